This is an optimization exercise on Yosys and OpenROAD, whose aim is small area, a short achievable clock period and few clock cycles, not a production implementation.
RTL that was checked went through simulation tests only; none was proved equivalent to the original.
Runs are listed by start time; runs that overlapped did not see each other's results, and the first one shown may already differ from the original design.
The series may have gaps, and a smaller design here may also do less where the tests do not look.
Function not checked in runs 2 to 8, 11 and 13 to 16: the RTL went through the layout flow alone.
Power and IR drop assume default switching activity.

==> flow/design.v <==
module x86rs_mmu #(
    parameter TLB_ENTRIES = 8
) (
    input  wire        clk,
    input  wire        rst,             
    input  wire        req_valid,
    output wire        req_ready,
    input  wire [1:0]  req_op,          
    input  wire [1:0]  req_kind,        
    input  wire        req_user,        
    input  wire [63:0] req_opa,
    output reg         resp_valid,
    output reg  [1:0]  resp_status,     
    output reg  [51:0] resp_pa,
    output wire        mem_req,
    output wire [51:3] mem_addr,
    input  wire        mem_gnt,
    input  wire        mem_rvalid,
    input  wire [63:0] mem_rdata
);
    localparam OP_TRANSLATE = 2'd0;
    localparam OP_WRROOT    = 2'd1;
    localparam OP_INVPG     = 2'd2;
    localparam KIND_FETCH = 2'd0;
    localparam KIND_WRITE = 2'd2;
    localparam ST_IDLE   = 2'd0;
    localparam ST_LOOKUP = 2'd1;
    localparam ST_MREQ   = 2'd2;
    localparam ST_MWAIT  = 2'd3;
    localparam RS_OK = 2'd0;
    localparam RS_PF = 2'd1;
    localparam RS_GP = 2'd2;
    localparam IW = (TLB_ENTRIES > 1) ? $clog2(TLB_ENTRIES) : 1;
    function permits;
        input w, u, x;
        input [1:0] kind;
        input user;
        begin
            permits = 1'b1;
            if (user && !u) permits = 1'b0;
            if (kind == KIND_WRITE && !w) permits = 1'b0;
            if (kind == KIND_FETCH && !x) permits = 1'b0;
        end
    endfunction
    reg  [1:0]  state;
    reg  [51:12] root;
    reg  [1:0]  c_kind;
    reg         c_user;
    reg  [47:0] c_la;
    reg  [1:0]  level;                  
    reg  [51:12] tbase;
    reg         pw, pu, px;
    reg                tlb_v   [0:TLB_ENTRIES-1];
    reg  [47:12]       tlb_vpn [0:TLB_ENTRIES-1];
    reg  [51:12]       tlb_pfn [0:TLB_ENTRIES-1];
    reg                tlb_w   [0:TLB_ENTRIES-1];
    reg                tlb_u   [0:TLB_ENTRIES-1];
    reg                tlb_x   [0:TLB_ENTRIES-1];
    reg  [IW-1:0]      repl;
    wire req_canonical = (req_opa[63:47] == {17{1'b0}}) || (req_opa[63:47] == {17{1'b1}});
    reg           hit;
    reg  [IW-1:0] hit_idx;
    integer       i;
    always @* begin
        hit     = 1'b0;
        hit_idx = {IW{1'b0}};
        for (i = 0; i < TLB_ENTRIES; i = i + 1) begin
            if (!hit && tlb_v[i] && tlb_vpn[i] == c_la[47:12]) begin
                hit     = 1'b1;
                hit_idx = i[IW-1:0];
            end
        end
    end
    wire hit_ok = permits(tlb_w[hit_idx], tlb_u[hit_idx], tlb_x[hit_idx], c_kind, c_user);
    reg [8:0] widx;
    always @* begin
        case (level)
            2'd3:    widx = c_la[47:39];
            2'd2:    widx = c_la[38:30];
            2'd1:    widx = c_la[29:21];
            default: widx = c_la[20:12];
        endcase
    end
    assign req_ready = (state == ST_IDLE);
    assign mem_req   = (state == ST_MREQ);
    assign mem_addr  = {tbase, widx};
    wire nw = pw & mem_rdata[1];
    wire nu = pu & mem_rdata[2];
    wire nx = px & ~mem_rdata[63];
    always @(posedge clk) begin
        resp_valid <= 1'b0;
        if (rst) begin
            state <= ST_IDLE;
            root  <= 40'd0;
            repl  <= {IW{1'b0}};
            for (i = 0; i < TLB_ENTRIES; i = i + 1)
                tlb_v[i] <= 1'b0;
        end else begin
            case (state)
                ST_IDLE: if (req_valid) begin
                    c_kind <= req_kind;
                    c_user <= req_user;
                    c_la   <= req_opa[47:0];
                    resp_pa <= 52'd0;
                    case (req_op)
                        OP_WRROOT: begin
                            resp_valid <= 1'b1;
                            if (req_user) begin
                                resp_status <= RS_GP;
                            end else begin
                                resp_status <= RS_OK;
                                root <= req_opa[51:12];
                                for (i = 0; i < TLB_ENTRIES; i = i + 1)
                                    tlb_v[i] <= 1'b0;
                            end
                        end
                        OP_INVPG: begin
                            resp_valid <= 1'b1;
                            if (req_user) begin
                                resp_status <= RS_GP;
                            end else begin
                                resp_status <= RS_OK;
                                if (req_canonical)
                                    for (i = 0; i < TLB_ENTRIES; i = i + 1)
                                        if (tlb_vpn[i] == req_opa[47:12])
                                            tlb_v[i] <= 1'b0;
                            end
                        end
                        default: begin
                            if (!req_canonical) begin
                                resp_valid  <= 1'b1;
                                resp_status <= RS_PF;
                            end else begin
                                state <= ST_LOOKUP;
                            end
                        end
                    endcase
                end
                ST_LOOKUP: begin
                    if (hit && hit_ok) begin
                        resp_valid  <= 1'b1;
                        resp_status <= RS_OK;
                        resp_pa     <= {tlb_pfn[hit_idx], c_la[11:0]};
                        state       <= ST_IDLE;
                    end else begin
                        if (hit)
                            tlb_v[hit_idx] <= 1'b0;
                        level <= 2'd3;
                        tbase <= root;
                        pw    <= 1'b1;
                        pu    <= 1'b1;
                        px    <= 1'b1;
                        state <= ST_MREQ;
                    end
                end
                ST_MREQ: if (mem_gnt) state <= ST_MWAIT;
                ST_MWAIT: if (mem_rvalid) begin
                    pw    <= nw;
                    pu    <= nu;
                    px    <= nx;
                    tbase <= mem_rdata[51:12];
                    if (!mem_rdata[0]) begin
                        resp_valid  <= 1'b1;
                        resp_status <= RS_PF;
                        state       <= ST_IDLE;
                    end else if (level != 2'd0) begin
                        level <= level - 2'd1;
                        state <= ST_MREQ;
                    end else begin
                        resp_valid <= 1'b1;
                        state      <= ST_IDLE;
                        if (permits(nw, nu, nx, c_kind, c_user)) begin
                            resp_status <= RS_OK;
                            resp_pa     <= {mem_rdata[51:12], c_la[11:0]};
                            tlb_v[repl]   <= 1'b1;
                            tlb_vpn[repl] <= c_la[47:12];
                            tlb_pfn[repl] <= mem_rdata[51:12];
                            tlb_w[repl]   <= nw;
                            tlb_u[repl]   <= nu;
                            tlb_x[repl]   <= nx;
                            repl <= (repl == TLB_ENTRIES - 1) ? {IW{1'b0}} : repl + 1'b1;
                        end else begin
                            resp_status <= RS_PF;
                        end
                    end
                end
            endcase
        end
    end
endmodule
==> flow/run.sh <==
#!/bin/bash
# synth_recipe.tcl (not shown) runs the flow's synth.tcl, then flattens the netlist and writes it again
# the make line also repeats each setting of config.mk as NAME=value (left out here)
make -C /OpenROAD-flow-scripts/flow DESIGN_CONFIG=/design/flow/config.mk WORK_HOME=/design/flow/orfs CLKGATE_MAP_FILE= SYNTH_SCRIPT=/design/flow/synth_recipe.tcl finish
==> flow/config.mk <==
export PLATFORM = sky130hd
export DESIGN_NAME = x86rs_mmu
export DESIGN_NICKNAME = x86rs_mmu
export VERILOG_FILES = /design/flow/design.v
export SDC_FILE = /design/flow/constraint.sdc
export NUM_CORES = 4
export LEC_CHECK = 0
export CAP_MARGIN = 20
export CORE_MARGIN = 2
export CORE_UTILIZATION = 40
export SLEW_MARGIN = 20
==> flow/constraint.sdc <==
create_clock -name core_clock -period 8.0 [get_ports {clk}]
set_input_delay 1.6000 -clock core_clock [delete_from_list [all_inputs] [get_ports {clk}]]
set_output_delay 1.6000 -clock core_clock [all_outputs]
set_load 0.01 [all_outputs]
==> impl_metrics.json, run 1 <==
{
  "status": "timing/DRC/antenna clean",
  "portBuffers": 223,
  "cp_max_fo": 43,
  "htreeDepth": 3,
  "vias": 25300,
  "postCtsSetupBuffers": 0,
  "clock_latency_ps": 660,
  "cap_violations": 0,
  "detail_route.first_pass.iterations": 10,
  "grt_max_degree": 121,
  "synth_comb_area_leader": "XOR/XNOR gates",
  "fin_nets": 3230,
  "die_w_um": 314,
  "ys_ff_latch": 836,
  "setup_viol": 0,
  "synthMuxAreaShare_pct": 7.62,
  "met3_length_mm": 11.0,
  "synth_compound_area_share_pct": 2.93,
  "finalSetupTns_ps": 0,
  "post_synth_num_cell_types": 65,
  "synth.yosys.seq_area_share_pct": 64.0,
  "rsz0062_at_grt": "false",
  "core_sq_mm": 0.0952,
  "ant_nets": 0,
  "ioPinCount": 244,
  "slew_violations": 0,
  "die_area_sq_mm": 0.0987,
  "ir_worst_vdd_mv": 0.142,
  "grt_pass1_wl_mm": 177,
  "dpl_worst_slack_ps": 1840,
  "synth_flop_cell": "edfxtp_1",
  "synth.cell_area_sq_mm": 0.0385,
  "via_per_inst": 5.72,
  "netlist_instances": 2809,
  "cts_buffer_depth": 3,
  "yosys_warnings": 1,
  "die_h_um": 314,
  "hpwl_mm": 80.4,
  "min_path_cells": 2,
  "power_density_mw_per_mm2": 210,
  "wl_mm": 125,
  "top_layer_used": "met5",
  "setup_slack_ps": 2120,
  "grt_pass1_vias": 25000,
  "synth_xor_area_share_pct": 12.9,
  "synth.avg_cell_area_sq_um": 13.7,
  "multi_input_area_sq_mm": 0.0132,
  "clock-root-buffer": "clkbuf_16",
  "tightest_slew_ps": 1240,
  "hp-class": "flop to flop",
  "grt_antenna_before_repair": 4,
  "crit_type": "flop to flop",
  "syn_nets": 2955,
  "hold_viol": 0,
  "met2_length_mm": 57.7,
  "async_flop_share_pct": 0,
  "skew_ps": 38.4,
  "cts_tree": "done",
  "timing.fmax_mhz": 170,
  "timing.final.crit_share_pct": 73.5,
  "synth_simple_gate_area_share_pct": 10.3,
  "crit_required_ps": 8280,
  "rows": 113,
  "regArea_sq_mm": 0.0246,
  "clk_pin_slew_ps": 60,
  "numCtsBuffers": 90,
  "period_needed_ps": 5880,
  "drt_iter0_drc": 2848,
  "clock-sinks": 836,
  "n_fill_cell": 8245,
  "cp-end-kind": "flop",
  "synthToLayoutAreaGrowth_pct": 18.7,
  "synth-edff-count": 790,
  "avgRoutedWirePerCell_um": 28.3,
  "gp_congestion": 0.987,
  "initial_utilization_pct": 40.5,
  "grt_overflow": 0,
  "met1_length_mm": 51.7,
  "drc_errors": 0,
  "crit_arrival_ps": 6150,
  "postCtsHoldBufs": 0,
  "synthAdderAreaFrac_pct": 0.260,
  "post_cts_resized": 0,
  "grt_usage_pct": 25.0,
  "r2r_cells": 13,
  "fin_util_pct": 48.0,
  "slew_headroom_pct": 16.9,
  "start_kind": "flop",
  "layout-drive-gt1-share_pct": 8.83,
  "leakage_nw": 14.2
}
critical path, stage by stage (launching register included):
cell,delay (ps)
edfxtp_1,930
buf_4,340
xnor2_1,160
nand4_1,130
nor4_1,950
nand3_1,230
and4b_4,300
or2_2,340
a2111oi_0,530
a41oi_1,120
o21a_1,180
o211ai_4,430
o21ba_2,220
buf_4,560
layer usage:
| metal | vias to the layer above | track usage (%) |
|---|---|---|
| met1 | 12800 | 34.0 |
| li1 | 11000 | - |
| met4 | 2 | 9.97 |
| met2 | 1335 | 39.9 |
| met5 | - | 0 |
| met3 | 271 | 4.39 |
path summary, 6_finish.rpt:
path            start   endpoint  slack (ps)
max reg2reg  c_la[28]  tbase[36]        2120
min          root[48]   root[48]         460
min reg2reg  root[48]   root[48]         460
max          c_la[28]  tbase[36]        2120
layout make-up:
cell class                      instances  area share [%]
Sequential cell                       836            53.9
Multi-Input combinational cell       1801            28.9
Timing Repair Buffer                  335            6.91
Clock buffer                          124            5.54
Tap cell                             1265            3.46
Clock inverter                         42            1.03
Inverter                               20           0.164
Antenna cell                            1         0.00548
cells by family after synthesis:
group	Yosys count
AND/OR/NAND/NOR	756
XOR/XNOR	567
multiplexers	293
AO/OA/AOI/OAI	177
flip-flops	836
buffers and inverters	172
adder cells (fa/ha/maj)	8
cell usage after synthesis (54+ instances only):
cell,number,area (sq um)
a21oi_1,54,270
and2_1,55,344
buf_2,56,280
clkbuf_1,82,308
edfxtp_1,790,23700
mux2i_1,292,2920
nand2_1,279,1050
nand4_1,135,845
nor4_1,116,726
o21ai_0,57,285
xnor2_1,330,2890
xor2_1,237,2080
stage by stage:
stage	std cells	hold slack, ps	instance area [sq um]	power (mW)
after floorplan	2809	437	38500	5.13
after global placement	4255	444	42600	5.42
after detailed placement	4256	448	42700	5.42
after CTS	4422	457	45700	9.63
after global routing	4424	470	45700	9.82
final	4424	456	45700	9.58
state kept, by name, summed over array words and instances, names as in the netlist:
name         cells
resp_valid       1
state            2
c_user           1
resp_pa         52
root            40
tlb_vpn        288
tlb_u            8
c_kind           2
resp_status      2
level            2
tlb_x            8
repl             3
px               1
c_la            48
tlb_w            8
pw               1
tlb_v            8
tbase           40
pu               1
tlb_pfn        320
placed cells by master, fill, tap and decap left out, types with 4 or more instances in the layout:
cell | netlist | final
a21oi_1 | 54 | 54
a222oi_1 | 9 | 9
a31o_2 | 5 | 5
and2_1 | 55 | 53
and3_1 | 6 | 6
buf_12 | 0 | 5
buf_4 | 2 | 105
bufinv_16 | 0 | 10
clkbuf_1 | 82 | 21
clkbuf_16 | 0 | 92
clkbuf_8 | 0 | 11
clkdlybuf4s50_1 | 0 | 222
clkinv_1 | 1 | 15
clkinv_2 | 0 | 11
clkinvlp_4 | 0 | 4
dfxtp_1 | 46 | 44
edfxtp_1 | 790 | 790
ha_1 | 8 | 8
inv_1 | 19 | 19
mux2i_1 | 292 | 292
nand2_1 | 279 | 278
nand2b_1 | 28 | 28
nand3_1 | 26 | 26
nand4_1 | 135 | 135
nand4b_1 | 6 | 6
nor2_1 | 39 | 32
nor2_4 | 0 | 7
nor2b_1 | 7 | 6
nor3_1 | 27 | 25
nor4_1 | 116 | 114
nor4b_1 | 6 | 6
o211ai_1 | 8 | 8
o21a_1 | 4 | 4
o21ai_0 | 57 | 56
or4_1 | 10 | 10
xnor2_1 | 330 | 330
xor2_1 | 237 | 237
power breakdown:
group	internal, mW	switching, mW	total, mW
logic	0.182	0.321	0.504
registers	4.80	0.0379	4.84
clock network	2.53	1.71	4.24
total	7.51	2.07	9.58
Testbench counts, summed over its fixed seeds: cycles 554,541.
==> inputs of run 2 (changes only) <==
==> flow/design.v (replaced) <==
module x86rs_mmu #(
    parameter NT = 8,       
    parameter N2 = 8        
) (
    input  wire        clk,
    input  wire        rst,             
    input  wire        req_valid,
    output reg         req_ready,
    input  wire [1:0]  req_op,          
    input  wire [1:0]  req_kind,        
    input  wire        req_user,        
    input  wire [63:0] req_opa,
    output reg         resp_valid,
    output reg  [1:0]  resp_status,     
    output reg  [51:0] resp_pa,
    output reg         mem_req,
    output reg  [51:3] mem_addr,
    input  wire        mem_gnt,
    input  wire        mem_rvalid,
    input  wire [63:0] mem_rdata
);
    localparam OP_TRANSLATE = 2'd0;
    localparam OP_WRROOT    = 2'd1;
    localparam OP_INVPG     = 2'd2;
    localparam KIND_FETCH = 2'd0;
    localparam KIND_WRITE = 2'd2;
    localparam RS_OK = 2'd0;
    localparam RS_PF = 2'd1;
    localparam RS_GP = 2'd2;
    localparam IT = (NT > 1) ? $clog2(NT) : 1;
    localparam I2 = (N2 > 1) ? $clog2(N2) : 1;
    function permits;
        input w, u, x;
        input [1:0] kind;
        input user;
        begin
            permits = 1'b1;
            if (user && !u) permits = 1'b0;
            if (kind == KIND_WRITE && !w) permits = 1'b0;
            if (kind == KIND_FETCH && !x) permits = 1'b0;
        end
    endfunction
    reg  [51:12] root;
    reg          mwait;                 
    reg  [1:0]   level;                 
    reg          pw, pu, px;            
    reg  [1:0]   c_kind;
    reg          c_user;
    reg  [47:12] c_la;
    reg  [11:0]  c_off;
    reg  [IT-1:0] c_tvict;
    reg  [I2-1:0] c_pvict;
    reg          tlb_v   [0:NT-1];
    reg  [47:12] tlb_vpn [0:NT-1];
    reg  [51:12] tlb_pfn [0:NT-1];
    reg          tlb_w   [0:NT-1];
    reg          tlb_u   [0:NT-1];
    reg          tlb_x   [0:NT-1];
    reg  [NT-1:0] t_ref;                
    reg          p2_v    [0:N2-1];
    reg  [47:21] p2_tag  [0:N2-1];
    reg  [51:12] p2_base [0:N2-1];
    reg          p2_w    [0:N2-1];
    reg          p2_u    [0:N2-1];
    reg          p2_x    [0:N2-1];
    reg  [N2-1:0] p_ref;
    wire req_canonical = (req_opa[63:47] == {17{1'b0}}) || (req_opa[63:47] == {17{1'b1}});
    reg  [NT-1:0] t_hitv;
    reg  [51:12]  t_pfn;
    reg           t_w, t_u, t_x;
    reg  [IT-1:0] t_vict;
    reg  [N2-1:0] p_hitv;
    reg  [51:12]  p_base;
    reg           p_w, p_u, p_x;
    reg  [I2-1:0] p_vict;
    integer       i;
    always @* begin
        t_pfn = 40'd0; t_w = 1'b0; t_u = 1'b0; t_x = 1'b0;
        t_vict = {IT{1'b0}};
        for (i = NT - 1; i >= 0; i = i - 1) begin
            t_hitv[i] = tlb_v[i] && tlb_vpn[i] == req_opa[47:12];
            if (t_hitv[i]) begin
                t_pfn = t_pfn | tlb_pfn[i];
                t_w = t_w | tlb_w[i];
                t_u = t_u | tlb_u[i];
                t_x = t_x | tlb_x[i];
            end
            if (!(tlb_v[i] && t_ref[i])) t_vict = i;
        end
        p_base = 40'd0; p_w = 1'b0; p_u = 1'b0; p_x = 1'b0;
        p_vict = {I2{1'b0}};
        for (i = N2 - 1; i >= 0; i = i - 1) begin
            p_hitv[i] = p2_v[i] && p2_tag[i] == req_opa[47:21];
            if (p_hitv[i]) begin
                p_base = p_base | p2_base[i];
                p_w = p_w | p2_w[i];
                p_u = p_u | p2_u[i];
                p_x = p_x | p2_x[i];
            end
            if (!(p2_v[i] && p_ref[i])) p_vict = i;
        end
    end
    wire t_hit = |t_hitv;
    wire p_hit = |p_hitv;
    reg [8:0] nidx;
    always @* begin
        case (level)
            2'd3:    nidx = c_la[38:30];
            2'd2:    nidx = c_la[29:21];
            default: nidx = c_la[20:12];
        endcase
    end
    wire nw = pw & mem_rdata[1];
    wire nu = pu & mem_rdata[2];
    wire nx = px & ~mem_rdata[63];
    wire [NT-1:0] t_fill = {{(NT-1){1'b0}}, 1'b1} << c_tvict;
    wire [N2-1:0] p_fill = {{(N2-1){1'b0}}, 1'b1} << c_pvict;
    always @(posedge clk) begin
        resp_valid <= 1'b0;
        if (rst) begin
            req_ready <= 1'b1;
            mem_req   <= 1'b0;
            mwait     <= 1'b0;
            root      <= 40'd0;
            t_ref     <= {NT{1'b0}};
            p_ref     <= {N2{1'b0}};
            for (i = 0; i < NT; i = i + 1) tlb_v[i] <= 1'b0;
            for (i = 0; i < N2; i = i + 1) p2_v[i] <= 1'b0;
        end else begin
            if (req_ready && req_valid) begin
                c_kind  <= req_kind;
                c_user  <= req_user;
                c_la    <= req_opa[47:12];
                c_off   <= req_opa[11:0];
                c_tvict <= t_vict;
                c_pvict <= p_vict;
                resp_pa <= {t_pfn, req_opa[11:0]};
                case (req_op)
                    OP_WRROOT: begin
                        resp_valid <= 1'b1;
                        if (req_user) begin
                            resp_status <= RS_GP;
                        end else begin
                            resp_status <= RS_OK;
                            root <= req_opa[51:12];
                            for (i = 0; i < NT; i = i + 1) tlb_v[i] <= 1'b0;
                            for (i = 0; i < N2; i = i + 1) p2_v[i] <= 1'b0;
                        end
                    end
                    OP_INVPG: begin
                        resp_valid <= 1'b1;
                        if (req_user) begin
                            resp_status <= RS_GP;
                        end else begin
                            resp_status <= RS_OK;
                            if (req_canonical)
                                for (i = 0; i < NT; i = i + 1)
                                    if (t_hitv[i]) tlb_v[i] <= 1'b0;
                        end
                    end
                    default: begin
                        if (!req_canonical) begin
                            resp_valid  <= 1'b1;
                            resp_status <= RS_PF;
                        end else if (t_hit) begin
                            resp_valid  <= 1'b1;
                            resp_status <= permits(t_w, t_u, t_x, req_kind, req_user) ? RS_OK : RS_PF;
                            t_ref <= ((t_ref | t_hitv) == {NT{1'b1}}) ? t_hitv : (t_ref | t_hitv);
                        end else begin
                            req_ready <= 1'b0;
                            mem_req   <= 1'b1;
                            if (p_hit) begin
                                p_ref <= ((p_ref | p_hitv) == {N2{1'b1}}) ? p_hitv : (p_ref | p_hitv);
                                level    <= 2'd0;
                                mem_addr <= {p_base, req_opa[20:12]};
                                pw <= p_w; pu <= p_u; px <= p_x;
                            end else begin
                                level    <= 2'd3;
                                mem_addr <= {root, req_opa[47:39]};
                                pw <= 1'b1; pu <= 1'b1; px <= 1'b1;
                            end
                        end
                    end
                endcase
            end
            if (mem_req && mem_gnt) begin
                mem_req <= 1'b0;
                mwait   <= 1'b1;
            end
            if (mwait && mem_rvalid) begin
                mwait <= 1'b0;
                pw    <= nw;
                pu    <= nu;
                px    <= nx;
                resp_pa <= {mem_rdata[51:12], c_off};
                if (!mem_rdata[0]) begin
                    resp_valid  <= 1'b1;
                    resp_status <= RS_PF;
                    req_ready   <= 1'b1;
                end else if (level != 2'd0) begin
                    level    <= level - 2'd1;
                    mem_req  <= 1'b1;
                    mem_addr <= {mem_rdata[51:12], nidx};
                    if (level == 2'd1) begin
                        for (i = 0; i < N2; i = i + 1)
                            if (p_fill[i]) begin
                                p2_v[i]    <= 1'b1;
                                p2_tag[i]  <= c_la[47:21];
                                p2_base[i] <= mem_rdata[51:12];
                                p2_w[i]    <= nw;
                                p2_u[i]    <= nu;
                                p2_x[i]    <= nx;
                            end
                        p_ref <= ((p_ref | p_fill) == {N2{1'b1}}) ? p_fill : (p_ref | p_fill);
                    end
                end else begin
                    resp_valid  <= 1'b1;
                    req_ready   <= 1'b1;
                    resp_status <= permits(nw, nu, nx, c_kind, c_user) ? RS_OK : RS_PF;
                    for (i = 0; i < NT; i = i + 1)
                        if (t_fill[i]) begin
                            tlb_v[i]   <= 1'b1;
                            tlb_vpn[i] <= c_la;
                            tlb_pfn[i] <= mem_rdata[51:12];
                            tlb_w[i]   <= nw;
                            tlb_u[i]   <= nu;
                            tlb_x[i]   <= nx;
                        end
                    t_ref <= ((t_ref | t_fill) == {NT{1'b1}}) ? t_fill : (t_ref | t_fill);
                end
            end
        end
    end
endmodule
--- a/flow/config.mk
+++ b/flow/config.mk
@@ -5,7 +5,9 @@
 export SDC_FILE = /design/flow/constraint.sdc
 export NUM_CORES = 4
 export LEC_CHECK = 0
+export ABC_CLOCK_PERIOD_IN_PS = 3000
 export CAP_MARGIN = 20
 export CORE_MARGIN = 2
 export CORE_UTILIZATION = 40
+export SETUP_SLACK_MARGIN = 5
 export SLEW_MARGIN = 20
==> impl_metrics.json, run 2 <==
{
  "vias": 37700,
  "core_sq_mm": 0.141,
  "grt_pass1_vias": 35000,
  "fin_nets": 4402,
  "clock_latency_ps": 790,
  "crit_arrival_ps": 4380,
  "hp-class": "flop to flop",
  "portBuffers": 223,
  "rsz0062_at_grt": "true",
  "initial_utilization_pct": 40.2,
  "synth_top_area_share_pct": 71.9,
  "reg_top3": "p2_base x320, tlb_pfn x320, tlb_vpn x288",
  "clock-root-buffer": "clkbuf_16",
  "internal-power_mw": 12.4,
  "cp-end-kind": "flop",
  "cap_violations": 0,
  "clk_pin_slew_ps": 60,
  "clockPowerShare_pct": 42.8,
  "finalSetupTns_ps": 0,
  "synth_flop_cell": "edfxtp_1",
  "postCtsHoldBufs": 0,
  "synthToLayoutAreaGrowth_pct": 30.3,
  "gp_congestion": 0.915,
  "layout-drive-gt1-share_pct": 27.8,
  "grt_antenna_before_repair": 8,
  "synth.most_common_cell": "edfxtp_1",
  "final_common_cell": "edfxtp_1",
  "drc_errors": 0,
  "regToRegEndpoint": "mem_addr[45]",
  "switching_share_pct": 22.1,
  "yosys_warnings": 13,
  "met2_length_mm": 90.8,
  "hpwl_mm": 102,
  "status": "timing/DRC/antenna clean",
  "timing.final.crit_share_pct": 48.0,
  "slew_headroom_pct": 22.2,
  "p_comb_share_pct": 4.9,
  "yosys-top-cells-count": "edfxtp_1 (1357), xnor2_1 (298), nand2_1 (246)",
  "die_h_um": 380,
  "p_sw_mw": 3.50,
  "clock-sinks": 1433,
  "synth.area.top_cells": "edfxtp_1 (72%), xnor2_1 (4.6%), xor2_1 (3.2%)",
  "ant_nets": 0,
  "reg2reg_slack_ps": 4880,
  "post_synth_num_cell_types": 62,
  "wl_mm": 203,
  "grt_usage_pct": 27.0,
  "holdCritStartpoint": "root[49]",
  "numCtsBuffers": 148,
  "grt_overflow": 0,
  "r2r_cells": 12,
  "synth.avg_cell_area_sq_um": 15.8,
  "slew_violations": 0,
  "netlist_instances": 3584,
  "met3_length_mm": 23.0,
  "timing.fmax_mhz": 261,
  "avgRoutedWirePerCell_um": 32.3,
  "crit_required_ps": 8550,
  "synth.yosys.seq_area_share_pct": 74.6,
  "htreeDepth": 4,
  "cts_tree": "done",
  "grt_pass1_wl_mm": 275,
  "start_kind": "primary input",
  "via_per_inst": 6.01,
  "finalHoldWorstSlack_ps": 472,
  "met1_length_mm": 81.3,
  "startpoint": "req_opa[36]",
  "power_density_mw_per_mm2": 215,
  "detail_route.first_pass.iterations": 7,
  "top_layer_used": "met4",
  "grt_max_degree": 101,
  "setup_viol": 0,
  "syn_nets": 3724,
  "reg2reg_from": "p2_tag[2][41]",
  "endpoint": "mem_addr[40]",
  "skew_ps": 34.7,
  "cts_buffer_depth": 3,
  "die_w_um": 380,
  "power_mw": 15.9,
  "period_needed_ps": 3840,
  "crit_type": "primary input to flop",
  "ys_ff_latch": 1433,
  "ir_worst_vdd_mv": 0.223,
  "async_flop_share_pct": 0,
  "rows": 138,
  "yosysTopAreaCell": "edfxtp_1",
  "ioPinCount": 244,
  "hold_viol": 0,
  "leakage_nw": 25.0,
  "die_area_sq_mm": 0.145,
  "synth-edff-count": 1357,
  "mostFrequentLayoutCells": "edfxtp_1 (1357), buf_4 (260), xnor2_1 (245)",
  "synth.cell_area_sq_mm": 0.0567,
  "cp_max_fo": 12,
  "drt_iter0_drc": 5466,
  "n_fill_cell": 11300,
  "seq_power_share_pct": 52.3,
  "tightest_slew_ps": 1170
}
[run 2: cell type report]
class	instances	area (sq um)	area share, %
sequential	1433	42300	57.2
clock buffer	194	4060	5.50
antenna	4	10.0	0.0136
timing repair buffer	717	8650	11.7
multi-input combinational	1939	15800	21.3
inverter	23	91.3	0.124
clock inverter	74	662	0.896
tap	1890	2360	3.20
[run 2: critical path, cell delays in order]
cell,delay (ps)
buf_6,150
bufbuf_16,300
buf_4,140
xnor2_1,200
nand4_1,140
nor4bb_2,410
nand4_1,320
o2111ai_4,240
nor4_4,70
buf_12,180
buf_16,190
nor2_1,130
a211oi_2,60
a21o_1,180
[run 2: power groups by stage]
stage	clock [mW]	combinational, mW	sequential (mW)
finish	6.79	0.769	8.29
floorplan	0	0.297	8.43
global placement	0	0.604	8.46
detailed placement	0	0.612	8.46
CTS	6.82	0.721	8.30
global route	7.12	0.798	8.29
[run 2: logic make-up after synthesis]
family          count (synthesis)  share of synthesized area (%)
compound gates                692                           9.08
xor+xnor                      504                           7.79
fa+ha+maj                       2                         0.0441
buf+inv                       222                           1.69
flops                        1433                           74.6
mux                            32                          0.596
simple gates                  699                           6.25
[run 2: how the worst min path moves through the flow]
stage | cells past startpoint | slack [ps] | end
after CTS | 2 | 470 | root[12]
after global routing | 2 | 490 | root[16]
final | 2 | 470 | root[49]
after global placement | 2 | 460 | root[12]
after floorplan | 2 | 450 | root[46]
after detailed placement | 2 | 460 | root[12]
[run 2: per-stage QoR]
step | cells | instance area, sq um | worst slack (ps) | util, %
2_1_floorplan | 3584 | 58200 | 3900 | -
3_3_place_gp | 5619 | 62300 | 1290 | 44.2
3_5_place_dp | 5622 | 62400 | 1670 | 44.2
4_1_cts | 6186 | 72100 | 4250 | 51.1
5_1_grt | 6271 | 73900 | 4110 | 52.4
6_report | 6274 | 73900 | 4160 | 52.4
[run 2: routing by layer]
metal  global-route usage, %  vias to the layer above
met4                    9.66                        0
met2                    40.9                     2490
met1                    38.7                    19400
li1                        -                    15400
met3                    5.30                      401
met5                       0                        -
[run 2: timing repair]
item / 4_1_cts / 5_1_grt
gates cloned: 58 / 10
setup buffers: 238 / 73
pin swaps: 140 / 127
endpoints found under the setup margin: 1529 / 771
gates resized for setup: 992 / 187
==> inputs of run 3 (changes only) <==
==> flow/design.v (replaced) <==
module x86rs_mmu #(
    parameter NT = 8,       
    parameter N2 = 8        
) (
    input  wire        clk,
    input  wire        rst,             
    input  wire        req_valid,
    output reg         req_ready,
    input  wire [1:0]  req_op,          
    input  wire [1:0]  req_kind,        
    input  wire        req_user,        
    input  wire [63:0] req_opa,
    output reg         resp_valid,
    output reg  [1:0]  resp_status,     
    output reg  [51:0] resp_pa,
    output reg         mem_req,
    output reg  [51:3] mem_addr,
    input  wire        mem_gnt,
    input  wire        mem_rvalid,
    input  wire [63:0] mem_rdata
);
    localparam OP_TRANSLATE = 2'd0;
    localparam OP_WRROOT    = 2'd1;
    localparam OP_INVPG     = 2'd2;
    localparam KIND_FETCH = 2'd0;
    localparam KIND_WRITE = 2'd2;
    localparam RS_OK = 2'd0;
    localparam RS_PF = 2'd1;
    localparam RS_GP = 2'd2;
    localparam IT = (NT > 1) ? $clog2(NT) : 1;
    localparam I2 = (N2 > 1) ? $clog2(N2) : 1;
    function permits;
        input w, u, x;
        input [1:0] kind;
        input user;
        begin
            permits = 1'b1;
            if (user && !u) permits = 1'b0;
            if (kind == KIND_WRITE && !w) permits = 1'b0;
            if (kind == KIND_FETCH && !x) permits = 1'b0;
        end
    endfunction
    reg  [51:12] root;
    reg          mwait;                 
    reg  [1:0]   level;                 
    reg          pw, pu, px;            
    reg  [1:0]   c_kind;
    reg          c_user;
    reg  [47:12] c_la;
    reg  [IT-1:0] c_tvict;              
    reg  [I2-1:0] c_pidx;               
    reg          p2_v    [0:N2-1];
    reg  [47:21] p2_tag  [0:N2-1];
    reg  [51:12] p2_base [0:N2-1];
    reg          p2_w    [0:N2-1];
    reg          p2_u    [0:N2-1];
    reg          p2_x    [0:N2-1];
    reg  [N2-1:0] p_ref;                
    reg          tlb_v   [0:NT-1];
    reg  [I2-1:0] tlb_ptr [0:NT-1];
    reg  [20:12] tlb_idx [0:NT-1];
    reg  [51:12] tlb_pfn [0:NT-1];
    reg          tlb_w   [0:NT-1];
    reg          tlb_u   [0:NT-1];
    reg          tlb_x   [0:NT-1];
    reg  [NT-1:0] t_ref;                
    wire req_canonical = (req_opa[63:47] == {17{1'b0}}) || (req_opa[63:47] == {17{1'b1}});
    reg  [N2-1:0] p_hitv;
    reg  [51:12]  p_base;
    reg           p_w, p_u, p_x;
    reg  [I2-1:0] p_hidx;
    reg  [I2-1:0] p_vict;
    reg  [NT-1:0] t_hitv;
    reg  [51:12]  t_pfn;
    reg           t_w, t_u, t_x;
    reg  [IT-1:0] t_vict;
    integer       i;
    always @* begin
        p_base = 40'd0; p_w = 1'b0; p_u = 1'b0; p_x = 1'b0;
        p_hidx = {I2{1'b0}};
        p_vict = {I2{1'b0}};
        for (i = N2 - 1; i >= 0; i = i - 1) begin
            p_hitv[i] = p2_v[i] && p2_tag[i] == req_opa[47:21];
            if (p_hitv[i]) begin
                p_base = p_base | p2_base[i];
                p_w = p_w | p2_w[i];
                p_u = p_u | p2_u[i];
                p_x = p_x | p2_x[i];
                p_hidx = p_hidx | i[I2-1:0];
            end
            if (!(p2_v[i] && p_ref[i])) p_vict = i[I2-1:0];
        end
        t_pfn = 40'd0; t_w = 1'b0; t_u = 1'b0; t_x = 1'b0;
        t_vict = {IT{1'b0}};
        for (i = NT - 1; i >= 0; i = i - 1) begin
            t_hitv[i] = tlb_v[i] && p_hitv[tlb_ptr[i]] && tlb_idx[i] == req_opa[20:12];
            if (t_hitv[i]) begin
                t_pfn = t_pfn | tlb_pfn[i];
                t_w = t_w | tlb_w[i];
                t_u = t_u | tlb_u[i];
                t_x = t_x | tlb_x[i];
            end
            if (!(tlb_v[i] && t_ref[i])) t_vict = i[IT-1:0];
        end
    end
    wire t_hit = |t_hitv;
    wire p_hit = |p_hitv;
    reg [8:0] nidx;
    always @* begin
        case (level)
            2'd3:    nidx = c_la[38:30];
            2'd2:    nidx = c_la[29:21];
            default: nidx = c_la[20:12];
        endcase
    end
    wire nw = pw & mem_rdata[1];
    wire nu = pu & mem_rdata[2];
    wire nx = px & ~mem_rdata[63];
    wire [NT-1:0] t_fill = {{(NT-1){1'b0}}, 1'b1} << c_tvict;
    wire [N2-1:0] p_fill = {{(N2-1){1'b0}}, 1'b1} << c_pidx;
    wire t_load = mwait && level == 2'd0;
    wire p_load = mwait && level == 2'd1;
    always @(posedge clk) begin
        if (req_ready) begin
            c_kind  <= req_kind;
            c_user  <= req_user;
            c_la    <= req_opa[47:12];
            c_tvict <= t_vict;
            c_pidx  <= p_hit ? p_hidx : p_vict;
            resp_pa <= {t_pfn, req_opa[11:0]};
            if (p_hit) begin
                level    <= 2'd0;
                mem_addr <= {p_base, req_opa[20:12]};
                pw <= p_w; pu <= p_u; px <= p_x;
            end else begin
                level    <= 2'd3;
                mem_addr <= {root, req_opa[47:39]};
                pw <= 1'b1; pu <= 1'b1; px <= 1'b1;
            end
        end
        if (mwait) begin
            resp_pa[51:12] <= mem_rdata[51:12];
            mem_addr       <= {mem_rdata[51:12], nidx};
        end
        if (mwait && mem_rvalid) begin
            pw    <= nw;
            pu    <= nu;
            px    <= nx;
            if (level != 2'd0) level <= level - 2'd1;
        end
        for (i = 0; i < NT; i = i + 1)
            if (t_load && t_fill[i]) begin
                tlb_ptr[i] <= c_pidx;
                tlb_idx[i] <= c_la[20:12];
                tlb_pfn[i] <= mem_rdata[51:12];
                tlb_w[i]   <= nw;
                tlb_u[i]   <= nu;
                tlb_x[i]   <= nx;
            end
        for (i = 0; i < N2; i = i + 1)
            if (p_load && p_fill[i]) begin
                p2_tag[i]  <= c_la[47:21];
                p2_base[i] <= mem_rdata[51:12];
                p2_w[i]    <= nw;
                p2_u[i]    <= nu;
                p2_x[i]    <= nx;
            end
    end
    always @(posedge clk) begin
        resp_valid <= 1'b0;
        if (rst) begin
            req_ready <= 1'b1;
            mem_req   <= 1'b0;
            mwait     <= 1'b0;
            root      <= 40'd0;
            t_ref     <= {NT{1'b0}};
            p_ref     <= {N2{1'b0}};
            for (i = 0; i < NT; i = i + 1) tlb_v[i] <= 1'b0;
            for (i = 0; i < N2; i = i + 1) p2_v[i] <= 1'b0;
        end else begin
            if (req_ready && req_valid) begin
                case (req_op)
                    OP_WRROOT: begin
                        resp_valid <= 1'b1;
                        if (req_user) begin
                            resp_status <= RS_GP;
                        end else begin
                            resp_status <= RS_OK;
                            root <= req_opa[51:12];
                            for (i = 0; i < NT; i = i + 1) tlb_v[i] <= 1'b0;
                            for (i = 0; i < N2; i = i + 1) p2_v[i] <= 1'b0;
                        end
                    end
                    OP_INVPG: begin
                        resp_valid <= 1'b1;
                        if (req_user) begin
                            resp_status <= RS_GP;
                        end else begin
                            resp_status <= RS_OK;
                            if (req_canonical)
                                for (i = 0; i < NT; i = i + 1)
                                    if (t_hitv[i]) tlb_v[i] <= 1'b0;
                        end
                    end
                    default: begin
                        if (p_hit && req_canonical)
                            p_ref <= ((p_ref | p_hitv) == {N2{1'b1}}) ? p_hitv : (p_ref | p_hitv);
                        if (!req_canonical) begin
                            resp_valid  <= 1'b1;
                            resp_status <= RS_PF;
                        end else if (t_hit) begin
                            resp_valid  <= 1'b1;
                            resp_status <= permits(t_w, t_u, t_x, req_kind, req_user) ? RS_OK : RS_PF;
                            t_ref <= ((t_ref | t_hitv) == {NT{1'b1}}) ? t_hitv : (t_ref | t_hitv);
                        end else begin
                            req_ready <= 1'b0;
                            mem_req   <= 1'b1;
                        end
                    end
                endcase
            end
            if (mem_req && mem_gnt) begin
                mem_req <= 1'b0;
                mwait   <= 1'b1;
            end
            if (mwait && mem_rvalid) begin
                mwait <= 1'b0;
                if (!mem_rdata[0]) begin
                    resp_valid  <= 1'b1;
                    resp_status <= RS_PF;
                    req_ready   <= 1'b1;
                end else if (level != 2'd0) begin
                    mem_req <= 1'b1;
                end else begin
                    resp_valid  <= 1'b1;
                    req_ready   <= 1'b1;
                    resp_status <= permits(nw, nu, nx, c_kind, c_user) ? RS_OK : RS_PF;
                    t_ref <= ((t_ref | t_fill) == {NT{1'b1}}) ? t_fill : (t_ref | t_fill);
                end
                if (level == 2'd0)
                    for (i = 0; i < NT; i = i + 1)
                        if (t_fill[i]) tlb_v[i] <= mem_rdata[0];
                if (level == 2'd1) begin
                    for (i = 0; i < N2; i = i + 1)
                        if (p_fill[i]) p2_v[i] <= mem_rdata[0];
                    for (i = 0; i < NT; i = i + 1)
                        if (tlb_ptr[i] == c_pidx) tlb_v[i] <= 1'b0;
                    if (mem_rdata[0])
                        p_ref <= ((p_ref | p_fill) == {N2{1'b1}}) ? p_fill : (p_ref | p_fill);
                end
            end
        end
    end
endmodule
==> impl_metrics.json, run 3 <==
{
  "hold_viol": 0,
  "setup_slack_ps": 3920,
  "drc_errors": 0,
  "grt_pass1_wl_mm": 227,
  "layout.cells.non_filler": 5520,
  "min_path_cells": 2,
  "ir_worst_vdd_mv": 0.218,
  "clk_pin_slew_ps": 60,
  "crit_arrival_ps": 4550,
  "placedCellCount": 4993,
  "synth_top_area_share_pct": 70.0,
  "status": "timing/DRC/antenna clean",
  "yosys-top-cells-count": "edfxtp_1 (1151), xnor2_1 (286), nand2_1 (285)",
  "die_w_um": 355,
  "power_density_mw_per_mm2": 207,
  "synth_flop_cell": "edfxtp_1",
  "synthToLayoutAreaGrowth_pct": 30.5,
  "cp-end-kind": "flop",
  "synth.yosys.seq_area_share_pct": 73.2,
  "via_per_inst": 5.96,
  "fin_util_pct": 52.8,
  "yosysTopAreaCell": "edfxtp_1",
  "clock-sinks": 1229,
  "grt_pass1_vias": 31000,
  "clock_latency_ps": 730,
  "ys_ff_latch": 1229,
  "die_area_sq_mm": 0.126,
  "rsz0062_at_grt": "true",
  "layout-drive-gt1-share_pct": 27.7,
  "crit_required_ps": 8470,
  "grt_max_degree": 74,
  "htreeDepth": 3,
  "hpwl_mm": 87.9,
  "rows": 128,
  "synth-edff-count": 1151,
  "synth.most_common_cell": "edfxtp_1",
  "initial_utilization_pct": 40.4,
  "cts_buffer_depth": 3,
  "grt_overflow": 0,
  "gp_congestion": 0.907,
  "portBuffers": 223,
  "netlist_instances": 3252,
  "synth_simple_gate_area_share_pct": 8.35,
  "vias": 32900,
  "synthAdderAreaFrac_pct": 0.0507,
  "yosys_warnings": 14,
  "slew_violations": 0,
  "die_h_um": 355,
  "timing.fmax_mhz": 245,
  "async_flop_share_pct": 0,
  "hp-class": "flop to flop",
  "fin_nets": 3926,
  "ioPinCount": 244,
  "final_common_cell": "edfxtp_1",
  "drt_iter0_drc": 4478,
  "avgRoutedWirePerCell_um": 29.5,
  "mostFrequentLayoutCells": "edfxtp_1 (1151), nand2_1 (267), xnor2_1 (204)",
  "synth.cell_area_sq_mm": 0.0493,
  "skew_ps": 38.1,
  "detail_route.first_pass.iterations": 6,
  "placed_area_sq_mm": 0.0538,
  "synth.avg_cell_area_sq_um": 15.2,
  "post_synth_num_cell_types": 79,
  "synth.area.top_cells": "edfxtp_1 (70%), xnor2_1 (5.1%), dfxtp_1 (3.2%)",
  "design_area_sq_mm": 0.0644,
  "core_sq_mm": 0.122,
  "finalSetupTns_ps": 0,
  "grt_usage_pct": 24.9,
  "numCtsBuffers": 120,
  "crit_type": "primary input to flop",
  "reg_top3": "p2_base x320, tlb_pfn x320, p2_tag x216",
  "synthMuxAreaShare_pct": 1.41,
  "timing.final.crit_share_pct": 51.0,
  "syn_nets": 3392,
  "synth_comb_area_leader": "compound AO/OA/AOI/OAI gates",
  "dpl_worst_slack_ps": 1490,
  "synth_xor_area_share_pct": 5.47,
  "start_kind": "primary input",
  "tightest_slew_ps": 1110,
  "clock-root-buffer": "clkbuf_16",
  "grt_antenna_before_repair": 8,
  "ant_nets": 0,
  "cap_violations": 0,
  "synth_compound_area_share_pct": 9.43,
  "setup_viol": 0,
  "cts_tree": "done",
  "slew_headroom_pct": 26.3,
  "period_needed_ps": 4080,
  "cp_max_fo": 7,
  "leakage_nw": 21.5,
  "wl_mm": 163,
  "r2r_cells": 15
}
-- run 3: per-layer routing --
metal / up-vias / part of all wire [%] / GRT usage (%)
li1: 14000 / - / -
met4: 0 / 3.9 / 8.12
met5: - / 0 / 0
met1: 16800 / 41 / 34.5
met2: 1799 / 47 / 39.8
met3: 305 / 8.9 / 4.39
-- run 3: final timing paths --
path / from / slack (ps) / end
setup / recovery: req_opa[23] / 3920 / resp_pa[34]
hold / removal: root[39] / 460 / root[39]
setup reg to reg: p2_tag[5][41] / 4540 / t_ref[5]
hold reg to reg: root[39] / 460 / root[39]
-- run 3: cell type report --
class,instances,area (sq um)
clock inverter,74,827
sequential,1229,36100
multi-input combinational,1810,14900
fill,9742,57700
antenna,5,12.5
inverter,21,78.8
tap,1625,2030
clock buffer,152,3210
timing repair buffer,604,7220
-- run 3: power by group --
part           leakage (nW)  internal (mW)  total [mW]  switching [mW]
Sequential             11.4           7.04        7.09          0.0511
Combinational          8.12          0.190       0.454           0.264
Clock                  1.97           3.30        5.78            2.47
-- run 3: metrics by stage --
stage          hold slack, ps  total power [mW]
4_1_cts                   456              13.3
6_report                  460              13.3
2_1_floorplan             433              7.37
3_3_place_gp              442              7.61
5_1_grt                   480              13.6
3_5_place_dp              448              7.61
-- run 3: cells by family (layout without fill, tap and decap cells) --
logic type / Yosys count / count (layout)
other: 0 / 5
muxes: 63 / 63
and+or+nand+nor: 785 / 792
xor gates and xnor gates: 308 / 308
buffers and inverters: 220 / 851
adders and majority gates: 2 / 2
DFF: 1229 / 1229
AOI/OAI and AO/OA: 645 / 645
-- run 3: timing repair --
action,in CTS,in global routing
gates resized for setup,962,243
hold buffers,0,0
pin swaps,172,121
setup buffers,185,64
cloned,38,7
endpoints found under the setup margin,1037,258
-- run 3: critical path, stage by stage --
cell and delay [ps]:
buf_16 140, buf_6 160, xnor2_1 130, nand4_1 240
nor3_4 120, and2_4 190, buf_12 130, mux2_4 260
o31a_1 270, and2_4 260, buf_12 160, buf_16 130
a222oi_1 330, nand4_1 120, mux2_4 280
==> inputs of run 4 (changes only) <==
--- a/flow/design.v
+++ b/flow/design.v
@@ -49,6 +49,8 @@
     reg  [47:12] c_la;
     reg  [IT-1:0] c_tvict;              
     reg  [I2-1:0] c_pidx;               
+    reg  [NT-1:0] c_thitv;              
+    reg  [N2-1:0] c_phitv;              
     reg          p2_v    [0:N2-1];
     reg  [47:21] p2_tag  [0:N2-1];
     reg  [51:12] p2_base [0:N2-1];
@@ -57,7 +59,7 @@
     reg          p2_x    [0:N2-1];
     reg  [N2-1:0] p_ref;                
     reg          tlb_v   [0:NT-1];
-    reg  [I2-1:0] tlb_ptr [0:NT-1];
+    reg  [N2-1:0] tlb_ptr [0:NT-1];     
     reg  [20:12] tlb_idx [0:NT-1];
     reg  [51:12] tlb_pfn [0:NT-1];
     reg          tlb_w   [0:NT-1];
@@ -93,7 +95,7 @@
         t_pfn = 40'd0; t_w = 1'b0; t_u = 1'b0; t_x = 1'b0;
         t_vict = {IT{1'b0}};
         for (i = NT - 1; i >= 0; i = i - 1) begin
-            t_hitv[i] = tlb_v[i] && p_hitv[tlb_ptr[i]] && tlb_idx[i] == req_opa[20:12];
+            t_hitv[i] = tlb_v[i] && |(p_hitv & tlb_ptr[i]) && tlb_idx[i] == req_opa[20:12];
             if (t_hitv[i]) begin
                 t_pfn = t_pfn | tlb_pfn[i];
                 t_w = t_w | tlb_w[i];
@@ -127,7 +129,7 @@
             c_la    <= req_opa[47:12];
             c_tvict <= t_vict;
             c_pidx  <= p_hit ? p_hidx : p_vict;
-            resp_pa <= {t_pfn, req_opa[11:0]};
+            resp_pa[11:0] <= req_opa[11:0];
             if (p_hit) begin
                 level    <= 2'd0;
                 mem_addr <= {p_base, req_opa[20:12]};
@@ -138,10 +140,11 @@
                 pw <= 1'b1; pu <= 1'b1; px <= 1'b1;
             end
         end
-        if (mwait) begin
-            resp_pa[51:12] <= mem_rdata[51:12];
-            mem_addr       <= {mem_rdata[51:12], nidx};
-        end
+        if (mwait)
+            mem_addr <= {mem_rdata[51:12], nidx};
+        resp_pa[51:12] <= req_ready ? t_pfn : mem_rdata[51:12];
+        c_thitv <= (req_ready && req_valid && req_op == OP_TRANSLATE) ? t_hitv : {NT{1'b0}};
+        c_phitv <= (req_ready && req_valid && req_op == OP_TRANSLATE) ? p_hitv : {N2{1'b0}};
         if (mwait && mem_rvalid) begin
             pw    <= nw;
             pu    <= nu;
@@ -150,7 +153,7 @@
         end
         for (i = 0; i < NT; i = i + 1)
             if (t_load && t_fill[i]) begin
-                tlb_ptr[i] <= c_pidx;
+                tlb_ptr[i] <= p_fill;
                 tlb_idx[i] <= c_la[20:12];
                 tlb_pfn[i] <= mem_rdata[51:12];
                 tlb_w[i]   <= nw;
@@ -203,15 +206,12 @@
                         end
                     end
                     default: begin
-                        if (p_hit && req_canonical)
-                            p_ref <= ((p_ref | p_hitv) == {N2{1'b1}}) ? p_hitv : (p_ref | p_hitv);
                         if (!req_canonical) begin
                             resp_valid  <= 1'b1;
                             resp_status <= RS_PF;
                         end else if (t_hit) begin
                             resp_valid  <= 1'b1;
                             resp_status <= permits(t_w, t_u, t_x, req_kind, req_user) ? RS_OK : RS_PF;
-                            t_ref <= ((t_ref | t_hitv) == {NT{1'b1}}) ? t_hitv : (t_ref | t_hitv);
                         end else begin
                             req_ready <= 1'b0;
                             mem_req   <= 1'b1;
@@ -219,6 +219,10 @@
                     end
                 endcase
             end
+            if (|c_thitv)
+                t_ref <= ((t_ref | c_thitv) == {NT{1'b1}}) ? c_thitv : (t_ref | c_thitv);
+            if (|c_phitv)
+                p_ref <= ((p_ref | c_phitv) == {N2{1'b1}}) ? c_phitv : (p_ref | c_phitv);
             if (mem_req && mem_gnt) begin
                 mem_req <= 1'b0;
                 mwait   <= 1'b1;
@@ -244,7 +248,7 @@
                     for (i = 0; i < N2; i = i + 1)
                         if (p_fill[i]) p2_v[i] <= mem_rdata[0];
                     for (i = 0; i < NT; i = i + 1)
-                        if (tlb_ptr[i] == c_pidx) tlb_v[i] <= 1'b0;
+                        if (|(tlb_ptr[i] & p_fill)) tlb_v[i] <= 1'b0;
                     if (mem_rdata[0])
                         p_ref <= ((p_ref | p_fill) == {N2{1'b1}}) ? p_fill : (p_ref | p_fill);
                 end
==> impl_metrics.json, run 4 <==
{
  "setup_slack_ps": 4160,
  "status": "timing/DRC/antenna clean",
  "ant_nets": 0,
  "grt_antenna_before_repair": 7,
  "die_area_sq_mm": 0.128,
  "cts_tree": "done",
  "fin_nets": 3903,
  "hold_viol": 0,
  "power_density_mw_per_mm2": 219,
  "synth_top_area_share_pct": 69.3,
  "rsz0062_at_grt": "true",
  "reg2reg_from": "p2_tag[3][33]",
  "finalSetupTns_ps": 0,
  "ioPinCount": 244,
  "cp-end-kind": "flop",
  "grt_usage_pct": 25.9,
  "wl_mm": 170,
  "synth.cell_area_sq_mm": 0.0499,
  "period_needed_ps": 3840,
  "skew_ps": 41.5,
  "design_area_sq_mm": 0.0659,
  "initial_utilization_pct": 40.3,
  "reg2reg_slack_ps": 4880,
  "crit_type": "primary input to flop",
  "synth_flop_cell": "edfxtp_1",
  "leakage_nw": 22.2,
  "vias": 33500,
  "die_h_um": 357,
  "core_sq_mm": 0.124,
  "final_common_cell": "edfxtp_1",
  "clock-root-buffer": "clkbuf_16",
  "grt_max_degree": 73,
  "fin_util_pct": 53.3,
  "clock-sinks": 1285,
  "dpl_worst_slack_ps": 1490,
  "yosys_warnings": 14,
  "netlist_instances": 3187,
  "syn_nets": 3328,
  "min_to": "root[29]",
  "drt_iter0_drc": 4659,
  "rows": 129,
  "yosys-top-cells-count": "edfxtp_1 (1151), nand2_1 (204), a21oi_1 (192)",
  "setup_viol": 0,
  "synth-edff-count": 1151,
  "synthToLayoutAreaGrowth_pct": 32.2,
  "gp_congestion": 0.917,
  "numCtsBuffers": 133,
  "drc_errors": 0,
  "portBuffers": 223,
  "hpwl_mm": 91.0,
  "reg_top3": "p2_base x320, tlb_pfn x320, p2_tag x216",
  "crit_arrival_ps": 4480,
  "crit_required_ps": 8640,
  "synth.yosys.seq_area_share_pct": 74.6,
  "cts_buffer_depth": 3,
  "placed_area_sq_mm": 0.0544,
  "yosysTopAreaCell": "edfxtp_1",
  "synth.avg_cell_area_sq_um": 15.7,
  "timing.fmax_mhz": 260,
  "grt_overflow": 0,
  "via_per_inst": 6.07,
  "hp-class": "flop to flop",
  "ir_worst_vdd_mv": 0.223,
  "power_mw": 14.5,
  "htreeDepth": 4,
  "grt_pass1_vias": 31600,
  "slew_headroom_pct": 28.0,
  "start_kind": "primary input",
  "ys_ff_latch": 1285,
  "synth.area.top_cells": "edfxtp_1 (69%), dfxtp_1 (5.4%), xnor2_1 (2.9%)",
  "regToRegEndpoint": "resp_pa[27]",
  "die_w_um": 357,
  "avgRoutedWirePerCell_um": 30.9,
  "min_path_cells": 2,
  "r2r_cells": 15,
  "grt_pass1_wl_mm": 235,
  "tightest_slew_ps": 1080,
  "timing.final.crit_share_pct": 48.0,
  "clk_pin_slew_ps": 60,
  "slew_violations": 0,
  "holdCritStartpoint": "root[29]",
  "async_flop_share_pct": 0,
  "cap_violations": 0,
  "synth.most_common_cell": "edfxtp_1",
  "post_synth_num_cell_types": 77,
  "cp_max_fo": 6,
  "mostFrequentLayoutCells": "edfxtp_1 (1151), nand2_1 (197), buf_4 (149)",
  "clock_latency_ps": 770,
  "detail_route.first_pass.iterations": 27,
  "layout-drive-gt1-share_pct": 29.3
}
## run 4: changes by cell type after synthesis, moves of 81 or more
cell / previous run / this run
a22oi_1: 203 / 69
xnor2_1: 286 / 168
xor2_1: 22 / 120
nand2_1: 285 / 204
a21oi_1: 79 / 192
## run 4: layer usage
metal  global-route usage (%)  vias up  part of all wire (%)
li1                         -    13800                     -
met1                     35.8    17100                    40
met2                     41.1     2100                    47
met3                     5.16      350                    10
met4                     8.99        6                   3.7
met5                        0        -                 0.025
## run 4: worst max path at each step
stage                            from        endpoint  cells past startpoint
final                     req_opa[30]     resp_pa[24]                     19
after global routing      req_opa[30]     resp_pa[24]                     19
after CTS                 req_opa[33]     resp_pa[17]                     16
after detailed placement  req_opa[41]     mem_addr[5]                     11
after global placement    req_opa[41]  resp_status[0]                     11
after floorplan           req_opa[46]  resp_status[0]                     11
## run 4: cells by family after synthesis
kind of cell / share of synthesized area (%)
flops: 74.6
compound gates: 10.0
simple gates: 7.39
xor+xnor: 5.06
buf+inv: 2.35
mux: 0.466
fa+ha+maj: 0.0752
## run 4: stage by stage
step / hold slack (ps) / cells
floorplan: 437 / 3187
global placement: 442 / 4975
detailed placement: 447 / 4975
CTS: 467 / 5454
global route: 495 / 5509
finish: 472 / 5512
## run 4: power by group
group	switching, mW	internal (mW)	total, mW
clock network	2.72	3.66	6.38
registers	0.0866	7.37	7.46
logic	0.382	0.238	0.620
## run 4: repair_timing
item                                    4_1_cts  5_1_grt
cloned                                       40        8
hold buffers                                  0        0
pin swaps                                   187      144
setup buffers                               195       46
endpoints found under the setup margin      915      744
gates resized for setup                    1109      207
## run 4: layout make-up
| cell class | instances | area, sq um |
|---|---|---|
| sequential | 1285 | 37300 |
| inverter | 60 | 240 |
| tap | 1637 | 2050 |
| multi-input combinational | 1672 | 14400 |
| fill | 9653 | 57900 |
| clock buffer | 171 | 3590 |
| timing repair buffer | 610 | 7430 |
| antenna | 4 | 10.0 |
| clock inverter | 73 | 930 |
## run 4: critical path, stage by stage
cell      delay, ps
buf_6           100
buf_12          140
buf_12          140
buf_12          120
xor2_4          180
nor4_4           60
nand4_1         130
buf_6           180
buf_6           120
nor3_4           40
nor4_4          270
buf_6           170
a21oi_4          60
buf_12          150
buf_12          150
buf_16          150
a222oi_1        370
a41o_1          240
o21ai_1          70
==> inputs of run 5 (changes only) <==
--- a/flow/config.mk
+++ b/flow/config.mk
@@ -5,9 +5,9 @@
 export SDC_FILE = /design/flow/constraint.sdc
 export NUM_CORES = 4
 export LEC_CHECK = 0
-export ABC_CLOCK_PERIOD_IN_PS = 3000
+export ABC_CLOCK_PERIOD_IN_PS = 3500
 export CAP_MARGIN = 20
 export CORE_MARGIN = 2
 export CORE_UTILIZATION = 40
-export SETUP_SLACK_MARGIN = 5
+export SETUP_SLACK_MARGIN = 4.4
 export SLEW_MARGIN = 20
==> impl_metrics.json, run 5 <==
{
  "status": "timing/DRC/antenna clean",
  "htreeDepth": 4,
  "syn_nets": 3328,
  "gp_congestion": 0.898,
  "fin_nets": 3766,
  "period_needed_ps": 3730,
  "leakage_nw": 20.6,
  "ys_ff_latch": 1285,
  "initial_utilization_pct": 40.3,
  "slew_headroom_pct": 23.3,
  "power_density_mw_per_mm2": 231,
  "hpwl_mm": 90.6,
  "drc_errors": 0,
  "reg_top3": "p2_base x320, tlb_pfn x320, p2_tag x216",
  "yosys-top-cells-count": "edfxtp_1 (1151), nand2_1 (204), a21oi_1 (192)",
  "setup_viol": 0,
  "drt_iter0_drc": 4524,
  "slew_violations": 0,
  "clk_pin_slew_ps": 60,
  "avgRoutedWirePerCell_um": 30.1,
  "synth-edff-count": 1151,
  "ioPinCount": 244,
  "start_kind": "primary input",
  "crit_type": "primary input to flop",
  "netlist_instances": 3187,
  "reg2reg_slack_ps": 4580,
  "multi_input_area_sq_mm": 0.0128,
  "numCtsBuffers": 136,
  "clock-sinks": 1285,
  "n_fill_cell": 10200,
  "die_area_sq_mm": 0.128,
  "ir_worst_vdd_mv": 0.198,
  "ant_nets": 0,
  "synth.cell_area_sq_mm": 0.0499,
  "grt_pass1_wl_mm": 224,
  "finalSetupTns_ps": 0,
  "postCtsHoldBufs": 0,
  "core_sq_mm": 0.124,
  "async_flop_share_pct": 0,
  "timing.fmax_mhz": 268,
  "synth.avg_cell_area_sq_um": 15.7,
  "portBuffers": 223,
  "vias": 32300,
  "regArea_sq_mm": 0.0373,
  "cts_tree": "done",
  "cp-end-kind": "flop",
  "synth.most_common_cell": "edfxtp_1",
  "synth.yosys.seq_area_share_pct": 74.6,
  "post_synth_num_cell_types": 77,
  "via_per_inst": 6.00,
  "placedCellCount": 4961,
  "yosysTopAreaCell": "edfxtp_1",
  "die_w_um": 357,
  "cts_buffer_depth": 3,
  "layout-drive-gt1-share_pct": 19.3,
  "wl_mm": 162,
  "synth_flop_cell": "edfxtp_1",
  "hold_viol": 0,
  "clock_latency_ps": 770,
  "grt_antenna_before_repair": 3,
  "crit_required_ps": 8640,
  "grt_usage_pct": 24.6,
  "synth_top_area_share_pct": 69.3,
  "cp_max_fo": 7,
  "final_common_cell": "edfxtp_1",
  "die_h_um": 357,
  "synthToLayoutAreaGrowth_pct": 25.2,
  "cap_violations": 0,
  "layout.cells.non_filler": 5378,
  "rsz0062_at_grt": "true",
  "yosys_warnings": 14,
  "detail_route.first_pass.iterations": 27,
  "grt_max_degree": 77,
  "hp-class": "flop to flop",
  "skew_ps": 53.0,
  "tightest_slew_ps": 1150,
  "grt_pass1_vias": 30500,
  "clock-root-buffer": "clkbuf_16",
  "r2r_cells": 3,
  "min_path_cells": 2,
  "fin_util_pct": 50.5,
  "rows": 129,
  "synth.area.top_cells": "edfxtp_1 (69%), dfxtp_1 (5.4%), xnor2_1 (2.9%)",
  "grt_overflow": 0,
  "timing.final.crit_share_pct": 46.6,
  "crit_arrival_ps": 4370,
  "mostFrequentLayoutCells": "edfxtp_1 (1151), nand2_1 (201), clkdlybuf4s50_1 (187)"
}
[run 5: area by class of cell]
type	count	share of cell area, %
Timing Repair Buffer	481	8.84
Sequential cell	1285	59.6
Inverter	60	0.361
Tap cell	1637	3.28
Clock inverter	55	1.19
Multi-Input combinational cell	1661	20.5
Clock buffer	198	6.16
Antenna cell	1	0.00401
[run 5: report_power, final]
part	switching (mW)	total, mW	internal [mW]
clock	2.69	6.41	3.72
combinational	0.361	0.578	0.216
sequential	0.0825	7.45	7.37
total	3.14	14.4	11.3
[run 5: what timing repair did]
action,CTS,global route
resized for setup,431,129
setup endpoints to repair,124,136
pin swaps,82,61
gates cloned,15,11
setup buffers,99,38
[run 5: final timing paths]
check                            startpoint             end
worst max-delay path            req_opa[44]     resp_pa[32]
worst min-delay path               root[29]        root[29]
worst max register to register     level[1]  p2_base[1][45]
worst min register to register     root[29]        root[29]
[run 5: cell families after synthesis]
| group | synth area share (%) |
|---|---|
| compound gates | 10.0 |
| xor+xnor | 5.06 |
| fa+ha+maj | 0.0752 |
| buf+inv | 2.35 |
| flops | 74.6 |
| mux | 0.466 |
| simple gates | 7.39 |
[run 5: worst max-delay path: stages]
cell	delay (ps)
buf_8	100
buf_12	150
xnor2_4	130
nand4_1	230
nor4_2	60
buf_4	160
and4_4	150
a2111oi_4	310
buf_4	200
a21boi_4	80
buf_12	140
buf_16	150
buf_6	130
a222oi_1	380
a41oi_1	170
a21o_1	210
[run 5: layer usage]
layer  track usage, %  vias to the layer above  wire length (um)
met5                0                        -                 0
met4             7.75                        0              4800
met3             4.47                      275             15600
met2             39.8                     1875             77100
met1             33.8                    16600             64400
li1                 -                    13600                 -
[run 5: metrics by stage]
stage,setup slack [ps],cell area (sq um),hold WS [ps],power (mW)
finish,4270,62500,460,14.4
CTS,4350,61200,459,14.5
detailed placement,1550,54200,450,8.12
global route,4200,62500,482,14.8
floorplan,3610,50000,437,7.76
global placement,1480,54200,446,8.12
==> inputs of run 6 (changes only) <==
--- a/flow/design.v
+++ b/flow/design.v
@@ -41,16 +41,17 @@
         end
     endfunction
     reg  [51:12] root;
+    reg          look;                  
     reg          mwait;                 
     reg  [1:0]   level;                 
     reg          pw, pu, px;            
     reg  [1:0]   c_kind;
     reg          c_user;
     reg  [47:12] c_la;
-    reg  [IT-1:0] c_tvict;              
-    reg  [I2-1:0] c_pidx;               
     reg  [NT-1:0] c_thitv;              
     reg  [N2-1:0] c_phitv;              
+    reg  [IT-1:0] c_tvict;              
+    reg  [N2-1:0] c_pfill;              
     reg          p2_v    [0:N2-1];
     reg  [47:21] p2_tag  [0:N2-1];
     reg  [51:12] p2_base [0:N2-1];
@@ -68,45 +69,46 @@
     reg  [NT-1:0] t_ref;                
     wire req_canonical = (req_opa[63:47] == {17{1'b0}}) || (req_opa[63:47] == {17{1'b1}});
     reg  [N2-1:0] p_hitv;
+    reg  [NT-1:0] t_hitv;
+    integer       i;
+    always @* begin
+        for (i = 0; i < N2; i = i + 1)
+            p_hitv[i] = p2_v[i] && p2_tag[i] == req_opa[47:21];
+        for (i = 0; i < NT; i = i + 1)
+            t_hitv[i] = tlb_v[i] && |(p_hitv & tlb_ptr[i]) && tlb_idx[i] == req_opa[20:12];
+    end
+    reg  [51:12]  t_pfn;
+    reg           t_w, t_u, t_x;
     reg  [51:12]  p_base;
     reg           p_w, p_u, p_x;
-    reg  [I2-1:0] p_hidx;
-    reg  [I2-1:0] p_vict;
-    reg  [NT-1:0] t_hitv;
-    reg  [51:12]  t_pfn;
-    reg           t_w, t_u, t_x;
     reg  [IT-1:0] t_vict;
-    integer       i;
+    reg  [N2-1:0] p_vict;
     always @* begin
+        t_pfn = 40'd0; t_w = 1'b0; t_u = 1'b0; t_x = 1'b0;
+        for (i = 0; i < NT; i = i + 1)
+            if (c_thitv[i]) begin
+                t_pfn = t_pfn | tlb_pfn[i];
+                t_w = t_w | tlb_w[i];
+                t_u = t_u | tlb_u[i];
+                t_x = t_x | tlb_x[i];
+            end
         p_base = 40'd0; p_w = 1'b0; p_u = 1'b0; p_x = 1'b0;
-        p_hidx = {I2{1'b0}};
-        p_vict = {I2{1'b0}};
-        for (i = N2 - 1; i >= 0; i = i - 1) begin
-            p_hitv[i] = p2_v[i] && p2_tag[i] == req_opa[47:21];
-            if (p_hitv[i]) begin
+        for (i = 0; i < N2; i = i + 1)
+            if (c_phitv[i]) begin
                 p_base = p_base | p2_base[i];
                 p_w = p_w | p2_w[i];
                 p_u = p_u | p2_u[i];
                 p_x = p_x | p2_x[i];
-                p_hidx = p_hidx | i[I2-1:0];
-            end
-            if (!(p2_v[i] && p_ref[i])) p_vict = i[I2-1:0];
-        end
-        t_pfn = 40'd0; t_w = 1'b0; t_u = 1'b0; t_x = 1'b0;
+            end
         t_vict = {IT{1'b0}};
-        for (i = NT - 1; i >= 0; i = i - 1) begin
-            t_hitv[i] = tlb_v[i] && |(p_hitv & tlb_ptr[i]) && tlb_idx[i] == req_opa[20:12];
-            if (t_hitv[i]) begin
-                t_pfn = t_pfn | tlb_pfn[i];
-                t_w = t_w | tlb_w[i];
-                t_u = t_u | tlb_u[i];
-                t_x = t_x | tlb_x[i];
-            end
+        for (i = NT - 1; i >= 0; i = i - 1)
             if (!(tlb_v[i] && t_ref[i])) t_vict = i[IT-1:0];
-        end
-    end
-    wire t_hit = |t_hitv;
-    wire p_hit = |p_hitv;
+        p_vict = {N2{1'b0}};
+        for (i = N2 - 1; i >= 0; i = i - 1)
+            if (!(p2_v[i] && p_ref[i])) p_vict = {{(N2-1){1'b0}}, 1'b1} << i;
+    end
+    wire t_hit = |c_thitv;
+    wire p_hit = |c_phitv;
     reg [8:0] nidx;
     always @* begin
         case (level)
@@ -119,7 +121,6 @@
     wire nu = pu & mem_rdata[2];
     wire nx = px & ~mem_rdata[63];
     wire [NT-1:0] t_fill = {{(NT-1){1'b0}}, 1'b1} << c_tvict;
-    wire [N2-1:0] p_fill = {{(N2-1){1'b0}}, 1'b1} << c_pidx;
     wire t_load = mwait && level == 2'd0;
     wire p_load = mwait && level == 2'd1;
     always @(posedge clk) begin
@@ -127,33 +128,35 @@
             c_kind  <= req_kind;
             c_user  <= req_user;
             c_la    <= req_opa[47:12];
+            c_thitv <= t_hitv;
+            c_phitv <= p_hitv;
+            resp_pa[11:0] <= req_opa[11:0];
+        end
+        if (look) begin
             c_tvict <= t_vict;
-            c_pidx  <= p_hit ? p_hidx : p_vict;
-            resp_pa[11:0] <= req_opa[11:0];
+            c_pfill <= p_hit ? c_phitv : p_vict;
             if (p_hit) begin
                 level    <= 2'd0;
-                mem_addr <= {p_base, req_opa[20:12]};
+                mem_addr <= {p_base, c_la[20:12]};
                 pw <= p_w; pu <= p_u; px <= p_x;
             end else begin
                 level    <= 2'd3;
-                mem_addr <= {root, req_opa[47:39]};
+                mem_addr <= {root, c_la[47:39]};
                 pw <= 1'b1; pu <= 1'b1; px <= 1'b1;
             end
         end
         if (mwait)
             mem_addr <= {mem_rdata[51:12], nidx};
-        resp_pa[51:12] <= req_ready ? t_pfn : mem_rdata[51:12];
-        c_thitv <= (req_ready && req_valid && req_op == OP_TRANSLATE) ? t_hitv : {NT{1'b0}};
-        c_phitv <= (req_ready && req_valid && req_op == OP_TRANSLATE) ? p_hitv : {N2{1'b0}};
         if (mwait && mem_rvalid) begin
             pw    <= nw;
             pu    <= nu;
             px    <= nx;
             if (level != 2'd0) level <= level - 2'd1;
         end
+        resp_pa[51:12] <= look ? t_pfn : mem_rdata[51:12];
         for (i = 0; i < NT; i = i + 1)
             if (t_load && t_fill[i]) begin
-                tlb_ptr[i] <= p_fill;
+                tlb_ptr[i] <= c_pfill;
                 tlb_idx[i] <= c_la[20:12];
                 tlb_pfn[i] <= mem_rdata[51:12];
                 tlb_w[i]   <= nw;
@@ -161,7 +164,7 @@
                 tlb_x[i]   <= nx;
             end
         for (i = 0; i < N2; i = i + 1)
-            if (p_load && p_fill[i]) begin
+            if (p_load && c_pfill[i]) begin
                 p2_tag[i]  <= c_la[47:21];
                 p2_base[i] <= mem_rdata[51:12];
                 p2_w[i]    <= nw;
@@ -171,6 +174,7 @@
     end
     always @(posedge clk) begin
         resp_valid <= 1'b0;
+        look       <= 1'b0;
         if (rst) begin
             req_ready <= 1'b1;
             mem_req   <= 1'b0;
@@ -209,20 +213,25 @@
                         if (!req_canonical) begin
                             resp_valid  <= 1'b1;
                             resp_status <= RS_PF;
-                        end else if (t_hit) begin
-                            resp_valid  <= 1'b1;
-                            resp_status <= permits(t_w, t_u, t_x, req_kind, req_user) ? RS_OK : RS_PF;
                         end else begin
                             req_ready <= 1'b0;
-                            mem_req   <= 1'b1;
+                            look      <= 1'b1;
                         end
                     end
                 endcase
             end
-            if (|c_thitv)
-                t_ref <= ((t_ref | c_thitv) == {NT{1'b1}}) ? c_thitv : (t_ref | c_thitv);
-            if (|c_phitv)
-                p_ref <= ((p_ref | c_phitv) == {N2{1'b1}}) ? c_phitv : (p_ref | c_phitv);
+            if (look) begin
+                if (p_hit)
+                    p_ref <= ((p_ref | c_phitv) == {N2{1'b1}}) ? c_phitv : (p_ref | c_phitv);
+                if (t_hit) begin
+                    resp_valid  <= 1'b1;
+                    req_ready   <= 1'b1;
+                    resp_status <= permits(t_w, t_u, t_x, c_kind, c_user) ? RS_OK : RS_PF;
+                    t_ref <= ((t_ref | c_thitv) == {NT{1'b1}}) ? c_thitv : (t_ref | c_thitv);
+                end else begin
+                    mem_req <= 1'b1;
+                end
+            end
             if (mem_req && mem_gnt) begin
                 mem_req <= 1'b0;
                 mwait   <= 1'b1;
@@ -246,11 +255,11 @@
                         if (t_fill[i]) tlb_v[i] <= mem_rdata[0];
                 if (level == 2'd1) begin
                     for (i = 0; i < N2; i = i + 1)
-                        if (p_fill[i]) p2_v[i] <= mem_rdata[0];
+                        if (c_pfill[i]) p2_v[i] <= mem_rdata[0];
                     for (i = 0; i < NT; i = i + 1)
-                        if (|(tlb_ptr[i] & p_fill)) tlb_v[i] <= 1'b0;
+                        if (|(tlb_ptr[i] & c_pfill)) tlb_v[i] <= 1'b0;
                     if (mem_rdata[0])
-                        p_ref <= ((p_ref | p_fill) == {N2{1'b1}}) ? p_fill : (p_ref | p_fill);
+                        p_ref <= ((p_ref | c_pfill) == {N2{1'b1}}) ? c_pfill : (p_ref | c_pfill);
                 end
             end
         end
==> flow/config.mk (replaced) <==
export PLATFORM = sky130hd
export DESIGN_NAME = x86rs_mmu
export DESIGN_NICKNAME = x86rs_mmu
export VERILOG_FILES = /design/flow/design.v
export SDC_FILE = /design/flow/constraint.sdc
export NUM_CORES = 4
export LEC_CHECK = 0
export ABC_CLOCK_PERIOD_IN_PS = 3000
export CAP_MARGIN = 20
export CORE_MARGIN = 2
export CORE_UTILIZATION = 40
export SETUP_SLACK_MARGIN = 5
export SLEW_MARGIN = 20
==> impl_metrics.json, run 6 <==
{
  "ir_worst_vdd_mv": 0.213,
  "async_flop_share_pct": 0,
  "post_synth_num_cell_types": 59,
  "grt_antenna_before_repair": 5,
  "drc_errors": 0,
  "synth.cell_area_sq_mm": 0.0492,
  "mostFrequentLayoutCells": "edfxtp_1 (1172), nand2_1 (179), a21oi_1 (178)",
  "reg_top3": "p2_base x320, tlb_pfn x320, p2_tag x216",
  "grt_overflow": 0,
  "die_area_sq_mm": 0.126,
  "synth.yosys.seq_area_share_pct": 76.4,
  "ioPinCount": 244,
  "synth.area.top_cells": "edfxtp_1 (72%), dfxtp_1 (4.8%), xnor2_1 (2.7%)",
  "cp-end-kind": "flop",
  "grt_pass1_vias": 28400,
  "yosys-top-cells-count": "edfxtp_1 (1172), a21oi_1 (190), nand2_1 (185)",
  "p_comb_share_pct": 2.9,
  "synth_flop_cell": "edfxtp_1",
  "clockPowerShare_pct": 44.6,
  "syn_nets": 3223,
  "crit_arrival_ps": 3720,
  "grt_max_degree": 78,
  "via_per_inst": 5.78,
  "ys_ff_latch": 1291,
  "placedCellCount": 4813,
  "clock_latency_ps": 750,
  "power_density_mw_per_mm2": 237,
  "vias": 29700,
  "internal-power_mw": 11.2,
  "crit_required_ps": 8560,
  "initial_utilization_pct": 40.3,
  "tightest_slew_ps": 1070,
  "synth.avg_cell_area_sq_um": 15.9,
  "start_kind": "primary input",
  "timing.fmax_mhz": 316,
  "hpwl_mm": 81.5,
  "seq_power_share_pct": 52.5,
  "clock-sinks": 1291,
  "drt_iter0_drc": 3666,
  "wl_mm": 145,
  "hp-class": "flop to flop",
  "status": "timing/DRC/antenna clean",
  "yosysTopAreaCell": "edfxtp_1",
  "rsz0062_at_grt": "true",
  "clk_pin_slew_ps": 60,
  "synth-edff-count": 1172,
  "numCtsBuffers": 135,
  "clock-root-buffer": "clkbuf_16",
  "synthToLayoutAreaGrowth_pct": 21.1,
  "synth_top_area_share_pct": 71.6,
  "slew_violations": 0,
  "detail_route.first_pass.iterations": 6,
  "gp_congestion": 0.915,
  "grt_usage_pct": 22.4,
  "hold_viol": 0,
  "synth.most_common_cell": "edfxtp_1",
  "cts_buffer_depth": 3,
  "grt_pass1_wl_mm": 204,
  "netlist_instances": 3083,
  "dpl_worst_slack_ps": 2550,
  "leakage_nw": 19.0,
  "finalSetupTns_ps": 0,
  "final_common_cell": "edfxtp_1",
  "die_w_um": 355,
  "p_sw_mw": 2.93,
  "cts_tree": "done",
  "avgRoutedWirePerCell_um": 28.2,
  "core_sq_mm": 0.122,
  "timing.final.crit_share_pct": 39.5,
  "skew_ps": 35.4,
  "setup_slack_ps": 4840,
  "layout.cells.non_filler": 5137,
  "layout-drive-gt1-share_pct": 16.8,
  "slew_headroom_pct": 28.6,
  "rows": 128,
  "die_h_um": 355,
  "fin_nets": 3537,
  "portBuffers": 223,
  "switching_share_pct": 20.8,
  "n_fill_cell": 10200,
  "crit_type": "primary input to flop",
  "cap_violations": 0,
  "yosys_warnings": 14,
  "setup_viol": 0,
  "htreeDepth": 4,
  "ant_nets": 0,
  "period_needed_ps": 3160,
  "cp_max_fo": 6
}
==> run 6: cell count changes after synthesis, moves of 19 or more <==
cell and delta:
a21o_1 -21, a222oi_1 -35, a22o_1 +22, a22oi_1 +57
buf_4 -19, clkbuf_1 +56, edfxtp_1 +21, inv_1 -23
nand2_1 -19, nand3_1 -19, nor2b_1 +32, nor3_1 -20
==> run 6: what timing repair did <==
| action | in CTS | in global routing |
|---|---|---|
| endpoints found under the setup margin | 513 | 202 |
| hold buffers | 0 | 0 |
| setup buffers | 38 | 24 |
| gates cloned | 6 | 4 |
| hold endpoints to repair | 0 | 0 |
| gates resized for setup | 586 | 68 |
| pin swaps | 49 | 34 |
==> run 6: final timing paths <==
path / cells after the start / slack [ps] / to / startpoint
worst max register to register: 3 / 4970 / tlb_pfn[2][43] / mwait
worst min register to register: 2 / 460 / root[47] / root[47]
worst min-delay path: 2 / 460 / root[47] / root[47]
worst max-delay path: 11 / 4840 / tlb_v[4] / req_opa[47]
==> run 6: cell families after synthesis <==
family / count (synthesis) / synth area share (%)
flops: 1291 / 76.4
compound gates: 688 / 10.2
simple gates: 568 / 5.82
xor+xnor: 288 / 5.13
buf+inv: 227 / 1.94
mux: 19 / 0.389
fa+ha+maj: 2 / 0.0509
==> run 6: worst max-delay path: stages <==
cell,delay (ps)
buf_12,110
buf_12,130
buf_6,110
xnor2_2,110
nand4_1,90
or4_4,640
buf_4,180
o32ai_2,280
nor4_2,130
o31ai_2,230
a221oi_1,100
==> run 6: power groups by stage <==
stage / clock (mW) / combinational [mW] / sequential, mW
global placement: 0 / 0.372 / 7.56
floorplan: 0 / 0.159 / 7.54
global route: 6.63 / 0.433 / 7.41
finish: 6.29 / 0.409 / 7.41
detailed placement: 0 / 0.377 / 7.56
CTS: 6.36 / 0.400 / 7.41
==> run 6: final cells by class <==
class	count	area, sq um	area share (%)
flip-flops and latches	1291	37600	63.2
multi-input cells	1571	11900	20.1
clock buffers	189	3770	6.34
repair buffers	362	3340	5.62
well taps	1625	2030	3.42
clock inverters	61	698	1.17
inverters	36	139	0.233
diodes	2	5.00	0.00841
==> run 6: routing by layer <==
metal  GRT usage, %  part of all wire, %  wire length, um
met1           31.4                   42            61400
met2           36.0                   48            69000
met3           3.35                  7.2            10400
met4           6.76                  2.7             3900
met5              0               0.0069               10
==> run 6: metrics by stage <==
step	hold WS [ps]	power, mW	instance area (sq um)	util (%)
after floorplan	437	7.70	49900	-
after global placement	447	7.93	53700	44.0
after detailed placement	450	7.93	53700	44.0
after CTS	459	14.2	59100	48.5
after global routing	481	14.5	59500	48.8
final	457	14.1	59500	48.8
==> inputs of run 7 (changes only) <==
--- a/flow/design.v
+++ b/flow/design.v
@@ -47,11 +47,16 @@
     reg          pw, pu, px;            
     reg  [1:0]   c_kind;
     reg          c_user;
-    reg  [47:12] c_la;
+    reg  [51:12] c_la;                  
+    reg          c_inv;                 
+    reg          c_wrroot;              
+    reg  [NT-1:0] c_tfill;              
+    reg          t_act;                 
+    reg          p_act;                 
     reg  [NT-1:0] c_thitv;              
     reg  [N2-1:0] c_phitv;              
-    reg  [IT-1:0] c_tvict;              
     reg  [N2-1:0] c_pfill;              
+    reg  [I2-1:0] c_pidx;               
     reg          p2_v    [0:N2-1];
     reg  [47:21] p2_tag  [0:N2-1];
     reg  [51:12] p2_base [0:N2-1];
@@ -60,7 +65,7 @@
     reg          p2_x    [0:N2-1];
     reg  [N2-1:0] p_ref;                
     reg          tlb_v   [0:NT-1];
-    reg  [N2-1:0] tlb_ptr [0:NT-1];     
+    reg  [I2-1:0] tlb_ptr [0:NT-1];     
     reg  [20:12] tlb_idx [0:NT-1];
     reg  [51:12] tlb_pfn [0:NT-1];
     reg          tlb_w   [0:NT-1];
@@ -75,26 +80,34 @@
         for (i = 0; i < N2; i = i + 1)
             p_hitv[i] = p2_v[i] && p2_tag[i] == req_opa[47:21];
         for (i = 0; i < NT; i = i + 1)
-            t_hitv[i] = tlb_v[i] && |(p_hitv & tlb_ptr[i]) && tlb_idx[i] == req_opa[20:12];
-    end
+            t_hitv[i] = tlb_v[i] && p_hitv[tlb_ptr[i]] && tlb_idx[i] == req_opa[20:12];
+    end
+    reg  [NT-1:0] l_thitv;
+    reg  [N2-1:0] l_phitv;
+    reg  [I2-1:0] l_pidx;
     reg  [51:12]  t_pfn;
     reg           t_w, t_u, t_x;
     reg  [51:12]  p_base;
     reg           p_w, p_u, p_x;
     reg  [IT-1:0] t_vict;
     reg  [N2-1:0] p_vict;
+    reg  [I2-1:0] p_vidx;
     always @* begin
+        for (i = 0; i < NT; i = i + 1) l_thitv[i] = c_thitv[i] && tlb_v[i];
+        for (i = 0; i < N2; i = i + 1) l_phitv[i] = c_phitv[i] && p2_v[i];
         t_pfn = 40'd0; t_w = 1'b0; t_u = 1'b0; t_x = 1'b0;
         for (i = 0; i < NT; i = i + 1)
-            if (c_thitv[i]) begin
+            if (l_thitv[i]) begin
                 t_pfn = t_pfn | tlb_pfn[i];
                 t_w = t_w | tlb_w[i];
                 t_u = t_u | tlb_u[i];
                 t_x = t_x | tlb_x[i];
             end
         p_base = 40'd0; p_w = 1'b0; p_u = 1'b0; p_x = 1'b0;
+        l_pidx = {I2{1'b0}};
         for (i = 0; i < N2; i = i + 1)
-            if (c_phitv[i]) begin
+            if (l_phitv[i]) begin
+                l_pidx = l_pidx | i[I2-1:0];
                 p_base = p_base | p2_base[i];
                 p_w = p_w | p2_w[i];
                 p_u = p_u | p2_u[i];
@@ -104,11 +117,15 @@
         for (i = NT - 1; i >= 0; i = i - 1)
             if (!(tlb_v[i] && t_ref[i])) t_vict = i[IT-1:0];
         p_vict = {N2{1'b0}};
+        p_vidx = {I2{1'b0}};
         for (i = N2 - 1; i >= 0; i = i - 1)
-            if (!(p2_v[i] && p_ref[i])) p_vict = {{(N2-1){1'b0}}, 1'b1} << i;
-    end
-    wire t_hit = |c_thitv;
-    wire p_hit = |c_phitv;
+            if (!(p2_v[i] && p_ref[i])) begin
+                p_vict = {{(N2-1){1'b0}}, 1'b1} << i;
+                p_vidx = i[I2-1:0];
+            end
+    end
+    wire t_hit = |l_thitv;
+    wire p_hit = |l_phitv;
     reg [8:0] nidx;
     always @* begin
         case (level)
@@ -120,21 +137,20 @@
     wire nw = pw & mem_rdata[1];
     wire nu = pu & mem_rdata[2];
     wire nx = px & ~mem_rdata[63];
-    wire [NT-1:0] t_fill = {{(NT-1){1'b0}}, 1'b1} << c_tvict;
-    wire t_load = mwait && level == 2'd0;
-    wire p_load = mwait && level == 2'd1;
+    wire [NT-1:0] t_vict1 = {{(NT-1){1'b0}}, 1'b1} << t_vict;
     always @(posedge clk) begin
+        c_thitv <= t_hitv;
+        c_phitv <= p_hitv;
         if (req_ready) begin
             c_kind  <= req_kind;
             c_user  <= req_user;
-            c_la    <= req_opa[47:12];
-            c_thitv <= t_hitv;
-            c_phitv <= p_hitv;
+            c_la    <= req_opa[51:12];
             resp_pa[11:0] <= req_opa[11:0];
         end
         if (look) begin
-            c_tvict <= t_vict;
-            c_pfill <= p_hit ? c_phitv : p_vict;
+            c_tfill <= t_vict1;
+            c_pidx  <= p_hit ? l_pidx : p_vidx;
+            c_pfill <= p_hit ? l_phitv : p_vict;
             if (p_hit) begin
                 level    <= 2'd0;
                 mem_addr <= {p_base, c_la[20:12]};
@@ -155,8 +171,8 @@
         end
         resp_pa[51:12] <= look ? t_pfn : mem_rdata[51:12];
         for (i = 0; i < NT; i = i + 1)
-            if (t_load && t_fill[i]) begin
-                tlb_ptr[i] <= c_pfill;
+            if (t_act && c_tfill[i]) begin
+                tlb_ptr[i] <= c_pidx;
                 tlb_idx[i] <= c_la[20:12];
                 tlb_pfn[i] <= mem_rdata[51:12];
                 tlb_w[i]   <= nw;
@@ -164,7 +180,7 @@
                 tlb_x[i]   <= nx;
             end
         for (i = 0; i < N2; i = i + 1)
-            if (p_load && c_pfill[i]) begin
+            if (p_act && c_pfill[i]) begin
                 p2_tag[i]  <= c_la[47:21];
                 p2_base[i] <= mem_rdata[51:12];
                 p2_w[i]    <= nw;
@@ -175,10 +191,14 @@
     always @(posedge clk) begin
         resp_valid <= 1'b0;
         look       <= 1'b0;
+        c_inv      <= 1'b0;
+        c_wrroot   <= 1'b0;
         if (rst) begin
             req_ready <= 1'b1;
             mem_req   <= 1'b0;
             mwait     <= 1'b0;
+            t_act     <= 1'b0;
+            p_act     <= 1'b0;
             root      <= 40'd0;
             t_ref     <= {NT{1'b0}};
             p_ref     <= {N2{1'b0}};
@@ -193,9 +213,7 @@
                             resp_status <= RS_GP;
                         end else begin
                             resp_status <= RS_OK;
-                            root <= req_opa[51:12];
-                            for (i = 0; i < NT; i = i + 1) tlb_v[i] <= 1'b0;
-                            for (i = 0; i < N2; i = i + 1) p2_v[i] <= 1'b0;
+                            c_wrroot    <= 1'b1;
                         end
                     end
                     OP_INVPG: begin
@@ -204,9 +222,7 @@
                             resp_status <= RS_GP;
                         end else begin
                             resp_status <= RS_OK;
-                            if (req_canonical)
-                                for (i = 0; i < NT; i = i + 1)
-                                    if (t_hitv[i]) tlb_v[i] <= 1'b0;
+                            c_inv       <= req_canonical;
                         end
                     end
                     default: begin
@@ -220,16 +236,25 @@
                     end
                 endcase
             end
+            if (c_wrroot) begin
+                root <= c_la;
+                for (i = 0; i < NT; i = i + 1) tlb_v[i] <= 1'b0;
+                for (i = 0; i < N2; i = i + 1) p2_v[i] <= 1'b0;
+            end
+            if (c_inv)
+                for (i = 0; i < NT; i = i + 1)
+                    if (c_thitv[i]) tlb_v[i] <= 1'b0;
             if (look) begin
                 if (p_hit)
-                    p_ref <= ((p_ref | c_phitv) == {N2{1'b1}}) ? c_phitv : (p_ref | c_phitv);
+                    p_ref <= ((p_ref | l_phitv) == {N2{1'b1}}) ? l_phitv : (p_ref | l_phitv);
                 if (t_hit) begin
                     resp_valid  <= 1'b1;
                     req_ready   <= 1'b1;
                     resp_status <= permits(t_w, t_u, t_x, c_kind, c_user) ? RS_OK : RS_PF;
-                    t_ref <= ((t_ref | c_thitv) == {NT{1'b1}}) ? c_thitv : (t_ref | c_thitv);
+                    t_ref <= ((t_ref | l_thitv) == {NT{1'b1}}) ? l_thitv : (t_ref | l_thitv);
                 end else begin
                     mem_req <= 1'b1;
+                    t_act   <= p_hit;
                 end
             end
             if (mem_req && mem_gnt) begin
@@ -238,6 +263,8 @@
             end
             if (mwait && mem_rvalid) begin
                 mwait <= 1'b0;
+                t_act <= level == 2'd1 && mem_rdata[0];
+                p_act <= level == 2'd2 && mem_rdata[0];
                 if (!mem_rdata[0]) begin
                     resp_valid  <= 1'b1;
                     resp_status <= RS_PF;
@@ -248,16 +275,16 @@
                     resp_valid  <= 1'b1;
                     req_ready   <= 1'b1;
                     resp_status <= permits(nw, nu, nx, c_kind, c_user) ? RS_OK : RS_PF;
-                    t_ref <= ((t_ref | t_fill) == {NT{1'b1}}) ? t_fill : (t_ref | t_fill);
+                    t_ref <= ((t_ref | c_tfill) == {NT{1'b1}}) ? c_tfill : (t_ref | c_tfill);
                 end
                 if (level == 2'd0)
                     for (i = 0; i < NT; i = i + 1)
-                        if (t_fill[i]) tlb_v[i] <= mem_rdata[0];
+                        if (c_tfill[i]) tlb_v[i] <= mem_rdata[0];
                 if (level == 2'd1) begin
                     for (i = 0; i < N2; i = i + 1)
                         if (c_pfill[i]) p2_v[i] <= mem_rdata[0];
                     for (i = 0; i < NT; i = i + 1)
-                        if (|(tlb_ptr[i] & c_pfill)) tlb_v[i] <= 1'b0;
+                        if (tlb_ptr[i] == c_pidx) tlb_v[i] <= 1'b0;
                     if (mem_rdata[0])
                         p_ref <= ((p_ref | c_pfill) == {N2{1'b1}}) ? c_pfill : (p_ref | c_pfill);
                 end
==> impl_metrics.json, run 7 <==
{
  "timing.final.crit_share_pct": 40.3,
  "rsz0062_at_grt": "true",
  "mostFrequentLayoutCells": "edfxtp_1 (1128), xnor2_1 (250), a21oi_1 (140)",
  "clk_pin_slew_ps": 60,
  "period_needed_ps": 3220,
  "layout-drive-gt1-share_pct": 14.5,
  "slew_headroom_pct": 28.8,
  "synth.area.top_cells": "edfxtp_1 (70%), dfxtp_1 (5.7%), xnor2_1 (5.0%)",
  "reg_top3": "p2_base x320, tlb_pfn x320, p2_tag x216",
  "core_sq_mm": 0.120,
  "hpwl_mm": 78.2,
  "max_stage_delay_ps": 550,
  "cap_violations": 0,
  "tightest_slew_ps": 1070,
  "ant_nets": 0,
  "skew_ps": 52.5,
  "cp_max_fo": 4,
  "hold_viol": 0,
  "placedCellCount": 4725,
  "post_synth_num_cell_types": 56,
  "avgRoutedWirePerCell_um": 28.0,
  "switching_share_pct": 21.5,
  "hp-class": "flop to flop",
  "synth.yosys.seq_area_share_pct": 75.4,
  "async_flop_share_pct": 0,
  "synth.avg_cell_area_sq_um": 16.1,
  "die_w_um": 353,
  "portBuffers": 223,
  "slowest_stage": "or4_4",
  "p_sw_mw": 3.00,
  "drc_errors": 0,
  "syn_nets": 3161,
  "synth-edff-count": 1128,
  "slew_violations": 0,
  "crit_chain": "buf_8 > buf_12 > buf_12 > buf_8 > buf_6 > xnor2_2 > nand4_1 > or4_4 > nor4_4 > buf_6 > mux2i_1 > a21o_1 > a2111oi_4",
  "power_density_mw_per_mm2": 241,
  "numCtsBuffers": 135,
  "grt_pass1_wl_mm": 200,
  "fin_nets": 3440,
  "grt_usage_pct": 22.0,
  "clock-sinks": 1267,
  "leakage_nw": 18.5,
  "finalSetupTns_ps": 0,
  "cp-end-kind": "flop",
  "synth_flop_cell": "edfxtp_1",
  "rows": 127,
  "htreeDepth": 4,
  "crit_arrival_ps": 3860,
  "setup_viol": 0,
  "cp.depth": 13,
  "initial_utilization_pct": 40.4,
  "layout.cells.non_filler": 5028,
  "synth.cell_area_sq_mm": 0.0486,
  "clock-root-buffer": "clkbuf_16",
  "postCtsHoldBufs": 0,
  "clock_latency_ps": 770,
  "final_common_cell": "edfxtp_1",
  "r2r_cells": 7,
  "drt_iter0_drc": 3623,
  "gp_congestion": 0.850,
  "synthToLayoutAreaGrowth_pct": 19.0,
  "yosys_warnings": 14,
  "crit_required_ps": 8640,
  "crit_type": "primary input to flop",
  "status": "timing/DRC/antenna clean",
  "yosys-top-cells-count": "edfxtp_1 (1128), xnor2_1 (276), a21oi_1 (141)",
  "p_comb_share_pct": 3.0,
  "ioPinCount": 244,
  "synth.most_common_cell": "edfxtp_1",
  "netlist_instances": 3021,
  "cts_buffer_depth": 3,
  "ir_worst_vdd_mv": 0.213,
  "timing.fmax_mhz": 310,
  "min_path_cells": 2,
  "wl_mm": 141,
  "critPathTopFamily": "simple AND/OR/NAND/NOR gates",
  "clockPowerShare_pct": 44.5,
  "grt_max_degree": 79,
  "die_h_um": 353,
  "yosysTopAreaCell": "edfxtp_1",
  "crit_buf_inv": 6,
  "die_area_sq_mm": 0.124,
  "start_kind": "primary input",
  "detail_route.first_pass.iterations": 7,
  "grt_overflow": 0,
  "synth_top_area_share_pct": 69.7,
  "ys_ff_latch": 1267,
  "seq_power_share_pct": 52.5,
  "cts_tree": "done",
  "grt_pass1_vias": 27500,
  "grt_antenna_before_repair": 5,
  "vias": 28900,
  "via_per_inst": 5.74,
  "internal-power_mw": 10.9
}
-- run 7: kinds of logic after synthesis --
group	after synthesis	share of synthesized area (%)
buffers and inverters	203	1.86
AOI/OAI and AO/OA	627	9.51
adders and majority gates	2	0.0515
xor gates and xnor gates	312	5.64
DFF	1267	75.4
muxes	72	1.50
and+or+nand+nor	538	6.00
-- run 7: power by group through the flow --
stage	Clock [mW]	Combinational (mW)	Sequential, mW
floorplan	0	0.166	7.42
global placement	0	0.404	7.45
detailed placement	0	0.409	7.45
CTS	6.29	0.415	7.31
global route	6.56	0.443	7.31
finish	6.20	0.418	7.31
-- run 7: area by class of cell --
class / instances / area (sq um)
antenna: 4 / 10.0
clock buffer: 194 / 3780
clock inverter: 55 / 663
fill: 10400 / 62300
inverter: 12 / 45.0
multi-input combinational: 1553 / 11500
sequential: 1267 / 36700
tap: 1612 / 2020
timing repair buffer: 331 / 3180
-- run 7: tightest hold or removal path: stages (launching register included) --
cell and delay (ps):
dfxtp_1 330, mux2i_1 70, nor2_1 70
-- run 7: path summary, 6_finish.rpt --
kind / start / end / slack (ps)
hold reg to reg: root[46] / root[46] / 500
setup reg to reg: tlb_v[0] / t_ref[5] / 5110
hold / removal: root[46] / root[46] / 500
setup / recovery: req_opa[23] / c_thitv[1] / 4780
-- run 7: stage by stage --
step	area, sq um	total power [mW]	util (%)	setup slack, ps	hold slack (ps)
floorplan	48900	7.59	-	4480	456
global placement	52700	7.86	43.9	2650	479
detailed placement	52700	7.86	43.9	2610	487
CTS	57600	14.0	47.9	4710	502
global route	57800	14.3	48.1	4670	530
finish	57800	13.9	48.1	4780	504
-- run 7: routing by layer --
layer,global-route usage [%],up-vias,wire length (um)
li1,-,12500,-
met2,33.6,1317,64100
met1,32.4,14800,61900
met3,3.39,199,11000
met5,0,-,28
met4,6.56,4,3500
-- run 7: repair_timing --
action | in CTS | in global routing
gates cloned | 2 | 4
setup buffers | 35 | 9
pin swaps | 40 | 31
resized for setup | 488 | 52
setup endpoints to repair | 181 | 56
==> inputs of run 8 (changes only) <==
--- a/flow/design.v
+++ b/flow/design.v
@@ -12,9 +12,9 @@
     input  wire [63:0] req_opa,
     output reg         resp_valid,
     output reg  [1:0]  resp_status,     
-    output reg  [51:0] resp_pa,
+    output wire [51:0] resp_pa,
     output reg         mem_req,
-    output reg  [51:3] mem_addr,
+    output wire [51:3] mem_addr,
     input  wire        mem_gnt,
     input  wire        mem_rvalid,
     input  wire [63:0] mem_rdata
@@ -41,6 +41,11 @@
         end
     endfunction
     reg  [51:12] root;
+    reg  [51:12] fb;                    
+    reg  [11:0]  off;                   
+    reg  [8:0]   ridx;                  
+    assign resp_pa  = {fb, off};
+    assign mem_addr = {fb, ridx};
     reg          look;                  
     reg          mwait;                 
     reg  [1:0]   level;                 
@@ -145,31 +150,33 @@
             c_kind  <= req_kind;
             c_user  <= req_user;
             c_la    <= req_opa[51:12];
-            resp_pa[11:0] <= req_opa[11:0];
+            off     <= req_opa[11:0];
         end
         if (look) begin
             c_tfill <= t_vict1;
             c_pidx  <= p_hit ? l_pidx : p_vidx;
             c_pfill <= p_hit ? l_phitv : p_vict;
+            fb <= t_hit ? t_pfn : p_hit ? p_base : root;
             if (p_hit) begin
-                level    <= 2'd0;
-                mem_addr <= {p_base, c_la[20:12]};
+                level <= 2'd0;
+                ridx  <= c_la[20:12];
                 pw <= p_w; pu <= p_u; px <= p_x;
             end else begin
-                level    <= 2'd3;
-                mem_addr <= {root, c_la[47:39]};
+                level <= 2'd3;
+                ridx  <= c_la[47:39];
                 pw <= 1'b1; pu <= 1'b1; px <= 1'b1;
             end
         end
-        if (mwait)
-            mem_addr <= {mem_rdata[51:12], nidx};
+        if (mwait) begin
+            fb   <= mem_rdata[51:12];
+            ridx <= nidx;
+        end
         if (mwait && mem_rvalid) begin
             pw    <= nw;
             pu    <= nu;
             px    <= nx;
             if (level != 2'd0) level <= level - 2'd1;
         end
-        resp_pa[51:12] <= look ? t_pfn : mem_rdata[51:12];
         for (i = 0; i < NT; i = i + 1)
             if (t_act && c_tfill[i]) begin
                 tlb_ptr[i] <= c_pidx;
==> impl_metrics.json, run 8 <==
{
  "timing.fmax_mhz": 289,
  "slew_headroom_pct": 23.4,
  "ir_worst_vdd_mv": 0.238,
  "period_needed_ps": 3470,
  "die_area_sq_mm": 0.122,
  "yosys_warnings": 14,
  "setup_slack_ps": 4530,
  "via_per_inst": 5.81,
  "rsz0062_at_grt": "true",
  "clk_pin_slew_ps": 60,
  "synth_xor_area_share_pct": 5.73,
  "synth.cell_area_sq_mm": 0.0478,
  "yosysTopAreaCell": "edfxtp_1",
  "p_sw_mw": 2.81,
  "final_common_cell": "edfxtp_1",
  "synth_flop_cell": "edfxtp_1",
  "synth_simple_gate_area_share_pct": 5.24,
  "synthAdderAreaFrac_pct": 0.0523,
  "portBuffers": 223,
  "fin_nets": 3352,
  "seq_power_share_pct": 52.7,
  "clock-sinks": 1227,
  "drc_errors": 0,
  "hp-class": "flop to flop",
  "post_synth_num_cell_types": 54,
  "wl_mm": 142,
  "die_h_um": 350,
  "p_comb_share_pct": 2.7,
  "fin_util_pct": 47.9,
  "grt_overflow": 0,
  "clockPowerShare_pct": 44.6,
  "ioPinCount": 244,
  "syn_nets": 3077,
  "cap_violations": 0,
  "postCtsHoldBufs": 0,
  "gp_congestion": 0.874,
  "initial_utilization_pct": 40.4,
  "synth.avg_cell_area_sq_um": 16.3,
  "clock-root-buffer": "clkbuf_16",
  "rows": 126,
  "slew_violations": 0,
  "cts_buffer_depth": 3,
  "grt_pass1_wl_mm": 199,
  "synth.yosys.seq_area_share_pct": 74.9,
  "synth-edff-count": 1128,
  "power_density_mw_per_mm2": 236,
  "synth_top_area_share_pct": 70.8,
  "leakage_nw": 18.5,
  "detail_route.first_pass.iterations": 6,
  "hpwl_mm": 77.0,
  "avgRoutedWirePerCell_um": 28.9,
  "cp-end-kind": "flop",
  "die_w_um": 350,
  "grt_pass1_vias": 27000,
  "internal-power_mw": 10.5,
  "finalSetupTns_ps": 0,
  "hold_viol": 0,
  "synthToLayoutAreaGrowth_pct": 18.4,
  "synth.area.top_cells": "edfxtp_1 (71%), dfxtp_1 (4.1%), xor2_1 (3.0%)",
  "grt_usage_pct": 22.7,
  "ys_ff_latch": 1227,
  "mostFrequentLayoutCells": "edfxtp_1 (1128), xor2_1 (163), a22oi_1 (151)",
  "yosys-top-cells-count": "edfxtp_1 (1128), xor2_1 (163), a22oi_1 (151)",
  "switching_share_pct": 21.0,
  "dpl_worst_slack_ps": 2480,
  "setup_viol": 0,
  "synth.most_common_cell": "edfxtp_1",
  "core_sq_mm": 0.118,
  "tightest_slew_ps": 1150,
  "crit_arrival_ps": 4140,
  "ant_nets": 0,
  "vias": 28500,
  "crit_required_ps": 8680,
  "grt_antenna_before_repair": 8,
  "crit_type": "primary input to flop",
  "start_kind": "primary input",
  "numCtsBuffers": 131,
  "clock_latency_ps": 760,
  "n_fill_cell": 10000,
  "synthMuxAreaShare_pct": 2.42,
  "netlist_instances": 2937,
  "async_flop_share_pct": 0,
  "drt_iter0_drc": 3516,
  "synth_compound_area_share_pct": 8.74,
  "grt_max_degree": 69,
  "layout-drive-gt1-share_pct": 17.7,
  "reg_top3": "p2_base x320, tlb_pfn x320, p2_tag x216",
  "cts_tree": "done",
  "skew_ps": 35.0,
  "htreeDepth": 4,
  "status": "timing/DRC/antenna clean",
  "timing.final.crit_share_pct": 43.3,
  "cp_max_fo": 5,
  "synth_comb_area_leader": "compound AO/OA/AOI/OAI gates"
}
[run 8: cell count changes in the layout (fill, tap and decap cells not counted), sizes merged, moves of 43 or more]
cell   change
a22oi     +57
inv       +51
xor2     +128
nor2b     -43
buf       +76
xnor2    -128
a21oi     -64
[run 8: cells by family (layout without fill, tap and decap cells)]
family,Yosys count,count (layout)
buffers and inverters,275,647
other,0,1
DFF,1227,1227
AOI/OAI and AO/OA,552,552
adders and majority gates,2,2
xor gates and xnor gates,312,312
muxes,88,88
and+or+nand+nor,481,484
[run 8: worst paths after layout]
kind	from	end	slack [ps]	cells past startpoint
setup / recovery	req_opa[43]	c_thitv[1]	4530	12
hold / removal	c_la[12]	tlb_idx[0][12]	450	0
setup reg to reg	tlb_v[7]	fb[22]	4670	7
hold reg to reg	c_la[12]	tlb_idx[0][12]	450	0
[run 8: layout make-up]
cell class,instances,area (sq um),area share (%)
clock inverters,64,628,1.11
well taps,1600,2000,3.53
flip-flops and latches,1227,35900,63.3
repair buffers,352,3080,5.44
clock buffers,169,3610,6.36
multi-input cells,1438,11200,19.8
diodes,1,2.50,0.00442
inverters,62,233,0.411
[run 8: timing repair]
action                     4_1_cts  5_1_grt
pin swaps                       33       18
resized for setup              647       62
cloned                           6        2
setup buffers                   46       15
setup endpoints to repair      198       70
[run 8: stage by stage]
stage	instance area, sq um	cells	hold slack, ps	total power, mW
after global placement	51600	4609	433	7.50
after CTS	56300	4894	452	13.4
after detailed placement	51600	4609	437	7.50
after floorplan	48000	2937	456	7.30
after global routing	56700	4913	461	13.7
final	56700	4913	451	13.4
[run 8: worst max-delay path, cell delays in order]
cell and delay (ps):
buf_6 100, buf_12 120, buf_6 110, buf_8 110, xnor2_2 130, nand4_1 260
nor4_4 370, nand4_1 250, buf_6 220, mux4_2 460, mux2_4 310, nor3_2 90
[run 8: per-layer routing]
layer  track usage (%)  vias to the layer above  wire length, um
met2              35.5                     1474            65600
met5                 0                        -               32
met4              6.47                        6             3290
met1              32.4                    14700            60400
li1                  -                    12100                -
met3              4.25                      212            12500
[run 8: power groups by stage]
stage	Sequential [mW]	Clock, mW	Combinational, mW
floorplan	7.16	0	0.136
global placement	7.18	0	0.324
detailed placement	7.18	0	0.327
CTS	7.04	6.04	0.345
global route	7.04	6.29	0.378
finish	7.04	5.96	0.355
==> inputs of run 9 (changes only) <==
--- a/flow/design.v
+++ b/flow/design.v
@@ -58,7 +58,9 @@
     reg  [NT-1:0] c_tfill;              
     reg          t_act;                 
     reg          p_act;                 
-    reg  [NT-1:0] c_thitv;              
+    reg  [NT-1:0] c_tidxv;              
+    reg  [NT-1:0] u_thitv;              
+    reg  [N2-1:0] u_phitv;              
     reg  [N2-1:0] c_phitv;              
     reg  [N2-1:0] c_pfill;              
     reg  [I2-1:0] c_pidx;               
@@ -79,14 +81,18 @@
     reg  [NT-1:0] t_ref;                
     wire req_canonical = (req_opa[63:47] == {17{1'b0}}) || (req_opa[63:47] == {17{1'b1}});
     reg  [N2-1:0] p_hitv;
-    reg  [NT-1:0] t_hitv;
+    reg  [NT-1:0] t_idxv;
     integer       i;
     always @* begin
         for (i = 0; i < N2; i = i + 1)
-            p_hitv[i] = p2_v[i] && p2_tag[i] == req_opa[47:21];
+            p_hitv[i] = p2_tag[i] == req_opa[47:21];
         for (i = 0; i < NT; i = i + 1)
-            t_hitv[i] = tlb_v[i] && p_hitv[tlb_ptr[i]] && tlb_idx[i] == req_opa[20:12];
+            t_idxv[i] = tlb_idx[i] == req_opa[20:12];
     end
+    reg  [NT-1:0] c_thitv;
+    always @*
+        for (i = 0; i < NT; i = i + 1)
+            c_thitv[i] = c_tidxv[i] && c_phitv[tlb_ptr[i]];
     reg  [NT-1:0] l_thitv;
     reg  [N2-1:0] l_phitv;
     reg  [I2-1:0] l_pidx;
@@ -144,7 +150,7 @@
     wire nx = px & ~mem_rdata[63];
     wire [NT-1:0] t_vict1 = {{(NT-1){1'b0}}, 1'b1} << t_vict;
     always @(posedge clk) begin
-        c_thitv <= t_hitv;
+        c_tidxv <= t_idxv;
         c_phitv <= p_hitv;
         if (req_ready) begin
             c_kind  <= req_kind;
@@ -209,6 +215,8 @@
             root      <= 40'd0;
             t_ref     <= {NT{1'b0}};
             p_ref     <= {N2{1'b0}};
+            u_thitv   <= {NT{1'b0}};
+            u_phitv   <= {N2{1'b0}};
             for (i = 0; i < NT; i = i + 1) tlb_v[i] <= 1'b0;
             for (i = 0; i < N2; i = i + 1) p2_v[i] <= 1'b0;
         end else begin
@@ -248,17 +256,20 @@
                 for (i = 0; i < NT; i = i + 1) tlb_v[i] <= 1'b0;
                 for (i = 0; i < N2; i = i + 1) p2_v[i] <= 1'b0;
             end
+            if (|u_thitv)
+                t_ref <= ((t_ref | u_thitv) == {NT{1'b1}}) ? u_thitv : (t_ref | u_thitv);
+            if (|u_phitv)
+                p_ref <= ((p_ref | u_phitv) == {N2{1'b1}}) ? u_phitv : (p_ref | u_phitv);
+            u_thitv <= look ? l_thitv : {NT{1'b0}};
+            u_phitv <= look ? l_phitv : {N2{1'b0}};
             if (c_inv)
                 for (i = 0; i < NT; i = i + 1)
                     if (c_thitv[i]) tlb_v[i] <= 1'b0;
             if (look) begin
-                if (p_hit)
-                    p_ref <= ((p_ref | l_phitv) == {N2{1'b1}}) ? l_phitv : (p_ref | l_phitv);
                 if (t_hit) begin
                     resp_valid  <= 1'b1;
                     req_ready   <= 1'b1;
                     resp_status <= permits(t_w, t_u, t_x, c_kind, c_user) ? RS_OK : RS_PF;
-                    t_ref <= ((t_ref | l_thitv) == {NT{1'b1}}) ? l_thitv : (t_ref | l_thitv);
                 end else begin
                     mem_req <= 1'b1;
                     t_act   <= p_hit;
==> impl_metrics.json, run 9 <==
{
  "synth.cell_area_sq_mm": 0.0487,
  "timing.fmax_mhz": 306,
  "clock_latency_ps": 760,
  "die_area_sq_mm": 0.125,
  "finalSetupTns_ps": 0,
  "reg2reg_slack_ps": 4740,
  "grt_use_met1_pct": 31.8,
  "gp_congestion": 0.879,
  "grt_pass1_wl_mm": 206,
  "use_met3_pct": 5.21,
  "period_needed_ps": 3260,
  "slew_headroom_pct": 23.0,
  "grt_pass1_vias": 27500,
  "synth.most_common_cell": "edfxtp_1",
  "initial_utilization_pct": 40.2,
  "grt_use_met2_pct": 35.9,
  "yosys-top-cells-count": "edfxtp_1 (1128), a22oi_1 (244), xnor2_1 (168)",
  "clockPowerShare_pct": 44.7,
  "crit_chain": "mux2_2 > o221a_4 > and2_4 > buf_12 > or4_4 > or2_4 > buf_12 > and3_4 > o31ai_4",
  "regToRegEndpoint": "fb[50]",
  "slew_violations": 0,
  "synth_flop_cell": "edfxtp_1",
  "portBuffers": 223,
  "syn_nets": 3221,
  "leakage_nw": 18.4,
  "hpwl_mm": 79.4,
  "detail_route.first_pass.iterations": 5,
  "start_kind": "flop",
  "hp-class": "flop to flop",
  "ys_ff_latch": 1243,
  "cp-end-kind": "flop",
  "yosys_warnings": 14,
  "die_w_um": 353,
  "clock-root-buffer": "clkbuf_16",
  "n_fill_cell": 10400,
  "crit_arrival_ps": 3760,
  "htreeDepth": 4,
  "synth.area.top_cells": "edfxtp_1 (70%), dfxtp_1 (4.7%), a22oi_1 (3.8%)",
  "max_stage_delay_ps": 570,
  "slowest_stage": "or4_4",
  "p_comb_share_pct": 2.4,
  "ioPinCount": 244,
  "clk_pin_slew_ps": 70,
  "mostFrequentLayoutCells": "edfxtp_1 (1128), a22oi_1 (243), xnor2_1 (168)",
  "die_h_um": 353,
  "holdCritStartpoint": "u_thitv[3]",
  "crit_buf_inv": 2,
  "reg2reg_from": "tlb_ptr[1][0]",
  "synth-edff-count": 1128,
  "synthToLayoutAreaGrowth_pct": 18.6,
  "skew_ps": 41.6,
  "drt_iter0_drc": 3405,
  "final_common_cell": "edfxtp_1",
  "design_area_sq_mm": 0.0578,
  "switching_share_pct": 21.1,
  "synth.yosys.seq_area_share_pct": 74.3,
  "rsz0062_at_grt": "true",
  "min_path_cells": 2,
  "grt_overflow": 0,
  "crit_required_ps": 8500,
  "wl_mm": 147,
  "crit_path_frequent_cell": "buf_12",
  "yosysTopAreaCell": "edfxtp_1",
  "layout-drive-gt1-share_pct": 17.5,
  "numCtsBuffers": 131,
  "placed_area_sq_mm": 0.0523,
  "async_flop_share_pct": 0,
  "via_per_inst": 5.74,
  "fin_nets": 3453,
  "r2r_cells": 9,
  "netlist_instances": 3081,
  "grt_max_degree": 77,
  "avgRoutedWirePerCell_um": 29.2,
  "cp_max_fo": 11,
  "post_synth_num_cell_types": 56,
  "vias": 29000,
  "rows": 128,
  "internal-power_mw": 10.7,
  "reg_top3": "p2_base x320, tlb_pfn x320, p2_tag x216",
  "cts_tree": "done",
  "ant_nets": 0,
  "min_to": "t_ref[3]",
  "cp.depth": 9,
  "p_sw_mw": 2.86,
  "grt_usage_pct": 23.0,
  "ir_worst_vdd_mv": 0.217,
  "synth.avg_cell_area_sq_um": 15.8,
  "tightest_slew_ps": 1160,
  "clock-sinks": 1243,
  "critPathTopFamily": "simple AND/OR/NAND/NOR gates",
  "core_sq_mm": 0.121,
  "crit_type": "flop to flop",
  "status": "timing/DRC/antenna clean",
  "grt.busiest_layer": "met2",
  "cts_buffer_depth": 3,
  "setup_viol": 0,
  "grt_antenna_before_repair": 14,
  "power_density_mw_per_mm2": 235,
  "drc_errors": 0,
  "timing.final.crit_share_pct": 40.8,
  "seq_power_share_pct": 52.8,
  "cap_violations": 0,
  "hold_viol": 0,
  "synth_top_area_share_pct": 69.6
}
## run 9: cell count changes after synthesis, moves of 37 or more
cell	previous run	this run
a22oi_1	151	244
nand2_1	96	158
a21oi_1	77	30
mux2i_1	58	101
a2111oi_0	41	0
a222oi_1	42	2
inv_1	62	22
clkbuf_1	112	149
## run 9: cells by family (layout without fill, tap and decap cells)
logic type / after synthesis / after routing / share of synthesized area [%]
other: 0 / 5 / 0
AO/OA/AOI/OAI: 529 / 529 / 8.25
flip-flops: 1243 / 1243 / 74.3
adder cells (fa/ha/maj): 2 / 2 / 0.0514
buffers and inverters: 248 / 585 / 2.33
AND/OR/NAND/NOR: 600 / 602 / 6.31
multiplexers: 147 / 147 / 3.16
XOR/XNOR: 312 / 312 / 5.61
## run 9: power groups by stage
stage | clock (mW) | combinational (mW) | sequential [mW]
after detailed placement | 0 | 0.332 | 7.32
after global placement | 0 | 0.328 | 7.32
after floorplan | 0 | 0.133 | 7.28
after CTS | 6.16 | 0.331 | 7.18
final | 6.08 | 0.331 | 7.18
after global routing | 6.41 | 0.354 | 7.18
## run 9: how the worst max path moves through the flow
stage                              from        endpoint  slack, ps
after CTS                 tlb_ptr[7][0]          fb[50]       4770
after detailed placement    req_opa[52]  resp_status[0]       3340
final                     tlb_ptr[1][0]          fb[50]       4740
after global routing      tlb_ptr[7][0]          fb[50]       4730
after floorplan             req_opa[47]  resp_status[0]       4830
after global placement      req_opa[52]  resp_status[0]       3350
## run 9: area by class of cell
class / instances / area, sq um / area share [%]
sequential: 1243 / 36200 / 62.7
inverter: 22 / 82.6 / 0.143
timing repair buffer: 323 / 3080 / 5.33
clock buffer: 171 / 3560 / 6.16
antenna: 5 / 12.5 / 0.0217
clock inverter: 69 / 759 / 1.31
multi-input combinational: 1592 / 12000 / 20.9
tap: 1625 / 2030 / 3.52
## run 9: worst reg2reg max path: cells and delay by family (launching register included)
kind | cells | cell delay (ps)
and+or+nand+nor | 4 | 1290
AOI/OAI and AO/OA | 2 | 640
buffers and inverters | 2 | 350
DFF | 1 | 380
muxes | 1 | 360
## run 9: metrics by stage
stage / hold WS [ps] / utilization, % / power (mW) / setup slack (ps) / cells
finish: 494 / 47.7 / 13.6 / 4740 / 5050
global route: 511 / 47.6 / 14.0 / 4730 / 5048
CTS: 491 / 47.4 / 13.7 / 4770 / 5034
detailed placement: 482 / 43.2 / 7.65 / 3340 / 4751
global placement: 477 / 43.2 / 7.65 / 3350 / 4751
floorplan: 454 / - / 7.41 / 4830 / 3081
## run 9: routing by layer
metal  wire length [um]  up-vias
li1                   -    12500
met2              68200     1396
met3              13900      235
met1              60600    14900
met4               4470       10
met5                 68        -
## run 9: what timing repair did
item                       in CTS  in global routing
cloned                         12                  3
setup buffers                  31                  8
pin swaps                      36                  9
setup endpoints to repair     198                104
hold buffers                    0                  0
resized for setup             588                 77
Testbench counts for the RTL of run 9, summed over its fixed seeds: cycles 179,335.
==> inputs of run 10 (changes only) <==
--- a/flow/config.mk
+++ b/flow/config.mk
@@ -8,6 +8,9 @@
 export ABC_CLOCK_PERIOD_IN_PS = 3000
 export CAP_MARGIN = 20
 export CORE_MARGIN = 2
-export CORE_UTILIZATION = 40
+export CORE_UTILIZATION = 55
+export CTS_CLUSTER_DIAMETER = 80
+export CTS_CLUSTER_SIZE = 30
+export PLACE_DENSITY = 0.7
 export SETUP_SLACK_MARGIN = 5
 export SLEW_MARGIN = 20
==> impl_metrics.json, run 10 <==
{
  "synth.avg_cell_area_sq_um": 15.8,
  "hp-class": "flop to flop",
  "synth.yosys.seq_area_share_pct": 74.3,
  "crit_required_ps": 8470,
  "status": "timing/DRC/antenna clean",
  "crit_chain": "mux2_4 > o221a_4 > and2_4 > buf_12 > or4_4 > or2_4 > buf_12 > buf_12 > and3_1 > o31ai_4",
  "cap_violations": 0,
  "slew_headroom_pct": 25.8,
  "grt_max_degree": 78,
  "ys_ff_latch": 1243,
  "synth.cell_area_sq_mm": 0.0487,
  "timing.final.crit_share_pct": 40.5,
  "avgRoutedWirePerCell_um": 30.7,
  "syn_nets": 3221,
  "clk_pin_slew_ps": 120,
  "via_per_inst": 6.45,
  "slowest_stage": "or4_4",
  "timing.fmax_mhz": 309,
  "crit_path_frequent_cell": "buf_12",
  "post_synth_num_cell_types": 56,
  "min_to": "t_ref[3]",
  "cp-end-kind": "flop",
  "rsz0062_at_grt": "true",
  "die_w_um": 302,
  "mostFrequentLayoutCells": "edfxtp_1 (1128), a22oi_1 (243), xnor2_1 (168)",
  "start_kind": "flop",
  "clock-sinks": 1243,
  "async_flop_share_pct": 0,
  "n_fill_cell": 6262,
  "critPathTopFamily": "simple AND/OR/NAND/NOR gates",
  "drc_errors": 0,
  "r2r_cells": 10,
  "grt_overflow": 0,
  "reg_top3": "p2_base x320, tlb_pfn x320, p2_tag x216",
  "synth_flop_cell": "edfxtp_1",
  "htreeDepth": 2,
  "crit_buf_inv": 3,
  "regToRegEndpoint": "fb[22]",
  "clock-root-buffer": "clkbuf_16",
  "crit_type": "flop to flop",
  "hold_viol": 0,
  "period_needed_ps": 3240,
  "reg2reg_from": "tlb_ptr[1][0]",
  "setup_slack_ps": 4760,
  "slew_violations": 0,
  "rows": 109,
  "grt_pass1_wl_mm": 195,
  "setup_viol": 0,
  "fin_util_pct": 62.9,
  "grt_pass1_vias": 28000,
  "clock_latency_ps": 670,
  "synth_top_area_share_pct": 69.6,
  "wl_mm": 137,
  "numCtsBuffers": 51,
  "grt_antenna_before_repair": 9,
  "netlist_instances": 3081,
  "fin_nets": 3392,
  "core_sq_mm": 0.0881,
  "yosysTopAreaCell": "edfxtp_1",
  "holdCritStartpoint": "u_thitv[3]",
  "vias": 28800,
  "die_area_sq_mm": 0.0909,
  "cts_tree": "done",
  "hpwl_mm": 73.7,
  "synthToLayoutAreaGrowth_pct": 13.9,
  "cp_max_fo": 6,
  "detail_route.first_pass.iterations": 5,
  "initial_utilization_pct": 55.3,
  "power_density_mw_per_mm2": 195,
  "drt_iter0_drc": 3394,
  "min_path_cells": 2,
  "crit_arrival_ps": 3710,
  "grt_usage_pct": 29.8,
  "reg2reg_slack_ps": 4760,
  "multi_input_area_sq_mm": 0.0123,
  "yosys_warnings": 14,
  "cts_buffer_depth": 3,
  "ir_worst_vdd_mv": 0.227,
  "dpl_worst_slack_ps": 3270,
  "die_h_um": 302,
  "regArea_sq_mm": 0.0362,
  "ioPinCount": 244,
  "synth-edff-count": 1128,
  "finalSetupTns_ps": 0,
  "max_stage_delay_ps": 550,
  "ant_nets": 0,
  "final_common_cell": "edfxtp_1",
  "portBuffers": 223,
  "yosys-top-cells-count": "edfxtp_1 (1128), a22oi_1 (244), xnor2_1 (168)",
  "gp_congestion": 0.886,
  "postCtsHoldBufs": 0,
  "tightest_slew_ps": 1110,
  "synth.area.top_cells": "edfxtp_1 (70%), dfxtp_1 (4.7%), a22oi_1 (3.8%)",
  "synth.most_common_cell": "edfxtp_1",
  "skew_ps": 52.6,
  "leakage_nw": 17.4,
  "layout-drive-gt1-share_pct": 13.2
}
[run 10: report_power, final]
| part | switching (mW) | leakage [nW] | internal, mW |
|---|---|---|---|
| clock network | 1.97 | 0.796 | 1.34 |
| logic | 0.207 | 5.33 | 0.124 |
| registers | 0.0734 | 11.3 | 7.10 |
[run 10: area by class of cell]
type	instances	share of cell area [%]
clock inverter	15	0.397
tap	1165	2.63
inverter	22	0.149
clock buffer	80	2.61
timing repair buffer	342	6.81
antenna	4	0.0181
multi-input combinational	1592	22.1
sequential	1243	65.3
[run 10: per-layer routing]
metal	wire length, um	vias to the layer above	global-route usage (%)
met3	12300	256	4.56
met4	5460	8	11.9
li1	-	12300	-
met1	52200	14700	40.3
met2	66800	1565	49.0
met5	58	-	0
[run 10: tightest hold or removal path, delay by kind of cell, from the launching register on]
kind / cells / cell delay [ps]
simple gates: 1 / 60
flops: 1 / 330
compound gates: 1 / 80
[run 10: timing repair]
| action | 4_1_cts | 5_1_grt |
|---|---|---|
| pin swaps | 46 | 13 |
| setup buffers | 43 | 5 |
| resized for setup | 400 | 111 |
| setup endpoints to repair | 192 | 113 |
| cloned | 22 | 0 |
| endpoints found under the hold margin | 0 | 0 |
[run 10: worst max-delay path by stage]
stage	startpoint	to	slack [ps]	cells past startpoint
floorplan	req_opa[47]	resp_status[0]	4830	8
global placement	c_phitv[5]	fb[22]	3300	9
detailed placement	c_phitv[5]	fb[22]	3270	9
CTS	tlb_ptr[7][0]	fb[15]	4790	11
global route	tlb_ptr[7][0]	fb[34]	4740	11
finish	tlb_ptr[1][0]	fb[22]	4760	10
[run 10: metrics by stage]
| step | power [mW] | instance area, sq um | hold slack, ps | instances |
|---|---|---|---|---|
| 3_5_place_dp | 7.64 | 51800 | 483 | 4294 |
| 2_1_floorplan | 7.41 | 48700 | 454 | 3081 |
| 4_1_cts | 10.8 | 55100 | 496 | 4454 |
| 5_1_grt | 11.1 | 55400 | 519 | 4463 |
| 3_3_place_gp | 7.63 | 51800 | 478 | 4294 |
| 6_report | 10.8 | 55400 | 496 | 4463 |
[run 10: cells by family after synthesis]
logic type | share of synthesized area [%]
flops | 74.3
simple gates | 6.31
compound gates | 8.25
xor+xnor | 5.61
buf+inv | 2.33
mux | 3.16
fa+ha+maj | 0.0514
==> inputs of run 11 (changes only) <==
--- a/flow/design.v
+++ b/flow/design.v
@@ -55,6 +55,7 @@
     reg  [51:12] c_la;                  
     reg          c_inv;                 
     reg          c_wrroot;              
+    reg          c_canon;               
     reg  [NT-1:0] c_tfill;              
     reg          t_act;                 
     reg          p_act;                 
@@ -156,6 +157,7 @@
             c_kind  <= req_kind;
             c_user  <= req_user;
             c_la    <= req_opa[51:12];
+            c_canon <= req_canonical;
             off     <= req_opa[11:0];
         end
         if (look) begin
@@ -237,17 +239,12 @@
                             resp_status <= RS_GP;
                         end else begin
                             resp_status <= RS_OK;
-                            c_inv       <= req_canonical;
+                            c_inv       <= 1'b1;
                         end
                     end
                     default: begin
-                        if (!req_canonical) begin
-                            resp_valid  <= 1'b1;
-                            resp_status <= RS_PF;
-                        end else begin
-                            req_ready <= 1'b0;
-                            look      <= 1'b1;
-                        end
+                        req_ready <= 1'b0;
+                        look      <= 1'b1;
                     end
                 endcase
             end
@@ -260,13 +257,17 @@
                 t_ref <= ((t_ref | u_thitv) == {NT{1'b1}}) ? u_thitv : (t_ref | u_thitv);
             if (|u_phitv)
                 p_ref <= ((p_ref | u_phitv) == {N2{1'b1}}) ? u_phitv : (p_ref | u_phitv);
-            u_thitv <= look ? l_thitv : {NT{1'b0}};
-            u_phitv <= look ? l_phitv : {N2{1'b0}};
-            if (c_inv)
+            u_thitv <= (look && c_canon) ? l_thitv : {NT{1'b0}};
+            u_phitv <= (look && c_canon) ? l_phitv : {N2{1'b0}};
+            if (c_inv && c_canon)
                 for (i = 0; i < NT; i = i + 1)
                     if (c_thitv[i]) tlb_v[i] <= 1'b0;
             if (look) begin
-                if (t_hit) begin
+                if (!c_canon) begin
+                    resp_valid  <= 1'b1;
+                    req_ready   <= 1'b1;
+                    resp_status <= RS_PF;
+                end else if (t_hit) begin
                     resp_valid  <= 1'b1;
                     req_ready   <= 1'b1;
                     resp_status <= permits(t_w, t_u, t_x, c_kind, c_user) ? RS_OK : RS_PF;
@@ -293,7 +294,7 @@
                     resp_valid  <= 1'b1;
                     req_ready   <= 1'b1;
                     resp_status <= permits(nw, nu, nx, c_kind, c_user) ? RS_OK : RS_PF;
-                    t_ref <= ((t_ref | c_tfill) == {NT{1'b1}}) ? c_tfill : (t_ref | c_tfill);
+                    u_thitv     <= c_tfill;
                 end
                 if (level == 2'd0)
                     for (i = 0; i < NT; i = i + 1)
@@ -304,7 +305,7 @@
                     for (i = 0; i < NT; i = i + 1)
                         if (tlb_ptr[i] == c_pidx) tlb_v[i] <= 1'b0;
                     if (mem_rdata[0])
-                        p_ref <= ((p_ref | c_pfill) == {N2{1'b1}}) ? c_pfill : (p_ref | c_pfill);
+                        u_phitv <= c_pfill;
                 end
             end
         end
--- a/flow/config.mk
+++ b/flow/config.mk
@@ -8,9 +8,6 @@
 export ABC_CLOCK_PERIOD_IN_PS = 3000
 export CAP_MARGIN = 20
 export CORE_MARGIN = 2
-export CORE_UTILIZATION = 55
-export CTS_CLUSTER_DIAMETER = 80
-export CTS_CLUSTER_SIZE = 30
-export PLACE_DENSITY = 0.7
+export CORE_UTILIZATION = 40
 export SETUP_SLACK_MARGIN = 5
 export SLEW_MARGIN = 20
==> impl_metrics.json, run 11 <==
{
  "clock-sinks": 1244,
  "ir_worst_vdd_mv": 0.203,
  "reg_top3": "p2_base x320, tlb_pfn x320, p2_tag x216",
  "startpoint": "tlb_ptr[5][0]",
  "timing.fmax_mhz": 321,
  "period_needed_ps": 3120,
  "die_w_um": 352,
  "cap_violations": 0,
  "crit_type": "flop to flop",
  "hp-class": "flop to flop",
  "power_density_mw_per_mm2": 237,
  "n_fill_cell": 10100,
  "clock_latency_ps": 750,
  "start_kind": "flop",
  "final_common_cell": "edfxtp_1",
  "cts_buffer_depth": 3,
  "rows": 127,
  "grt_pass1_wl_mm": 208,
  "slew_violations": 0,
  "wl_mm": 149,
  "yosys-top-cells-count": "edfxtp_1 (1129), xor2_1 (163), xnor2_1 (149)",
  "grt_pass1_vias": 28000,
  "timing.final.crit_share_pct": 39.0,
  "numCtsBuffers": 134,
  "synth.area.top_cells": "edfxtp_1 (70%), dfxtp_1 (4.7%), xor2_1 (2.9%)",
  "yosysTopAreaCell": "edfxtp_1",
  "design_area_sq_mm": 0.0586,
  "fin_util_pct": 48.7,
  "layout-drive-gt1-share_pct": 18.3,
  "cp-end-kind": "flop",
  "ys_ff_latch": 1244,
  "synth.cell_area_sq_mm": 0.0485,
  "post_synth_num_cell_types": 66,
  "synth_top_area_share_pct": 69.9,
  "cp_max_fo": 7,
  "rsz0062_at_grt": "true",
  "clk_pin_slew_ps": 60,
  "portBuffers": 223,
  "slew_headroom_pct": 24.3,
  "via_per_inst": 5.82,
  "ant_nets": 0,
  "synthToLayoutAreaGrowth_pct": 20.7,
  "ioPinCount": 244,
  "hpwl_mm": 77.2,
  "grt_usage_pct": 23.3,
  "gp_congestion": 0.841,
  "hold_viol": 0,
  "fin_nets": 3460,
  "clock-root-buffer": "clkbuf_16",
  "holdCritStartpoint": "root[43]",
  "drt_iter0_drc": 3324,
  "async_flop_share_pct": 0,
  "placed_area_sq_mm": 0.0522,
  "drc_errors": 0,
  "dpl_worst_slack_ps": 3290,
  "crit_required_ps": 8550,
  "crit_arrival_ps": 3660,
  "htreeDepth": 4,
  "leakage_nw": 18.9,
  "synth_flop_cell": "edfxtp_1",
  "tightest_slew_ps": 1140,
  "vias": 29300,
  "syn_nets": 3195,
  "synth.yosys.seq_area_share_pct": 74.6,
  "min_path_cells": 2,
  "mostFrequentLayoutCells": "edfxtp_1 (1129), xor2_1 (163), xnor2_1 (149)",
  "setup_viol": 0,
  "grt_max_degree": 80,
  "yosys_warnings": 14,
  "reg2reg_from": "tlb_ptr[5][0]",
  "cts_tree": "done",
  "synth-edff-count": 1129,
  "status": "timing/DRC/antenna clean",
  "finalSetupTns_ps": 0,
  "initial_utilization_pct": 40.4,
  "setup_slack_ps": 4880,
  "grt_overflow": 0,
  "synth.most_common_cell": "edfxtp_1",
  "postCtsHoldBufs": 0,
  "synth.avg_cell_area_sq_um": 15.9,
  "die_area_sq_mm": 0.124,
  "r2r_cells": 9,
  "avgRoutedWirePerCell_um": 29.5,
  "grt_antenna_before_repair": 10,
  "skew_ps": 33.1,
  "detail_route.first_pass.iterations": 5,
  "netlist_instances": 3055,
  "core_sq_mm": 0.120,
  "die_h_um": 352
}
[run 11: changes by cell type after synthesis, sizes merged, moves of 14 or more]
| cell | previous run | this run |
|---|---|---|
| a22oi | 244 | 114 |
| a221oi | 60 | 128 |
| a22o | 51 | 110 |
| a21oi | 31 | 80 |
| mux2 | 45 | 13 |
| nand2 | 158 | 129 |
| nand2b | 6 | 35 |
| nand3 | 33 | 58 |
| nand4 | 109 | 85 |
| xnor2 | 168 | 149 |
| xor2 | 144 | 163 |
| o21ai | 43 | 29 |
[run 11: logic make-up (layout without fill, tap and decap cells)]
family	Yosys count	after routing	synth area share, %
mux	104	104	2.19
xor+xnor	312	312	5.63
simple gates	576	582	6.17
fa+ha+maj	2	2	0.0516
compound gates	568	568	8.95
flops	1244	1244	74.6
other cells	0	3	0
buf+inv	249	611	2.39
[run 11: per-stage QoR]
stage / hold slack (ps) / cells / power [mW]
after floorplan: 451 / 3055 / 7.51
after global routing: 518 / 5035 / 14.3
final: 492 / 5038 / 13.9
after global placement: 466 / 4714 / 7.81
after CTS: 492 / 5015 / 14.0
after detailed placement: 475 / 4714 / 7.81
[run 11: repair_timing]
item,4_1_cts,5_1_grt
resized for setup,661,66
setup endpoints to repair,194,133
gates cloned,20,2
pin swaps,26,17
setup buffers,42,16
[run 11: area by class of cell]
cell class | count | area (sq um) | share of cell area [%]
clock inverter | 56 | 686 | 1.17
antenna | 3 | 7.51 | 0.0128
timing repair buffer | 351 | 3470 | 5.92
clock buffer | 183 | 3710 | 6.34
sequential | 1244 | 36200 | 61.9
tap | 1612 | 2020 | 3.44
inverter | 21 | 78.8 | 0.135
multi-input combinational | 1568 | 12400 | 21.1
[run 11: report_power, final]
group	switching [mW]	internal (mW)
logic	0.279	0.150
clock network	2.54	3.69
registers	0.0926	7.15
total	2.92	11.0
[run 11: final timing paths]
check	to	slack, ps
setup / recovery	fb[40]	4880
hold / removal	root[43]	490
setup reg to reg	fb[40]	4880
hold reg to reg	root[43]	490
[run 11: metal layers]
| metal | part of all wire [%] | vias up | global-route usage, % |
|---|---|---|---|
| li1 | - | 12500 | - |
| met1 | 41 | 15100 | 32.3 |
| met2 | 47 | 1479 | 36.9 |
| met3 | 8.6 | 247 | 3.98 |
| met4 | 3.3 | 0 | 8.50 |
| met5 | 0 | - | 0 |
[run 11: critical path: stages (launching register included)]
cell and delay, ps:
edfxtp_1 490, mux2_4 350, o221a_4 260, and2_4 170, buf_12 120, or4_4 510, or2_4 390, buf_12 210
and3_4 150, o31ai_4 230
==> inputs of run 12 (changes only) <==
--- a/flow/design.v
+++ b/flow/design.v
@@ -75,7 +75,7 @@
     reg          tlb_v   [0:NT-1];
     reg  [I2-1:0] tlb_ptr [0:NT-1];     
     reg  [20:12] tlb_idx [0:NT-1];
-    reg  [51:12] tlb_pfn [0:NT-1];
+    reg  [51:12] tlb_pfn [0:NT-1];     
     reg          tlb_w   [0:NT-1];
     reg          tlb_u   [0:NT-1];
     reg          tlb_x   [0:NT-1];
@@ -164,7 +164,7 @@
             c_tfill <= t_vict1;
             c_pidx  <= p_hit ? l_pidx : p_vidx;
             c_pfill <= p_hit ? l_phitv : p_vict;
-            fb <= t_hit ? t_pfn : p_hit ? p_base : root;
+            fb <= t_pfn ^ (p_hit ? p_base : root);
             if (p_hit) begin
                 level <= 2'd0;
                 ridx  <= c_la[20:12];
@@ -175,10 +175,10 @@
                 pw <= 1'b1; pu <= 1'b1; px <= 1'b1;
             end
         end
-        if (mwait) begin
-            fb   <= mem_rdata[51:12];
+        if (mwait)
             ridx <= nidx;
-        end
+        if (mwait && mem_rvalid)
+            fb <= mem_rdata[51:12];
         if (mwait && mem_rvalid) begin
             pw    <= nw;
             pu    <= nu;
@@ -189,7 +189,7 @@
             if (t_act && c_tfill[i]) begin
                 tlb_ptr[i] <= c_pidx;
                 tlb_idx[i] <= c_la[20:12];
-                tlb_pfn[i] <= mem_rdata[51:12];
+                tlb_pfn[i] <= mem_rdata[51:12] ^ fb;
                 tlb_w[i]   <= nw;
                 tlb_u[i]   <= nu;
                 tlb_x[i]   <= nx;
--- a/flow/config.mk
+++ b/flow/config.mk
@@ -8,6 +8,9 @@
 export ABC_CLOCK_PERIOD_IN_PS = 3000
 export CAP_MARGIN = 20
 export CORE_MARGIN = 2
-export CORE_UTILIZATION = 40
+export CORE_UTILIZATION = 55
+export CTS_CLUSTER_DIAMETER = 60
+export CTS_CLUSTER_SIZE = 24
+export PLACE_DENSITY = 0.7
 export SETUP_SLACK_MARGIN = 5
 export SLEW_MARGIN = 20
==> impl_metrics.json, run 12 <==
{
  "power_density_mw_per_mm2": 220,
  "crit_required_ps": 6400,
  "yosys_warnings": 14,
  "synth.most_common_cell": "edfxtp_1",
  "wl_mm": 133,
  "mostFrequentLayoutCells": "edfxtp_1 (1129), xor2_1 (248), a22oi_1 (199)",
  "synth_top_area_share_pct": 70.2,
  "detail_route.first_pass.iterations": 8,
  "portBuffers": 223,
  "dpl_worst_slack_ps": 3550,
  "syn_nets": 3155,
  "r2r_cells": 9,
  "ys_ff_latch": 1244,
  "timing.final.crit_share_pct": 38.6,
  "tightest_slew_ps": 1080,
  "clk_pin_slew_ps": 80,
  "die_area_sq_mm": 0.0903,
  "grt_pass1_vias": 27700,
  "numCtsBuffers": 80,
  "async_flop_share_pct": 0,
  "grt_antenna_before_repair": 9,
  "yosys-top-cells-count": "edfxtp_1 (1129), xor2_1 (248), a22oi_1 (199)",
  "rows": 108,
  "synth.yosys.seq_area_share_pct": 74.9,
  "timing.fmax_mhz": 324,
  "clockPowerShare_pct": 36.3,
  "layout-drive-gt1-share_pct": 13.1,
  "clock-sinks": 1244,
  "gp_congestion": 0.878,
  "final_common_cell": "edfxtp_1",
  "hp-class": "flop to flop",
  "hold_viol": 0,
  "fin_nets": 3387,
  "grt_usage_pct": 29.1,
  "ant_nets": 0,
  "p_comb_share_pct": 3.7,
  "finalSetupTns_ps": 0,
  "grt_overflow": 0,
  "synth.avg_cell_area_sq_um": 16.0,
  "post_synth_num_cell_types": 62,
  "vias": 28500,
  "crit_type": "flop to output port",
  "setup_slack_ps": 4910,
  "synth.area.top_cells": "edfxtp_1 (70%), dfxtp_1 (4.8%), xor2_1 (4.5%)",
  "postCtsHoldBufs": 0,
  "hpwl_mm": 76.2,
  "seq_power_share_pct": 60.0,
  "endpoint": "resp_pa[21]",
  "grt_max_degree": 85,
  "slew_violations": 0,
  "regToRegEndpoint": "fb[36]",
  "drt_iter0_drc": 3946,
  "core_sq_mm": 0.0869,
  "crit_arrival_ps": 1490,
  "status": "timing/DRC/antenna clean",
  "period_needed_ps": 3090,
  "netlist_instances": 3015,
  "reg2reg_from": "c_phitv[5]",
  "via_per_inst": 6.39,
  "clock-root-buffer": "clkbuf_16",
  "p_sw_mw": 2.77,
  "switching_share_pct": 22.8,
  "leakage_nw": 18.1,
  "avgRoutedWirePerCell_um": 29.7,
  "cts_tree": "done",
  "synthToLayoutAreaGrowth_pct": 14.1,
  "synth.cell_area_sq_mm": 0.0483,
  "drc_errors": 0,
  "cp_max_fo": 2,
  "reg_top3": "p2_base x320, tlb_pfn x320, p2_tag x216",
  "synth-edff-count": 1129,
  "startpoint": "fb[21]",
  "skew_ps": 34.8,
  "start_kind": "flop",
  "grt_pass1_wl_mm": 190,
  "cp-end-kind": "output port",
  "cap_violations": 0,
  "initial_utilization_pct": 55.6,
  "setup_viol": 0,
  "htreeDepth": 3,
  "ioPinCount": 244,
  "ir_worst_vdd_mv": 0.226,
  "clock_latency_ps": 670,
  "synth_flop_cell": "edfxtp_1",
  "cts_buffer_depth": 3,
  "die_w_um": 300,
  "yosysTopAreaCell": "edfxtp_1",
  "die_h_um": 300,
  "reg2reg_slack_ps": 5040,
  "slew_headroom_pct": 28.3,
  "rsz0062_at_grt": "true",
  "internal-power_mw": 9.38
}
[run 12: power groups by stage]
stage | clock network [mW] | logic, mW | registers [mW]
2_1_floorplan | 0 | 0.205 | 7.38
3_3_place_gp | 0 | 0.404 | 7.45
3_5_place_dp | 0 | 0.415 | 7.46
4_1_cts | 4.45 | 0.441 | 7.29
5_1_grt | 4.66 | 0.480 | 7.30
6_report | 4.41 | 0.450 | 7.29
[run 12: worst min path at each step]
stage / from / endpoint / depth (start not counted)
global placement: root[40] / root[40] / 2
floorplan: c_la[48] / root[48] / 2
global route: p2_v[2] / p2_v[2] / 2
detailed placement: root[40] / root[40] / 2
finish: p2_v[2] / p2_v[2] / 2
CTS: u_phitv[1] / p_ref[1] / 2
[run 12: cells by family after synthesis]
group,Yosys count,share of synthesized area [%]
DFF,1244,74.9
and+or+nand+nor,534,5.67
AOI/OAI and AO/OA,506,7.68
xor gates and xnor gates,392,7.10
buffers and inverters,223,2.09
muxes,114,2.48
adders and majority gates,2,0.0518
[run 12: layer usage]
layer / wire length [um] / GRT usage (%) / up-vias
met3: 13600 / 5.38 / 247
met4: 4810 / 10.7 / 16
li1: - / - / 12200
met2: 63300 / 47.1 / 1712
met1: 51200 / 39.9 / 14400
met5: 93 / 0 / -
[run 12: per-stage QoR]
| stage | cells | instance area (sq um) | hold slack [ps] | util [%] | power (mW) |
|---|---|---|---|---|---|
| after floorplan | 3015 | 48300 | 456 | - | 7.58 |
| after global placement | 4229 | 51500 | 480 | 59.2 | 7.86 |
| after detailed placement | 4229 | 51500 | 489 | 59.2 | 7.87 |
| after CTS | 4448 | 54800 | 506 | 63.0 | 12.2 |
| after global routing | 4467 | 55100 | 540 | 63.4 | 12.4 |
| final | 4469 | 55100 | 509 | 63.4 | 12.1 |
[run 12: what timing repair did]
item / in CTS / in global routing
gates resized for setup: 401 / 84
gates cloned: 1 / 0
setup buffers: 71 / 19
pin swaps: 4 / 4
endpoints found under the setup margin: 239 / 166
[run 12: worst max-delay path, cell delays in order (launching register included)]
cell and delay, ps:
edfxtp_1 450, buf_6 150, buf_6 120, buf_6 120
[run 12: area by class of cell]
| type | instances | area (sq um) |
|---|---|---|
| inverter | 18 | 67.6 |
| fill | 6099 | 31800 |
| timing repair buffer | 355 | 3280 |
| clock inverter | 58 | 668 |
| tap | 1155 | 1450 |
| sequential | 1244 | 36200 |
| antenna | 2 | 5.00 |
| clock buffer | 89 | 2060 |
| multi-input combinational | 1548 | 11400 |
Testbench counts for the RTL of run 12, summed over its fixed seeds: cycles 180,076.
==> inputs of run 13 (changes only) <==
--- a/flow/design.v
+++ b/flow/design.v
@@ -62,7 +62,9 @@
     reg  [NT-1:0] c_tidxv;              
     reg  [NT-1:0] u_thitv;              
     reg  [N2-1:0] u_phitv;              
-    reg  [N2-1:0] c_phitv;              
+    reg  [N2-1:0] c_phith;              
+    reg  [N2-1:0] c_phitl;              
+    wire [N2-1:0] c_phitv = c_phith & c_phitl;
     reg  [N2-1:0] c_pfill;              
     reg  [I2-1:0] c_pidx;               
     reg          p2_v    [0:N2-1];
@@ -81,12 +83,14 @@
     reg          tlb_x   [0:NT-1];
     reg  [NT-1:0] t_ref;                
     wire req_canonical = (req_opa[63:47] == {17{1'b0}}) || (req_opa[63:47] == {17{1'b1}});
-    reg  [N2-1:0] p_hitv;
+    reg  [N2-1:0] p_hith, p_hitl;
     reg  [NT-1:0] t_idxv;
     integer       i;
     always @* begin
-        for (i = 0; i < N2; i = i + 1)
-            p_hitv[i] = p2_tag[i] == req_opa[47:21];
+        for (i = 0; i < N2; i = i + 1) begin
+            p_hith[i] = p2_tag[i][47:34] == req_opa[47:34];
+            p_hitl[i] = p2_tag[i][33:21] == req_opa[33:21];
+        end
         for (i = 0; i < NT; i = i + 1)
             t_idxv[i] = tlb_idx[i] == req_opa[20:12];
     end
@@ -152,7 +156,8 @@
     wire [NT-1:0] t_vict1 = {{(NT-1){1'b0}}, 1'b1} << t_vict;
     always @(posedge clk) begin
         c_tidxv <= t_idxv;
-        c_phitv <= p_hitv;
+        c_phith <= p_hith;
+        c_phitl <= p_hitl;
         if (req_ready) begin
             c_kind  <= req_kind;
             c_user  <= req_user;
==> impl_metrics.json, run 13 <==
{
  "p_sw_mw": 2.84,
  "synth.most_common_cell": "edfxtp_1",
  "fin_nets": 3385,
  "synth.avg_cell_area_sq_um": 16.1,
  "crit_path_frequent_cell": "buf_6",
  "internal-power_mw": 9.69,
  "slowest_stage": "edfxtp_1",
  "max_stage_delay_ps": 440,
  "synth_flop_cell": "edfxtp_1",
  "cp_max_fo": 2,
  "cap_violations": 0,
  "grt_pass1_vias": 28100,
  "start_kind": "flop",
  "design_area_sq_mm": 0.0554,
  "grt_usage_pct": 28.7,
  "dpl_worst_slack_ps": 3660,
  "reg_top3": "p2_base x320, tlb_pfn x320, p2_tag x216",
  "setup_viol": 0,
  "wl_mm": 132,
  "grt_pass1_wl_mm": 188,
  "timing.fmax_mhz": 323,
  "synth-edff-count": 1129,
  "hp-class": "flop to flop",
  "rows": 109,
  "avgRoutedWirePerCell_um": 29.6,
  "crit_required_ps": 6400,
  "cp-end-kind": "output port",
  "mostFrequentLayoutCells": "edfxtp_1 (1129), xor2_1 (199), xnor2_1 (192)",
  "placedCellCount": 4245,
  "core_sq_mm": 0.0880,
  "yosysTopAreaCell": "edfxtp_1",
  "die_area_sq_mm": 0.0908,
  "cts_tree": "done",
  "post_synth_num_cell_types": 68,
  "finalSetupTns_ps": 0,
  "die_h_um": 301,
  "crit_arrival_ps": 1500,
  "timing.final.crit_share_pct": 38.7,
  "ioPinCount": 244,
  "clock-sinks": 1252,
  "finalHoldWorstSlack_ps": 505,
  "seq_power_share_pct": 58.5,
  "skew_ps": 35.6,
  "tightest_slew_ps": 1130,
  "rsz0062_at_grt": "true",
  "htreeDepth": 3,
  "gp_congestion": 0.919,
  "p_comb_share_pct": 3.6,
  "yosys-top-cells-count": "edfxtp_1 (1129), xor2_1 (200), xnor2_1 (192)",
  "period_needed_ps": 3100,
  "die_w_um": 301,
  "status": "timing/DRC/antenna clean",
  "postCtsHoldBufs": 0,
  "vias": 28600,
  "grt_max_degree": 91,
  "hpwl_mm": 73.4,
  "slew_violations": 0,
  "hold_viol": 0,
  "synth.yosys.seq_area_share_pct": 74.8,
  "synthToLayoutAreaGrowth_pct": 14.1,
  "synth_top_area_share_pct": 69.8,
  "clk_pin_slew_ps": 80,
  "clock-root-buffer": "clkbuf_16",
  "drt_iter0_drc": 3738,
  "numCtsBuffers": 84,
  "cts_buffer_depth": 3,
  "clockPowerShare_pct": 37.9,
  "ir_worst_vdd_mv": 0.218,
  "synth.cell_area_sq_mm": 0.0486,
  "crit_type": "flop to output port",
  "final_common_cell": "edfxtp_1",
  "initial_utilization_pct": 55.2,
  "portBuffers": 223,
  "ant_nets": 0,
  "layout-drive-gt1-share_pct": 12.7,
  "crit_chain": "buf_6 > buf_6 > buf_6",
  "setup_slack_ps": 4900,
  "slew_headroom_pct": 24.6,
  "drc_errors": 0,
  "detail_route.first_pass.iterations": 6,
  "netlist_instances": 3021,
  "async_flop_share_pct": 0,
  "leakage_nw": 17.6,
  "syn_nets": 3161,
  "placed_area_sq_mm": 0.0517,
  "switching_share_pct": 22.7,
  "ys_ff_latch": 1252,
  "via_per_inst": 6.39,
  "clock_latency_ps": 690,
  "grt_antenna_before_repair": 1,
  "power_density_mw_per_mm2": 226,
  "yosys_warnings": 14,
  "layout.cells.non_filler": 4479,
  "grt_overflow": 0,
  "synth.area.top_cells": "edfxtp_1 (70%), dfxtp_1 (5.1%), xor2_1 (3.6%)"
}
==> run 13: per-layer routing <==
| metal | up-vias | GRT usage, % | routed length (um) | part of all wire [%] |
|---|---|---|---|---|
| li1 | 12300 | - | - | - |
| met1 | 14500 | 39.7 | 51400 | 39 |
| met2 | 1545 | 46.4 | 63600 | 48 |
| met3 | 241 | 4.59 | 12700 | 9.6 |
| met4 | 2 | 10.3 | 4660 | 3.5 |
| met5 | - | 0 | 16 | 0.012 |
==> run 13: final timing paths <==
kind / cells after the start / start / slack, ps / endpoint
max reg2reg: 10 / c_phitl[3] / 5000 / resp_status[1]
min reg2reg: 2 / c_la[50] / 500 / root[50]
max: 3 / fb[20] / 4900 / resp_pa[20]
min: 2 / c_la[50] / 500 / root[50]
==> run 13: worst max-delay path, delay by kind of cell (launching register included) <==
family | cells | cell delay [ps]
buffers and inverters | 3 | 380
DFF | 1 | 440
==> run 13: logic make-up after synthesis <==
group	after synthesis	share of synthesized area, %
multiplexers	78	1.98
AND/OR/NAND/NOR	549	5.71
adder cells (fa/ha/maj)	2	0.0515
flip-flops	1252	74.8
AO/OA/AOI/OAI	530	8.17
XOR/XNOR	392	7.06
buffers and inverters	218	2.20
==> run 13: area by class of cell <==
class | instances | area (sq um)
Sequential cell | 1252 | 36400
Fill cell | 6217 | 32500
Multi-Input combinational cell | 1554 | 11400
Timing Repair Buffer | 342 | 3120
Clock buffer | 91 | 2160
Tap cell | 1165 | 1460
Clock inverter | 63 | 872
Inverter | 11 | 41.3
Antenna cell | 1 | 2.50
==> run 13: power groups by stage <==
stage / clock (mW) / combinational (mW) / sequential (mW)
after global placement: 0 / 0.419 / 7.49
final: 4.75 / 0.451 / 7.33
after floorplan: 0 / 0.211 / 7.43
after CTS: 4.79 / 0.443 / 7.33
after global routing: 5.04 / 0.483 / 7.34
after detailed placement: 0 / 0.433 / 7.49
==> run 13: per-stage QoR <==
| stage | utilization [%] | total power [mW] |
|---|---|---|
| global route | 63.0 | 12.9 |
| finish | 63.0 | 12.5 |
| detailed placement | 58.7 | 7.93 |
| CTS | 62.6 | 12.6 |
| global placement | 58.7 | 7.91 |
| floorplan | - | 7.64 |
==> run 13: timing repair <==
item                                   4_1_cts  5_1_grt
cloned                                       1        3
gates resized for setup                    386       80
endpoints found under the hold margin        0        0
setup endpoints to repair                  229      108
pin swaps                                    1        2
setup buffers                               55       20
==> inputs of run 14 (changes only) <==
--- a/flow/design.v
+++ b/flow/design.v
@@ -69,7 +69,7 @@
     reg  [I2-1:0] c_pidx;               
     reg          p2_v    [0:N2-1];
     reg  [47:21] p2_tag  [0:N2-1];
-    reg  [51:12] p2_base [0:N2-1];
+    reg  [51:12] p2_base [0:N2-1];      
     reg          p2_w    [0:N2-1];
     reg          p2_u    [0:N2-1];
     reg          p2_x    [0:N2-1];
@@ -169,7 +169,7 @@
             c_tfill <= t_vict1;
             c_pidx  <= p_hit ? l_pidx : p_vidx;
             c_pfill <= p_hit ? l_phitv : p_vict;
-            fb <= t_pfn ^ (p_hit ? p_base : root);
+            fb <= t_pfn ^ p_base ^ root;
             if (p_hit) begin
                 level <= 2'd0;
                 ridx  <= c_la[20:12];
@@ -202,7 +202,7 @@
         for (i = 0; i < N2; i = i + 1)
             if (p_act && c_pfill[i]) begin
                 p2_tag[i]  <= c_la[47:21];
-                p2_base[i] <= mem_rdata[51:12];
+                p2_base[i] <= mem_rdata[51:12] ^ root;
                 p2_w[i]    <= nw;
                 p2_u[i]    <= nu;
                 p2_x[i]    <= nx;
==> impl_metrics.json, run 14 <==
{
  "clock_latency_ps": 670,
  "ioPinCount": 244,
  "grt_usage_pct": 29.3,
  "grt_pass1_wl_mm": 198,
  "r2r_cells": 9,
  "vias": 29600,
  "post_synth_num_cell_types": 73,
  "regToRegEndpoint": "resp_status[0]",
  "synth_top_area_share_pct": 68.6,
  "period_needed_ps": 3100,
  "timing.fmax_mhz": 322,
  "async_flop_share_pct": 0,
  "setup_viol": 0,
  "timing.final.crit_share_pct": 38.8,
  "die_area_sq_mm": 0.0923,
  "crit_arrival_ps": 1500,
  "synth.most_common_cell": "edfxtp_1",
  "reg_top3": "p2_base x320, tlb_pfn x320, p2_tag x216",
  "synth.area.top_cells": "edfxtp_1 (69%), dfxtp_1 (5.0%), xnor2_1 (4.3%)",
  "syn_nets": 3269,
  "cap_violations": 0,
  "antenna_cells": 0,
  "final_common_cell": "edfxtp_1",
  "layout-drive-gt1-share_pct": 13.2,
  "initial_utilization_pct": 55.7,
  "leakage_nw": 18.4,
  "synth.yosys.seq_area_share_pct": 73.5,
  "cp_max_fo": 2,
  "mostFrequentLayoutCells": "edfxtp_1 (1129), xnor2_1 (243), xor2_1 (214)",
  "endpoint": "resp_pa[32]",
  "yosysTopAreaCell": "edfxtp_1",
  "finalSetupTns_ps": 0,
  "ys_ff_latch": 1252,
  "synth_flop_cell": "edfxtp_1",
  "crit_required_ps": 6400,
  "rsz0062_at_grt": "true",
  "core_sq_mm": 0.0888,
  "yosys-top-cells-count": "edfxtp_1 (1129), xnor2_1 (244), xor2_1 (215)",
  "placed_area_sq_mm": 0.0526,
  "clockPowerShare_pct": 37.6,
  "grt_max_degree": 73,
  "netlist_instances": 3129,
  "fin_nets": 3517,
  "hp-class": "flop to flop",
  "hpwl_mm": 79.1,
  "placedCellCount": 4356,
  "grt_antenna_before_repair": 4,
  "htreeDepth": 3,
  "p_comb_share_pct": 3.7,
  "hold_viol": 0,
  "avgRoutedWirePerCell_um": 29.8,
  "status": "timing/DRC/antenna clean",
  "die_h_um": 304,
  "design_area_sq_mm": 0.0565,
  "portBuffers": 223,
  "power_density_mw_per_mm2": 222,
  "synth.cell_area_sq_mm": 0.0495,
  "rows": 109,
  "startpoint": "fb[32]",
  "synth-edff-count": 1129,
  "gp_congestion": 0.888,
  "synthToLayoutAreaGrowth_pct": 14.2,
  "layout.cells.non_filler": 4612,
  "slew_violations": 0,
  "detail_route.first_pass.iterations": 7,
  "postCtsHoldBufs": 0,
  "yosys_warnings": 14,
  "synth.avg_cell_area_sq_um": 15.8,
  "switching_share_pct": 22.9,
  "min_path_cells": 2,
  "drc_errors": 0,
  "ir_worst_vdd_mv": 0.159,
  "via_per_inst": 6.41,
  "die_w_um": 304,
  "reg2reg_from": "c_phitl[3]",
  "skew_ps": 31.0,
  "cts_buffer_depth": 3,
  "start_kind": "flop",
  "crit_type": "flop to output port",
  "seq_power_share_pct": 58.7,
  "p_sw_mw": 2.86,
  "reg2reg_slack_ps": 5010,
  "clk_pin_slew_ps": 90,
  "drt_iter0_drc": 4132,
  "slew_headroom_pct": 25.0,
  "internal-power_mw": 9.65,
  "grt_pass1_vias": 29100,
  "grt_overflow": 0,
  "cp-end-kind": "output port",
  "cts_tree": "done",
  "clock-root-buffer": "clkbuf_16",
  "tightest_slew_ps": 1130,
  "wl_mm": 138,
  "numCtsBuffers": 85,
  "ant_nets": 0,
  "clock-sinks": 1252
}
[run 14: cell families (layout without fill, tap and decap cells)]
kind of cell               count (synthesis)  count (layout)  synth area share (%)
DFF                                     1252            1252                  73.5
adders and majority gates                  2               2                0.0506
AOI/OAI and AO/OA                        490             490                  7.64
buffers and inverters                    210             528                  1.99
and+or+nand+nor                          641             641                  6.88
xor gates and xnor gates                 459             459                  8.13
muxes                                     75              75                  1.77
[run 14: power by group through the flow]
stage	clock network [mW]	registers [mW]	logic, mW
2_1_floorplan	0	7.43	0.229
3_3_place_gp	0	7.49	0.433
3_5_place_dp	0	7.50	0.447
4_1_cts	4.75	7.34	0.454
5_1_grt	4.99	7.35	0.494
6_report	4.71	7.34	0.462
[run 14: per-stage QoR]
stage | hold slack, ps | total power [mW] | utilization, % | setup slack (ps)
global route | 528 | 12.8 | 63.6 | 4860
finish | 514 | 12.5 | 63.6 | 4900
global placement | 473 | 7.93 | 59.2 | 3790
detailed placement | 488 | 7.94 | 59.2 | 3790
floorplan | 457 | 7.66 | - | 5070
CTS | 518 | 12.5 | 63.2 | 4860
[run 14: repair_timing]
item	CTS	global route
gates cloned	1	0
pin swaps	3	5
endpoints found under the setup margin	226	95
resized for setup	374	70
setup buffers	76	22
[run 14: cell type report]
class | count | area [sq um]
sequential | 1252 | 36400
fill | 6201 | 32300
multi-input combinational | 1667 | 12300
timing repair buffer | 362 | 3290
clock buffer | 96 | 2270
tap | 1165 | 1460
clock inverter | 61 | 732
inverter | 9 | 33.8
[run 14: how the worst min path moves through the flow]
| stage | from | end | slack, ps |
|---|---|---|---|
| 5_1_grt | u_thitv[0] | t_ref[0] | 530 |
| 3_3_place_gp | c_la[49] | root[49] | 470 |
| 2_1_floorplan | c_la[48] | root[48] | 460 |
| 4_1_cts | c_la[49] | root[49] | 520 |
| 3_5_place_dp | c_la[49] | root[49] | 490 |
| 6_report | u_phitv[5] | p_ref[5] | 510 |
[run 14: worst max-delay path, stage by stage, from the launching register on]
cell	delay [ps]
edfxtp_1	440
buf_4	170
buf_6	120
buf_6	110
[run 14: metal layers]
metal	vias up	global-route usage (%)	routed length [um]
li1	12600	-	-
met1	14900	40.0	52600
met2	1751	46.4	64300
met3	260	6.15	15200
met4	8	12.0	5430
met5	-	0	53
==> inputs of run 15 (changes only) <==
--- a/flow/design.v
+++ b/flow/design.v
@@ -69,7 +69,7 @@
     reg  [I2-1:0] c_pidx;               
     reg          p2_v    [0:N2-1];
     reg  [47:21] p2_tag  [0:N2-1];
-    reg  [51:12] p2_base [0:N2-1];      
+    reg  [51:12] p2_base [0:N2-1];
     reg          p2_w    [0:N2-1];
     reg          p2_u    [0:N2-1];
     reg          p2_x    [0:N2-1];
@@ -169,7 +169,7 @@
             c_tfill <= t_vict1;
             c_pidx  <= p_hit ? l_pidx : p_vidx;
             c_pfill <= p_hit ? l_phitv : p_vict;
-            fb <= t_pfn ^ p_base ^ root;
+            fb <= t_pfn ^ (p_hit ? p_base : root);
             if (p_hit) begin
                 level <= 2'd0;
                 ridx  <= c_la[20:12];
@@ -202,7 +202,7 @@
         for (i = 0; i < N2; i = i + 1)
             if (p_act && c_pfill[i]) begin
                 p2_tag[i]  <= c_la[47:21];
-                p2_base[i] <= mem_rdata[51:12] ^ root;
+                p2_base[i] <= mem_rdata[51:12];
                 p2_w[i]    <= nw;
                 p2_u[i]    <= nu;
                 p2_x[i]    <= nx;
==> flow/flow/run.sh (new file) <==
#!/bin/bash
# The standard layout, with the port buffers made of buf_4 cells instead of
# the buffer that buffer_ports picks by default. Everything else is the standard flow's
# standard flow (standard.sh), whose full output goes to standard.log.
set -o pipefail
export BUFFER_PORTS_ARGS="-buffer_cell sky130_fd_sc_hd__buf_4"
bash standard.sh > standard.log 2>&1
==> flow/standard.sh (new file) <==
#!/bin/bash
# synth_recipe.tcl (not shown) runs the flow's synth.tcl, then flattens the netlist and writes it again
# the make line also repeats each setting of config.mk as NAME=value (left out here)
make -C /OpenROAD-flow-scripts/flow DESIGN_CONFIG=/design/flow/config.mk WORK_HOME=/design/flow/orfs CLKGATE_MAP_FILE= SYNTH_SCRIPT=/design/flow/synth_recipe.tcl "${@:-finish}"
removed: flow/run.sh
==> impl_metrics.json, run 15 <==
{
  "status": "timing/DRC/antenna clean",
  "setup_slack_ps": 4930,
  "cp-end-kind": "flop",
  "max_stage_delay_ps": 800,
  "wl_mm": 129,
  "die_h_um": 301,
  "portBuffers": 223,
  "crit_type": "flop to flop",
  "fin_nets": 3316,
  "synth-edff-count": 1129,
  "slew_headroom_pct": 24.5,
  "yosys-top-cells-count": "edfxtp_1 (1129), xor2_1 (200), xnor2_1 (192)",
  "n_fill_cell": 6267,
  "mostFrequentLayoutCells": "edfxtp_1 (1129), buf_4 (244), xor2_1 (200)",
  "avgRoutedWirePerCell_um": 29.3,
  "finalHoldWorstSlack_ps": 511,
  "numCtsBuffers": 80,
  "synth.most_common_cell": "edfxtp_1",
  "core_sq_mm": 0.0880,
  "drc_errors": 0,
  "dpl_worst_slack_ps": 4230,
  "reg_top3": "p2_base x320, tlb_pfn x320, p2_tag x216",
  "layout-drive-gt1-share_pct": 15.0,
  "crit_required_ps": 8430,
  "async_flop_share_pct": 0,
  "netlist_instances": 3021,
  "synth.cell_area_sq_mm": 0.0486,
  "grt_pass1_vias": 27600,
  "synth.yosys.seq_area_share_pct": 74.8,
  "yosysTopAreaCell": "edfxtp_1",
  "finalSetupTns_ps": 0,
  "hpwl_mm": 72.3,
  "critPathTopFamily": "simple AND/OR/NAND/NOR gates",
  "gp_congestion": 0.901,
  "skew_ps": 39.5,
  "fin_util_pct": 61.7,
  "crit_buf_inv": 0,
  "clock-root-buffer": "clkbuf_16",
  "via_per_inst": 6.39,
  "vias": 28200,
  "synth_top_area_share_pct": 69.8,
  "clock-sinks": 1252,
  "die_w_um": 301,
  "timing.fmax_mhz": 325,
  "grt_pass1_wl_mm": 185,
  "start_kind": "flop",
  "crit_arrival_ps": 3500,
  "htreeDepth": 3,
  "ir_worst_vdd_mv": 0.172,
  "synthToLayoutAreaGrowth_pct": 11.7,
  "cp_max_fo": 45,
  "rows": 109,
  "slew_violations": 0,
  "post_synth_num_cell_types": 68,
  "switching_share_pct": 22.6,
  "crit_chain": "nand2_2 > mux4_2 > nand2_1 > and4_4 > nor4_4 > a31oi_1 > a21o_1 > a21oi_1",
  "grt_overflow": 0,
  "initial_utilization_pct": 55.2,
  "synth.area.top_cells": "edfxtp_1 (70%), dfxtp_1 (5.1%), xor2_1 (3.6%)",
  "p_sw_mw": 2.75,
  "grt_antenna_before_repair": 4,
  "internal-power_mw": 9.40,
  "clock_latency_ps": 690,
  "hold_viol": 0,
  "die_area_sq_mm": 0.0908,
  "grt_max_degree": 91,
  "setup_viol": 0,
  "clk_pin_slew_ps": 90,
  "syn_nets": 3161,
  "clockPowerShare_pct": 36.1,
  "period_needed_ps": 3070,
  "slowest_stage": "and4_4",
  "synth.avg_cell_area_sq_um": 16.1,
  "leakage_nw": 17.2,
  "seq_power_share_pct": 60.3,
  "hp-class": "flop to flop",
  "final_common_cell": "edfxtp_1",
  "rsz0062_at_grt": "true",
  "ys_ff_latch": 1252,
  "cts_tree": "done",
  "ant_nets": 0,
  "grt_usage_pct": 28.2,
  "yosys_warnings": 14,
  "p_comb_share_pct": 3.5,
  "tightest_slew_ps": 1130,
  "drt_iter0_drc": 3740,
  "cts_buffer_depth": 3,
  "synth_flop_cell": "edfxtp_1",
  "postCtsHoldBufs": 0,
  "ioPinCount": 244,
  "detail_route.first_pass.iterations": 8,
  "power_density_mw_per_mm2": 224,
  "timing.final.crit_share_pct": 38.4,
  "cap_violations": 0
}
[run 15: changes by cell type after synthesis, sizes merged, moves of 16 or more]
cell	previous run	this run
xnor2	244	192
a22oi	153	103
nand3	54	99
a22o	28	69
a32oi	31	2
o21ai	44	100
a221oi	28	71
nand2	175	139
nor2	101	84
and3	33	14
a21oi	69	53
[run 15: repair_timing]
item / in CTS / in global routing
gates cloned: 2 / 2
endpoints found under the setup margin: 86 / 79
resized for setup: 46 / 31
pin swaps: 0 / 2
setup buffers: 6 / 5
[run 15: metal layers]
| layer | up-vias | wire length (um) | GRT usage, % |
|---|---|---|---|
| met1 | 14400 | 50700 | 38.8 |
| met3 | 224 | 12000 | 4.80 |
| met2 | 1477 | 62000 | 45.6 |
| li1 | 12100 | - | - |
| met4 | 2 | 4440 | 10.3 |
| met5 | - | 13 | 0 |
[run 15: through the flow]
stage	power (mW)	cell area (sq um)	std cells
final	12.1	54300	4408
after global routing	12.5	54300	4407
after CTS	12.2	54100	4400
after detailed placement	7.90	51100	4244
after global placement	7.88	51100	4244
after floorplan	7.64	48600	3021
[run 15: path summary, 6_finish.rpt]
path,cells after the start,slack [ps],endpoint,startpoint
min reg2reg,2,510,root[51],c_la[51]
min,2,510,root[51],c_la[51]
max,8,4930,resp_status[1],c_phitl[7]
max reg2reg,8,4930,resp_status[1],c_phitl[7]
[run 15: worst reg2reg max path, cell delays in order (launching register included)]
cell and delay, ps:
dfxtp_1 450, nand2_2 170, mux4_2 490, nand2_1 100
and4_4 800, nor4_4 160, a31oi_1 330, a21o_1 260
a21oi_1 70
[run 15: logic make-up after synthesis]
family	after synthesis	synth area share (%)
and+or+nand+nor	549	5.71
xor gates and xnor gates	392	7.06
AOI/OAI and AO/OA	530	8.17
muxes	78	1.98
DFF	1252	74.8
buffers and inverters	218	2.20
adders and majority gates	2	0.0515
[run 15: area by class of cell]
| class | instances | area [sq um] | share of cell area [%] |
|---|---|---|---|
| Antenna cell | 1 | 2.50 | 0.00461 |
| Clock buffer | 98 | 2120 | 3.91 |
| Clock inverter | 50 | 594 | 1.10 |
| Inverter | 11 | 41.3 | 0.0761 |
| Multi-Input combinational cell | 1551 | 11300 | 20.8 |
| Sequential cell | 1252 | 36400 | 67.0 |
| Tap cell | 1165 | 1460 | 2.69 |
| Timing Repair Buffer | 280 | 2360 | 4.36 |
[run 15: power groups by stage]
stage	Combinational [mW]	Clock, mW	Sequential, mW
finish	0.431	4.39	7.33
global route	0.464	4.68	7.34
CTS	0.432	4.44	7.33
detailed placement	0.417	0	7.48
global placement	0.403	0	7.48
floorplan	0.211	0	7.43
==> inputs of run 16 (changes only) <==
--- a/flow/config.mk
+++ b/flow/config.mk
@@ -5,6 +5,7 @@
 export SDC_FILE = /design/flow/constraint.sdc
 export NUM_CORES = 4
 export LEC_CHECK = 0
+export ABC_AREA = 1
 export ABC_CLOCK_PERIOD_IN_PS = 3000
 export CAP_MARGIN = 20
 export CORE_MARGIN = 2
==> impl_metrics.json, run 16 <==
{
  "status": "timing/DRC/antenna clean",
  "seq_power_share_pct": 57.4,
  "holdCritStartpoint": "c_la[27]",
  "grt_overflow": 0,
  "ioPinCount": 244,
  "synth.most_common_cell": "edfxtp_1",
  "cts_buffer_depth": 3,
  "die_h_um": 307,
  "internal-power_mw": 9.77,
  "rows": 111,
  "finalSetupTns_ps": 0,
  "synth-edff-count": 1129,
  "crit_arrival_ps": 1440,
  "min_path_cells": 0,
  "yosys_warnings": 14,
  "wl_mm": 140,
  "yosysTopAreaCell": "edfxtp_1",
  "ant_nets": 0,
  "switching_share_pct": 23.6,
  "mostFrequentLayoutCells": "edfxtp_1 (1129), nand2_1 (933), nand3_1 (300)",
  "crit_buf_inv": 1,
  "vias": 33200,
  "numCtsBuffers": 89,
  "core_sq_mm": 0.0914,
  "cap_violations": 0,
  "start_kind": "flop",
  "via_per_inst": 6.06,
  "grt_max_degree": 68,
  "cts_tree": "done",
  "grt_pass1_vias": 31000,
  "yosys-top-cells-count": "edfxtp_1 (1129), nand2_1 (935), nand3_1 (300)",
  "die_area_sq_mm": 0.0944,
  "netlist_instances": 4034,
  "crit_required_ps": 6400,
  "clock_latency_ps": 700,
  "ir_worst_vdd_mv": 0.168,
  "min_to": "p2_tag[2][27]",
  "timing.fmax_mhz": 329,
  "hold_viol": 0,
  "grt_usage_pct": 29.4,
  "layout-drive-gt1-share_pct": 13.3,
  "finalHoldWorstSlack_ps": 468,
  "tightest_slew_ps": 1140,
  "power_density_mw_per_mm2": 226,
  "cp_max_fo": 3,
  "syn_nets": 4174,
  "drt_iter0_drc": 4113,
  "synth.area.top_cells": "edfxtp_1 (67%), nand2_1 (6.9%), dfxtp_1 (4.9%)",
  "max_stage_delay_ps": 550,
  "avgRoutedWirePerCell_um": 25.6,
  "ys_ff_latch": 1252,
  "synth_top_area_share_pct": 67.1,
  "clk_pin_slew_ps": 80,
  "drc_errors": 0,
  "synthToLayoutAreaGrowth_pct": 11.9,
  "synth.avg_cell_area_sq_um": 12.5,
  "p_sw_mw": 3.02,
  "crit_type": "flop to output port",
  "die_w_um": 307,
  "reg2reg_from": "p2_v[5]",
  "p_comb_share_pct": 3.9,
  "hp-class": "flop to flop",
  "regToRegEndpoint": "fb[27]",
  "async_flop_share_pct": 0,
  "final_common_cell": "edfxtp_1",
  "initial_utilization_pct": 55.3,
  "period_needed_ps": 3040,
  "slew_violations": 0,
  "reg2reg_slack_ps": 5100,
  "synth_flop_cell": "edfxtp_1",
  "gp_congestion": 0.968,
  "reg_top3": "p2_base x320, tlb_pfn x320, p2_tag x216",
  "fin_nets": 4360,
  "clock-sinks": 1252,
  "detail_route.first_pass.iterations": 7,
  "timing.final.crit_share_pct": 38.0,
  "setup_viol": 0,
  "synth.cell_area_sq_mm": 0.0506,
  "post_synth_num_cell_types": 55,
  "n_fill_cell": 6908,
  "r2r_cells": 11,
  "regArea_sq_mm": 0.0364,
  "cp-end-kind": "output port",
  "grt_pass1_wl_mm": 202,
  "portBuffers": 223,
  "leakage_nw": 20.8,
  "grt_antenna_before_repair": 10,
  "htreeDepth": 3,
  "critPathTopFamily": "flip-flops",
  "clockPowerShare_pct": 38.6,
  "clock-root-buffer": "clkbuf_16",
  "hpwl_mm": 81.6,
  "postCtsHoldBufs": 0,
  "slowest_stage": "edfxtp_1",
  "rsz0062_at_grt": "true",
  "slew_headroom_pct": 23.9,
  "multi_input_area_sq_mm": 0.0124,
  "skew_ps": 33.8,
  "synth.yosys.seq_area_share_pct": 71.9,
  "crit_chain": "buf_6"
}
run 16: how the worst max path moves through the flow:
stage | start | to | slack, ps | depth (start not counted)
6_report | fb[33] | resp_pa[33] | 4960 | 1
5_1_grt | fb[36] | resp_pa[36] | 4940 | 1
4_1_cts | fb[36] | resp_pa[36] | 4930 | 1
3_5_place_dp | mem_rvalid | tlb_v[6] | 4210 | 8
3_3_place_gp | mem_rvalid | tlb_v[2] | 4240 | 8
2_1_floorplan | mem_rdata[0] | u_thitv[2] | 5160 | 6
run 16: layout make-up:
cell class                 instances  share of cell area, %
sequential                      1252                   64.3
clock buffer                      96                   4.08
inverter                         186                   1.27
multi-input combinational       2394                   21.9
clock inverter                    68                   1.54
tap                             1186                   2.62
timing repair buffer             297                   4.23
antenna                            3                 0.0133
run 16: repair_timing:
| item | in CTS | in global routing |
|---|---|---|
| pin swaps | 0 | 0 |
| setup buffers | 9 | 13 |
| hold endpoints to repair | 0 | 0 |
| resized for setup | 25 | 22 |
| endpoints found under the setup margin | 68 | 77 |
run 16: routing by layer:
layer | wire [um] | GRT usage, %
met3 | 16300 | 5.79
met4 | 4950 | 11.5
met2 | 64900 | 46.0
met1 | 54300 | 41.0
met5 | 32 | 0
run 16: cell families (layout without fill, tap and decap cells):
family / after synthesis / after routing / synth area share (%)
flip-flops: 1252 / 1252 / 71.9
AND/OR/NAND/NOR: 1710 / 1710 / 14.6
other: 0 / 3 / 0
multiplexers: 1 / 1 / 0.0198
buffers and inverters: 388 / 647 / 3.59
adder cells (fa/ha/maj): 2 / 2 / 0.0495
AO/OA/AOI/OAI: 460 / 460 / 5.99
XOR/XNOR: 221 / 221 / 3.83
run 16: power groups by stage:
stage                     sequential, mW  combinational, mW  clock [mW]
after floorplan                     7.44              0.239           0
after global placement              7.49              0.470           0
after detailed placement            7.49              0.481           0
after CTS                           7.34              0.493        4.97
after global routing                7.35              0.539        5.22
final                               7.34              0.503        4.94
run 16: through the flow:
step	setup WS [ps]	area (sq um)	total power [mW]	util, %	std cells
final	4960	56600	12.8	61.9	5482
after CTS	4930	56400	12.8	61.7	5466
after global routing	4940	56600	13.1	61.9	5481
after detailed placement	4210	53000	7.98	58.0	5293
after global placement	4240	53000	7.96	58.0	5293
after floorplan	5160	50600	7.68	-	4034
==> inputs of run 17 (changes only) <==
--- a/flow/design.v
+++ b/flow/design.v
@@ -62,9 +62,7 @@
     reg  [NT-1:0] c_tidxv;              
     reg  [NT-1:0] u_thitv;              
     reg  [N2-1:0] u_phitv;              
-    reg  [N2-1:0] c_phith;              
-    reg  [N2-1:0] c_phitl;              
-    wire [N2-1:0] c_phitv = c_phith & c_phitl;
+    reg  [N2-1:0] c_phitv;              
     reg  [N2-1:0] c_pfill;              
     reg  [I2-1:0] c_pidx;               
     reg          p2_v    [0:N2-1];
@@ -83,14 +81,12 @@
     reg          tlb_x   [0:NT-1];
     reg  [NT-1:0] t_ref;                
     wire req_canonical = (req_opa[63:47] == {17{1'b0}}) || (req_opa[63:47] == {17{1'b1}});
-    reg  [N2-1:0] p_hith, p_hitl;
+    reg  [N2-1:0] p_hitv;
     reg  [NT-1:0] t_idxv;
     integer       i;
     always @* begin
-        for (i = 0; i < N2; i = i + 1) begin
-            p_hith[i] = p2_tag[i][47:34] == req_opa[47:34];
-            p_hitl[i] = p2_tag[i][33:21] == req_opa[33:21];
-        end
+        for (i = 0; i < N2; i = i + 1)
+            p_hitv[i] = p2_tag[i] == req_opa[47:21];
         for (i = 0; i < NT; i = i + 1)
             t_idxv[i] = tlb_idx[i] == req_opa[20:12];
     end
@@ -156,8 +152,7 @@
     wire [NT-1:0] t_vict1 = {{(NT-1){1'b0}}, 1'b1} << t_vict;
     always @(posedge clk) begin
         c_tidxv <= t_idxv;
-        c_phith <= p_hith;
-        c_phitl <= p_hitl;
+        c_phitv <= p_hitv;
         if (req_ready) begin
             c_kind  <= req_kind;
             c_user  <= req_user;
--- a/flow/config.mk
+++ b/flow/config.mk
@@ -5,7 +5,6 @@
 export SDC_FILE = /design/flow/constraint.sdc
 export NUM_CORES = 4
 export LEC_CHECK = 0
-export ABC_AREA = 1
 export ABC_CLOCK_PERIOD_IN_PS = 3000
 export CAP_MARGIN = 20
 export CORE_MARGIN = 2
==> impl_metrics.json, run 17 <==
{
  "synthAdderAreaFrac_pct": 0.0518,
  "layout.cells.non_filler": 4413,
  "leakage_nw": 17.8,
  "start_kind": "flop",
  "mostFrequentLayoutCells": "edfxtp_1 (1129), buf_4 (256), xor2_1 (248)",
  "synth_top_area_share_pct": 70.2,
  "synth.avg_cell_area_sq_um": 16.0,
  "timing.final.crit_share_pct": 37.9,
  "crit_buf_inv": 1,
  "grt_max_degree": 89,
  "crit_type": "flop to output port",
  "synth_flop_cell": "edfxtp_1",
  "r2r_cells": 10,
  "hpwl_mm": 76.7,
  "synth.most_common_cell": "edfxtp_1",
  "yosys_warnings": 14,
  "min_to": "t_ref[5]",
  "n_fill_cell": 6122,
  "async_flop_share_pct": 0,
  "max_stage_delay_ps": 550,
  "cap_violations": 0,
  "crit_chain": "buf_4",
  "synth.area.top_cells": "edfxtp_1 (70%), dfxtp_1 (4.8%), xor2_1 (4.5%)",
  "final_common_cell": "edfxtp_1",
  "clock-root-buffer": "clkbuf_16",
  "portBuffers": 223,
  "post_synth_num_cell_types": 62,
  "drc_errors": 0,
  "holdCritStartpoint": "u_thitv[5]",
  "finalSetupTns_ps": 0,
  "grt_usage_pct": 28.6,
  "grt_pass1_vias": 27200,
  "synth.yosys.seq_area_share_pct": 74.9,
  "vias": 28300,
  "clock_latency_ps": 670,
  "die_h_um": 300,
  "slew_headroom_pct": 31.5,
  "reg_top3": "p2_base x320, tlb_pfn x320, p2_tag x216",
  "slew_violations": 0,
  "hp-class": "flop to flop",
  "via_per_inst": 6.41,
  "layout-drive-gt1-share_pct": 16.2,
  "synthMuxAreaShare_pct": 2.48,
  "skew_ps": 40.9,
  "cts_buffer_depth": 3,
  "yosys-top-cells-count": "edfxtp_1 (1129), xor2_1 (248), a22oi_1 (199)",
  "grt_pass1_wl_mm": 187,
  "ir_worst_vdd_mv": 0.203,
  "detail_route.first_pass.iterations": 9,
  "placedCellCount": 4232,
  "grt_overflow": 0,
  "setup_viol": 0,
  "fin_nets": 3327,
  "htreeDepth": 3,
  "placed_area_sq_mm": 0.0509,
  "initial_utilization_pct": 55.6,
  "synth_simple_gate_area_share_pct": 5.67,
  "clock-sinks": 1244,
  "reg2reg_slack_ps": 5050,
  "power_mw": 12.4,
  "cp_max_fo": 3,
  "core_sq_mm": 0.0869,
  "synth.cell_area_sq_mm": 0.0483,
  "reg2reg_from": "c_phitv[4]",
  "rows": 108,
  "yosysTopAreaCell": "edfxtp_1",
  "synth_compound_area_share_pct": 7.68,
  "tightest_slew_ps": 1030,
  "drt_iter0_drc": 3779,
  "synth_xor_area_share_pct": 7.10,
  "syn_nets": 3155,
  "grt_antenna_before_repair": 9,
  "timing.fmax_mhz": 330,
  "min_path_cells": 2,
  "synth-edff-count": 1129,
  "ys_ff_latch": 1244,
  "period_needed_ps": 3030,
  "slowest_stage": "edfxtp_1",
  "postCtsHoldBufs": 0,
  "design_area_sq_mm": 0.0545,
  "synthToLayoutAreaGrowth_pct": 12.8,
  "avgRoutedWirePerCell_um": 29.7,
  "die_w_um": 300,
  "ioPinCount": 244,
  "regToRegEndpoint": "fb[51]",
  "hold_viol": 0,
  "crit_arrival_ps": 1430,
  "wl_mm": 131,
  "netlist_instances": 3015,
  "rsz0062_at_grt": "true",
  "die_area_sq_mm": 0.0903,
  "numCtsBuffers": 84,
  "gp_congestion": 0.894,
  "ant_nets": 0,
  "critPathTopFamily": "flip-flops",
  "power_density_mw_per_mm2": 227,
  "status": "timing/DRC/antenna clean",
  "cts_tree": "done",
  "synth_comb_area_leader": "compound AO/OA/AOI/OAI gates",
  "cp-end-kind": "output port",
  "crit_required_ps": 6400,
  "clk_pin_slew_ps": 90
}
[run 17: cell count changes in the layout (fill, tap and decap cells not counted), moves of 86 or more]
cell | previous run | this run
a22oi_1 | 92 | 199
inv_1 | 142 | 18
mux2i_1 | 1 | 87
nand2_1 | 933 | 112
nand3_1 | 300 | 94
nor2_1 | 259 | 90
xor2_1 | 128 | 248
[run 17: where the power goes]
part	internal [mW]	switching (mW)	total, mW
Sequential	7.17	0.112	7.28
Combinational	0.153	0.288	0.442
Clock	2.23	2.43	4.66
[run 17: area by class of cell]
type / instances / area (sq um) / area share (%)
Clock buffer: 90 / 2170 / 3.98
Clock inverter: 63 / 792 / 1.45
Timing Repair Buffer: 291 / 2400 / 4.41
Multi-Input combinational cell: 1548 / 11400 / 20.9
Tap cell: 1155 / 1450 / 2.65
Sequential cell: 1244 / 36200 / 66.5
Inverter: 18 / 67.6 / 0.124
Antenna cell: 4 / 10.0 / 0.0184
[run 17: worst max-delay path by stage]
| stage | startpoint | slack [ps] | depth (start not counted) | endpoint |
|---|---|---|---|---|
| finish | fb[13] | 4970 | 1 | resp_pa[13] |
| detailed placement | c_phitv[5] | 3920 | 9 | fb[36] |
| CTS | fb[13] | 4960 | 1 | resp_pa[13] |
| floorplan | mem_rvalid | 5110 | 6 | t_act |
| global route | fb[13] | 4950 | 1 | resp_pa[13] |
| global placement | c_phitv[5] | 3940 | 9 | fb[36] |
[run 17: logic make-up (layout without fill, tap and decap cells)]
| group | Yosys count | count (layout) |
|---|---|---|
| AND/OR/NAND/NOR | 534 | 534 |
| XOR/XNOR | 392 | 392 |
| AO/OA/AOI/OAI | 506 | 506 |
| buffers and inverters | 223 | 462 |
| flip-flops | 1244 | 1244 |
| multiplexers | 114 | 114 |
| other | 0 | 4 |
| adder cells (fa/ha/maj) | 2 | 2 |
[run 17: layer usage]
layer  global-route usage, %  wire length, um
met1                    39.6            50000
met2                    45.5            62200
met3                    5.33            13600
met4                    11.0             5270
met5                       0               82
[run 17: per-stage QoR]
stage / utilization, % / worst slack, ps / hold WS [ps]
floorplan: - / 5110 / 456
detailed placement: 58.6 / 3920 / 493
global placement: 58.6 / 3940 / 475
global route: 62.7 / 4950 / 522
finish: 62.7 / 4970 / 507
CTS: 62.4 / 4960 / 498
[run 17: timing repair]
action | 4_1_cts | 5_1_grt
hold endpoints to repair | 0 | 0
setup buffers | 9 | 14
cloned | 1 | 0
pin swaps | 1 | 1
resized for setup | 57 | 30
setup endpoints to repair | 89 | 79
Testbench counts for the RTL of run 17, summed over its fixed seeds: cycles 180,076.
==> inputs of run 18 (changes only) <==
--- a/flow/design.v
+++ b/flow/design.v
@@ -1,6 +1,6 @@
 module x86rs_mmu #(
     parameter NT = 8,       
-    parameter N2 = 8        
+    parameter N2 = 6        
 ) (
     input  wire        clk,
     input  wire        rst,             
==> impl_metrics.json, run 18 <==
{
  "rows": 103,
  "skew_ps": 30.5,
  "cts_buffer_depth": 3,
  "largest_register_ffs": 320,
  "p_sw_mw": 2.38,
  "avgRoutedWirePerCell_um": 29.2,
  "start_kind": "flop",
  "placed_area_sq_mm": 0.0459,
  "cp-end-kind": "output port",
  "period_needed_ps": 2970,
  "finalHoldWorstSlack_ps": 494,
  "finalSetupTns_ps": 0,
  "crit_required_ps": 6400,
  "synthToLayoutAreaGrowth_pct": 12.1,
  "placedCellCount": 3959,
  "design_area_sq_mm": 0.0488,
  "cp_max_fo": 3,
  "core_sq_mm": 0.0787,
  "wl_mm": 120,
  "max_stage_delay_ps": 530,
  "synth_top_area_share_pct": 68.1,
  "fin_nets": 3143,
  "yosys-top-cells-count": "edfxtp_1 (987), xor2_1 (183), o21ai_0 (174)",
  "gp_congestion": 0.920,
  "layout-drive-gt1-share_pct": 16.3,
  "detail_route.first_pass.iterations": 6,
  "yosys_warnings": 14,
  "hpwl_mm": 65.3,
  "status": "timing/DRC/antenna clean",
  "slew_violations": 0,
  "clock_latency_ps": 660,
  "die_area_sq_mm": 0.0815,
  "crit_buf_inv": 1,
  "ys_ff_latch": 1094,
  "fin_util_pct": 62.0,
  "grt_pass1_wl_mm": 168,
  "top_register": "tlb_pfn",
  "reg2reg_from": "c_phitv[2]",
  "switching_share_pct": 22.1,
  "crit_type": "flop to output port",
  "via_per_inst": 6.42,
  "reg2reg_slack_ps": 5070,
  "min_path_cells": 2,
  "yosysTopAreaCell": "edfxtp_1",
  "p_comb_share_pct": 3.3,
  "initial_utilization_pct": 55.3,
  "ir_worst_vdd_mv": 0.144,
  "synth.most_common_cell": "edfxtp_1",
  "synth-edff-count": 987,
  "post_synth_num_cell_types": 71,
  "synth.area.top_cells": "edfxtp_1 (68%), dfxtp_1 (4.9%), xor2_1 (3.7%)",
  "grt_antenna_before_repair": 6,
  "synth.yosys.seq_area_share_pct": 73.0,
  "seq_power_share_pct": 59.6,
  "syn_nets": 3007,
  "critPathTopFamily": "flip-flops",
  "slew_headroom_pct": 31.2,
  "grt_usage_pct": 28.4,
  "netlist_instances": 2867,
  "leakage_nw": 15.7,
  "drc_errors": 0,
  "htreeDepth": 3,
  "ioPinCount": 244,
  "regToRegEndpoint": "fb[33]",
  "crit_arrival_ps": 1370,
  "postCtsHoldBufs": 0,
  "clock-sinks": 1094,
  "mostFrequentLayoutCells": "edfxtp_1 (987), buf_4 (262), xor2_1 (183)",
  "grt_overflow": 0,
  "vias": 26400,
  "async_flop_share_pct": 0,
  "internal-power_mw": 8.40,
  "setup_viol": 0,
  "rsz0062_at_grt": "false",
  "power_density_mw_per_mm2": 221,
  "synth_flop_cell": "edfxtp_1",
  "timing.fmax_mhz": 336,
  "crit_chain": "buf_4",
  "grt_max_degree": 85,
  "clk_pin_slew_ps": 80,
  "drt_iter0_drc": 3402,
  "tightest_slew_ps": 1030,
  "slowest_stage": "edfxtp_1",
  "synth.cell_area_sq_mm": 0.0436,
  "die_w_um": 285,
  "die_h_um": 285,
  "final_common_cell": "edfxtp_1",
  "holdCritStartpoint": "u_phitv[4]",
  "r2r_cells": 7,
  "cts_tree": "done",
  "reg_top3": "tlb_pfn x320, p2_base x240, p2_tag x162",
  "hold_viol": 0,
  "hp-class": "flop to flop",
  "min_to": "p_ref[4]",
  "ant_nets": 0,
  "portBuffers": 223,
  "layout.cells.non_filler": 4114,
  "cap_violations": 0,
  "numCtsBuffers": 71,
  "clockPowerShare_pct": 37.1,
  "clock-root-buffer": "clkbuf_16",
  "timing.final.crit_share_pct": 37.2,
  "grt_pass1_vias": 25400,
  "synth.avg_cell_area_sq_um": 15.2
}
run 18: cell count changes after synthesis, moves of 21 or more:
cell / before / now
nand3_1: 94 / 38
a21oi_1: 75 / 51
a222oi_1: 80 / 2
xor2_1: 248 / 183
a22o_1: 14 / 68
a22oi_1: 199 / 163
o2111ai_1: 0 / 34
nor3_2: 2 / 29
o21ai_0: 23 / 174
buf_1: 33 / 12
inv_1: 18 / 40
edfxtp_1: 1129 / 987
run 18: worst max path at each step:
stage / start / to / slack [ps] / cells after the start
after floorplan: mem_rdata[1] / resp_status[0] / 5160 / 6
after global placement: mem_rvalid / p2_v[3] / 4230 / 6
after detailed placement: mem_rvalid / u_phitv[3] / 4180 / 6
after CTS: c_phitv[1] / fb[21] / 4970 / 7
after global routing: c_phitv[2] / fb[46] / 5000 / 9
final: fb[49] / mem_addr[49] / 5030 / 1
run 18: per-layer routing:
layer / share of wire [%] / up-vias / track usage [%] / routed length [um]
met3: 10 / 236 / 5.00 / 12600
met5: 0.021 / - / 0 / 25
met4: 3.4 / 4 / 8.93 / 4090
met2: 47 / 1545 / 46.1 / 57000
met1: 39 / 13400 / 39.3 / 46600
li1: - / 11300 / - / -
run 18: area by class of cell:
class,count,area (sq um)
multi-input combinational,1524,11000
inverter,41,154
antenna,2,5.00
sequential,1094,31800
fill,5632,29900
clock buffer,90,1970
tap,1050,1310
clock inverter,42,512
timing repair buffer,271,2090
run 18: worst min-delay path, stage by stage (launching register included):
cell	delay, ps
dfxtp_1	340
a21oi_1	40
nor2_1	80
run 18: cells by family after synthesis:
kind of cell	synth area share (%)
compound gates	8.98
flops	73.0
buf+inv	2.75
simple gates	6.54
mux	1.91
fa+ha+maj	0.0574
xor+xnor	6.80
run 18: power groups by stage:
stage / registers (mW) / clock network [mW] / logic [mW]
floorplan: 6.49 / 0 / 0.185
detailed placement: 6.55 / 0 / 0.359
global placement: 6.54 / 0 / 0.347
global route: 6.42 / 4.24 / 0.390
finish: 6.42 / 4.00 / 0.361
CTS: 6.42 / 4.03 / 0.361
run 18: metrics by stage:
step / worst slack (ps) / total power [mW]
after floorplan: 5160 / 6.68
after global placement: 4230 / 6.89
after detailed placement: 4180 / 6.91
after CTS: 4970 / 10.8
after global routing: 5000 / 11.1
final: 5030 / 10.8
run 18: timing repair:
action                                 in CTS  in global routing
pin swaps                                   2                  7
cloned                                      3                  5
endpoints found under the hold margin       0                  0
setup buffers                               0                 13
resized for setup                          34                 19
setup endpoints to repair                 114                 48
Testbench counts for the RTL of run 18, summed over its fixed seeds: cycles 190,346.
==> inputs of run 19 (changes only) <==
--- a/flow/design.v
+++ b/flow/design.v
@@ -203,6 +203,13 @@
                 p2_x[i]    <= nx;
             end
     end
+    always @(posedge clk)
+        if (look)
+            resp_status <= (c_canon && permits(t_w, t_u, t_x, c_kind, c_user)) ? RS_OK : RS_PF;
+        else if (mwait)
+            resp_status <= (mem_rdata[0] && permits(nw, nu, nx, c_kind, c_user)) ? RS_OK : RS_PF;
+        else
+            resp_status <= req_user ? RS_GP : RS_OK;
     always @(posedge clk) begin
         resp_valid <= 1'b0;
         look       <= 1'b0;
@@ -226,21 +233,13 @@
                 case (req_op)
                     OP_WRROOT: begin
                         resp_valid <= 1'b1;
-                        if (req_user) begin
-                            resp_status <= RS_GP;
-                        end else begin
-                            resp_status <= RS_OK;
-                            c_wrroot    <= 1'b1;
-                        end
+                        if (!req_user)
+                            c_wrroot <= 1'b1;
                     end
                     OP_INVPG: begin
                         resp_valid <= 1'b1;
-                        if (req_user) begin
-                            resp_status <= RS_GP;
-                        end else begin
-                            resp_status <= RS_OK;
-                            c_inv       <= 1'b1;
-                        end
+                        if (!req_user)
+                            c_inv <= 1'b1;
                     end
                     default: begin
                         req_ready <= 1'b0;
@@ -263,14 +262,9 @@
                 for (i = 0; i < NT; i = i + 1)
                     if (c_thitv[i]) tlb_v[i] <= 1'b0;
             if (look) begin
-                if (!c_canon) begin
+                if (!c_canon || t_hit) begin
                     resp_valid  <= 1'b1;
                     req_ready   <= 1'b1;
-                    resp_status <= RS_PF;
-                end else if (t_hit) begin
-                    resp_valid  <= 1'b1;
-                    req_ready   <= 1'b1;
-                    resp_status <= permits(t_w, t_u, t_x, c_kind, c_user) ? RS_OK : RS_PF;
                 end else begin
                     mem_req <= 1'b1;
                     t_act   <= p_hit;
@@ -284,29 +278,25 @@
                 mwait <= 1'b0;
                 t_act <= level == 2'd1 && mem_rdata[0];
                 p_act <= level == 2'd2 && mem_rdata[0];
-                if (!mem_rdata[0]) begin
+                if (!mem_rdata[0] || level == 2'd0) begin
                     resp_valid  <= 1'b1;
-                    resp_status <= RS_PF;
                     req_ready   <= 1'b1;
-                end else if (level != 2'd0) begin
-                    mem_req <= 1'b1;
                 end else begin
-                    resp_valid  <= 1'b1;
-                    req_ready   <= 1'b1;
-                    resp_status <= permits(nw, nu, nx, c_kind, c_user) ? RS_OK : RS_PF;
-                    u_thitv     <= c_tfill;
-                end
-                if (level == 2'd0)
-                    for (i = 0; i < NT; i = i + 1)
-                        if (c_tfill[i]) tlb_v[i] <= mem_rdata[0];
-                if (level == 2'd1) begin
-                    for (i = 0; i < N2; i = i + 1)
-                        if (c_pfill[i]) p2_v[i] <= mem_rdata[0];
-                    for (i = 0; i < NT; i = i + 1)
-                        if (tlb_ptr[i] == c_pidx) tlb_v[i] <= 1'b0;
-                    if (mem_rdata[0])
-                        u_phitv <= c_pfill;
+                    mem_req <= 1'b1;
                 end
+                if (mem_rdata[0] && level == 2'd0)
+                    u_thitv <= c_tfill;
+                if (mem_rdata[0] && level == 2'd1)
+                    u_phitv <= c_pfill;
+            end
+            if (t_act)
+                for (i = 0; i < NT; i = i + 1)
+                    if (c_tfill[i]) tlb_v[i] <= mem_rdata[0];
+            if (p_act) begin
+                for (i = 0; i < N2; i = i + 1)
+                    if (c_pfill[i]) p2_v[i] <= mem_rdata[0];
+                for (i = 0; i < NT; i = i + 1)
+                    if (tlb_ptr[i] == c_pidx) tlb_v[i] <= 1'b0;
             end
         end
     end
==> impl_metrics.json, run 19 <==
{
  "status": "timing/DRC/antenna clean",
  "grt.busiest_layer": "met2",
  "grt_usage_pct": 28.8,
  "reg2reg_from": "c_phitv[4]",
  "layout.cells.non_filler": 4124,
  "skew_ps": 24.1,
  "synth.most_common_cell": "edfxtp_1",
  "crit_arrival_ps": 1420,
  "slowest_stage": "edfxtp_1",
  "die_area_sq_mm": 0.0834,
  "async_flop_share_pct": 0,
  "placed_area_sq_mm": 0.0469,
  "grt_use_met2_pct": 46.3,
  "grt_antenna_before_repair": 7,
  "r2r_cells": 7,
  "ioPinCount": 244,
  "power_density_mw_per_mm2": 215,
  "start_kind": "flop",
  "crit_chain": "buf_4",
  "ys_ff_latch": 1094,
  "period_needed_ps": 3020,
  "yosys-top-cells-count": "edfxtp_1 (985), a22oi_1 (217), xor2_1 (166)",
  "postCtsHoldBufs": 0,
  "largest_register_ffs": 320,
  "grt_pass1_vias": 26400,
  "yosys_warnings": 14,
  "cts_tree": "done",
  "leakage_nw": 16.5,
  "slew_violations": 0,
  "hpwl_mm": 69.1,
  "netlist_instances": 2873,
  "fin_nets": 3144,
  "setup_slack_ps": 4980,
  "syn_nets": 3013,
  "crit_buf_inv": 1,
  "hold_viol": 0,
  "initial_utilization_pct": 55.5,
  "endpoint": "resp_pa[45]",
  "yosysTopAreaCell": "edfxtp_1",
  "finalSetupTns_ps": 0,
  "crit_type": "flop to output port",
  "wl_mm": 122,
  "dpl_worst_slack_ps": 3980,
  "timing.final.crit_share_pct": 37.7,
  "grt_use_met1_pct": 39.1,
  "finalHoldWorstSlack_ps": 516,
  "clk_pin_slew_ps": 90,
  "vias": 26900,
  "timing.fmax_mhz": 331,
  "reg_top3": "tlb_pfn x320, p2_base x240, p2_tag x162",
  "synthToLayoutAreaGrowth_pct": 11.2,
  "setup_viol": 0,
  "hp-class": "flop to flop",
  "synth.yosys.seq_area_share_pct": 71.2,
  "portBuffers": 223,
  "post_synth_num_cell_types": 72,
  "cp.depth": 1,
  "tightest_slew_ps": 1090,
  "placedCellCount": 3972,
  "cap_violations": 0,
  "top_register": "tlb_pfn",
  "slew_headroom_pct": 27.3,
  "synth.area.top_cells": "edfxtp_1 (66%), dfxtp_1 (4.9%), a22oi_1 (3.7%)",
  "regToRegEndpoint": "fb[28]",
  "synth_flop_cell": "edfxtp_1",
  "drt_iter0_drc": 3369,
  "synth_top_area_share_pct": 66.3,
  "drc_errors": 0,
  "rows": 104,
  "layout-drive-gt1-share_pct": 16.9,
  "detail_route.first_pass.iterations": 6,
  "mostFrequentLayoutCells": "edfxtp_1 (985), buf_4 (271), a22oi_1 (217)",
  "grt_max_degree": 92,
  "numCtsBuffers": 70,
  "rsz0062_at_grt": "true",
  "final_common_cell": "edfxtp_1",
  "ant_nets": 0,
  "fin_util_pct": 61.7,
  "die_w_um": 289,
  "synth.avg_cell_area_sq_um": 15.5,
  "via_per_inst": 6.51,
  "synth.cell_area_sq_mm": 0.0446,
  "crit_required_ps": 6400,
  "gp_congestion": 0.887,
  "core_sq_mm": 0.0804,
  "grt_pass1_wl_mm": 175,
  "cp-end-kind": "output port",
  "synth-edff-count": 985,
  "clock-sinks": 1094,
  "ir_worst_vdd_mv": 0.151,
  "reg2reg_slack_ps": 5080,
  "clock-root-buffer": "clkbuf_16",
  "grt_overflow": 0,
  "cts_buffer_depth": 3,
  "use_met3_pct": 5.80,
  "die_h_um": 289,
  "cp_max_fo": 3,
  "design_area_sq_mm": 0.0496,
  "critPathTopFamily": "flip-flops",
  "power_mw": 10.7,
  "startpoint": "fb[45]",
  "htreeDepth": 3,
  "avgRoutedWirePerCell_um": 29.6,
  "clock_latency_ps": 660,
  "max_stage_delay_ps": 550
}
run 19: changes by cell type in the layout (fill, tap and decap cells not counted), sizes merged, moves of 40 or more:
| cell | before | now |
|---|---|---|
| a2111oi | 0 | 49 |
| a22o | 68 | 3 |
| o21ai | 205 | 57 |
| a22oi | 163 | 217 |
| nor3 | 51 | 11 |
| o211a | 1 | 42 |
| a21oi | 51 | 96 |
| and3 | 2 | 84 |
| a31o | 3 | 81 |
run 19: worst min-delay path by stage:
stage	from	to	slack, ps	cells past startpoint
after global routing	root[37]	root[37]	550	2
after CTS	u_phitv[2]	p_ref[2]	510	2
after global placement	u_phitv[4]	p_ref[4]	460	2
after floorplan	u_phitv[4]	p_ref[4]	440	2
after detailed placement	u_phitv[4]	p_ref[4]	480	2
final	root[37]	root[37]	520	2
run 19: what timing repair did:
item,4_1_cts,5_1_grt
setup endpoints to repair,109,60
endpoints found under the hold margin,0,0
gates cloned,1,1
resized for setup,19,11
setup buffers,10,8
pin swaps,1,4
run 19: logic make-up (layout without fill, tap and decap cells):
family                   count (synthesis)  after routing  synth area share (%)
buffers and inverters                  242            427                  2.60
flip-flops                            1094           1094                  71.2
adder cells (fa/ha/maj)                  2              2                0.0561
XOR/XNOR                               298            298                  5.85
AND/OR/NAND/NOR                        554            555                  6.72
AO/OA/AOI/OAI                          601            602                  11.7
other                                    0              4                     0
multiplexers                            82             82                  1.93
run 19: where the power goes:
part	total, mW	internal, mW	switching (mW)
clock	3.87	1.80	2.07
sequential	6.43	6.32	0.112
combinational	0.372	0.136	0.236
total	10.7	8.25	2.42
run 19: layout make-up:
type	count	area [sq um]
flip-flops and latches	1094	31800
fillers	5802	30800
multi-input cells	1539	11900
repair buffers	283	2200
clock buffers	79	1800
well taps	1060	1330
clock inverters	49	578
inverters	16	60.1
diodes	4	10.0
run 19: metal layers:
metal	wire length, um	vias up
li1	-	11500
met1	47400	13700
met2	58400	1433
met3	12000	231
met4	4160	2
met5	18	-
Testbench counts for the RTL of run 19, summed over its fixed seeds: cycles 190,346.
==> inputs of run 20 (changes only) <==
--- a/flow/config.mk
+++ b/flow/config.mk
@@ -8,9 +8,9 @@
 export ABC_CLOCK_PERIOD_IN_PS = 3000
 export CAP_MARGIN = 20
 export CORE_MARGIN = 2
-export CORE_UTILIZATION = 55
+export CORE_UTILIZATION = 65
 export CTS_CLUSTER_DIAMETER = 60
 export CTS_CLUSTER_SIZE = 24
-export PLACE_DENSITY = 0.7
+export PLACE_DENSITY = 0.8
 export SETUP_SLACK_MARGIN = 5
 export SLEW_MARGIN = 20
==> impl_metrics.json, run 20 <==
{
  "status": "timing/DRC/antenna clean",
  "clock_latency_ps": 690,
  "grt_max_degree": 92,
  "synth.area.top_cells": "edfxtp_1 (66%), dfxtp_1 (4.9%), a22oi_1 (3.7%)",
  "slew_headroom_pct": 26.2,
  "clockPowerShare_pct": 34.1,
  "layout-drive-gt1-share_pct": 16.3,
  "critPathTopFamily": "flip-flops",
  "cp-end-kind": "output port",
  "grt_antenna_before_repair": 8,
  "avgRoutedWirePerCell_um": 30.2,
  "detail_route.first_pass.iterations": 6,
  "largest_register_ffs": 320,
  "slowest_stage": "edfxtp_1",
  "timing.final.crit_share_pct": 38.2,
  "yosysTopAreaCell": "edfxtp_1",
  "die_w_um": 266,
  "p_comb_share_pct": 3.6,
  "initial_utilization_pct": 65.4,
  "hp-class": "flop to flop",
  "grt_usage_pct": 33.3,
  "netlist_instances": 2873,
  "reg_top3": "tlb_pfn x320, p2_base x240, p2_tag x162",
  "synth.avg_cell_area_sq_um": 15.5,
  "crit_arrival_ps": 1450,
  "die_h_um": 266,
  "syn_nets": 3013,
  "clock-root-buffer": "clkbuf_16",
  "dpl_worst_slack_ps": 4050,
  "gp_congestion": 0.869,
  "period_needed_ps": 3050,
  "grt_use_met2_pct": 53.1,
  "postCtsHoldBufs": 0,
  "max_stage_delay_ps": 570,
  "clock-sinks": 1094,
  "cp_max_fo": 3,
  "core_sq_mm": 0.0682,
  "grt_pass1_vias": 26800,
  "via_per_inst": 6.97,
  "top_register": "tlb_pfn",
  "synth.cell_area_sq_mm": 0.0446,
  "ant_nets": 0,
  "setup_slack_ps": 4950,
  "ir_worst_vdd_mv": 0.225,
  "grt_overflow": 0,
  "synth.yosys.seq_area_share_pct": 71.2,
  "n_fill_cell": 4144,
  "finalSetupTns_ps": 0,
  "synth_top_area_share_pct": 66.3,
  "grt_use_met1_pct": 45.1,
  "p_sw_mw": 2.24,
  "timing.fmax_mhz": 328,
  "drt_iter0_drc": 4175,
  "synthToLayoutAreaGrowth_pct": 10.1,
  "hpwl_mm": 67.0,
  "cap_violations": 0,
  "cts_tree": "done",
  "crit_chain": "buf_6",
  "yosys_warnings": 14,
  "tightest_slew_ps": 1110,
  "final_common_cell": "edfxtp_1",
  "yosys-top-cells-count": "edfxtp_1 (985), a22oi_1 (217), xor2_1 (166)",
  "seq_power_share_pct": 62.3,
  "crit_buf_inv": 1,
  "mostFrequentLayoutCells": "edfxtp_1 (985), buf_4 (270), a22oi_1 (217)",
  "die_area_sq_mm": 0.0708,
  "grt_pass1_wl_mm": 172,
  "setup_viol": 0,
  "crit_type": "flop to output port",
  "htreeDepth": 2,
  "skew_ps": 44.3,
  "rows": 96,
  "portBuffers": 223,
  "post_synth_num_cell_types": 72,
  "rsz0062_at_grt": "true",
  "internal-power_mw": 8.07,
  "crit_required_ps": 6400,
  "ioPinCount": 244,
  "numCtsBuffers": 60,
  "synth-edff-count": 985,
  "drc_errors": 0,
  "reg2reg_slack_ps": 5120,
  "wl_mm": 119,
  "grt.busiest_layer": "met2",
  "leakage_nw": 16.4,
  "ys_ff_latch": 1094,
  "use_met3_pct": 7.47,
  "hold_viol": 0,
  "clk_pin_slew_ps": 90,
  "slew_violations": 0,
  "synth_flop_cell": "edfxtp_1",
  "cts_buffer_depth": 3,
  "start_kind": "flop",
  "vias": 27400,
  "power_density_mw_per_mm2": 210,
  "synth.most_common_cell": "edfxtp_1",
  "switching_share_pct": 21.7,
  "fin_nets": 3139,
  "async_flop_share_pct": 0
}
==> run 20: cell type report <==
| class | count | area [sq um] | share of cell area, % |
|---|---|---|---|
| multi-input cells | 1539 | 11900 | 24.2 |
| well taps | 882 | 1100 | 2.25 |
| clock buffers | 83 | 1710 | 3.47 |
| diodes | 1 | 2.50 | 0.00509 |
| inverters | 16 | 60.1 | 0.122 |
| clock inverters | 30 | 337 | 0.685 |
| repair buffers | 288 | 2270 | 4.62 |
| flip-flops and latches | 1094 | 31800 | 64.7 |
==> run 20: tightest hold or removal path, delay by kind of cell, from the launching register on <==
family / cells / cell delay [ps]
simple gates: 1 / 70
flops: 1 / 340
compound gates: 1 / 40
==> run 20: cells by family (layout without fill, tap and decap cells) <==
group,after synthesis,count (layout),share of synthesized area [%]
other,0,1,0
flip-flops,1094,1094,71.2
adder cells (fa/ha/maj),2,2,0.0561
buffers and inverters,242,417,2.60
AND/OR/NAND/NOR,554,554,6.72
multiplexers,82,82,1.93
AO/OA/AOI/OAI,601,603,11.7
XOR/XNOR,298,298,5.85
==> run 20: final timing paths <==
kind                   start          end  cells after the start
setup / recovery      fb[46]  resp_pa[46]                      1
hold / removal    u_phitv[4]     p_ref[4]                      2
setup reg to reg  c_phitv[5]       fb[41]                      7
hold reg to reg   u_phitv[4]     p_ref[4]                      2
==> run 20: layer usage <==
metal,part of all wire (%),vias to the layer above
met3,13,305
met4,3.8,10
li1,-,11500
met2,47,1925
met5,0.056,-
met1,36,13700
==> run 20: power groups by stage <==
stage          logic (mW)  clock network (mW)  registers [mW]
6_report            0.375                3.52            6.43
5_1_grt             0.399                3.71            6.43
4_1_cts             0.371                3.52            6.42
3_5_place_dp        0.365                   0            6.55
3_3_place_gp        0.351                   0            6.55
2_1_floorplan       0.188                   0            6.50
==> run 20: per-stage QoR <==
step	instances	power, mW	hold WS [ps]	util (%)	area (sq um)
after CTS	3922	10.3	495	71.8	49000
after global routing	3932	10.5	531	72.0	49100
after global placement	3794	6.90	448	68.5	46700
after detailed placement	3794	6.92	460	68.5	46700
after floorplan	2873	6.69	438	-	44600
final	3933	10.3	500	72.0	49100
==> run 20: repair_timing <==
item | CTS | global route
pin swaps | 2 | 3
setup endpoints to repair | 108 | 66
endpoints found under the hold margin | 0 | 0
gates cloned | 2 | 0
setup buffers | 13 | 9
gates resized for setup | 25 | 12
==> inputs of run 21 (changes only) <==
--- a/flow/design.v
+++ b/flow/design.v
@@ -71,7 +71,8 @@
     reg          p2_w    [0:N2-1];
     reg          p2_u    [0:N2-1];
     reg          p2_x    [0:N2-1];
-    reg  [N2-1:0] p_ref;                
+    reg  [I2-1:0] p_age [0:N2-1];       
+    reg  [I2-1:0] u_age;
     reg          tlb_v   [0:NT-1];
     reg  [I2-1:0] tlb_ptr [0:NT-1];     
     reg  [20:12] tlb_idx [0:NT-1];
@@ -79,7 +80,8 @@
     reg          tlb_w   [0:NT-1];
     reg          tlb_u   [0:NT-1];
     reg          tlb_x   [0:NT-1];
-    reg  [NT-1:0] t_ref;                
+    reg  [IT-1:0] t_age [0:NT-1];       
+    reg  [IT-1:0] ut_age;
     wire req_canonical = (req_opa[63:47] == {17{1'b0}}) || (req_opa[63:47] == {17{1'b1}});
     reg  [N2-1:0] p_hitv;
     reg  [NT-1:0] t_idxv;
@@ -127,11 +129,13 @@
             end
         t_vict = {IT{1'b0}};
         for (i = NT - 1; i >= 0; i = i - 1)
-            if (!(tlb_v[i] && t_ref[i])) t_vict = i[IT-1:0];
+            if (t_age[i] == NT - 1) t_vict = i[IT-1:0];
+        for (i = NT - 1; i >= 0; i = i - 1)
+            if (!tlb_v[i]) t_vict = i[IT-1:0];
         p_vict = {N2{1'b0}};
         p_vidx = {I2{1'b0}};
         for (i = N2 - 1; i >= 0; i = i - 1)
-            if (!(p2_v[i] && p_ref[i])) begin
+            if (p_age[i] == N2 - 1) begin
                 p_vict = {{(N2-1){1'b0}}, 1'b1} << i;
                 p_vidx = i[I2-1:0];
             end
@@ -203,13 +207,6 @@
                 p2_x[i]    <= nx;
             end
     end
-    always @(posedge clk)
-        if (look)
-            resp_status <= (c_canon && permits(t_w, t_u, t_x, c_kind, c_user)) ? RS_OK : RS_PF;
-        else if (mwait)
-            resp_status <= (mem_rdata[0] && permits(nw, nu, nx, c_kind, c_user)) ? RS_OK : RS_PF;
-        else
-            resp_status <= req_user ? RS_GP : RS_OK;
     always @(posedge clk) begin
         resp_valid <= 1'b0;
         look       <= 1'b0;
@@ -222,8 +219,8 @@
             t_act     <= 1'b0;
             p_act     <= 1'b0;
             root      <= 40'd0;
-            t_ref     <= {NT{1'b0}};
-            p_ref     <= {N2{1'b0}};
+            for (i = 0; i < NT; i = i + 1) t_age[i] <= i[IT-1:0];
+            for (i = 0; i < N2; i = i + 1) p_age[i] <= i[I2-1:0];
             u_thitv   <= {NT{1'b0}};
             u_phitv   <= {N2{1'b0}};
             for (i = 0; i < NT; i = i + 1) tlb_v[i] <= 1'b0;
@@ -233,13 +230,21 @@
                 case (req_op)
                     OP_WRROOT: begin
                         resp_valid <= 1'b1;
-                        if (!req_user)
-                            c_wrroot <= 1'b1;
+                        if (req_user) begin
+                            resp_status <= RS_GP;
+                        end else begin
+                            resp_status <= RS_OK;
+                            c_wrroot    <= 1'b1;
+                        end
                     end
                     OP_INVPG: begin
                         resp_valid <= 1'b1;
-                        if (!req_user)
-                            c_inv <= 1'b1;
+                        if (req_user) begin
+                            resp_status <= RS_GP;
+                        end else begin
+                            resp_status <= RS_OK;
+                            c_inv       <= 1'b1;
+                        end
                     end
                     default: begin
                         req_ready <= 1'b0;
@@ -252,19 +257,36 @@
                 for (i = 0; i < NT; i = i + 1) tlb_v[i] <= 1'b0;
                 for (i = 0; i < N2; i = i + 1) p2_v[i] <= 1'b0;
             end
-            if (|u_thitv)
-                t_ref <= ((t_ref | u_thitv) == {NT{1'b1}}) ? u_thitv : (t_ref | u_thitv);
-            if (|u_phitv)
-                p_ref <= ((p_ref | u_phitv) == {N2{1'b1}}) ? u_phitv : (p_ref | u_phitv);
+            if (|u_thitv) begin
+                ut_age = {IT{1'b0}};
+                for (i = 0; i < NT; i = i + 1)
+                    if (u_thitv[i]) ut_age = ut_age | t_age[i];
+                for (i = 0; i < NT; i = i + 1)
+                    if (u_thitv[i]) t_age[i] <= {IT{1'b0}};
+                    else if (t_age[i] < ut_age) t_age[i] <= t_age[i] + 1'b1;
+            end
+            if (|u_phitv) begin
+                u_age = {I2{1'b0}};
+                for (i = 0; i < N2; i = i + 1)
+                    if (u_phitv[i]) u_age = u_age | p_age[i];
+                for (i = 0; i < N2; i = i + 1)
+                    if (u_phitv[i]) p_age[i] <= {I2{1'b0}};
+                    else if (p_age[i] < u_age) p_age[i] <= p_age[i] + 1'b1;
+            end
             u_thitv <= (look && c_canon) ? l_thitv : {NT{1'b0}};
             u_phitv <= (look && c_canon) ? l_phitv : {N2{1'b0}};
             if (c_inv && c_canon)
                 for (i = 0; i < NT; i = i + 1)
                     if (c_thitv[i]) tlb_v[i] <= 1'b0;
             if (look) begin
-                if (!c_canon || t_hit) begin
+                if (!c_canon) begin
+                    resp_valid  <= 1'b1;
+                    req_ready   <= 1'b1;
+                    resp_status <= RS_PF;
+                end else if (t_hit) begin
                     resp_valid  <= 1'b1;
                     req_ready   <= 1'b1;
+                    resp_status <= permits(t_w, t_u, t_x, c_kind, c_user) ? RS_OK : RS_PF;
                 end else begin
                     mem_req <= 1'b1;
                     t_act   <= p_hit;
@@ -278,25 +300,29 @@
                 mwait <= 1'b0;
                 t_act <= level == 2'd1 && mem_rdata[0];
                 p_act <= level == 2'd2 && mem_rdata[0];
-                if (!mem_rdata[0] || level == 2'd0) begin
+                if (!mem_rdata[0]) begin
                     resp_valid  <= 1'b1;
+                    resp_status <= RS_PF;
                     req_ready   <= 1'b1;
-                end else begin
+                end else if (level != 2'd0) begin
                     mem_req <= 1'b1;
+                end else begin
+                    resp_valid  <= 1'b1;
+                    req_ready   <= 1'b1;
+                    resp_status <= permits(nw, nu, nx, c_kind, c_user) ? RS_OK : RS_PF;
+                    u_thitv     <= c_tfill;
+                end
+                if (level == 2'd0)
+                    for (i = 0; i < NT; i = i + 1)
+                        if (c_tfill[i]) tlb_v[i] <= mem_rdata[0];
+                if (level == 2'd1) begin
+                    for (i = 0; i < N2; i = i + 1)
+                        if (c_pfill[i]) p2_v[i] <= mem_rdata[0];
+                    for (i = 0; i < NT; i = i + 1)
+                        if (tlb_ptr[i] == c_pidx) tlb_v[i] <= 1'b0;
+                    if (mem_rdata[0])
+                        u_phitv <= c_pfill;
                 end
-                if (mem_rdata[0] && level == 2'd0)
-                    u_thitv <= c_tfill;
-                if (mem_rdata[0] && level == 2'd1)
-                    u_phitv <= c_pfill;
-            end
-            if (t_act)
-                for (i = 0; i < NT; i = i + 1)
-                    if (c_tfill[i]) tlb_v[i] <= mem_rdata[0];
-            if (p_act) begin
-                for (i = 0; i < N2; i = i + 1)
-                    if (c_pfill[i]) p2_v[i] <= mem_rdata[0];
-                for (i = 0; i < NT; i = i + 1)
-                    if (tlb_ptr[i] == c_pidx) tlb_v[i] <= 1'b0;
             end
         end
     end
--- a/flow/config.mk
+++ b/flow/config.mk
@@ -8,9 +8,9 @@
 export ABC_CLOCK_PERIOD_IN_PS = 3000
 export CAP_MARGIN = 20
 export CORE_MARGIN = 2
-export CORE_UTILIZATION = 65
+export CORE_UTILIZATION = 55
 export CTS_CLUSTER_DIAMETER = 60
 export CTS_CLUSTER_SIZE = 24
-export PLACE_DENSITY = 0.8
+export PLACE_DENSITY = 0.7
 export SETUP_SLACK_MARGIN = 5
 export SLEW_MARGIN = 20
==> impl_metrics.json, run 21 <==
{
  "portBuffers": 223,
  "regArea_sq_mm": 0.0324,
  "clock_latency_ps": 680,
  "fin_nets": 3324,
  "synth_compound_area_share_pct": 9.39,
  "die_w_um": 290,
  "reg_top3": "tlb_pfn x320, p2_base x240, p2_tag x162",
  "grt_pass1_vias": 27000,
  "cts_tree": "done",
  "clock-root-buffer": "clkbuf_16",
  "setup_viol": 0,
  "async_flop_share_pct": 0,
  "synth-edff-count": 987,
  "grt_overflow": 0,
  "rows": 105,
  "period_needed_ps": 3100,
  "wl_mm": 125,
  "skew_ps": 51.1,
  "ant_nets": 0,
  "grt_antenna_before_repair": 6,
  "yosysTopAreaCell": "edfxtp_1",
  "grt_max_degree": 87,
  "via_per_inst": 6.48,
  "synth_top_area_share_pct": 65.7,
  "design_area_sq_mm": 0.0509,
  "final_common_cell": "edfxtp_1",
  "rsz0062_at_grt": "true",
  "mostFrequentLayoutCells": "edfxtp_1 (987), buf_4 (259), xor2_1 (217)",
  "slowest_stage": "dfxtp_1",
  "synth_comb_area_leader": "compound AO/OA/AOI/OAI gates",
  "hold_viol": 0,
  "htreeDepth": 3,
  "holdCritStartpoint": "p2_v[4]",
  "synth_simple_gate_area_share_pct": 6.02,
  "drt_iter0_drc": 3701,
  "die_h_um": 290,
  "status": "timing/DRC/antenna clean",
  "syn_nets": 3173,
  "grt_pass1_wl_mm": 180,
  "hp-class": "flop to flop",
  "postCtsHoldBufs": 0,
  "multi_input_area_sq_mm": 0.0119,
  "avgRoutedWirePerCell_um": 29.3,
  "start_kind": "flop",
  "slew_violations": 0,
  "finalSetupTns_ps": 0,
  "n_fill_cell": 5850,
  "reg2reg_from": "c_phitv[5]",
  "synthAdderAreaFrac_pct": 1.61,
  "timing.final.crit_share_pct": 38.7,
  "tightest_slew_ps": 1120,
  "netlist_instances": 2977,
  "die_area_sq_mm": 0.0843,
  "synth_xor_area_share_pct": 6.68,
  "vias": 27600,
  "hpwl_mm": 70.1,
  "clk_pin_slew_ps": 90,
  "crit_arrival_ps": 3490,
  "synth_flop_cell": "edfxtp_1",
  "core_sq_mm": 0.0816,
  "detail_route.first_pass.iterations": 8,
  "slew_headroom_pct": 25.3,
  "cp_max_fo": 11,
  "synth.avg_cell_area_sq_um": 15.2,
  "grt_usage_pct": 29.2,
  "ir_worst_vdd_mv": 0.168,
  "power_mw": 11.4,
  "ys_ff_latch": 1122,
  "ioPinCount": 244,
  "crit_chain": "mux2i_1 > nor3_4 > o21a_4 > or4_4 > nor3_1 > or4_1 > o22a_1",
  "clock-sinks": 1122,
  "power_density_mw_per_mm2": 224,
  "crit_required_ps": 8390,
  "synthToLayoutAreaGrowth_pct": 12.8,
  "numCtsBuffers": 79,
  "synth.area.top_cells": "edfxtp_1 (66%), dfxtp_1 (6.0%), xor2_1 (4.2%)",
  "cp-end-kind": "flop",
  "yosys_warnings": 16,
  "synth.yosys.seq_area_share_pct": 71.7,
  "startpoint": "c_phitv[5]",
  "placed_area_sq_mm": 0.0474,
  "drc_errors": 0,
  "cts_buffer_depth": 3,
  "initial_utilization_pct": 55.3,
  "max_stage_delay_ps": 600,
  "cap_violations": 0,
  "synth.most_common_cell": "edfxtp_1",
  "synthMuxAreaShare_pct": 2.09,
  "synth.cell_area_sq_mm": 0.0451,
  "largest_register_ffs": 320,
  "crit_type": "flop to flop",
  "top_register": "tlb_pfn",
  "yosys-top-cells-count": "edfxtp_1 (987), xor2_1 (217), a22oi_1 (195)",
  "timing.fmax_mhz": 323,
  "leakage_nw": 16.7,
  "gp_congestion": 0.898,
  "post_synth_num_cell_types": 75,
  "layout-drive-gt1-share_pct": 15.2
}
## run 21: cell count changes after synthesis, sizes merged, moves of 56 or more
cell / change
and3: -82
a222oi: +81
a31o: -70
o21ai: +68
nand3: +58
ha: +56
## run 21: logic make-up (layout without fill, tap and decap cells)
family	after synthesis	after routing
xor gates and xnor gates	344	344
adders and majority gates	58	58
muxes	93	93
DFF	1122	1122
buffers and inverters	246	453
and+or+nand+nor	529	532
AOI/OAI and AO/OA	585	591
other	0	1
## run 21: metrics by stage
| stage | instances | hold WS [ps] | setup slack, ps | utilization [%] |
|---|---|---|---|---|
| final | 4264 | 487 | 4900 | 62.4 |
| after global routing | 4263 | 509 | 4930 | 62.4 |
| after CTS | 4253 | 491 | 4960 | 62.2 |
| after detailed placement | 4086 | 479 | 4010 | 58.2 |
| after global placement | 4085 | 468 | 4070 | 58.1 |
| after floorplan | 2977 | 455 | 5010 | - |
## run 21: critical path, delay by kind of cell (launching register included)
kind	cells	cell delay, ps
and+or+nand+nor	4	1370
AOI/OAI and AO/OA	2	640
muxes	1	210
DFF	1	600
## run 21: final timing paths
check	endpoint	slack (ps)	depth (start not counted)
max reg2reg	resp_status[0]	4900	7
min reg2reg	p2_v[4]	490	2
max	resp_status[0]	4900	7
min	p2_v[4]	490	2
## run 21: power by group
part	switching, mW	leakage, nW	internal, mW
registers	0.112	10.0	6.46
logic	0.242	5.27	0.141
clock network	2.26	1.39	2.20
total	2.62	16.7	8.79
## run 21: what timing repair did
item,4_1_cts,5_1_grt
gates resized for setup,45,13
cloned,9,0
pin swaps,6,4
setup buffers,12,9
endpoints found under the setup margin,74,37
## run 21: cell type report
class                           instances  area share (%)
Sequential cell                      1122            63.6
Multi-Input combinational cell       1618            23.5
Timing Repair Buffer                  278            4.41
Clock buffer                           89            4.08
Tap cell                             1070            2.63
Clock inverter                         57            1.64
Inverter                               29           0.214
Antenna cell                            1         0.00492
## run 21: routing by layer
metal | vias up | GRT usage [%] | routed length (um)
li1 | 11900 | - | -
met1 | 13900 | 40.1 | 49000
met2 | 1591 | 45.9 | 58200
met3 | 230 | 6.72 | 13800
met4 | 10 | 10.4 | 4080
met5 | - | 0 | 66
Testbench counts for the RTL of run 21, summed over its fixed seeds: cycles 180,570.

re-timing with driven ports:
How much do the figures lean on ideal ports? The routed layouts below were timed once more, with nothing changed but the port constraints. Step 1 (the two cells are an assumption about what drives the block):
set clk [get_ports {clk}]
set_driving_cell -lib_cell sky130_fd_sc_hd__clkbuf_16 $clk
set_driving_cell -lib_cell sky130_fd_sc_hd__buf_2 [delete_from_list [all_inputs] $clk]
Step 2 adds t to the input delays and takes it off the output delays; t is the mean of the earliest and latest rising clock arrival at the registers after step 1. Input paths then give back, and output paths get back, about the clock's delay inside the block. Slacks: no drivers / after step 1 / after step 2; pairs: no drivers / after step 1.
run	t, ns	slack for setup (ns)	worst setup path after step 2	worst data-port slew with drivers (ns)	pins driven straight from the clock port
run 1	0.710	2.123 / 2.123 / 1.756	input to register	0.12	1
run 2	0.855	4.164 / 4.206 / 3.350	input to register	0.10	1
run 3	0.779	3.919 / 3.917 / 3.138	input to register	0.17	1
run 4	0.825	4.161 / 4.190 / 3.365	input to register	0.09	1
run 5	0.814	4.269 / 4.271 / 3.458	input to register	0.10	1
run 6	0.799	4.840 / 4.842 / 4.042	input to register	0.16	1
run 7	0.818	4.777 / 4.812 / 3.994	input to register	0.08	1
run 8	0.822	4.535 / 4.576 / 3.754	input to register	0.17	1
run 9	0.813	4.736 / 4.680 / 3.867	input to register	0.34	1
run 10	0.712	4.761 / 4.761 / 4.316	input to register	0.15	1
run 11	0.807	4.883 / 4.883 / 4.228	input to register	0.13	1
run 12	0.722	4.911 / 4.841 / 4.309	input to register	0.14	1
run 13	0.740	4.900 / 4.831 / 4.328	input to register	0.09	1
run 14	0.726	4.895 / 4.824 / 4.378	input to register	0.12	1
run 15	0.738	4.928 / 4.928 / 4.480	input to register	0.10	1
run 16	0.752	4.960 / 4.889 / 4.412	input to register	0.13	1
run 17	0.718	4.969 / 4.903 / 4.393	input to register	0.12	1
run 18	0.710	5.026 / 4.955 / 4.442	input to register	0.15	1
run 19	0.710	4.982 / 4.918 / 4.327	input to register	0.17	1
run 20	0.732	4.948 / 4.882 / 4.289	input to register	0.14	1
run 21	0.723	4.905 / 4.876 / 4.401	input to register	0.14	1
After both steps setup and hold are still met in every run listed. For run 9, which loses most, drivers alone change the setup slack by -0.056 ns; drivers and shift together by -0.869 ns.
